Source: an optimization exercise on an open RTL-to-GDS flow (aim: small area, a short achievable clock period and few clock cycles). Production flows keep margins and buffers that such runs may drop.
Where RTL was checked, it was by simulation tests only, not by an equivalence proof against the original.
Order is by start time. A run may have started before the one above it ended, and the first run may already hold edits.
The series may have gaps, and a smaller design here may also do less where the tests do not look.
Function not checked in runs 6 and 7: the RTL went through the layout flow alone.

$ cat design/flow/config.mk
export PLATFORM = sky130hd
export DESIGN_NAME = fvmc
export DESIGN_NICKNAME = fvmc
export VERILOG_FILES = /design/flow/design.v
export SDC_FILE = /design/flow/constraint.sdc
export NUM_CORES = 8
export LEC_CHECK = 0
export CAP_MARGIN = 20
export CORE_MARGIN = 2
export CORE_UTILIZATION = 40
export SETUP_SLACK_MARGIN = 2
export SLEW_MARGIN = 20
$ cat design/flow/constraint.sdc
create_clock -name core_clock -period 90.0 [get_ports {clk}]
set_input_delay 18.0000 -clock core_clock [delete_from_list [all_inputs] [get_ports {clk}]]
set_output_delay 18.0000 -clock core_clock [all_outputs]
set_load 0.01 [all_outputs]
$ cat design/flow/design.v
`default_nettype none
module fvmc (
    input  wire        clk,
    input  wire        rst,         
    input  wire        req,         
    input  wire        we,          
    input  wire [5:0]  addr,        
    input  wire [31:0] wdata,
    output wire        ack,         
    output reg  [31:0] rdata,       
    output wire [16:0] mot_yaw,
    output wire [16:0] mot_fwd
);
    localparam [5:0] A_CMD = 6'h00, A_ERR = 6'h01, A_PAYLOAD = 6'h02, A_FHI = 6'h03,
                     A_FLO = 6'h04, A_RESULT = 6'h05, A_STAT = 6'h06, A_COUNT = 6'h07,
                     A_DIST = 6'h08, A_TURN = 6'h09, A_STATE = 6'h0A, A_TARGET = 6'h0B,
                     A_POS = 6'h0C, A_VEL = 6'h0D, A_MYAW = 6'h0E, A_MFWD = 6'h0F,
                     A_ZCNT = 6'h10, A_DCNT = 6'h11, A_OPA = 6'h12, A_OPB = 6'h13,
                     A_OPRES = 6'h14, A_TDIST = 6'h15, A_SHEAD = 6'h18, A_SAX = 6'h19,
                     A_SAY = 6'h1A, A_SAZ = 6'h1B, A_SVALID = 6'h1C;
    localparam [7:0] OP_ENC = 8'h01, OP_DEC = 8'h02, OP_RXPUSH = 8'h03, OP_RXFLUSH = 8'h04,
                     OP_ENQ = 8'h10, OP_HALT = 8'h11, OP_TICK = 8'h12,
                     OP_HERR = 8'h20, OP_CORR = 8'h21;
    localparam integer E_CSUM = 0, E_ILL = 1, E_QFULL = 2, E_SENS = 3,
                       E_ENCOVF = 4, E_ACCSAT = 5, E_BUS = 6;
    localparam [2:0] J_HEAD = 3'd0, J_TURN = 3'd1, J_HX = 3'd2, J_BIG = 3'd3, J_VEL = 3'd4;
    localparam signed [35:0] WQMAX = 36'sd11529215046;
    localparam signed [35:0] WQMIN = -36'sd11529215047;
    localparam [17:0]        WRMAX = 18'd10955, WRMIN = 18'd149044;
    localparam signed [36:0] SQMAX = 37'sd2305843;
    localparam signed [36:0] SQMIN = -37'sd2305844;
    localparam [17:0]        SRMAX = 18'd1474, SRMIN = 18'd158525;
    localparam [24:0]        SGMAX = 25'd4775807, SGMIN = 25'd20224192;
    function automatic [16:0] corr(input signed [33:0] e);
        reg [33:0] a;
        begin
            if (e < 0) begin
                a = -e;
                corr = (a >= 34'd25000) ? 17'd125000 : (17'd100000 + a[16:0]);
            end else begin
                corr = (e >= 34'sd25000) ? 17'd25000 : e[16:0];
            end
        end
    endfunction
    function automatic signed [31:0] gate(input signed [31:0] a);
        gate = (a >= -32'sd500 && a <= 32'sd500) ? 32'sd0 : a;
    endfunction
    function automatic signed [19:0] herr_m(input [18:0] t, input [18:0] h);
        reg signed [19:0] d;
        begin
            d = $signed({1'b0, t}) - $signed({1'b0, h});
            if (d >= 20'sd180000)       herr_m = d - 20'sd360000;
            else if (d < -20'sd180000)  herr_m = d + 20'sd360000;
            else                        herr_m = d;
        end
    endfunction
    function automatic [24:0] rho5k(input [1:0] c);
        rho5k = (c == 2'd1) ? 25'd4035000 : (c == 2'd2) ? 25'd20960000 : 25'd0;
    endfunction
    reg  [6:0]  err;
    reg  [23:0] fv_payload;
    reg  [23:0] frame_hi;
    reg  [31:0] frame_lo;
    reg  [23:0] res_payload;
    reg         res_valid, res_src, res_decoded;
    reg  [2:0]  rxcnt;
    reg  [47:0] rxbuf;
    reg         last_enc_ovf;
    reg  [15:0] acc_cnt, rej_cnt;
    reg  [1:0]  fsel;              
    reg  [19:0] mc_dist;
    reg  [31:0] mc_turn;
    reg  [1:0]  phase;
    reg  [3:0]  qcount;
    reg  [1:0]  intol;
    reg  [2:0]  still;
    reg         head_def;
    reg  [18:0] mc_target;
    reg  [16:0] r_mot_yaw, r_mot_fwd;
    reg  [31:0] zero_cnt, done_cnt;
    reg  [31:0] opa, opb;
    reg  [19:0] opres;             
    reg  [19:0] task_dist;
    reg  [31:0] sens_head, sens_ax, sens_ay, sens_az;
    reg  [1:0]  sens_valid;
    reg  signed [31:0] a_prev;
    reg  signed [34:0] Wq;
    reg  [17:0] Wr;
    reg  [1:0]  rho;
    reg  signed [22:0] Sq;
    reg  [17:0] Sr;
    reg  [24:0] sig;
    reg  [8:0]  u_v;               
    reg         vel_valid, vel_pend;
    reg  [19:0] fifo_dist [0:7];
    reg  [18:0] fifo_tm   [0:7];   
    reg  [2:0]  fifo_rd;
    reg         turn_pend;
    reg  [2:0]  turn_slot;
    reg  [18:0] hm;                
    reg         hm_valid, head_pend;
    reg  signed [19:0] hx_e;       
    reg         hx_valid, hx_pend, opres_pend;
    reg  signed [16:0] big_qa;     
    reg  [17:0] big_ra;
    reg         big_valid;
    reg         dv_busy;
    reg  [1:0]  dv_cnt;
    reg  [2:0]  dv_job;
    reg         dv_neg;
    reg  [12:0] dv_rem;
    reg  [14:0] dv_q;
    reg  [7:0]  dv_low;
    assign mot_yaw = r_mot_yaw;
    assign mot_fwd = r_mot_fwd;
    reg mapped, ro;
    always @* begin
        mapped = 1'b1;
        ro     = 1'b0;
        case (addr)
            A_CMD, A_ERR, A_PAYLOAD, A_FHI, A_FLO, A_DIST, A_TURN, A_OPA, A_OPB,
            A_SHEAD, A_SAX, A_SAY, A_SAZ, A_SVALID: ro = 1'b0;
            A_RESULT, A_STAT, A_COUNT, A_STATE, A_TARGET, A_POS, A_VEL, A_MYAW, A_MFWD,
            A_ZCNT, A_DCNT, A_OPRES, A_TDIST: ro = 1'b1;
            default: mapped = 1'b0;
        endcase
    end
    wire [7:0] op = wdata[7:0];
    reg        legal;
    always @* begin
        case (op)
            OP_RXPUSH: legal = (wdata[31:16] == 16'd0);
            OP_ENC, OP_DEC, OP_RXFLUSH, OP_ENQ, OP_HALT, OP_TICK, OP_HERR, OP_CORR:
                       legal = (wdata[31:8] == 24'd0);
            default:   legal = 1'b0;
        endcase
    end
    wire is_cmd   = we && (addr == A_CMD);
    wire q_enc    = is_cmd && legal && op == OP_ENC;
    wire q_dec    = is_cmd && legal && op == OP_DEC;
    wire q_rxpush = is_cmd && legal && op == OP_RXPUSH;
    wire q_enq    = is_cmd && legal && op == OP_ENQ;
    wire q_tick   = is_cmd && legal && op == OP_TICK;
    wire q_herr   = is_cmd && legal && op == OP_HERR;
    wire q_corr   = is_cmd && legal && op == OP_CORR;
    wire        hv = sens_valid[0];
    wire        av = sens_valid[1];
    wire        fifo_empty = (qcount == 4'd0);
    wire        fifo_full  = (qcount == 4'd8);
    wire signed [31:0] gx = gate(sens_ax);
    wire signed [31:0] gy = gate(sens_ay);
    wire signed [31:0] gz = gate(sens_az);
    wire signed [32:0] a_sum = {a_prev[31], a_prev} + {gx[31], gx};
    wire        a_small = (a_sum >= -33'sd160000) && (a_sum < 33'sd160000);
    wire        adv_step = (phase == 2'd2) && hv && av;
    wire        turn_busy = turn_pend || (dv_busy && dv_job == J_TURN);
    wire        opab_busy = opres_pend;
    wire [23:0] fu_h = (fsel == 2'd0) ? fv_payload : (fsel == 2'd1) ? frame_hi : rxbuf[47:24];
    wire [42:0] fu_p = fu_h * 19'h4AAED;
    wire [18:0] fu_dl = fu_p[42:24];                        
    wire [23:0] fu_q1 = fu_h - {5'd0, fu_dl} + 24'd1;       
    wire [34:0] fu_m  = fu_q1 * 27'h4C11DB7;
    wire [34:0] fu_ce = fu_m - {fu_dl - 19'd1, 32'd0};      
    wire        fu_big = (fu_ce > 35'h1_04C1_1DB7);
    wire [32:0] fu_c  = fu_big ? (fu_ce[32:0] - 33'h1_04C1_1DB7) : fu_ce[32:0];
    wire [7:0]  rx_byte  = wdata[15:8];
    wire        rx_full  = (rxcnt == 3'd6);
    wire [31:0] dec_lo   = (fsel == 2'd2) ? {rxbuf[23:0], rx_byte} : frame_lo;
    wire        dec_ok   = fu_c[32] ? (dec_lo == 32'd0 && fu_c[31:0] == 32'h04C1_1DB7)
                                    : (dec_lo == fu_c[31:0]);
    reg stall;
    always @* begin
        stall = 1'b0;
        if (we) begin
            case (addr)
                A_TURN:       if (turn_busy) stall = 1'b1;
                A_OPA, A_OPB: if (opab_busy) stall = 1'b1;
                default: ;
            endcase
        end else begin
            case (addr)
                A_OPRES: if (opres_pend) stall = 1'b1;
                A_VEL:   if (!vel_valid) stall = 1'b1;
                default: ;
            endcase
        end
        if (q_enc && fsel != 2'd0) stall = 1'b1;
        if (q_dec && fsel != 2'd1) stall = 1'b1;
        if (q_rxpush && rx_full && fsel != 2'd2) stall = 1'b1;
        if (q_enq && turn_busy) stall = 1'b1;
        if ((q_herr || q_corr) && opres_pend) stall = 1'b1;
        if (q_tick && (turn_busy || !vel_valid || (hv && !hm_valid) ||
                       (adv_step && !a_small && !big_valid))) stall = 1'b1;
    end
    assign ack = !stall;
    wire do_acc = req & ack;
    wire do_wr  = do_acc & we;
    wire do_rd  = do_acc & ~we;
    wire c_enc    = do_acc && q_enc;
    wire c_dec    = do_acc && q_dec;
    wire c_rxpush = do_acc && q_rxpush;
    wire c_rxflsh = do_acc && is_cmd && legal && op == OP_RXFLUSH;
    wire c_enq    = do_acc && q_enq;
    wire c_halt   = do_acc && is_cmd && legal && op == OP_HALT;
    wire c_tick   = do_acc && q_tick;
    wire c_herr   = do_acc && q_herr;
    wire c_corr   = do_acc && q_corr;
    wire c_ill    = do_acc && is_cmd && !legal;
    wire big_need = req && q_tick && adv_step && !a_small && !big_valid;
    wire        t_start = (phase == 2'd0) && !fifo_empty;
    wire [18:0] h0m = hv ? hm : 19'd0;
    wire [19:0] st_sum = {1'b0, h0m} + {1'b0, fifo_tm[fifo_rd]};
    wire [18:0] start_target = (st_sum >= 20'd360000) ? (st_sum - 20'd360000) : st_sum[18:0];
    wire [1:0]  ph  = t_start ? 2'd1 : phase;
    wire [18:0] tgt = t_start ? start_target : mc_target;
    wire [1:0]  intol_c = t_start ? 2'd0 : intol;
    wire signed [19:0] eh = herr_m(tgt, hm);
    wire [19:0] abs_eh = eh[19] ? -eh : eh;
    wire        head_in = (abs_eh <= 20'd1000);
    wire signed [19:0] eh_adv = eh >>> 2;
    wire        is_still = (gx == 0) && (gy == 0) && (gz == 0);
    wire [2:0]  still_n  = is_still ? ((still >= 3'd5) ? 3'd5 : still + 3'd1) : 3'd0;
    wire        still5   = (still_n == 3'd5);
    wire signed [16:0] qa = a_small ? {17{a_sum[32]}} : big_qa;
    wire [17:0] ra_f = a_sum[32] ? (a_sum[17:0] + 18'd160000) : a_sum[17:0];
    wire [17:0] ra = a_small ? ra_f : big_ra;
    wire [18:0] wr_s = {1'b0, Wr} + {1'b0, ra};
    wire        c1   = (wr_s >= 19'd160000);
    wire [17:0] Wr1  = c1 ? (wr_s - 19'd160000) : wr_s[17:0];
    wire signed [35:0] Wq1 = {Wq[34], Wq} + {{19{qa[16]}}, qa} + {35'd0, c1};
    wire vover  = (Wq1 > WQMAX) || (Wq1 == WQMAX && (Wr1 > WRMAX || (Wr1 == WRMAX && rho == 2'd2)));
    wire vunder = (Wq1 < WQMIN) || (Wq1 == WQMIN && (Wr1 < WRMIN || (Wr1 == WRMIN && rho != 2'd2)));
    wire v_ovf  = !still5 && (vover || vunder);
    wire signed [34:0] Wq_n = still5 ? 35'sd0 : vover ? WQMAX[34:0] : vunder ? WQMIN[34:0] : Wq1[34:0];
    wire [17:0] Wr_n  = still5 ? 18'd0 : vover ? WRMAX : vunder ? WRMIN : Wr1;
    wire [1:0]  rho_n = still5 ? 2'd0 : vover ? 2'd1 : vunder ? 2'd2 : rho;
    wire [26:0] sig_s = {2'd0, sig} + {2'd0, rho5k(rho)} + {2'd0, rho5k(rho_n)};
    wire [1:0]  c2 = (sig_s >= 27'd50000000) ? 2'd2 : (sig_s >= 27'd25000000) ? 2'd1 : 2'd0;
    wire [26:0] sig_m = (c2 == 2'd2) ? 27'd50000000 : (c2 == 2'd1) ? 27'd25000000 : 27'd0;
    wire [24:0] sig1 = sig_s - sig_m;
    wire [19:0] sr_s = {2'd0, Sr} + {2'd0, Wr} + {2'd0, Wr_n} + {18'd0, c2};
    wire [1:0]  c3 = (sr_s >= 20'd320000) ? 2'd2 : (sr_s >= 20'd160000) ? 2'd1 : 2'd0;
    wire [19:0] sr_m = (c3 == 2'd2) ? 20'd320000 : (c3 == 2'd1) ? 20'd160000 : 20'd0;
    wire [17:0] Sr1 = sr_s - sr_m;
    wire signed [36:0] Sq1 = {{14{Sq[22]}}, Sq} + {{2{Wq[34]}}, Wq} + {{2{Wq_n[34]}}, Wq_n} + {35'd0, c3};
    wire pover  = (Sq1 > SQMAX) || (Sq1 == SQMAX && (Sr1 > SRMAX || (Sr1 == SRMAX && sig1 > SGMAX)));
    wire punder = (Sq1 < SQMIN) || (Sq1 == SQMIN && (Sr1 < SRMIN || (Sr1 == SRMIN && sig1 < SGMIN)));
    wire p_ovf  = pover || punder;
    wire signed [22:0] Sq_n = pover ? SQMAX[22:0] : punder ? SQMIN[22:0] : Sq1[22:0];
    wire [17:0] Sr_n  = pover ? SRMAX : punder ? SRMIN : Sr1;
    wire [24:0] sig_n = pover ? SGMAX : punder ? SGMIN : sig1;
    wire signed [24:0] de = $signed({5'd0, task_dist}) - {{2{Sq_n[22]}}, Sq_n};
    wire [24:0] abs_de = de[24] ? -de : de;
    wire        dist_in = (abs_de <= 25'd100);
    wire signed [44:0] vel_full = $signed({Wq, 8'd0}) + $signed({Wq, 7'd0}) + $signed({Wq, 4'd0})
                                + $signed({36'd0, u_v});
    wire [31:0] vel_rd = (vel_full > 45'sh0_7FFF_FFFF) ? 32'h7FFF_FFFF :
                         (vel_full < -45'sh0_8000_0000) ? 32'h8000_0000 : vel_full[31:0];
    always @* begin
        case (addr)
            A_ERR:     rdata = {25'd0, err};
            A_PAYLOAD: rdata = {8'd0, fv_payload};
            A_FHI:     rdata = {8'd0, frame_hi};
            A_FLO:     rdata = frame_lo;
            A_RESULT:  rdata = {5'd0, res_decoded, res_src, res_valid, res_payload};
            A_STAT:    rdata = {28'd0, last_enc_ovf, rxcnt};
            A_COUNT:   rdata = {rej_cnt, acc_cnt};
            A_DIST:    rdata = {12'd0, mc_dist};
            A_TURN:    rdata = mc_turn;
            A_STATE:   rdata = {20'd0, head_def, still, intol, qcount, phase};
            A_TARGET:  rdata = {13'd0, mc_target};
            A_POS:     rdata = {{9{Sq[22]}}, Sq};
            A_VEL:     rdata = vel_rd;
            A_MYAW:    rdata = {15'd0, r_mot_yaw};
            A_MFWD:    rdata = {15'd0, r_mot_fwd};
            A_ZCNT:    rdata = zero_cnt;
            A_DCNT:    rdata = done_cnt;
            A_OPA:     rdata = opa;
            A_OPB:     rdata = opb;
            A_OPRES:   rdata = {{12{opres[19]}}, opres};
            A_TDIST:   rdata = {12'd0, task_dist};
            A_SHEAD:   rdata = sens_head;
            A_SAX:     rdata = sens_ax;
            A_SAY:     rdata = sens_ay;
            A_SAZ:     rdata = sens_az;
            A_SVALID:  rdata = {30'd0, sens_valid};
            default:   rdata = 32'd0;
        endcase
    end
    wire [12:0] dv_d = (dv_job == J_BIG) ? 13'd625 : (dv_job == J_VEL) ? 13'd25 : 13'd5625;
    reg  [12:0] st_r;
    reg  [14:0] st_q;
    reg  [13:0] st_t;
    integer k;
    always @* begin
        st_r = dv_rem;
        st_q = dv_q;
        for (k = 0; k < 5; k = k + 1) begin
            st_t = {st_r, st_q[14]};
            if (st_t >= {1'b0, dv_d}) begin
                st_r = st_t[12:0] - dv_d;
                st_q = {st_q[13:0], 1'b1};
            end else begin
                st_r = st_t[12:0];
                st_q = {st_q[13:0], 1'b0};
            end
        end
    end
    wire        dv_last = dv_busy && (dv_cnt == 2'd0);
    wire [18:0] dv_fmu  = {st_r, dv_low[5:0]};
    wire [18:0] dv_fm   = dv_neg ? (19'd359999 - dv_fmu) : dv_fmu;
    wire signed [19:0] dv_e = dv_neg ? ($signed(20'd179999) - $signed({1'b0, dv_fmu}))
                                     : ($signed({1'b0, dv_fmu}) - $signed(20'd180000));
    wire [17:0] dv_rau = {st_r[9:0], dv_low};
    wire [17:0] dv_ra  = dv_neg ? (18'd159999 - dv_rau) : dv_rau;
    wire signed [16:0] dv_qa = dv_neg ? ~{2'b0, st_q} : {2'b0, st_q};
    wire wr_shead = do_wr && addr == A_SHEAD;
    wire wr_opa   = do_wr && addr == A_OPA;
    wire wr_opb   = do_wr && addr == A_OPB;
    wire wr_sax   = do_wr && addr == A_SAX;
    wire dv_free  = !dv_busy || dv_last;
    wire ld_head_now = wr_shead && (dv_free || dv_job == J_HEAD);
    wire ld_hx_now   = (wr_opa || wr_opb) && (dv_free || dv_job == J_HX);
    wire abort_big   = dv_busy && dv_job == J_BIG && !dv_last && (wr_sax || c_tick);
    wire dv_free2    = dv_free || abort_big;
    reg        ld;
    reg [2:0]  ld_job;
    always @* begin
        ld = 1'b1;
        ld_job = J_HEAD;
        if (ld_head_now)                                     ld_job = J_HEAD;
        else if (ld_hx_now)                                  ld_job = J_HX;
        else if (!dv_free2)                                  ld = 1'b0;
        else if (vel_pend)                                   ld_job = J_VEL;
        else if (head_pend)                                  ld_job = J_HEAD;
        else if (big_need && !(dv_busy && dv_job == J_BIG))  ld_job = J_BIG;
        else if (turn_pend)                                  ld_job = J_TURN;
        else if (hx_pend)                                    ld_job = J_HX;
        else                                                 ld = 1'b0;
    end
    wire [31:0] opa_n = wr_opa ? wdata : opa;
    wire [31:0] opb_n = wr_opb ? wdata : opb;
    wire [31:0] head_n = wr_shead ? wdata : sens_head;
    reg  [33:0] ld_x;
    always @* begin
        case (ld_job)
            J_HEAD:  ld_x = {{2{head_n[31]}}, head_n};
            J_TURN:  ld_x = {{2{mc_turn[31]}}, mc_turn};
            J_HX:    ld_x = {{2{opa_n[31]}}, opa_n} - {{2{opb_n[31]}}, opb_n} + 34'sd180000;
            J_BIG:   ld_x = {a_sum[32], a_sum};
            default: ld_x = {16'd0, Wr};
        endcase
    end
    wire        ld_neg = ld_x[33];
    wire [32:0] ld_u   = ld_neg ? ~ld_x[32:0] : ld_x[32:0];
    wire [27:0] ld_n   = (ld_job == J_BIG) ? {3'd0, ld_u[32:8]} : ld_u[33-1:6];
    always @(posedge clk) begin
        if (c_enq && !fifo_full)
            fifo_dist[fifo_rd + qcount[2:0]] <= mc_dist;
        if (dv_last && dv_job == J_TURN)
            fifo_tm[turn_slot] <= dv_fm;
        if (c_rxpush && !rx_full)
            rxbuf <= {rxbuf[39:0], rx_byte};
        if (dv_last && dv_job == J_HEAD) hm <= dv_fm;
        if (dv_last && dv_job == J_HX)   hx_e <= dv_e;
        if (dv_last && dv_job == J_BIG) begin
            big_qa <= dv_qa;
            big_ra <= dv_ra;
        end
        if (dv_last && dv_job == J_VEL)  u_v <= st_q[8:0];
        if (ld) begin
            dv_job <= ld_job;
            dv_neg <= ld_neg;
            dv_low <= ld_u[7:0];
            if (ld_job == J_VEL) begin
                dv_rem <= {9'd0, Wr[17:14]};
                dv_q   <= {Wr[13:4], 5'd0};
            end else begin
                dv_rem <= ld_n[27:15];
                dv_q   <= ld_n[14:0];
            end
        end else if (dv_busy) begin
            dv_rem <= st_r;
            dv_q   <= st_q;
        end
    end
    always @(posedge clk) begin
        if (rst) begin
            err <= 7'd0;
            fv_payload <= 24'd0; frame_hi <= 24'd0; frame_lo <= 32'd0;
            res_payload <= 24'd0; res_valid <= 1'b0; res_src <= 1'b0; res_decoded <= 1'b0;
            rxcnt <= 3'd0; last_enc_ovf <= 1'b0;
            acc_cnt <= 16'd0; rej_cnt <= 16'd0;
            fsel <= 2'd0;
            mc_dist <= 20'd0; mc_turn <= 32'd0;
            phase <= 2'd0; qcount <= 4'd0; intol <= 2'd0; still <= 3'd0; head_def <= 1'b0;
            mc_target <= 19'd0;
            r_mot_yaw <= 17'd0; r_mot_fwd <= 17'd0;
            zero_cnt <= 32'd0; done_cnt <= 32'd0;
            opa <= 32'd0; opb <= 32'd0; opres <= 20'd0;
            task_dist <= 20'd0;
            sens_head <= 32'd0; sens_ax <= 32'd0; sens_ay <= 32'd0; sens_az <= 32'd0;
            sens_valid <= 2'd0;
            a_prev <= 32'sd0;
            Wq <= 35'sd0; Wr <= 18'd0; rho <= 2'd0; Sq <= 23'sd0; Sr <= 18'd0; sig <= 25'd0;
            vel_valid <= 1'b0; vel_pend <= 1'b1;
            fifo_rd <= 3'd0;
            turn_pend <= 1'b0; turn_slot <= 3'd0;
            hm_valid <= 1'b0; head_pend <= 1'b1;
            hx_valid <= 1'b0; hx_pend <= 1'b1; opres_pend <= 1'b0;
            big_valid <= 1'b0;
            dv_busy <= 1'b0; dv_cnt <= 2'd0;
        end else begin
            if (dv_last) begin
                dv_busy <= 1'b0;
                case (dv_job)
                    J_HEAD: hm_valid <= 1'b1;
                    J_HX: begin
                        hx_valid <= 1'b1;
                        if (opres_pend) begin
                            opres <= dv_e;
                            opres_pend <= 1'b0;
                        end
                    end
                    J_BIG:  big_valid <= 1'b1;
                    J_VEL:  vel_valid <= 1'b1;
                    default: ;
                endcase
            end
            if (abort_big) dv_busy <= 1'b0;
            if (ld) begin
                dv_busy <= 1'b1;
                dv_cnt  <= (ld_job == J_VEL) ? 2'd1 : 2'd2;
                case (ld_job)
                    J_VEL:  vel_pend <= 1'b0;
                    J_HEAD: head_pend <= 1'b0;
                    J_TURN: turn_pend <= 1'b0;
                    J_HX:   hx_pend <= 1'b0;
                    default: ;
                endcase
            end else if (dv_busy) begin
                dv_cnt <= dv_cnt - 2'd1;
            end
            if (do_rd && !mapped) err[E_BUS] <= 1'b1;
            if (do_wr && !mapped) err[E_BUS] <= 1'b1;
            if (do_wr && mapped && ro) err[E_BUS] <= 1'b1;
            if (do_wr) begin
                case (addr)
                    A_ERR:     err <= err & ~wdata[6:0];
                    A_PAYLOAD: begin fv_payload <= wdata[23:0]; fsel <= 2'd0; end
                    A_FHI:     begin frame_hi <= wdata[23:0]; fsel <= 2'd1; end
                    A_FLO:     frame_lo <= wdata;
                    A_DIST:    mc_dist <= wdata[19:0];
                    A_TURN:    mc_turn <= wdata;
                    A_OPA:     opa <= wdata;
                    A_OPB:     opb <= wdata;
                    A_SHEAD:   sens_head <= wdata;
                    A_SAX:     sens_ax <= wdata;
                    A_SAY:     sens_ay <= wdata;
                    A_SAZ:     sens_az <= wdata;
                    A_SVALID:  sens_valid <= wdata[1:0];
                    default: ;
                endcase
            end
            if (wr_shead) begin
                hm_valid <= 1'b0;
                if (!ld_head_now) head_pend <= 1'b1;
            end
            if (wr_opa || wr_opb) begin
                hx_valid <= 1'b0;
                if (!ld_hx_now) hx_pend <= 1'b1;
            end
            if (wr_sax) big_valid <= 1'b0;
            if (req && q_enc && fsel != 2'd0) fsel <= 2'd0;
            if (req && q_dec && fsel != 2'd1) fsel <= 2'd1;
            if (req && q_rxpush && fsel != 2'd2) fsel <= 2'd2;
            if (c_ill) err[E_ILL] <= 1'b1;
            if (c_enc) begin
                frame_hi <= fv_payload | {23'd0, fu_c[32]};
                frame_lo <= fu_c[31:0];
                last_enc_ovf <= fu_c[32];
                if (fu_c[32]) err[E_ENCOVF] <= 1'b1;
            end
            if (c_rxflsh) rxcnt <= 3'd0;
            if (c_rxpush) begin
                if (!rx_full) begin
                    rxcnt <= rxcnt + 3'd1;
                end else begin
                    frame_hi <= rxbuf[47:24];
                    frame_lo <= {rxbuf[23:0], rx_byte};
                    rxcnt <= 3'd0;
                end
            end
            if (c_dec || (c_rxpush && rx_full)) begin
                res_decoded <= 1'b1;
                res_src     <= c_rxpush;
                if (dec_ok) begin
                    res_valid   <= 1'b1;
                    res_payload <= fu_h;
                    acc_cnt     <= acc_cnt + 16'd1;
                end else begin
                    res_valid   <= 1'b0;
                    res_payload <= 24'd0;
                    rej_cnt     <= rej_cnt + 16'd1;
                    err[E_CSUM] <= 1'b1;
                    r_mot_yaw   <= 17'd0;
                    r_mot_fwd   <= 17'd0;
                    zero_cnt    <= zero_cnt + 32'd1;
                end
            end
            if (c_enq) begin
                if (fifo_full) begin
                    err[E_QFULL] <= 1'b1;
                end else begin
                    qcount    <= qcount + 4'd1;
                    turn_pend <= 1'b1;
                    turn_slot <= fifo_rd + qcount[2:0];
                end
            end
            if (c_halt) begin
                qcount    <= 4'd0;
                phase     <= 2'd0;
                r_mot_yaw <= 17'd0;
                r_mot_fwd <= 17'd0;
                zero_cnt  <= zero_cnt + 32'd1;
            end
            if (c_herr) begin
                if (hx_valid)                          opres <= hx_e;
                else if (dv_last && dv_job == J_HX)    opres <= dv_e;
                else                                   opres_pend <= 1'b1;
            end
            if (c_corr) opres <= {3'd0, corr({{2{opa[31]}}, opa})};
            if (c_tick) big_valid <= 1'b0;
            if (c_tick && (phase != 2'd0 || !fifo_empty)) begin
                if (t_start) begin
                    fifo_rd   <= fifo_rd + 3'd1;
                    qcount    <= qcount - 4'd1;
                    head_def  <= !hv;
                    if (!hv) err[E_SENS] <= 1'b1;
                    mc_target <= start_target;
                    task_dist <= fifo_dist[fifo_rd];
                    still     <= 3'd0;
                    a_prev    <= 32'sd0;
                    Wq <= 35'sd0; Wr <= 18'd0; rho <= 2'd0;
                    Sq <= 23'sd0; Sr <= 18'd0; sig <= 25'd0;
                    phase     <= 2'd1;
                    intol     <= 2'd0;
                    vel_pend  <= 1'b1;
                    vel_valid <= 1'b0;
                end
                if (ph == 2'd1) begin
                    if (hv) begin
                        if (head_in && intol_c == 2'd1) begin
                            intol <= 2'd0;
                            phase <= 2'd2;
                        end else begin
                            intol     <= head_in ? intol_c + 2'd1 : 2'd0;
                            r_mot_yaw <= corr({{14{eh[19]}}, eh});
                            r_mot_fwd <= 17'd0;
                        end
                    end else begin
                        err[E_SENS] <= 1'b1;
                        intol     <= 2'd0;
                        r_mot_yaw <= 17'd0;
                        r_mot_fwd <= 17'd0;
                    end
                end else if (ph == 2'd2) begin
                    if (hv && av) begin
                        still  <= still_n;
                        a_prev <= gx;
                        Wq <= Wq_n; Wr <= Wr_n; rho <= rho_n;
                        Sq <= Sq_n; Sr <= Sr_n; sig <= sig_n;
                        vel_pend  <= 1'b1;
                        vel_valid <= 1'b0;
                        if (v_ovf || p_ovf) err[E_ACCSAT] <= 1'b1;
                        if (dist_in && intol == 2'd1) begin
                            intol     <= 2'd0;
                            phase     <= 2'd0;
                            r_mot_yaw <= 17'd0;
                            r_mot_fwd <= 17'd0;
                            zero_cnt  <= zero_cnt + 32'd1;
                            done_cnt  <= done_cnt + 32'd1;
                        end else begin
                            intol     <= dist_in ? intol + 2'd1 : 2'd0;
                            r_mot_fwd <= corr({{9{de[24]}}, de});
                            r_mot_yaw <= corr({{14{eh_adv[19]}}, eh_adv});
                        end
                    end else begin
                        err[E_SENS] <= 1'b1;
                        intol     <= 2'd0;
                        r_mot_yaw <= 17'd0;
                        r_mot_fwd <= 17'd0;
                    end
                end
            end
        end
    end
endmodule
`default_nettype wire
$ cat design/flow/run.sh
#!/bin/bash
# synth_recipe.tcl (not shown) runs the flow's synth.tcl, then flattens the netlist and writes it again
# the make line also repeats each setting of config.mk as NAME=value (left out here)
make -C /OpenROAD-flow-scripts/flow DESIGN_CONFIG=/design/flow/config.mk WORK_HOME=/design/flow/orfs CLKGATE_MAP_FILE= SYNTH_SCRIPT=/design/flow/synth_recipe.tcl finish
==> results of run 1 <==
[cell usage in the layout, fill, tap and decap left out, drive strengths merged, types with 302 or more instances in the layout]
master     n
buf      324
xnor2    467
ha       903
dfxtp    738
nand2   1008
a21oi    829
a22oi    302
edfxtp   482
nor2     910
inv     1050
nand3    331
fa       517
o21ai    552
[kinds of logic after synthesis]
group           count (synthesis)
simple gates                 3525
buf+inv                      1614
flops                        1220
xor+xnor                      700
compound gates               3088
mux                           456
fa+ha+maj                    1420
[how the worst max path moves through the flow]
stage	from	to	slack, ns
floorplan	addr[0]	rdata[0]	51.70
global placement	addr[3]	rdata[16]	49.31
detailed placement	addr[3]	rdata[6]	49.27
CTS	addr[3]	rdata[6]	49.26
global route	sens_ax[6]	done_cnt[29]	47.53
finish	addr[3]	rdata[1]	49.20
[tightest hold or removal path: stages, from the launching register on]
cell     delay, ns
dfxtp_1       0.32
nand2_1       0.06
nand2_1       0.04
[cell type report]
class | count | area [sq um] | area share (%)
flip-flops and latches | 1220 | 29300 | 24.8
clock inverters | 58 | 661 | 0.561
repair buffers | 431 | 3530 | 3.00
multi-input cells | 9189 | 71700 | 60.8
inverters | 1049 | 3940 | 3.34
diodes | 24 | 60.1 | 0.0510
clock buffers | 208 | 4280 | 3.63
well taps | 3533 | 4420 | 3.75
[state kept, by name, summed over array words and instances, names as in the netlist, 22 cells and up, named ones only]
| register | flops |
|---|---|
| frame_lo | 32 |
| sens_head | 32 |
| sens_ax | 32 |
| Sq | 23 |
| fv_payload | 24 |
| rxbuf | 48 |
| opa | 32 |
| sens_az | 32 |
| done_cnt | 32 |
| fifo_tm | 152 |
| res_payload | 24 |
| opb | 32 |
| fifo_dist | 160 |
| frame_hi | 24 |
| a_prev | 32 |
| sig | 22 |
| Wq | 35 |
| zero_cnt | 32 |
| mc_turn | 32 |
| sens_ay | 32 |
[through the flow]
stage	setup WS [ns]	instance area [sq um]	utilization, %
floorplan	51.70	106000	-
global placement	49.31	113000	42.6
detailed placement	49.27	113000	42.6
CTS	49.26	118000	44.4
global route	47.53	118000	44.5
finish	49.20	118000	44.5
[layer usage]
layer	share of wire [%]	up-vias	GRT usage, %	wire (um)
li1	-	43437	-	-
met1	41	49106	46.8	202000
met2	43	4980	53.3	211000
met3	9.1	1106	7.19	44900
met4	6.7	44	19.5	32800
met5	0.056	-	0.0176	276
==> summary.md, run 1 <==
| Metric | Value |
|---|---|
| Gpl congestion | `1.06` |
| DRC viols | `0` |
| Most frequent cell after synthesis | `inv_1` |
| Die W | `520 um` |
| Num ports | `109` |
| Adder-cell area share of the yosys netlist | `20.3%` |
| Critical R2R Launch | `sens_ax[6]` |
| Relative slew margins | `-1.25%` |
| Top_reg_cell synth | `dfxtp_1` |
| Max Clock Skew | `0.0903 ns` |
| R2R depth | `131` |
| Starting density of the core | `40.2%` |
| Share of cells above drive strength 1 | `7.81%` |
| Placed insts | `15421` |
| Area of the core | `265000 sq um` |
| Peak Freq | `0.0245 GHz` |
| Synth top cells by count | `inv_1 (1038), nand2_1 (1007), nor2_1 (906), ha_1 (903), a21oi_1 (828)` |
| First-pass iteration count of the detailed router | `9` |
| Post-synthesis mux area share | `5.33%` |
| Vias in the first global route | `93802` |
| Status | `failed layout checks` |
| Xor/xnor share of the synthesized area | `5.91%` |
| Final Hold Vio Count | `0` |
| Largest family of logic cells by synthesized area | `adder cells` |
| Die Y | `520 um` |
| Async S/R FF share, synth | `0%` |
| DP HPWL | `390 mm` |
| Delay of the slowest critical-path stage | `0.82 ns` |
| Bufs and invs on worst path | `4` |
| Final min period | `40.80 ns` |
| Post-synth top area share | `13.9%` |
| Clk root buf | `clkbuf_16` |
| Crit-path slowest cell | `nand2b_1` |
| WHS | `0.462 ns` |
| Worst-Skew Late Latency | `0.87 ns` |
| Hold WC Path Type | `reg2reg` |
| Sequential area share after synthesis | `27.5%` |
| Initial antenna violation count | `71` |
| Synth Warn # | `1` |
| Clock Sinks | `1220` |
| Post-synth top area cell | `dfxtp_1` |
| Port bufs | `108` |
| Hold path start | `Sr[0]` |
| Post-Syn Area | `106000 sq um` |
| Syn_nets | `13485` |
| Setup repair bufs after CTS | `0` |
| Unrepaired setup endpoints after global routing | `false` |
| Syn_area_per_cell | `8.85 sq um` |
| Wirelength, routed | `491 mm` |
| Hold Path Stages | `2` |
| Simple-Gate Fraction of Synth Area | `15.9%` |
| Max Root-Sink Buffers | `4` |
| CP Capture Type | `output pin` |
| Num rows | `189` |
| CP Data Required Time | `72.00 ns` |
| EDFF count, synth | `482` |
| Synth Register Bits | `1220` |
| Worst Setup Path Type | `in2out` |
| CP max FO | `34` |
| Antenna Nets Post-Route | `0` |
| Worst path depth | `11` |
| Synth area leaders | `dfxtp_1 (14%), edfxtp_1 (14%), ha_1 (11%)` |
| Cts hold-fix bufs | `0` |
| Total track usage | `35.2%` |
| CTS Buf Count | `152` |
| Post-synthesis compound-gate area fraction | `19.3%` |
| Final setup vio count | `0` |
| Layout check failures | `capacitance limit, slew limit` |
| Final Non-Filler Cells | `15712` |
| WL/cell | `31.3 um` |
| Largest net degree at the start of global routing | `168` |
| MaxCap Viol Count | `1` |
| Hold EP | `Sr[0]` |
| Total Die Area | `270000 sq um` |
| Max Slew Vio Count | `2` |
| Number of H-tree levels | `4` |
| Synthesis-to-finish area growth | `10.7%` |
| TNS Setup | `0 ns` |
| Crit path DAT | `22.80 ns` |
| Flop-to-flop setup slack | `49.57 ns` |
| Worst-Margin Slew | `1.51 ns` |
| Clock slew at reported path FFs | `0.06 ns` |
| First-pass GRT wire length | `692 mm` |
| Post-synthesis cell type count | `116` |
| Mapped Cells | `12023` |
| Critical path's top delay family | `buffers and inverters` |
| Drt first-iter violations | `12001` |
| Fill count | `25814` |
| Worst R2R End | `done_cnt[29]` |
| Total number of vias | `98673` |
| Final worst-path cycle share | `45.3%` |
| Critical Path Start Type | `primary input` |
| Critical path cell sequence | `clkdlybuf4s50_1 > nand2b_1 > nor3_2 > buf_4 > a22o_1 > a221oi_1 > nand3_1 > nor3_1 > o21ai_0 > buf_4 > clkdlybuf4s50_1` |
| NumNets Final | `13505` |
| Clock tree from TritonCTS | `built` |
| Drt via density | `6.28` |
| Resized Gates After CTS | `0` |
| Grt total ovfl | `0` |
Testbench counts, summed over its fixed seeds: cycles 162,262.
Power of run 1 is left out: the tool's default activity adds up to more than one toggle a clock period on the data nets, which glitch-free logic cannot reach.
==> run 2, diff against run 1 <==
--- a/design/flow/design.v
+++ b/design/flow/design.v
@@ -29,21 +29,18 @@
     localparam [17:0]        WRMAX = 18'd10955, WRMIN = 18'd149044;
     localparam signed [36:0] SQMAX = 37'sd2305843;
     localparam signed [36:0] SQMIN = -37'sd2305844;
+    localparam signed [24:0] SQMAX25 = 25'sd2305843;
+    localparam signed [24:0] SQMIN25 = -25'sd2305844;
     localparam [17:0]        SRMAX = 18'd1474, SRMIN = 18'd158525;
-    localparam [24:0]        SGMAX = 25'd4775807, SGMIN = 25'd20224192;
-    function automatic [16:0] corr(input signed [33:0] e);
-        reg [33:0] a;
+    localparam [12:0]        SKMAX = 13'd955, SKMIN = 13'd4044;    
+    function automatic [16:0] corr_s(input signed [31:0] e);
         begin
-            if (e < 0) begin
-                a = -e;
-                corr = (a >= 34'd25000) ? 17'd125000 : (17'd100000 + a[16:0]);
-            end else begin
-                corr = (e >= 34'sd25000) ? 17'd25000 : e[16:0];
-            end
+            if (e < 0) corr_s = (e <= -32'sd25000) ? 17'd125000 : (17'd100000 - e[16:0]);
+            else       corr_s = (e >=  32'sd25000) ? 17'd25000  : e[16:0];
         end
     endfunction
-    function automatic signed [31:0] gate(input signed [31:0] a);
-        gate = (a >= -32'sd500 && a <= 32'sd500) ? 32'sd0 : a;
+    function automatic gated(input [31:0] a);
+        gated = a[31] ? ((&a[30:9]) && a[8:0] >= 9'd12) : ((~|a[30:9]) && a[8:0] <= 9'd500);
     endfunction
     function automatic signed [19:0] herr_m(input [18:0] t, input [18:0] h);
         reg signed [19:0] d;
@@ -54,8 +51,8 @@
             else                        herr_m = d;
         end
     endfunction
-    function automatic [24:0] rho5k(input [1:0] c);
-        rho5k = (c == 2'd1) ? 25'd4035000 : (c == 2'd2) ? 25'd20960000 : 25'd0;
+    function automatic [12:0] rhov(input [1:0] c);
+        rhov = (c == 2'd1) ? 13'd807 : (c == 2'd2) ? 13'd4192 : 13'd0;
     endfunction
     reg  [6:0]  err;
     reg  [23:0] fv_payload;
@@ -89,7 +86,8 @@
     reg  [1:0]  rho;
     reg  signed [22:0] Sq;
     reg  [17:0] Sr;
-    reg  [24:0] sig;
+    reg  [12:0] sk;
+    reg  [1:0]  s0;
     reg  [8:0]  u_v;               
     reg         vel_valid, vel_pend;
     reg  [19:0] fifo_dist [0:7];
@@ -101,9 +99,10 @@
     reg         hm_valid, head_pend;
     reg  signed [19:0] hx_e;       
     reg         hx_valid, hx_pend, opres_pend;
-    reg  signed [16:0] big_qa;     
-    reg  [17:0] big_ra;
-    reg         big_valid;
+    reg  signed [34:0] wq1r;       
+    reg  [17:0] wr1r;              
+    reg         vovr, vunr;
+    reg         wp_valid, split_rdy;
     reg         dv_busy;
     reg  [1:0]  dv_cnt;
     reg  [2:0]  dv_job;
@@ -147,19 +146,485 @@
     wire        av = sens_valid[1];
     wire        fifo_empty = (qcount == 4'd0);
     wire        fifo_full  = (qcount == 4'd8);
-    wire signed [31:0] gx = gate(sens_ax);
-    wire signed [31:0] gy = gate(sens_ay);
-    wire signed [31:0] gz = gate(sens_az);
+    wire        zx = gated(sens_ax);
+    wire        zy = gated(sens_ay);
+    wire        zz = gated(sens_az);
+    wire signed [31:0] gx = zx ? 32'sd0 : sens_ax;
     wire signed [32:0] a_sum = {a_prev[31], a_prev} + {gx[31], gx};
-    wire        a_small = (a_sum >= -33'sd160000) && (a_sum < 33'sd160000);
+    wire        a_small = a_sum[32] ? ((&a_sum[31:18]) && a_sum[17:0] >= 18'd102144)
+                                    : ((~|a_sum[31:18]) && a_sum[17:0] < 18'd160000);
     wire        adv_step = (phase == 2'd2) && hv && av;
     wire        turn_busy = turn_pend || (dv_busy && dv_job == J_TURN);
     wire        opab_busy = opres_pend;
     wire [23:0] fu_h = (fsel == 2'd0) ? fv_payload : (fsel == 2'd1) ? frame_hi : rxbuf[47:24];
-    wire [42:0] fu_p = fu_h * 19'h4AAED;
+    wire p1_1 = fu_h[20] ^ ~fu_h[18] ^ ~fu_h[16];
+    wire p1_2 = (fu_h[20] & ~fu_h[18]) | (fu_h[20] & ~fu_h[16]) | (~fu_h[18] & ~fu_h[16]);
+    wire p1_3 = ~fu_h[12] ^ ~fu_h[10] ^ ~fu_h[8];
+    wire p1_4 = (~fu_h[12] & ~fu_h[10]) | (~fu_h[12] & ~fu_h[8]) | (~fu_h[10] & ~fu_h[8]);
+    wire p1_5 = ~fu_h[6] ^ fu_h[4] ^ fu_h[2];
+    wire p1_6 = (~fu_h[6] & fu_h[4]) | (~fu_h[6] & fu_h[2]) | (fu_h[4] & fu_h[2]);
+    wire p1_7 = fu_h[21] ^ ~fu_h[19] ^ ~fu_h[17];
+    wire p1_8 = (fu_h[21] & ~fu_h[19]) | (fu_h[21] & ~fu_h[17]) | (~fu_h[19] & ~fu_h[17]);
+    wire p1_9 = ~fu_h[13] ^ ~fu_h[11] ^ ~fu_h[9];
+    wire p1_10 = (~fu_h[13] & ~fu_h[11]) | (~fu_h[13] & ~fu_h[9]) | (~fu_h[11] & ~fu_h[9]);
+    wire p1_11 = ~fu_h[7] ^ fu_h[5] ^ fu_h[3];
+    wire p1_12 = (~fu_h[7] & fu_h[5]) | (~fu_h[7] & fu_h[3]) | (fu_h[5] & fu_h[3]);
+    wire p1_13 = fu_h[22] ^ ~fu_h[20] ^ ~fu_h[18];
+    wire p1_14 = (fu_h[22] & ~fu_h[20]) | (fu_h[22] & ~fu_h[18]) | (~fu_h[20] & ~fu_h[18]);
+    wire p1_15 = ~fu_h[14] ^ ~fu_h[12] ^ ~fu_h[10];
+    wire p1_16 = (~fu_h[14] & ~fu_h[12]) | (~fu_h[14] & ~fu_h[10]) | (~fu_h[12] & ~fu_h[10]);
+    wire p1_17 = ~fu_h[8] ^ fu_h[6] ^ fu_h[4];
+    wire p1_18 = (~fu_h[8] & fu_h[6]) | (~fu_h[8] & fu_h[4]) | (fu_h[6] & fu_h[4]);
+    wire p1_19 = fu_h[23] ^ ~fu_h[21] ^ ~fu_h[19];
+    wire p1_20 = (fu_h[23] & ~fu_h[21]) | (fu_h[23] & ~fu_h[19]) | (~fu_h[21] & ~fu_h[19]);
+    wire p1_21 = ~fu_h[15] ^ ~fu_h[13] ^ ~fu_h[11];
+    wire p1_22 = (~fu_h[15] & ~fu_h[13]) | (~fu_h[15] & ~fu_h[11]) | (~fu_h[13] & ~fu_h[11]);
+    wire p1_23 = ~fu_h[9] ^ fu_h[7] ^ fu_h[5];
+    wire p1_24 = (~fu_h[9] & fu_h[7]) | (~fu_h[9] & fu_h[5]) | (fu_h[7] & fu_h[5]);
+    wire p1_25 = ~fu_h[22] ^ ~fu_h[20] ^ ~fu_h[16];
+    wire p1_26 = (~fu_h[22] & ~fu_h[20]) | (~fu_h[22] & ~fu_h[16]) | (~fu_h[20] & ~fu_h[16]);
+    wire p1_27 = ~fu_h[14] ^ ~fu_h[12] ^ ~fu_h[10];
+    wire p1_28 = (~fu_h[14] & ~fu_h[12]) | (~fu_h[14] & ~fu_h[10]) | (~fu_h[12] & ~fu_h[10]);
+    wire p1_29 = ~fu_h[23] ^ ~fu_h[21] ^ ~fu_h[17];
+    wire p1_30 = (~fu_h[23] & ~fu_h[21]) | (~fu_h[23] & ~fu_h[17]) | (~fu_h[21] & ~fu_h[17]);
+    wire p1_31 = ~fu_h[15] ^ ~fu_h[13] ^ ~fu_h[11];
+    wire p1_32 = (~fu_h[15] & ~fu_h[13]) | (~fu_h[15] & ~fu_h[11]) | (~fu_h[13] & ~fu_h[11]);
+    wire p1_33 = ~fu_h[22] ^ ~fu_h[18] ^ ~fu_h[16];
+    wire p1_34 = (~fu_h[22] & ~fu_h[18]) | (~fu_h[22] & ~fu_h[16]) | (~fu_h[18] & ~fu_h[16]);
+    wire p1_35 = ~fu_h[14] ^ ~fu_h[12] ^ fu_h[10];
+    wire p1_36 = (~fu_h[14] & ~fu_h[12]) | (~fu_h[14] & fu_h[10]) | (~fu_h[12] & fu_h[10]);
+    wire p1_37 = ~fu_h[23] ^ ~fu_h[19] ^ ~fu_h[17];
+    wire p1_38 = (~fu_h[23] & ~fu_h[19]) | (~fu_h[23] & ~fu_h[17]) | (~fu_h[19] & ~fu_h[17]);
+    wire p1_39 = ~fu_h[15] ^ ~fu_h[13] ^ fu_h[11];
+    wire p1_40 = (~fu_h[15] & ~fu_h[13]) | (~fu_h[15] & fu_h[11]) | (~fu_h[13] & fu_h[11]);
+    wire p1_41 = ~fu_h[20] ^ ~fu_h[18] ^ ~fu_h[16];
+    wire p1_42 = (~fu_h[20] & ~fu_h[18]) | (~fu_h[20] & ~fu_h[16]) | (~fu_h[18] & ~fu_h[16]);
+    wire p1_43 = ~fu_h[14] ^ fu_h[12] ^ fu_h[10];
+    wire p1_44 = (~fu_h[14] & fu_h[12]) | (~fu_h[14] & fu_h[10]) | (fu_h[12] & fu_h[10]);
+    wire p1_45 = ~fu_h[21] ^ ~fu_h[19] ^ ~fu_h[17];
+    wire p1_46 = (~fu_h[21] & ~fu_h[19]) | (~fu_h[21] & ~fu_h[17]) | (~fu_h[19] & ~fu_h[17]);
+    wire p1_47 = ~fu_h[15] ^ fu_h[13] ^ fu_h[11];
+    wire p1_48 = (~fu_h[15] & fu_h[13]) | (~fu_h[15] & fu_h[11]) | (fu_h[13] & fu_h[11]);
+    wire p1_49 = ~fu_h[22] ^ ~fu_h[20] ^ ~fu_h[18];
+    wire p1_50 = (~fu_h[22] & ~fu_h[20]) | (~fu_h[22] & ~fu_h[18]) | (~fu_h[20] & ~fu_h[18]);
+    wire p1_51 = ~fu_h[16] ^ fu_h[14] ^ fu_h[12];
+    wire p1_52 = (~fu_h[16] & fu_h[14]) | (~fu_h[16] & fu_h[12]) | (fu_h[14] & fu_h[12]);
+    wire p1_53 = ~fu_h[23] ^ ~fu_h[21] ^ ~fu_h[19];
+    wire p1_54 = (~fu_h[23] & ~fu_h[21]) | (~fu_h[23] & ~fu_h[19]) | (~fu_h[21] & ~fu_h[19]);
+    wire p1_55 = ~fu_h[17] ^ fu_h[15] ^ fu_h[13];
+    wire p1_56 = (~fu_h[17] & fu_h[15]) | (~fu_h[17] & fu_h[13]) | (fu_h[15] & fu_h[13]);
+    wire p1_57 = ~fu_h[22] ^ ~fu_h[20] ^ ~fu_h[18];
+    wire p1_58 = (~fu_h[22] & ~fu_h[20]) | (~fu_h[22] & ~fu_h[18]) | (~fu_h[20] & ~fu_h[18]);
+    wire p1_59 = ~fu_h[23] ^ ~fu_h[21] ^ ~fu_h[19];
+    wire p1_60 = (~fu_h[23] & ~fu_h[21]) | (~fu_h[23] & ~fu_h[19]) | (~fu_h[21] & ~fu_h[19]);
+    wire p1_61 = fu_h[17] ^ fu_h[15] ^ 1'b1;
+    wire p1_62 = (fu_h[17] & fu_h[15]) | (fu_h[17] & 1'b1) | (fu_h[15] & 1'b1);
+    wire p1_63 = ~fu_h[22] ^ ~fu_h[20] ^ fu_h[18];
+    wire p1_64 = (~fu_h[22] & ~fu_h[20]) | (~fu_h[22] & fu_h[18]) | (~fu_h[20] & fu_h[18]);
+    wire p1_65 = ~fu_h[23] ^ ~fu_h[21] ^ fu_h[19];
+    wire p1_66 = (~fu_h[23] & ~fu_h[21]) | (~fu_h[23] & fu_h[19]) | (~fu_h[21] & fu_h[19]);
+    wire p1_67 = ~fu_h[22] ^ fu_h[20] ^ fu_h[18];
+    wire p1_68 = (~fu_h[22] & fu_h[20]) | (~fu_h[22] & fu_h[18]) | (fu_h[20] & fu_h[18]);
+    wire p1_69 = ~fu_h[23] ^ fu_h[21] ^ fu_h[19];
+    wire p1_70 = (~fu_h[23] & fu_h[21]) | (~fu_h[23] & fu_h[19]) | (fu_h[21] & fu_h[19]);
+    wire p1_71 = fu_h[23] ^ fu_h[21] ^ 1'b1;
+    wire p1_72 = (fu_h[23] & fu_h[21]) | (fu_h[23] & 1'b1) | (fu_h[21] & 1'b1);
+    wire p1_73 = p1_1 ^ p1_3 ^ p1_5;
+    wire p1_74 = (p1_1 & p1_3) | (p1_1 & p1_5) | (p1_3 & p1_5);
+    wire p1_75 = p1_2 ^ p1_4 ^ p1_6;
+    wire p1_76 = (p1_2 & p1_4) | (p1_2 & p1_6) | (p1_4 & p1_6);
+    wire p1_77 = p1_7 ^ p1_9 ^ p1_11;
+    wire p1_78 = (p1_7 & p1_9) | (p1_7 & p1_11) | (p1_9 & p1_11);
+    wire p1_79 = p1_8 ^ p1_10 ^ p1_12;
+    wire p1_80 = (p1_8 & p1_10) | (p1_8 & p1_12) | (p1_10 & p1_12);
+    wire p1_81 = p1_13 ^ p1_15 ^ p1_17;
+    wire p1_82 = (p1_13 & p1_15) | (p1_13 & p1_17) | (p1_15 & p1_17);
+    wire p1_83 = p1_14 ^ p1_16 ^ p1_18;
+    wire p1_84 = (p1_14 & p1_16) | (p1_14 & p1_18) | (p1_16 & p1_18);
+    wire p1_85 = p1_19 ^ p1_21 ^ p1_23;
+    wire p1_86 = (p1_19 & p1_21) | (p1_19 & p1_23) | (p1_21 & p1_23);
+    wire p1_87 = p1_20 ^ p1_22 ^ p1_24;
+    wire p1_88 = (p1_20 & p1_22) | (p1_20 & p1_24) | (p1_22 & p1_24);
+    wire p1_89 = p1_25 ^ p1_27 ^ fu_h[8];
+    wire p1_90 = (p1_25 & p1_27) | (p1_25 & fu_h[8]) | (p1_27 & fu_h[8]);
+    wire p1_91 = p1_26 ^ p1_28 ^ p1_29;
+    wire p1_92 = (p1_26 & p1_28) | (p1_26 & p1_29) | (p1_28 & p1_29);
+    wire p1_93 = p1_31 ^ fu_h[9] ^ fu_h[7];
+    wire p1_94 = (p1_31 & fu_h[9]) | (p1_31 & fu_h[7]) | (fu_h[9] & fu_h[7]);
+    wire p1_95 = p1_30 ^ p1_32 ^ p1_33;
+    wire p1_96 = (p1_30 & p1_32) | (p1_30 & p1_33) | (p1_32 & p1_33);
+    wire p1_97 = p1_35 ^ fu_h[8] ^ 1'b1;
+    wire p1_98 = (p1_35 & fu_h[8]) | (p1_35 & 1'b1) | (fu_h[8] & 1'b1);
+    wire p1_99 = p1_34 ^ p1_36 ^ p1_37;
+    wire p1_100 = (p1_34 & p1_36) | (p1_34 & p1_37) | (p1_36 & p1_37);
+    wire p1_101 = p1_39 ^ fu_h[9] ^ 1'b1;
+    wire p1_102 = (p1_39 & fu_h[9]) | (p1_39 & 1'b1) | (fu_h[9] & 1'b1);
+    wire p1_103 = p1_38 ^ p1_40 ^ p1_41;
+    wire p1_104 = (p1_38 & p1_40) | (p1_38 & p1_41) | (p1_40 & p1_41);
+    wire p1_105 = p1_42 ^ p1_44 ^ p1_45;
+    wire p1_106 = (p1_42 & p1_44) | (p1_42 & p1_45) | (p1_44 & p1_45);
+    wire p1_107 = p1_46 ^ p1_48 ^ p1_49;
+    wire p1_108 = (p1_46 & p1_48) | (p1_46 & p1_49) | (p1_48 & p1_49);
+    wire p1_109 = p1_50 ^ p1_52 ^ p1_53;
+    wire p1_110 = (p1_50 & p1_52) | (p1_50 & p1_53) | (p1_52 & p1_53);
+    wire p1_111 = p1_54 ^ p1_56 ^ p1_57;
+    wire p1_112 = (p1_54 & p1_56) | (p1_54 & p1_57) | (p1_56 & p1_57);
+    wire p1_113 = p1_58 ^ p1_59 ^ p1_61;
+    wire p1_114 = (p1_58 & p1_59) | (p1_58 & p1_61) | (p1_59 & p1_61);
+    wire p1_115 = p1_60 ^ p1_62 ^ p1_63;
+    wire p1_116 = (p1_60 & p1_62) | (p1_60 & p1_63) | (p1_62 & p1_63);
+    wire p1_117 = p1_64 ^ p1_65 ^ fu_h[17];
+    wire p1_118 = (p1_64 & p1_65) | (p1_64 & fu_h[17]) | (p1_65 & fu_h[17]);
+    wire p1_119 = p1_68 ^ p1_69 ^ 1'b1;
+    wire p1_120 = (p1_68 & p1_69) | (p1_68 & 1'b1) | (p1_69 & 1'b1);
+    wire p1_121 = p1_70 ^ fu_h[22] ^ fu_h[20];
+    wire p1_122 = (p1_70 & fu_h[22]) | (p1_70 & fu_h[20]) | (fu_h[22] & fu_h[20]);
+    wire p1_123 = p1_72 ^ fu_h[22] ^ 1'b1;
+    wire p1_124 = (p1_72 & fu_h[22]) | (p1_72 & 1'b1) | (fu_h[22] & 1'b1);
+    wire p1_125 = p1_74 ^ p1_75 ^ p1_77;
+    wire p1_126 = (p1_74 & p1_75) | (p1_74 & p1_77) | (p1_75 & p1_77);
+    wire p1_127 = p1_76 ^ p1_78 ^ p1_79;
+    wire p1_128 = (p1_76 & p1_78) | (p1_76 & p1_79) | (p1_78 & p1_79);
+    wire p1_129 = p1_80 ^ p1_82 ^ p1_83;
+    wire p1_130 = (p1_80 & p1_82) | (p1_80 & p1_83) | (p1_82 & p1_83);
+    wire p1_131 = p1_84 ^ p1_86 ^ p1_87;
+    wire p1_132 = (p1_84 & p1_86) | (p1_84 & p1_87) | (p1_86 & p1_87);
+    wire p1_133 = p1_88 ^ p1_90 ^ p1_91;
+    wire p1_134 = (p1_88 & p1_90) | (p1_88 & p1_91) | (p1_90 & p1_91);
+    wire p1_135 = p1_92 ^ p1_94 ^ p1_95;
+    wire p1_136 = (p1_92 & p1_94) | (p1_92 & p1_95) | (p1_94 & p1_95);
+    wire p1_137 = p1_96 ^ p1_98 ^ p1_99;
+    wire p1_138 = (p1_96 & p1_98) | (p1_96 & p1_99) | (p1_98 & p1_99);
+    wire p1_139 = p1_100 ^ p1_102 ^ p1_103;
+    wire p1_140 = (p1_100 & p1_102) | (p1_100 & p1_103) | (p1_102 & p1_103);
+    wire p1_141 = p1_104 ^ p1_105 ^ p1_47;
+    wire p1_142 = (p1_104 & p1_105) | (p1_104 & p1_47) | (p1_105 & p1_47);
+    wire p1_143 = p1_106 ^ p1_107 ^ p1_51;
+    wire p1_144 = (p1_106 & p1_107) | (p1_106 & p1_51) | (p1_107 & p1_51);
+    wire p1_145 = p1_108 ^ p1_109 ^ p1_55;
+    wire p1_146 = (p1_108 & p1_109) | (p1_108 & p1_55) | (p1_109 & p1_55);
+    wire p1_147 = p1_110 ^ p1_111 ^ fu_h[16];
+    wire p1_148 = (p1_110 & p1_111) | (p1_110 & fu_h[16]) | (p1_111 & fu_h[16]);
+    wire p1_149 = p1_114 ^ p1_115 ^ fu_h[16];
+    wire p1_150 = (p1_114 & p1_115) | (p1_114 & fu_h[16]) | (p1_115 & fu_h[16]);
+    wire p1_151 = p1_116 ^ p1_117 ^ 1'b1;
+    wire p1_152 = (p1_116 & p1_117) | (p1_116 & 1'b1) | (p1_117 & 1'b1);
+    wire p1_153 = p1_118 ^ p1_66 ^ p1_67;
+    wire p1_154 = (p1_118 & p1_66) | (p1_118 & p1_67) | (p1_66 & p1_67);
+    wire p1_155 = p1_124 ^ fu_h[23] ^ 1'b1;
+    wire p1_156 = (p1_124 & fu_h[23]) | (p1_124 & 1'b1) | (fu_h[23] & 1'b1);
+    wire p1_157 = p1_126 ^ p1_127 ^ p1_81;
+    wire p1_158 = (p1_126 & p1_127) | (p1_126 & p1_81) | (p1_127 & p1_81);
+    wire p1_159 = p1_128 ^ p1_129 ^ p1_85;
+    wire p1_160 = (p1_128 & p1_129) | (p1_128 & p1_85) | (p1_129 & p1_85);
+    wire p1_161 = p1_130 ^ p1_131 ^ p1_89;
+    wire p1_162 = (p1_130 & p1_131) | (p1_130 & p1_89) | (p1_131 & p1_89);
+    wire p1_163 = p1_132 ^ p1_133 ^ p1_93;
+    wire p1_164 = (p1_132 & p1_133) | (p1_132 & p1_93) | (p1_133 & p1_93);
+    wire p1_165 = p1_134 ^ p1_135 ^ p1_97;
+    wire p1_166 = (p1_134 & p1_135) | (p1_134 & p1_97) | (p1_135 & p1_97);
+    wire p1_167 = p1_136 ^ p1_137 ^ p1_101;
+    wire p1_168 = (p1_136 & p1_137) | (p1_136 & p1_101) | (p1_137 & p1_101);
+    wire p1_169 = p1_138 ^ p1_139 ^ p1_43;
+    wire p1_170 = (p1_138 & p1_139) | (p1_138 & p1_43) | (p1_139 & p1_43);
+    wire p1_171 = p1_140 ^ p1_141 ^ 1'b1;
+    wire p1_172 = (p1_140 & p1_141) | (p1_140 & 1'b1) | (p1_141 & 1'b1);
+    wire p1_173 = p1_142 ^ p1_143 ^ 1'b1;
+    wire p1_174 = (p1_142 & p1_143) | (p1_142 & 1'b1) | (p1_143 & 1'b1);
+    wire p1_175 = p1_144 ^ p1_145 ^ 1'b1;
+    wire p1_176 = (p1_144 & p1_145) | (p1_144 & 1'b1) | (p1_145 & 1'b1);
+    wire p1_177 = p1_146 ^ p1_147 ^ fu_h[14];
+    wire p1_178 = (p1_146 & p1_147) | (p1_146 & fu_h[14]) | (p1_147 & fu_h[14]);
+    wire p1_179 = p1_148 ^ p1_112 ^ p1_113;
+    wire p1_180 = (p1_148 & p1_112) | (p1_148 & p1_113) | (p1_112 & p1_113);
+    wire p1_181 = p1_160 ^ p1_161 ^ fu_h[6];
+    wire p1_182 = (p1_160 & p1_161) | (p1_160 & fu_h[6]) | (p1_161 & fu_h[6]);
+    wire p1_183 = p1_182 ^ p1_162 ^ p1_163;
+    wire p1_184 = (p1_182 & p1_162) | (p1_182 & p1_163) | (p1_162 & p1_163);
+    wire p1_185 = p1_184 ^ p1_164 ^ p1_165;
+    wire p1_186 = (p1_184 & p1_164) | (p1_184 & p1_165) | (p1_164 & p1_165);
+    wire p1_187 = p1_186 ^ p1_166 ^ p1_167;
+    wire p1_188 = (p1_186 & p1_166) | (p1_186 & p1_167) | (p1_166 & p1_167);
+    wire p1_189 = p1_188 ^ p1_168 ^ p1_169;
+    wire p1_190 = (p1_188 & p1_168) | (p1_188 & p1_169) | (p1_168 & p1_169);
+    wire p1_191 = p1_190 ^ p1_170 ^ p1_171;
+    wire p1_192 = (p1_190 & p1_170) | (p1_190 & p1_171) | (p1_170 & p1_171);
+    wire p1_193 = p1_192 ^ p1_172 ^ p1_173;
+    wire p1_194 = (p1_192 & p1_172) | (p1_192 & p1_173) | (p1_172 & p1_173);
+    wire p1_195 = p1_194 ^ p1_174 ^ p1_175;
+    wire p1_196 = (p1_194 & p1_174) | (p1_194 & p1_175) | (p1_174 & p1_175);
+    wire p1_197 = p1_196 ^ p1_176 ^ p1_177;
+    wire p1_198 = (p1_196 & p1_176) | (p1_196 & p1_177) | (p1_176 & p1_177);
+    wire p1_199 = p1_198 ^ p1_178 ^ p1_179;
+    wire p1_200 = (p1_198 & p1_178) | (p1_198 & p1_179) | (p1_178 & p1_179);
+    wire p1_201 = p1_200 ^ p1_180 ^ p1_149;
+    wire p1_202 = (p1_200 & p1_180) | (p1_200 & p1_149) | (p1_180 & p1_149);
+    wire p1_203 = p1_202 ^ p1_150 ^ p1_151;
+    wire p1_204 = (p1_202 & p1_150) | (p1_202 & p1_151) | (p1_150 & p1_151);
+    wire p1_205 = p1_204 ^ p1_152 ^ p1_153;
+    wire p1_206 = (p1_204 & p1_152) | (p1_204 & p1_153) | (p1_152 & p1_153);
+    wire p1_207 = p1_206 ^ p1_154 ^ p1_119;
+    wire p1_208 = (p1_206 & p1_154) | (p1_206 & p1_119) | (p1_154 & p1_119);
+    wire p1_209 = p1_208 ^ p1_120 ^ p1_121;
+    wire p1_210 = (p1_208 & p1_120) | (p1_208 & p1_121) | (p1_120 & p1_121);
+    wire p1_211 = p1_210 ^ p1_122 ^ p1_71;
+    wire p1_212 = (p1_210 & p1_122) | (p1_210 & p1_71) | (p1_122 & p1_71);
+    wire [42:0] p1_ra = {p1_156, p1_155, p1_212, p1_211, p1_209, p1_207, p1_205, p1_203, p1_201, p1_199, p1_197, p1_195, p1_193, p1_191, p1_189, p1_187, p1_185, p1_183, p1_181, p1_158, p1_157, p1_125, p1_73, 1'b0, 1'b0, 1'b0, 1'b0, 1'b0, 1'b0, 1'b0, 1'b0, 1'b0, 1'b0, 1'b0, 1'b0, 1'b0, 1'b0, 1'b0, 1'b0, 1'b0, 1'b0, 1'b0, 1'b0};
+    wire [42:0] p1_rb = {1'b1, 1'b0, p1_123, 1'b0, 1'b0, 1'b0, 1'b0, 1'b0, 1'b0, 1'b0, 1'b0, 1'b0, 1'b0, 1'b0, 1'b0, 1'b0, 1'b0, 1'b0, 1'b0, p1_159, 1'b1, 1'b1, 1'b1, 1'b0, 1'b0, 1'b0, 1'b0, 1'b0, 1'b0, 1'b0, 1'b0, 1'b0, 1'b0, 1'b0, 1'b0, 1'b0, 1'b0, 1'b0, 1'b0, 1'b0, 1'b0, 1'b0, 1'b0};
+    wire [42:0] fu_p = p1_ra + p1_rb;
     wire [18:0] fu_dl = fu_p[42:24];                        
     wire [23:0] fu_q1 = fu_h - {5'd0, fu_dl} + 24'd1;       
-    wire [34:0] fu_m  = fu_q1 * 27'h4C11DB7;
+    wire p2_1 = ~fu_q1[3] ^ ~fu_q1[0] ^ 1'b1;
+    wire p2_2 = (~fu_q1[3] & ~fu_q1[0]) | (~fu_q1[3] & 1'b1) | (~fu_q1[0] & 1'b1);
+    wire p2_3 = ~fu_q1[6] ^ ~fu_q1[3] ^ ~fu_q1[0];
+    wire p2_4 = (~fu_q1[6] & ~fu_q1[3]) | (~fu_q1[6] & ~fu_q1[0]) | (~fu_q1[3] & ~fu_q1[0]);
+    wire p2_5 = ~fu_q1[7] ^ ~fu_q1[4] ^ ~fu_q1[1];
+    wire p2_6 = (~fu_q1[7] & ~fu_q1[4]) | (~fu_q1[7] & ~fu_q1[1]) | (~fu_q1[4] & ~fu_q1[1]);
+    wire p2_7 = ~fu_q1[8] ^ ~fu_q1[5] ^ ~fu_q1[2];
+    wire p2_8 = (~fu_q1[8] & ~fu_q1[5]) | (~fu_q1[8] & ~fu_q1[2]) | (~fu_q1[5] & ~fu_q1[2]);
+    wire p2_9 = ~fu_q1[9] ^ ~fu_q1[6] ^ ~fu_q1[3];
+    wire p2_10 = (~fu_q1[9] & ~fu_q1[6]) | (~fu_q1[9] & ~fu_q1[3]) | (~fu_q1[6] & ~fu_q1[3]);
+    wire p2_11 = ~fu_q1[10] ^ ~fu_q1[7] ^ ~fu_q1[4];
+    wire p2_12 = (~fu_q1[10] & ~fu_q1[7]) | (~fu_q1[10] & ~fu_q1[4]) | (~fu_q1[7] & ~fu_q1[4]);
+    wire p2_13 = ~fu_q1[11] ^ ~fu_q1[8] ^ ~fu_q1[5];
+    wire p2_14 = (~fu_q1[11] & ~fu_q1[8]) | (~fu_q1[11] & ~fu_q1[5]) | (~fu_q1[8] & ~fu_q1[5]);
+    wire p2_15 = ~fu_q1[12] ^ ~fu_q1[9] ^ ~fu_q1[6];
+    wire p2_16 = (~fu_q1[12] & ~fu_q1[9]) | (~fu_q1[12] & ~fu_q1[6]) | (~fu_q1[9] & ~fu_q1[6]);
+    wire p2_17 = ~fu_q1[13] ^ ~fu_q1[10] ^ ~fu_q1[7];
+    wire p2_18 = (~fu_q1[13] & ~fu_q1[10]) | (~fu_q1[13] & ~fu_q1[7]) | (~fu_q1[10] & ~fu_q1[7]);
+    wire p2_19 = ~fu_q1[14] ^ ~fu_q1[11] ^ ~fu_q1[8];
+    wire p2_20 = (~fu_q1[14] & ~fu_q1[11]) | (~fu_q1[14] & ~fu_q1[8]) | (~fu_q1[11] & ~fu_q1[8]);
+    wire p2_21 = ~fu_q1[15] ^ ~fu_q1[12] ^ ~fu_q1[9];
+    wire p2_22 = (~fu_q1[15] & ~fu_q1[12]) | (~fu_q1[15] & ~fu_q1[9]) | (~fu_q1[12] & ~fu_q1[9]);
+    wire p2_23 = ~fu_q1[16] ^ ~fu_q1[13] ^ ~fu_q1[10];
+    wire p2_24 = (~fu_q1[16] & ~fu_q1[13]) | (~fu_q1[16] & ~fu_q1[10]) | (~fu_q1[13] & ~fu_q1[10]);
+    wire p2_25 = ~fu_q1[7] ^ fu_q1[3] ^ fu_q1[0];
+    wire p2_26 = (~fu_q1[7] & fu_q1[3]) | (~fu_q1[7] & fu_q1[0]) | (fu_q1[3] & fu_q1[0]);
+    wire p2_27 = ~fu_q1[17] ^ ~fu_q1[14] ^ ~fu_q1[11];
+    wire p2_28 = (~fu_q1[17] & ~fu_q1[14]) | (~fu_q1[17] & ~fu_q1[11]) | (~fu_q1[14] & ~fu_q1[11]);
+    wire p2_29 = ~fu_q1[8] ^ fu_q1[4] ^ fu_q1[1];
+    wire p2_30 = (~fu_q1[8] & fu_q1[4]) | (~fu_q1[8] & fu_q1[1]) | (fu_q1[4] & fu_q1[1]);
+    wire p2_31 = ~fu_q1[18] ^ ~fu_q1[15] ^ ~fu_q1[12];
+    wire p2_32 = (~fu_q1[18] & ~fu_q1[15]) | (~fu_q1[18] & ~fu_q1[12]) | (~fu_q1[15] & ~fu_q1[12]);
+    wire p2_33 = ~fu_q1[9] ^ fu_q1[5] ^ fu_q1[2];
+    wire p2_34 = (~fu_q1[9] & fu_q1[5]) | (~fu_q1[9] & fu_q1[2]) | (fu_q1[5] & fu_q1[2]);
+    wire p2_35 = ~fu_q1[19] ^ ~fu_q1[16] ^ ~fu_q1[13];
+    wire p2_36 = (~fu_q1[19] & ~fu_q1[16]) | (~fu_q1[19] & ~fu_q1[13]) | (~fu_q1[16] & ~fu_q1[13]);
+    wire p2_37 = ~fu_q1[10] ^ fu_q1[6] ^ fu_q1[3];
+    wire p2_38 = (~fu_q1[10] & fu_q1[6]) | (~fu_q1[10] & fu_q1[3]) | (fu_q1[6] & fu_q1[3]);
+    wire p2_39 = ~fu_q1[20] ^ ~fu_q1[17] ^ ~fu_q1[14];
+    wire p2_40 = (~fu_q1[20] & ~fu_q1[17]) | (~fu_q1[20] & ~fu_q1[14]) | (~fu_q1[17] & ~fu_q1[14]);
+    wire p2_41 = ~fu_q1[11] ^ fu_q1[7] ^ fu_q1[4];
+    wire p2_42 = (~fu_q1[11] & fu_q1[7]) | (~fu_q1[11] & fu_q1[4]) | (fu_q1[7] & fu_q1[4]);
+    wire p2_43 = ~fu_q1[21] ^ ~fu_q1[18] ^ ~fu_q1[15];
+    wire p2_44 = (~fu_q1[21] & ~fu_q1[18]) | (~fu_q1[21] & ~fu_q1[15]) | (~fu_q1[18] & ~fu_q1[15]);
+    wire p2_45 = ~fu_q1[12] ^ fu_q1[8] ^ fu_q1[5];
+    wire p2_46 = (~fu_q1[12] & fu_q1[8]) | (~fu_q1[12] & fu_q1[5]) | (fu_q1[8] & fu_q1[5]);
+    wire p2_47 = ~fu_q1[22] ^ ~fu_q1[19] ^ ~fu_q1[16];
+    wire p2_48 = (~fu_q1[22] & ~fu_q1[19]) | (~fu_q1[22] & ~fu_q1[16]) | (~fu_q1[19] & ~fu_q1[16]);
+    wire p2_49 = ~fu_q1[13] ^ fu_q1[9] ^ fu_q1[6];
+    wire p2_50 = (~fu_q1[13] & fu_q1[9]) | (~fu_q1[13] & fu_q1[6]) | (fu_q1[9] & fu_q1[6]);
+    wire p2_51 = ~fu_q1[23] ^ ~fu_q1[20] ^ ~fu_q1[17];
+    wire p2_52 = (~fu_q1[23] & ~fu_q1[20]) | (~fu_q1[23] & ~fu_q1[17]) | (~fu_q1[20] & ~fu_q1[17]);
+    wire p2_53 = ~fu_q1[14] ^ fu_q1[10] ^ fu_q1[7];
+    wire p2_54 = (~fu_q1[14] & fu_q1[10]) | (~fu_q1[14] & fu_q1[7]) | (fu_q1[10] & fu_q1[7]);
+    wire p2_55 = ~fu_q1[21] ^ ~fu_q1[18] ^ ~fu_q1[15];
+    wire p2_56 = (~fu_q1[21] & ~fu_q1[18]) | (~fu_q1[21] & ~fu_q1[15]) | (~fu_q1[18] & ~fu_q1[15]);
+    wire p2_57 = fu_q1[11] ^ fu_q1[8] ^ ~fu_q1[2];
+    wire p2_58 = (fu_q1[11] & fu_q1[8]) | (fu_q1[11] & ~fu_q1[2]) | (fu_q1[8] & ~fu_q1[2]);
+    wire p2_59 = ~fu_q1[22] ^ ~fu_q1[19] ^ ~fu_q1[16];
+    wire p2_60 = (~fu_q1[22] & ~fu_q1[19]) | (~fu_q1[22] & ~fu_q1[16]) | (~fu_q1[19] & ~fu_q1[16]);
+    wire p2_61 = fu_q1[12] ^ fu_q1[9] ^ ~fu_q1[3];
+    wire p2_62 = (fu_q1[12] & fu_q1[9]) | (fu_q1[12] & ~fu_q1[3]) | (fu_q1[9] & ~fu_q1[3]);
+    wire p2_63 = ~fu_q1[23] ^ ~fu_q1[20] ^ ~fu_q1[17];
+    wire p2_64 = (~fu_q1[23] & ~fu_q1[20]) | (~fu_q1[23] & ~fu_q1[17]) | (~fu_q1[20] & ~fu_q1[17]);
+    wire p2_65 = fu_q1[13] ^ fu_q1[10] ^ ~fu_q1[4];
+    wire p2_66 = (fu_q1[13] & fu_q1[10]) | (fu_q1[13] & ~fu_q1[4]) | (fu_q1[10] & ~fu_q1[4]);
+    wire p2_67 = fu_q1[2] ^ fu_q1[0] ^ 1'b1;
+    wire p2_68 = (fu_q1[2] & fu_q1[0]) | (fu_q1[2] & 1'b1) | (fu_q1[0] & 1'b1);
+    wire p2_69 = ~fu_q1[21] ^ ~fu_q1[18] ^ fu_q1[14];
+    wire p2_70 = (~fu_q1[21] & ~fu_q1[18]) | (~fu_q1[21] & fu_q1[14]) | (~fu_q1[18] & fu_q1[14]);
+    wire p2_71 = fu_q1[11] ^ ~fu_q1[5] ^ fu_q1[3];
+    wire p2_72 = (fu_q1[11] & ~fu_q1[5]) | (fu_q1[11] & fu_q1[3]) | (~fu_q1[5] & fu_q1[3]);
+    wire p2_73 = ~fu_q1[22] ^ ~fu_q1[19] ^ fu_q1[15];
+    wire p2_74 = (~fu_q1[22] & ~fu_q1[19]) | (~fu_q1[22] & fu_q1[15]) | (~fu_q1[19] & fu_q1[15]);
+    wire p2_75 = fu_q1[12] ^ ~fu_q1[6] ^ fu_q1[4];
+    wire p2_76 = (fu_q1[12] & ~fu_q1[6]) | (fu_q1[12] & fu_q1[4]) | (~fu_q1[6] & fu_q1[4]);
+    wire p2_77 = ~fu_q1[23] ^ ~fu_q1[20] ^ fu_q1[16];
+    wire p2_78 = (~fu_q1[23] & ~fu_q1[20]) | (~fu_q1[23] & fu_q1[16]) | (~fu_q1[20] & fu_q1[16]);
+    wire p2_79 = fu_q1[13] ^ ~fu_q1[7] ^ fu_q1[5];
+    wire p2_80 = (fu_q1[13] & ~fu_q1[7]) | (fu_q1[13] & fu_q1[5]) | (~fu_q1[7] & fu_q1[5]);
+    wire p2_81 = ~fu_q1[21] ^ fu_q1[17] ^ fu_q1[14];
+    wire p2_82 = (~fu_q1[21] & fu_q1[17]) | (~fu_q1[21] & fu_q1[14]) | (fu_q1[17] & fu_q1[14]);
+    wire p2_83 = ~fu_q1[8] ^ fu_q1[6] ^ fu_q1[4];
+    wire p2_84 = (~fu_q1[8] & fu_q1[6]) | (~fu_q1[8] & fu_q1[4]) | (fu_q1[6] & fu_q1[4]);
+    wire p2_85 = ~fu_q1[22] ^ fu_q1[18] ^ fu_q1[15];
+    wire p2_86 = (~fu_q1[22] & fu_q1[18]) | (~fu_q1[22] & fu_q1[15]) | (fu_q1[18] & fu_q1[15]);
+    wire p2_87 = ~fu_q1[9] ^ fu_q1[7] ^ fu_q1[5];
+    wire p2_88 = (~fu_q1[9] & fu_q1[7]) | (~fu_q1[9] & fu_q1[5]) | (fu_q1[7] & fu_q1[5]);
+    wire p2_89 = ~fu_q1[23] ^ fu_q1[19] ^ fu_q1[16];
+    wire p2_90 = (~fu_q1[23] & fu_q1[19]) | (~fu_q1[23] & fu_q1[16]) | (fu_q1[19] & fu_q1[16]);
+    wire p2_91 = ~fu_q1[10] ^ fu_q1[8] ^ fu_q1[6];
+    wire p2_92 = (~fu_q1[10] & fu_q1[8]) | (~fu_q1[10] & fu_q1[6]) | (fu_q1[8] & fu_q1[6]);
+    wire p2_93 = fu_q1[20] ^ fu_q1[17] ^ ~fu_q1[11];
+    wire p2_94 = (fu_q1[20] & fu_q1[17]) | (fu_q1[20] & ~fu_q1[11]) | (fu_q1[17] & ~fu_q1[11]);
+    wire p2_95 = fu_q1[21] ^ fu_q1[18] ^ ~fu_q1[12];
+    wire p2_96 = (fu_q1[21] & fu_q1[18]) | (fu_q1[21] & ~fu_q1[12]) | (fu_q1[18] & ~fu_q1[12]);
+    wire p2_97 = fu_q1[10] ^ fu_q1[8] ^ 1'b1;
+    wire p2_98 = (fu_q1[10] & fu_q1[8]) | (fu_q1[10] & 1'b1) | (fu_q1[8] & 1'b1);
+    wire p2_99 = p2_2 ^ ~fu_q1[4] ^ ~fu_q1[1];
+    wire p2_100 = (p2_2 & ~fu_q1[4]) | (p2_2 & ~fu_q1[1]) | (~fu_q1[4] & ~fu_q1[1]);
+    wire p2_101 = p2_8 ^ p2_9 ^ ~fu_q1[0];
+    wire p2_102 = (p2_8 & p2_9) | (p2_8 & ~fu_q1[0]) | (p2_9 & ~fu_q1[0]);
+    wire p2_103 = p2_10 ^ p2_11 ^ ~fu_q1[1];
+    wire p2_104 = (p2_10 & p2_11) | (p2_10 & ~fu_q1[1]) | (p2_11 & ~fu_q1[1]);
+    wire p2_105 = p2_12 ^ p2_13 ^ ~fu_q1[2];
+    wire p2_106 = (p2_12 & p2_13) | (p2_12 & ~fu_q1[2]) | (p2_13 & ~fu_q1[2]);
+    wire p2_107 = p2_14 ^ p2_15 ^ ~fu_q1[3];
+    wire p2_108 = (p2_14 & p2_15) | (p2_14 & ~fu_q1[3]) | (p2_15 & ~fu_q1[3]);
+    wire p2_109 = p2_16 ^ p2_17 ^ ~fu_q1[4];
+    wire p2_110 = (p2_16 & p2_17) | (p2_16 & ~fu_q1[4]) | (p2_17 & ~fu_q1[4]);
+    wire p2_111 = p2_18 ^ p2_19 ^ ~fu_q1[5];
+    wire p2_112 = (p2_18 & p2_19) | (p2_18 & ~fu_q1[5]) | (p2_19 & ~fu_q1[5]);
+    wire p2_113 = p2_20 ^ p2_21 ^ ~fu_q1[6];
+    wire p2_114 = (p2_20 & p2_21) | (p2_20 & ~fu_q1[6]) | (p2_21 & ~fu_q1[6]);
+    wire p2_115 = p2_22 ^ p2_23 ^ p2_25;
+    wire p2_116 = (p2_22 & p2_23) | (p2_22 & p2_25) | (p2_23 & p2_25);
+    wire p2_117 = p2_24 ^ p2_26 ^ p2_27;
+    wire p2_118 = (p2_24 & p2_26) | (p2_24 & p2_27) | (p2_26 & p2_27);
+    wire p2_119 = p2_28 ^ p2_30 ^ p2_31;
+    wire p2_120 = (p2_28 & p2_30) | (p2_28 & p2_31) | (p2_30 & p2_31);
+    wire p2_121 = p2_32 ^ p2_34 ^ p2_35;
+    wire p2_122 = (p2_32 & p2_34) | (p2_32 & p2_35) | (p2_34 & p2_35);
+    wire p2_123 = p2_36 ^ p2_38 ^ p2_39;
+    wire p2_124 = (p2_36 & p2_38) | (p2_36 & p2_39) | (p2_38 & p2_39);
+    wire p2_125 = p2_40 ^ p2_42 ^ p2_43;
+    wire p2_126 = (p2_40 & p2_42) | (p2_40 & p2_43) | (p2_42 & p2_43);
+    wire p2_127 = p2_44 ^ p2_46 ^ p2_47;
+    wire p2_128 = (p2_44 & p2_46) | (p2_44 & p2_47) | (p2_46 & p2_47);
+    wire p2_129 = p2_49 ^ ~fu_q1[0] ^ 1'b1;
+    wire p2_130 = (p2_49 & ~fu_q1[0]) | (p2_49 & 1'b1) | (~fu_q1[0] & 1'b1);
+    wire p2_131 = p2_48 ^ p2_50 ^ p2_51;
+    wire p2_132 = (p2_48 & p2_50) | (p2_48 & p2_51) | (p2_50 & p2_51);
+    wire p2_133 = p2_52 ^ p2_54 ^ p2_55;
+    wire p2_134 = (p2_52 & p2_54) | (p2_52 & p2_55) | (p2_54 & p2_55);
+    wire p2_135 = p2_57 ^ fu_q1[0] ^ 1'b1;
+    wire p2_136 = (p2_57 & fu_q1[0]) | (p2_57 & 1'b1) | (fu_q1[0] & 1'b1);
+    wire p2_137 = p2_56 ^ p2_58 ^ p2_59;
+    wire p2_138 = (p2_56 & p2_58) | (p2_56 & p2_59) | (p2_58 & p2_59);
+    wire p2_139 = p2_61 ^ fu_q1[1] ^ 1'b1;
+    wire p2_140 = (p2_61 & fu_q1[1]) | (p2_61 & 1'b1) | (fu_q1[1] & 1'b1);
+    wire p2_141 = p2_60 ^ p2_62 ^ p2_63;
+    wire p2_142 = (p2_60 & p2_62) | (p2_60 & p2_63) | (p2_62 & p2_63);
+    wire p2_143 = p2_64 ^ p2_66 ^ p2_68;
+    wire p2_144 = (p2_64 & p2_66) | (p2_64 & p2_68) | (p2_66 & p2_68);
+    wire p2_145 = p2_69 ^ p2_71 ^ fu_q1[1];
+    wire p2_146 = (p2_69 & p2_71) | (p2_69 & fu_q1[1]) | (p2_71 & fu_q1[1]);
+    wire p2_147 = p2_70 ^ p2_72 ^ p2_73;
+    wire p2_148 = (p2_70 & p2_72) | (p2_70 & p2_73) | (p2_72 & p2_73);
+    wire p2_149 = p2_75 ^ fu_q1[2] ^ 1'b1;
+    wire p2_150 = (p2_75 & fu_q1[2]) | (p2_75 & 1'b1) | (fu_q1[2] & 1'b1);
+    wire p2_151 = p2_74 ^ p2_76 ^ p2_77;
+    wire p2_152 = (p2_74 & p2_76) | (p2_74 & p2_77) | (p2_76 & p2_77);
+    wire p2_153 = p2_79 ^ fu_q1[3] ^ 1'b1;
+    wire p2_154 = (p2_79 & fu_q1[3]) | (p2_79 & 1'b1) | (fu_q1[3] & 1'b1);
+    wire p2_155 = p2_78 ^ p2_80 ^ p2_81;
+    wire p2_156 = (p2_78 & p2_80) | (p2_78 & p2_81) | (p2_80 & p2_81);
+    wire p2_157 = p2_82 ^ p2_84 ^ p2_85;
+    wire p2_158 = (p2_82 & p2_84) | (p2_82 & p2_85) | (p2_84 & p2_85);
+    wire p2_159 = p2_86 ^ p2_88 ^ p2_89;
+    wire p2_160 = (p2_86 & p2_88) | (p2_86 & p2_89) | (p2_88 & p2_89);
+    wire p2_161 = p2_90 ^ p2_92 ^ p2_93;
+    wire p2_162 = (p2_90 & p2_92) | (p2_90 & p2_93) | (p2_92 & p2_93);
+    wire p2_163 = p2_94 ^ p2_95 ^ p2_97;
+    wire p2_164 = (p2_94 & p2_95) | (p2_94 & p2_97) | (p2_95 & p2_97);
+    wire p2_165 = p2_100 ^ ~fu_q1[5] ^ ~fu_q1[2];
+    wire p2_166 = (p2_100 & ~fu_q1[5]) | (p2_100 & ~fu_q1[2]) | (~fu_q1[5] & ~fu_q1[2]);
+    wire p2_167 = p2_108 ^ p2_109 ^ fu_q1[0];
+    wire p2_168 = (p2_108 & p2_109) | (p2_108 & fu_q1[0]) | (p2_109 & fu_q1[0]);
+    wire p2_169 = p2_110 ^ p2_111 ^ fu_q1[1];
+    wire p2_170 = (p2_110 & p2_111) | (p2_110 & fu_q1[1]) | (p2_111 & fu_q1[1]);
+    wire p2_171 = p2_112 ^ p2_113 ^ fu_q1[2];
+    wire p2_172 = (p2_112 & p2_113) | (p2_112 & fu_q1[2]) | (p2_113 & fu_q1[2]);
+    wire p2_173 = p2_116 ^ p2_117 ^ p2_29;
+    wire p2_174 = (p2_116 & p2_117) | (p2_116 & p2_29) | (p2_117 & p2_29);
+    wire p2_175 = p2_118 ^ p2_119 ^ p2_33;
+    wire p2_176 = (p2_118 & p2_119) | (p2_118 & p2_33) | (p2_119 & p2_33);
+    wire p2_177 = p2_120 ^ p2_121 ^ p2_37;
+    wire p2_178 = (p2_120 & p2_121) | (p2_120 & p2_37) | (p2_121 & p2_37);
+    wire p2_179 = p2_122 ^ p2_123 ^ p2_41;
+    wire p2_180 = (p2_122 & p2_123) | (p2_122 & p2_41) | (p2_123 & p2_41);
+    wire p2_181 = p2_124 ^ p2_125 ^ p2_45;
+    wire p2_182 = (p2_124 & p2_125) | (p2_124 & p2_45) | (p2_125 & p2_45);
+    wire p2_183 = p2_126 ^ p2_127 ^ p2_129;
+    wire p2_184 = (p2_126 & p2_127) | (p2_126 & p2_129) | (p2_127 & p2_129);
+    wire p2_185 = p2_128 ^ p2_130 ^ p2_131;
+    wire p2_186 = (p2_128 & p2_130) | (p2_128 & p2_131) | (p2_130 & p2_131);
+    wire p2_187 = p2_132 ^ p2_133 ^ p2_135;
+    wire p2_188 = (p2_132 & p2_133) | (p2_132 & p2_135) | (p2_133 & p2_135);
+    wire p2_189 = p2_134 ^ p2_136 ^ p2_137;
+    wire p2_190 = (p2_134 & p2_136) | (p2_134 & p2_137) | (p2_136 & p2_137);
+    wire p2_191 = p2_138 ^ p2_140 ^ p2_141;
+    wire p2_192 = (p2_138 & p2_140) | (p2_138 & p2_141) | (p2_140 & p2_141);
+    wire p2_193 = p2_142 ^ p2_143 ^ p2_145;
+    wire p2_194 = (p2_142 & p2_143) | (p2_142 & p2_145) | (p2_143 & p2_145);
+    wire p2_195 = p2_144 ^ p2_146 ^ p2_147;
+    wire p2_196 = (p2_144 & p2_146) | (p2_144 & p2_147) | (p2_146 & p2_147);
+    wire p2_197 = p2_148 ^ p2_150 ^ p2_151;
+    wire p2_198 = (p2_148 & p2_150) | (p2_148 & p2_151) | (p2_150 & p2_151);
+    wire p2_199 = p2_152 ^ p2_154 ^ p2_155;
+    wire p2_200 = (p2_152 & p2_154) | (p2_152 & p2_155) | (p2_154 & p2_155);
+    wire p2_201 = p2_156 ^ p2_157 ^ p2_87;
+    wire p2_202 = (p2_156 & p2_157) | (p2_156 & p2_87) | (p2_157 & p2_87);
+    wire p2_203 = p2_158 ^ p2_159 ^ p2_91;
+    wire p2_204 = (p2_158 & p2_159) | (p2_158 & p2_91) | (p2_159 & p2_91);
+    wire p2_205 = p2_160 ^ p2_161 ^ fu_q1[9];
+    wire p2_206 = (p2_160 & p2_161) | (p2_160 & fu_q1[9]) | (p2_161 & fu_q1[9]);
+    wire p2_207 = p2_166 ^ p2_3 ^ 1'b1;
+    wire p2_208 = (p2_166 & p2_3) | (p2_166 & 1'b1) | (p2_3 & 1'b1);
+    wire p2_209 = p2_172 ^ p2_114 ^ p2_115;
+    wire p2_210 = (p2_172 & p2_114) | (p2_172 & p2_115) | (p2_114 & p2_115);
+    wire p2_211 = p2_184 ^ p2_185 ^ p2_53;
+    wire p2_212 = (p2_184 & p2_185) | (p2_184 & p2_53) | (p2_185 & p2_53);
+    wire p2_213 = p2_188 ^ p2_189 ^ p2_139;
+    wire p2_214 = (p2_188 & p2_189) | (p2_188 & p2_139) | (p2_189 & p2_139);
+    wire p2_215 = p2_190 ^ p2_191 ^ p2_65;
+    wire p2_216 = (p2_190 & p2_191) | (p2_190 & p2_65) | (p2_191 & p2_65);
+    wire p2_217 = p2_194 ^ p2_195 ^ p2_149;
+    wire p2_218 = (p2_194 & p2_195) | (p2_194 & p2_149) | (p2_195 & p2_149);
+    wire p2_219 = p2_196 ^ p2_197 ^ p2_153;
+    wire p2_220 = (p2_196 & p2_197) | (p2_196 & p2_153) | (p2_197 & p2_153);
+    wire p2_221 = p2_198 ^ p2_199 ^ p2_83;
+    wire p2_222 = (p2_198 & p2_199) | (p2_198 & p2_83) | (p2_199 & p2_83);
+    wire p2_223 = p2_200 ^ p2_201 ^ 1'b1;
+    wire p2_224 = (p2_200 & p2_201) | (p2_200 & 1'b1) | (p2_201 & 1'b1);
+    wire p2_225 = p2_202 ^ p2_203 ^ 1'b1;
+    wire p2_226 = (p2_202 & p2_203) | (p2_202 & 1'b1) | (p2_203 & 1'b1);
+    wire p2_227 = p2_204 ^ p2_205 ^ fu_q1[7];
+    wire p2_228 = (p2_204 & p2_205) | (p2_204 & fu_q1[7]) | (p2_205 & fu_q1[7]);
+    wire p2_229 = p2_206 ^ p2_162 ^ p2_163;
+    wire p2_230 = (p2_206 & p2_162) | (p2_206 & p2_163) | (p2_162 & p2_163);
+    wire p2_231 = p2_208 ^ p2_4 ^ p2_5;
+    wire p2_232 = (p2_208 & p2_4) | (p2_208 & p2_5) | (p2_4 & p2_5);
+    wire p2_233 = p2_212 ^ p2_186 ^ p2_187;
+    wire p2_234 = (p2_212 & p2_186) | (p2_212 & p2_187) | (p2_186 & p2_187);
+    wire p2_235 = p2_214 ^ p2_215 ^ p2_67;
+    wire p2_236 = (p2_214 & p2_215) | (p2_214 & p2_67) | (p2_215 & p2_67);
+    wire p2_237 = p2_216 ^ p2_192 ^ p2_193;
+    wire p2_238 = (p2_216 & p2_192) | (p2_216 & p2_193) | (p2_192 & p2_193);
+    wire p2_239 = p2_232 ^ p2_6 ^ p2_7;
+    wire p2_240 = (p2_232 & p2_6) | (p2_232 & p2_7) | (p2_6 & p2_7);
+    wire p2_241 = p2_240 ^ p2_101 ^ 1'b1;
+    wire p2_242 = (p2_240 & p2_101) | (p2_240 & 1'b1) | (p2_101 & 1'b1);
+    wire p2_243 = p2_242 ^ p2_102 ^ p2_103;
+    wire p2_244 = (p2_242 & p2_102) | (p2_242 & p2_103) | (p2_102 & p2_103);
+    wire p2_245 = p2_244 ^ p2_104 ^ p2_105;
+    wire p2_246 = (p2_244 & p2_104) | (p2_244 & p2_105) | (p2_104 & p2_105);
+    wire p2_247 = p2_246 ^ p2_106 ^ p2_107;
+    wire p2_248 = (p2_246 & p2_106) | (p2_246 & p2_107) | (p2_106 & p2_107);
+    wire [34:0] p2_ra = {p2_228, p2_226, p2_224, p2_222, p2_220, p2_218, p2_238, p2_236, p2_235, p2_234, p2_233, p2_211, p2_182, p2_180, p2_178, p2_176, p2_174, p2_210, p2_209, p2_170, p2_168, p2_248, p2_247, p2_245, p2_243, p2_241, p2_239, p2_231, p2_207, p2_165, p2_99, p2_1, ~fu_q1[2], ~fu_q1[1], ~fu_q1[0]};
+    wire [34:0] p2_rb = {p2_229, p2_227, p2_225, p2_223, p2_221, p2_219, p2_217, p2_237, 1'b0, p2_213, 1'b0, ~fu_q1[1], p2_183, p2_181, p2_179, p2_177, p2_175, p2_173, 1'b0, p2_171, p2_169, p2_167, 1'b0, 1'b0, 1'b0, 1'b0, 1'b0, 1'b0, 1'b0, 1'b0, 1'b0, 1'b0, 1'b0, 1'b0, 1'b1};
+    wire [34:0] fu_m = p2_ra + p2_rb;
     wire [34:0] fu_ce = fu_m - {fu_dl - 19'd1, 32'd0};      
     wire        fu_big = (fu_ce > 35'h1_04C1_1DB7);
     wire [32:0] fu_c  = fu_big ? (fu_ce[32:0] - 33'h1_04C1_1DB7) : fu_ce[32:0];
@@ -190,7 +655,7 @@
         if (q_enq && turn_busy) stall = 1'b1;
         if ((q_herr || q_corr) && opres_pend) stall = 1'b1;
         if (q_tick && (turn_busy || !vel_valid || (hv && !hm_valid) ||
-                       (adv_step && !a_small && !big_valid))) stall = 1'b1;
+                       (adv_step && !wp_valid))) stall = 1'b1;
     end
     assign ack = !stall;
     wire do_acc = req & ack;
@@ -206,7 +671,7 @@
     wire c_herr   = do_acc && q_herr;
     wire c_corr   = do_acc && q_corr;
     wire c_ill    = do_acc && is_cmd && !legal;
-    wire big_need = req && q_tick && adv_step && !a_small && !big_valid;
+    wire big_need = !wp_valid && !split_rdy && !a_small;
     wire        t_start = (phase == 2'd0) && !fifo_empty;
     wire [18:0] h0m = hv ? hm : 19'd0;
     wire [19:0] st_sum = {1'b0, h0m} + {1'b0, fifo_tm[fifo_rd]};
@@ -215,47 +680,53 @@
     wire [18:0] tgt = t_start ? start_target : mc_target;
     wire [1:0]  intol_c = t_start ? 2'd0 : intol;
     wire signed [19:0] eh = herr_m(tgt, hm);
-    wire [19:0] abs_eh = eh[19] ? -eh : eh;
-    wire        head_in = (abs_eh <= 20'd1000);
+    wire        head_in = (eh >= -20'sd1000) && (eh <= 20'sd1000);
     wire signed [19:0] eh_adv = eh >>> 2;
-    wire        is_still = (gx == 0) && (gy == 0) && (gz == 0);
+    wire        is_still = zx && zy && zz;
     wire [2:0]  still_n  = is_still ? ((still >= 3'd5) ? 3'd5 : still + 3'd1) : 3'd0;
     wire        still5   = (still_n == 3'd5);
-    wire signed [16:0] qa = a_small ? {17{a_sum[32]}} : big_qa;
+    wire signed [16:0] qa = split_rdy ? wq1r[16:0] : {17{a_sum[32]}};
     wire [17:0] ra_f = a_sum[32] ? (a_sum[17:0] + 18'd160000) : a_sum[17:0];
-    wire [17:0] ra = a_small ? ra_f : big_ra;
+    wire [17:0] ra = split_rdy ? wr1r : ra_f;
+    wire        wp_go = !wp_valid && (split_rdy || a_small);
     wire [18:0] wr_s = {1'b0, Wr} + {1'b0, ra};
     wire        c1   = (wr_s >= 19'd160000);
     wire [17:0] Wr1  = c1 ? (wr_s - 19'd160000) : wr_s[17:0];
     wire signed [35:0] Wq1 = {Wq[34], Wq} + {{19{qa[16]}}, qa} + {35'd0, c1};
     wire vover  = (Wq1 > WQMAX) || (Wq1 == WQMAX && (Wr1 > WRMAX || (Wr1 == WRMAX && rho == 2'd2)));
     wire vunder = (Wq1 < WQMIN) || (Wq1 == WQMIN && (Wr1 < WRMIN || (Wr1 == WRMIN && rho != 2'd2)));
-    wire v_ovf  = !still5 && (vover || vunder);
-    wire signed [34:0] Wq_n = still5 ? 35'sd0 : vover ? WQMAX[34:0] : vunder ? WQMIN[34:0] : Wq1[34:0];
-    wire [17:0] Wr_n  = still5 ? 18'd0 : vover ? WRMAX : vunder ? WRMIN : Wr1;
-    wire [1:0]  rho_n = still5 ? 2'd0 : vover ? 2'd1 : vunder ? 2'd2 : rho;
-    wire [26:0] sig_s = {2'd0, sig} + {2'd0, rho5k(rho)} + {2'd0, rho5k(rho_n)};
-    wire [1:0]  c2 = (sig_s >= 27'd50000000) ? 2'd2 : (sig_s >= 27'd25000000) ? 2'd1 : 2'd0;
-    wire [26:0] sig_m = (c2 == 2'd2) ? 27'd50000000 : (c2 == 2'd1) ? 27'd25000000 : 27'd0;
-    wire [24:0] sig1 = sig_s - sig_m;
+    wire v_ovf  = !still5 && (vovr || vunr);
+    wire signed [34:0] Wq_n = still5 ? 35'sd0 : vovr ? WQMAX[34:0] : vunr ? WQMIN[34:0] : wq1r;
+    wire [17:0] Wr_n  = still5 ? 18'd0 : vovr ? WRMAX : vunr ? WRMIN : wr1r;
+    wire [1:0]  rho_n = still5 ? 2'd0 : vovr ? 2'd1 : vunr ? 2'd2 : rho;
+    wire [13:0] sk_s = {1'b0, sk} + {1'b0, rhov(rho)} + {1'b0, rhov(rho_n)};
+    wire [1:0]  c2 = (sk_s >= 14'd10000) ? 2'd2 : (sk_s >= 14'd5000) ? 2'd1 : 2'd0;
+    wire [13:0] sk_m = (c2 == 2'd2) ? 14'd10000 : (c2 == 2'd1) ? 14'd5000 : 14'd0;
+    wire [12:0] sk1 = sk_s - sk_m;
     wire [19:0] sr_s = {2'd0, Sr} + {2'd0, Wr} + {2'd0, Wr_n} + {18'd0, c2};
     wire [1:0]  c3 = (sr_s >= 20'd320000) ? 2'd2 : (sr_s >= 20'd160000) ? 2'd1 : 2'd0;
     wire [19:0] sr_m = (c3 == 2'd2) ? 20'd320000 : (c3 == 2'd1) ? 20'd160000 : 20'd0;
     wire [17:0] Sr1 = sr_s - sr_m;
-    wire signed [36:0] Sq1 = {{14{Sq[22]}}, Sq} + {{2{Wq[34]}}, Wq} + {{2{Wq_n[34]}}, Wq_n} + {35'd0, c3};
-    wire pover  = (Sq1 > SQMAX) || (Sq1 == SQMAX && (Sr1 > SRMAX || (Sr1 == SRMAX && sig1 > SGMAX)));
-    wire punder = (Sq1 < SQMIN) || (Sq1 == SQMIN && (Sr1 < SRMIN || (Sr1 == SRMIN && sig1 < SGMIN)));
+    wire        wq_s22 = (&Wq[34:22]) || (~|Wq[34:22]);
+    wire        wq_s23 = (&Wq[34:23]) || (~|Wq[34:23]);
+    wire        tsmall = still5 ? wq_s23 : (!vovr && !vunr && wq_s22);
+    wire        tneg   = still5 ? Wq[34] : vovr ? 1'b0 : vunr ? 1'b1 : Wq[34];
+    wire signed [24:0] Sq1 = {{2{Sq[22]}}, Sq} + Wq[24:0] + Wq_n[24:0] + {23'd0, c3};
+    wire pover  = tsmall ? ((Sq1 > SQMAX25) || (Sq1 == SQMAX25 && (Sr1 > SRMAX || (Sr1 == SRMAX && (sk1 > SKMAX || (sk1 == SKMAX && s0 == 2'd2))))))
+                         : !tneg;
+    wire punder = tsmall ? ((Sq1 < SQMIN25) || (Sq1 == SQMIN25 && (Sr1 < SRMIN || (Sr1 == SRMIN && (sk1 < SKMIN || (sk1 == SKMIN && s0 != 2'd2))))))
+                         : tneg;
     wire p_ovf  = pover || punder;
     wire signed [22:0] Sq_n = pover ? SQMAX[22:0] : punder ? SQMIN[22:0] : Sq1[22:0];
     wire [17:0] Sr_n  = pover ? SRMAX : punder ? SRMIN : Sr1;
-    wire [24:0] sig_n = pover ? SGMAX : punder ? SGMIN : sig1;
+    wire [12:0] sk_n  = pover ? SKMAX : punder ? SKMIN : sk1;
+    wire [1:0]  s0_n  = pover ? 2'd1 : punder ? 2'd2 : s0;
     wire signed [24:0] de = $signed({5'd0, task_dist}) - {{2{Sq_n[22]}}, Sq_n};
-    wire [24:0] abs_de = de[24] ? -de : de;
-    wire        dist_in = (abs_de <= 25'd100);
-    wire signed [44:0] vel_full = $signed({Wq, 8'd0}) + $signed({Wq, 7'd0}) + $signed({Wq, 4'd0})
-                                + $signed({36'd0, u_v});
-    wire [31:0] vel_rd = (vel_full > 45'sh0_7FFF_FFFF) ? 32'h7FFF_FFFF :
-                         (vel_full < -45'sh0_8000_0000) ? 32'h8000_0000 : vel_full[31:0];
+    wire        dist_in = (de >= -25'sd100) && (de <= 25'sd100);
+    wire [31:0] vel_lo = {Wq[23:0], 8'd0} + {Wq[24:0], 7'd0} + {Wq[27:0], 4'd0} + {23'd0, u_v};
+    wire        vel_hi = (Wq > 35'sd5368709) || (Wq == 35'sd5368709 && u_v > 9'd47);
+    wire        vel_lo_sat = (Wq < -35'sd5368710) || (Wq == -35'sd5368710 && u_v < 9'd352);
+    wire [31:0] vel_rd = vel_hi ? 32'h7FFF_FFFF : vel_lo_sat ? 32'h8000_0000 : vel_lo;
     always @* begin
         case (addr)
             A_ERR:     rdata = {25'd0, err};
@@ -321,7 +792,8 @@
     wire dv_free  = !dv_busy || dv_last;
     wire ld_head_now = wr_shead && (dv_free || dv_job == J_HEAD);
     wire ld_hx_now   = (wr_opa || wr_opb) && (dv_free || dv_job == J_HX);
-    wire abort_big   = dv_busy && dv_job == J_BIG && !dv_last && (wr_sax || c_tick);
+    wire wp_inval    = wr_sax || c_tick;
+    wire abort_big   = dv_busy && dv_job == J_BIG && !dv_last && wp_inval;
     wire dv_free2    = dv_free || abort_big;
     reg        ld;
     reg [2:0]  ld_job;
@@ -364,8 +836,13 @@
         if (dv_last && dv_job == J_HEAD) hm <= dv_fm;
         if (dv_last && dv_job == J_HX)   hx_e <= dv_e;
         if (dv_last && dv_job == J_BIG) begin
-            big_qa <= dv_qa;
-            big_ra <= dv_ra;
+            wq1r <= {{18{dv_qa[16]}}, dv_qa};
+            wr1r <= dv_ra;
+        end else if (wp_go) begin
+            wq1r <= Wq1[34:0];
+            wr1r <= Wr1;
+            vovr <= vover;
+            vunr <= vunder;
         end
         if (dv_last && dv_job == J_VEL)  u_v <= st_q[8:0];
         if (ld) begin
@@ -402,13 +879,13 @@
             sens_head <= 32'd0; sens_ax <= 32'd0; sens_ay <= 32'd0; sens_az <= 32'd0;
             sens_valid <= 2'd0;
             a_prev <= 32'sd0;
-            Wq <= 35'sd0; Wr <= 18'd0; rho <= 2'd0; Sq <= 23'sd0; Sr <= 18'd0; sig <= 25'd0;
+            Wq <= 35'sd0; Wr <= 18'd0; rho <= 2'd0; Sq <= 23'sd0; Sr <= 18'd0; sk <= 13'd0; s0 <= 2'd0;
             vel_valid <= 1'b0; vel_pend <= 1'b1;
             fifo_rd <= 3'd0;
             turn_pend <= 1'b0; turn_slot <= 3'd0;
             hm_valid <= 1'b0; head_pend <= 1'b1;
             hx_valid <= 1'b0; hx_pend <= 1'b1; opres_pend <= 1'b0;
-            big_valid <= 1'b0;
+            wp_valid <= 1'b0; split_rdy <= 1'b0;
             dv_busy <= 1'b0; dv_cnt <= 2'd0;
         end else begin
             if (dv_last) begin
@@ -422,7 +899,7 @@
                             opres_pend <= 1'b0;
                         end
                     end
-                    J_BIG:  big_valid <= 1'b1;
+                    J_BIG:  split_rdy <= 1'b1;
                     J_VEL:  vel_valid <= 1'b1;
                     default: ;
                 endcase
@@ -470,7 +947,14 @@
                 hx_valid <= 1'b0;
                 if (!ld_hx_now) hx_pend <= 1'b1;
             end
-            if (wr_sax) big_valid <= 1'b0;
+            if (wp_go) begin
+                wp_valid  <= 1'b1;
+                split_rdy <= 1'b0;
+            end
+            if (wp_inval) begin
+                wp_valid  <= 1'b0;
+                split_rdy <= 1'b0;
+            end
             if (req && q_enc && fsel != 2'd0) fsel <= 2'd0;
             if (req && q_dec && fsel != 2'd1) fsel <= 2'd1;
             if (req && q_rxpush && fsel != 2'd2) fsel <= 2'd2;
@@ -529,8 +1013,7 @@
                 else if (dv_last && dv_job == J_HX)    opres <= dv_e;
                 else                                   opres_pend <= 1'b1;
             end
-            if (c_corr) opres <= {3'd0, corr({{2{opa[31]}}, opa})};
-            if (c_tick) big_valid <= 1'b0;
+            if (c_corr) opres <= {3'd0, corr_s(opa)};
             if (c_tick && (phase != 2'd0 || !fifo_empty)) begin
                 if (t_start) begin
                     fifo_rd   <= fifo_rd + 3'd1;
@@ -542,7 +1025,7 @@
                     still     <= 3'd0;
                     a_prev    <= 32'sd0;
                     Wq <= 35'sd0; Wr <= 18'd0; rho <= 2'd0;
-                    Sq <= 23'sd0; Sr <= 18'd0; sig <= 25'd0;
+                    Sq <= 23'sd0; Sr <= 18'd0; sk <= 13'd0; s0 <= 2'd0;
                     phase     <= 2'd1;
                     intol     <= 2'd0;
                     vel_pend  <= 1'b1;
@@ -555,7 +1038,7 @@
                             phase <= 2'd2;
                         end else begin
                             intol     <= head_in ? intol_c + 2'd1 : 2'd0;
-                            r_mot_yaw <= corr({{14{eh[19]}}, eh});
+                            r_mot_yaw <= corr_s({{12{eh[19]}}, eh});
                             r_mot_fwd <= 17'd0;
                         end
                     end else begin
@@ -569,7 +1052,7 @@
                         still  <= still_n;
                         a_prev <= gx;
                         Wq <= Wq_n; Wr <= Wr_n; rho <= rho_n;
-                        Sq <= Sq_n; Sr <= Sr_n; sig <= sig_n;
+                        Sq <= Sq_n; Sr <= Sr_n; sk <= sk_n; s0 <= s0_n;
                         vel_pend  <= 1'b1;
                         vel_valid <= 1'b0;
                         if (v_ovf || p_ovf) err[E_ACCSAT] <= 1'b1;
@@ -582,8 +1065,8 @@
                             done_cnt  <= done_cnt + 32'd1;
                         end else begin
                             intol     <= dist_in ? intol + 2'd1 : 2'd0;
-                            r_mot_fwd <= corr({{9{de[24]}}, de});
-                            r_mot_yaw <= corr({{14{eh_adv[19]}}, eh_adv});
+                            r_mot_fwd <= corr_s({{7{de[24]}}, de});
+                            r_mot_yaw <= corr_s({{12{eh_adv[19]}}, eh_adv});
                         end
                     end else begin
                         err[E_SENS] <= 1'b1;
==> design/flow/config.mk (replaced) <==
export PLATFORM = sky130hd
export DESIGN_NAME = fvmc
export DESIGN_NICKNAME = fvmc
export VERILOG_FILES = /design/flow/design.v
export SDC_FILE = /design/flow/constraint.sdc
export NUM_CORES = 8
export LEC_CHECK = 0
export CAP_MARGIN = 30
export CORE_MARGIN = 2
export CORE_UTILIZATION = 70
export SETUP_SLACK_MARGIN = 2
export SLEW_MARGIN = 30
==> summary.md, run 2 <==
| Metric | Value |
|---|---|
| Port bufs | `108 (unchanged)` |
| First-pass GRT wire length | `699 mm` |
| Grt total ovfl | `104` |
| Stop err | `[ERROR GRT-0116] Global routing finished with congestion. Check the congestion regions in the DRC Viewer.` |
| Total track usage | `69.9%` |
| Synth area leaders | `edfxtp_1 (16%), dfxtp_1 (16%), ha_1 (8.5%)` |
| Max Root-Sink Buffers | `3 (-1)` |
| Mapped Cells | `10678 (-11%)` |
| Num ports | `109 (unchanged)` |
| Pre-CTS WS | `49.32 ns (+0.0561 ns)` |
| Synth Warn # | `1 (unchanged)` |
| Post-Syn Area | `93100 sq um (-12%)` |
| Synth top cells by count | `nand2_1 (1131), nor2_1 (969), a21oi_1 (816), dfxtp_1 (732), inv_1 (657)` |
| Clk root buf | `clkbuf_16` |
| Die Y | `369 um (-29%)` |
| Top_reg_cell synth | `dfxtp_1` |
| Cts hold-fix bufs | `0 (unchanged)` |
| Die W | `369 um (-29%)` |
| Last stage reached | `5_1_grt` |
| Most frequent cell after synthesis | `nand2_1` |
| Starting density of the core | `70.6% (+30 points)` |
| Resized Gates After CTS | `0 (unchanged)` |
| Clock Sinks | `1235 (+1.2%)` |
| Post-synth top area cell | `edfxtp_1` |
| Syn_area_per_cell | `8.72 sq um (-1.5%)` |
| DP HPWL | `323 mm (-17%)` |
| Post-synthesis cell type count | `120 (+3.4%)` |
| Num rows | `133 (-30%)` |
| Vias in the first global route | `101426` |
| Status | `aborted with a tool error` |
| Largest net degree at the start of global routing | `175` |
| Synth Register Bits | `1235 (+1.2%)` |
| Async S/R FF share, synth | `0% (unchanged)` |
| Sequential area share after synthesis | `32.0% (+4.5 points)` |
| Post-synth top area share | `16.2% (+2.3 points)` |
| Setup repair bufs after CTS | `0 (unchanged)` |
| EDFF count, synth | `503 (+4.4%)` |
| Syn_nets | `11612 (-14%)` |
| CTS Buf Count | `132 (-13%)` |
| Gpl congestion | `1.24 (+17%)` |
| Number of H-tree levels | `4 (unchanged)` |
==> run 2: cell count changes after synthesis, moves of 40 or more <==
cell,previous run,this run
nand2_1,1007,1131
ha_1,903,635
nand3_1,331,191
nor2b_1,78,146
a21o_1,165,113
xor2_1,222,182
or3_1,129,55
and2_1,142,91
inv_1,1038,657
mux2i_1,294,225
fa_1,517,257
nor2_1,906,969
==> run 2: worst min-delay path by stage <==
stage	slack, ns	startpoint	endpoint	depth (start not counted)
2_1_floorplan	0.43	res_decoded	res_decoded	2
3_3_place_gp	0.44	res_decoded	res_decoded	2
3_5_place_dp	0.44	res_decoded	res_decoded	2
4_1_cts	0.45	res_decoded	res_decoded	2
==> run 2: per-stage QoR <==
step           utilization, %  instance area [sq um]  instances  hold slack (ns)
2_1_floorplan               -                  93100      10678            0.425
3_5_place_dp             73.2                  96400      12217            0.444
4_1_cts                  76.8                 101000      12458            0.452
3_3_place_gp             73.1                  96300      12215            0.439
==> run 2: cell families after synthesis <==
logic type	Yosys count	synth area share, %
DFF	1235	32.0
and+or+nand+nor	3426	17.2
xor gates and xnor gates	621	5.89
AOI/OAI and AO/OA	2882	20.4
muxes	411	5.63
buffers and inverters	1206	4.88
adders and majority gates	897	14.1
==> run 2: per-layer routing <==
metal,GRT usage (%),overflow
met1,74.2,2
met2,88.9,46
met3,49.2,3
met4,63.8,53
met5,17.4,0
Testbench counts for the RTL of run 2, summed over its fixed seeds: cycles 162,131.
==> run 3, diff against run 2 <==
--- a/design/flow/config.mk
+++ b/design/flow/config.mk
@@ -7,6 +7,6 @@
 export LEC_CHECK = 0
 export CAP_MARGIN = 30
 export CORE_MARGIN = 2
-export CORE_UTILIZATION = 70
+export CORE_UTILIZATION = 45
 export SETUP_SLACK_MARGIN = 2
 export SLEW_MARGIN = 30
==> summary.md, run 3 <==
| Metric | Value |
|---|---|
| Share of cells above drive strength 1 | `8.76%` |
| Grt total ovfl | `0` |
| Clock Sinks | `1235 (unchanged)` |
| Port bufs | `108 (unchanged)` |
| Synth Register Bits | `1235 (unchanged)` |
| Final min period | `40.88 ns` |
| Syn_area_per_cell | `8.72 sq um (unchanged)` |
| Post-Syn Area | `93100 sq um (unchanged)` |
| DRC viols | `0` |
| Mapped Cells | `10678 (unchanged)` |
| Status | `complete, no violations` |
| Critical Path Start Type | `primary input` |
| Clock tree from TritonCTS | `built` |
| Finished Core Util | `50.4%` |
| Final Hold Vio Count | `0` |
| Final setup vio count | `0` |
| Area of the core | `205000 sq um` |
| Worst Setup Path Type | `in2out` |
| Gr busiest metal | `met2` |
| Die W | `459 um (+24%)` |
| Most frequent cell after synthesis | `nand2_1` |
| Vias in the first global route | `81524` |
| Relative slew margins | `13.6%` |
| Max Clock Skew | `0.0656 ns` |
| Total Die Area | `211000 sq um` |
| NumNets Final | `11617` |
| Max FFs per register | `160` |
| Worst-Margin Slew | `1.29 ns` |
| Unrepaired setup endpoints after global routing | `false` |
| Post-synthesis cell type count | `120 (unchanged)` |
| Post-synth top area share | `16.2% (unchanged)` |
| Gpl congestion | `1.04 (-16%)` |
| Final worst-path cycle share | `45.4%` |
| DP HPWL | `352 mm (+9.0%)` |
| Setup repair bufs after CTS | `0 (unchanged)` |
| Total number of vias | `87623` |
| Synth Warn # | `1 (unchanged)` |
| Cts hold-fix bufs | `0 (unchanged)` |
| Top_reg_cell synth | `dfxtp_1` |
| Placed insts | `13221 (+8.2%)` |
| Antenna Nets Post-Route | `0` |
| Num rows | `166 (+25%)` |
| Total track usage | `41.6%` |
| M1 GR Usage | `51.8%` |
| Drt via density | `6.48` |
| CTS Buf Count | `147 (+11%)` |
| Largest net degree at the start of global routing | `221` |
| CP max FO | `32` |
| First-pass GRT wire length | `626 mm` |
| TNS Setup | `0 ns` |
| Crit path DAT | `22.88 ns` |
| Synth area leaders | `edfxtp_1 (16%), dfxtp_1 (16%), ha_1 (8.5%)` |
| Clock slew at reported path FFs | `0.06 ns` |
| Syn_nets | `11612 (unchanged)` |
| Num ports | `109 (unchanged)` |
| First-pass iteration count of the detailed router | `9` |
| Number of H-tree levels | `4 (unchanged)` |
| Synth top cells by count | `nand2_1 (1131), nor2_1 (969), a21oi_1 (816), dfxtp_1 (732), inv_1 (657)` |
| Global routing usage on met2 | `63.3%` |
| Hold WC Path Type | `reg2reg` |
| Post-synth top area cell | `edfxtp_1` |
| Max Slew Vio Count | `0` |
| Max Root-Sink Buffers | `3 (unchanged)` |
| Commonest non-fill, non-tap cell in the layout | `nand2_1` |
| Resized Gates After CTS | `0 (unchanged)` |
| Wirelength, routed | `451 mm` |
| WL/cell | `33.3 um` |
| Most frequent cells in the layout | `nand2_1 (1126), nor2_1 (930), a21oi_1 (812)` |
| Async S/R FF share, synth | `0% (unchanged)` |
| Routing usage on met3 | `8.98%` |
| EDFF count, synth | `503 (unchanged)` |
| Sequential area share after synthesis | `32.0% (unchanged)` |
| CP Data Required Time | `72.00 ns` |
| Worst-Skew Late Latency | `0.86 ns` |
| Initial antenna violation count | `44` |
| Clk root buf | `clkbuf_16` |
| Starting density of the core | `45.4% (-25 points)` |
| CP Capture Type | `output pin` |
| Final Non-Filler Cells | `13531` |
| Peak Freq | `0.0245 GHz` |
| MaxCap Viol Count | `0` |
| Synthesis-to-finish area growth | `11.1%` |
| Die Y | `459 um (+24%)` |
| Drt first-iter violations | `10153` |
## run 3: cell counts after synthesis
Identical to the previous run, type by type.
## run 3: kinds of logic after synthesis
logic type | synth area share, %
DFF | 32.0
muxes | 5.63
and+or+nand+nor | 17.2
buffers and inverters | 4.88
adders and majority gates | 14.1
AOI/OAI and AO/OA | 20.4
xor gates and xnor gates | 5.89
## run 3: worst max-delay path: stages
cell             delay [ns]
clkdlybuf4s50_1        1.03
nand2b_1               0.78
nor2_4                 0.05
buf_4                  0.32
a22o_1                 0.34
a221oi_1               0.22
nand4_1                0.21
a2111oi_1              0.59
buf_4                  0.24
o21ai_0                0.38
clkdlybuf4s50_1        0.64
## run 3: per-layer routing
metal	share of wire, %	wire [um]	vias to the layer above
li1	-	-	38711
met1	39	177000	43218
met2	43	196000	4557
met3	8.7	39100	1117
met4	8.8	39500	20
met5	0.056	251	-
## run 3: worst paths after layout
kind	slack (ns)	startpoint	to	cells past startpoint
worst min-delay path	0.46	sk[10]	sk[10]	2
worst max-delay path	49.12	addr[1]	rdata[2]	11
worst max register to register	64.62	sens_ax[27]	done_cnt[9]	89
worst min register to register	0.46	sk[10]	sk[10]	2
## run 3: cell type report
cell class	instances	area (sq um)
antenna	36	90.1
clock buffer	184	3990
clock inverter	89	1080
fill	19326	102000
inverter	667	2500
multi-input combinational	8237	59400
sequential	1235	29800
tap	2688	3360
timing repair buffer	395	3250
## run 3: through the flow
step / hold slack [ns] / setup slack (ns) / area [sq um]
after floorplan: 0.425 / 52.09 / 93100
after global placement: 0.450 / 49.37 / 98100
after detailed placement: 0.459 / 49.35 / 98200
after CTS: 0.466 / 49.33 / 103000
after global routing: 0.486 / 49.27 / 103000
final: 0.463 / 49.12 / 103000
Power of run 3 is left out for the same reason.
==> run 4, diff against run 3 <==
--- a/design/flow/config.mk
+++ b/design/flow/config.mk
@@ -7,6 +7,6 @@
 export LEC_CHECK = 0
 export CAP_MARGIN = 30
 export CORE_MARGIN = 2
-export CORE_UTILIZATION = 45
+export CORE_UTILIZATION = 52
 export SETUP_SLACK_MARGIN = 2
 export SLEW_MARGIN = 30
==> summary.md, run 4 <==
| Metric | Value |
|---|---|
| First-pass iteration count of the detailed router | `11 (+2)` |
| Commonest non-fill, non-tap cell in the layout | `nand2_1` |
| Share of cells above drive strength 1 | `8.61% (-0.16 points)` |
| Clock tree from TritonCTS | `built` |
| Finished Core Util | `57.8% (+7.4 points)` |
| Total number of vias | `90824 (+3.7%)` |
| Initial antenna violation count | `66 (+50%)` |
| CP max FO | `26 (-19%)` |
| DP HPWL | `347 mm (-1.4%)` |
| CP Capture Type | `output pin` |
| Largest net degree at the start of global routing | `202 (-8.6%)` |
| Unrepaired setup endpoints after global routing | `false` |
| Synth top cells by count | `nand2_1 (1131), nor2_1 (969), a21oi_1 (816), dfxtp_1 (732), inv_1 (657)` |
| EDFF count, synth | `503 (unchanged)` |
| Worst-Margin Slew | `1.18 ns (-0.107 ns)` |
| Max Slew Vio Count | `0 (unchanged)` |
| Area of the core | `178000 sq um (-13%)` |
| First-pass GRT wire length | `627 mm (about the same)` |
| Antenna Nets Post-Route | `0 (unchanged)` |
| Critical Path Start Type | `primary input` |
| Clock slew at reported path FFs | `0.06 ns (about the same)` |
| Worst Setup Path Type | `in2out` |
| Critical R2R Launch | `fsel[0]` |
| Die Y | `427 um (-6.9%)` |
| Synth Warn # | `1 (unchanged)` |
| Setup repair bufs after CTS | `0 (unchanged)` |
| Wirelength, routed | `451 mm (about the same)` |
| Post-synth top area cell | `edfxtp_1` |
| Flop-to-flop setup slack | `65.34 ns (+0.72 ns)` |
| Worst-Skew Late Latency | `0.88 ns (+0.02 ns)` |
| Num ports | `109 (unchanged)` |
| DRC viols | `0 (unchanged)` |
| Clock Sinks | `1235 (unchanged)` |
| Gpl congestion | `1.10 (+5.8%)` |
| Mapped Cells | `10678 (unchanged)` |
| Largest family of logic cells by synthesized area | `compound AO/OA/AOI/OAI gates` |
| Worst R2R End | `zero_cnt[13]` |
| WL/cell | `34.2 um (+2.7%)` |
| Top_reg_cell synth | `dfxtp_1` |
| Resized Gates After CTS | `0 (unchanged)` |
| Peak Freq | `0.0246 GHz (+0.46%)` |
| Vias in the first global route | `84433 (+3.6%)` |
| Synth Register Bits | `1235 (unchanged)` |
| TNS Setup | `0 ns (unchanged)` |
| Xor/xnor share of the synthesized area | `5.89% (unchanged)` |
| Cts hold-fix bufs | `0 (unchanged)` |
| Post-synth top area share | `16.2% (unchanged)` |
| Status | `complete, no violations` |
| Max Root-Sink Buffers | `3 (unchanged)` |
| Total Die Area | `182000 sq um (-13%)` |
| Crit path to | `rdata[25]` |
| Final min period | `40.69 ns (-0.188 ns)` |
| Drt first-iter violations | `13943 (+37%)` |
| Crit path DAT | `22.69 ns (-0.19 ns)` |
| Syn_nets | `11612 (unchanged)` |
| Final setup vio count | `0 (unchanged)` |
| Synth area leaders | `edfxtp_1 (16%), dfxtp_1 (16%), ha_1 (8.5%)` |
| Sequential area share after synthesis | `32.0% (unchanged)` |
| Async S/R FF share, synth | `0% (unchanged)` |
| Final Hold Vio Count | `0 (unchanged)` |
| CTS Buf Count | `142 (-3.4%)` |
| CP Data Required Time | `72.00 ns (about the same)` |
| Synthesis-to-finish area growth | `10.7%` |
| Starting density of the core | `52.2% (+6.9 points)` |
| Final worst-path cycle share | `45.2% (-0.21 points)` |
| Simple-Gate Fraction of Synth Area | `17.2% (unchanged)` |
| Max Clock Skew | `0.0751 ns (+0.00953 ns)` |
| Num rows | `155 (-6.6%)` |
| Post-synthesis compound-gate area fraction | `20.4% (unchanged)` |
| Post-synthesis cell type count | `120 (unchanged)` |
| Syn_area_per_cell | `8.72 sq um (unchanged)` |
| Grt total ovfl | `0 (unchanged)` |
| Adder-cell area share of the yosys netlist | `14.1% (unchanged)` |
| Post-synthesis mux area share | `5.63% (unchanged)` |
| Die W | `427 um (-6.9%)` |
| Drt via density | `6.89 (+6.5%)` |
| Total track usage | `48.3% (+6.6 points)` |
| NumNets Final | `11600 (-0.15%)` |
| Most frequent cells in the layout | `nand2_1 (1124), nor2_1 (932), a21oi_1 (809)` |
| Hold WC Path Type | `reg2reg` |
| Crit. Startpoint | `addr[1]` |
| Max FFs per register | `160 (unchanged)` |
| Post-Syn Area | `93100 sq um (unchanged)` |
| Clk root buf | `clkbuf_16` |
| Relative slew margins | `20.8% (+7.2 points)` |
| Port bufs | `108 (unchanged)` |
| MaxCap Viol Count | `0 (unchanged)` |
| Number of H-tree levels | `4 (unchanged)` |
| Most frequent cell after synthesis | `nand2_1` |
| R2R depth | `77 (-13%)` |
run 4: cell counts after synthesis:
No cell type changed its count.
run 4: area by class of cell:
class                           instances  area, sq um
Fill cell                           15326        75200
Antenna cell                           36         90.1
Timing Repair Buffer                  383         3170
Clock inverter                         80         1240
Multi-Input combinational cell       8237        59500
Sequential cell                      1235        29800
Inverter                              667         2500
Tap cell                             2355         2950
Clock buffer                          180         3850
run 4: worst max-delay path, stage by stage:
cell             delay [ns]
clkdlybuf4s50_1        0.65
nand2b_1               0.69
nor2_2                 0.35
buf_4                  0.38
a22o_1                 0.29
a221oi_1               0.28
nand3_1                0.26
a2111oi_2              0.99
o21ai_0                0.22
clkdlybuf4s50_1        0.54
run 4: logic make-up (layout without fill, tap and decap cells):
group                    after synthesis  in the layout
multiplexers                         411            411
other                                  0             36
AO/OA/AOI/OAI                       2882           2882
buffers and inverters               1206           1310
adder cells (fa/ha/maj)              897            897
flip-flops                          1235           1235
AND/OR/NAND/NOR                     3426           3426
XOR/XNOR                             621            621
run 4: worst min path at each step:
stage	startpoint	to	slack (ns)	cells past startpoint
final	sk[7]	sk[7]	0.46	2
after floorplan	res_decoded	res_decoded	0.43	2
after detailed placement	sk[7]	sk[7]	0.46	2
after global placement	sk[7]	sk[7]	0.44	2
after CTS	sk[7]	sk[7]	0.47	2
after global routing	sk[7]	sk[7]	0.50	2
run 4: metrics by stage:
stage / std cells / hold slack, ns / setup WS [ns] / area (sq um)
2_1_floorplan: 10678 / 0.425 / 52.09 / 93100
3_3_place_gp: 12875 / 0.445 / 49.59 / 97600
3_5_place_dp: 12876 / 0.463 / 49.54 / 97800
4_1_cts: 13136 / 0.466 / 49.53 / 103000
5_1_grt: 13144 / 0.497 / 49.34 / 103000
6_report: 13173 / 0.465 / 49.31 / 103000
run 4: per-layer routing:
metal	vias up	share of wire (%)	global-route usage (%)
li1	38625	-	-
met1	44072	37	60.7
met2	6603	41	69.4
met3	1504	13	14.2
met4	20	9.3	37.1
met5	-	0.060	0.503
Power of run 4 is left out for the same reason.
==> run 5, diff against run 4 <==
==> design/flow/flow/run.sh (new file) <==
#!/bin/bash
# Own layout flow: the standard ORFS flow, with the port buffers built from
# sky130_fd_sc_hd__buf_4 cells instead of the resizer's default buffer choice.
# Each tool writes its own logs under orfs/logs; the driver's output goes to standard.log.
set -o pipefail
export BUFFER_PORTS_ARGS="-buffer_cell sky130_fd_sc_hd__buf_4"
bash standard.sh > standard.log 2>&1
==> design/flow/standard.sh (new file) <==
#!/bin/bash
# synth_recipe.tcl (not shown) runs the flow's synth.tcl, then flattens the netlist and writes it again
# the make line also repeats each setting of config.mk as NAME=value (left out here)
make -C /OpenROAD-flow-scripts/flow DESIGN_CONFIG=/design/flow/config.mk WORK_HOME=/design/flow/orfs CLKGATE_MAP_FILE= SYNTH_SCRIPT=/design/flow/synth_recipe.tcl "${@:-finish}"
--- a/design/flow/config.mk
+++ b/design/flow/config.mk
@@ -7,6 +7,6 @@
 export LEC_CHECK = 0
 export CAP_MARGIN = 30
 export CORE_MARGIN = 2
-export CORE_UTILIZATION = 52
+export CORE_UTILIZATION = 45
 export SETUP_SLACK_MARGIN = 2
 export SLEW_MARGIN = 30
removed: design/flow/run.sh
==> summary.md, run 5 <==
| Metric | Value |
|---|---|
| Resized Gates After CTS | `0 (unchanged)` |
| Synth area leaders | `edfxtp_1 (16%), dfxtp_1 (16%), ha_1 (8.5%)` |
| Drt via density | `6.50 (-5.8%)` |
| Routing usage on met3 | `8.81% (-5.4 points)` |
| Final Non-Filler Cells | `13503 (+2.5%)` |
| Max Root-Sink Buffers | `3 (unchanged)` |
| Synth top cells by count | `nand2_1 (1131), nor2_1 (969), a21oi_1 (816), dfxtp_1 (732), inv_1 (657)` |
| Num ports | `109 (unchanged)` |
| CP Data Required Time | `72.00 ns (about the same)` |
| First-pass iteration count of the detailed router | `9 (-2)` |
| Critical Path Start Type | `primary input` |
| Number of H-tree levels | `4 (unchanged)` |
| Final min period | `39.83 ns (-0.866 ns)` |
| Syn_area_per_cell | `8.72 sq um (unchanged)` |
| Syn_nets | `11612 (unchanged)` |
| Commonest non-fill, non-tap cell in the layout | `nand2_1` |
| Drt first-iter violations | `10679 (-23%)` |
| Worst-Skew Late Latency | `0.87 ns (about the same)` |
| Final setup vio count | `0 (unchanged)` |
| CP Capture Type | `output pin` |
| MaxCap Viol Count | `0 (unchanged)` |
| Clk root buf | `clkbuf_16` |
| Post-synth top area share | `16.2% (unchanged)` |
| Max Slew Vio Count | `0 (unchanged)` |
| WL/cell | `33.7 um (-1.5%)` |
| Post-synthesis cell type count | `120 (unchanged)` |
| Unrepaired setup endpoints after global routing | `false` |
| Num rows | `166 (+7.1%)` |
| Async S/R FF share, synth | `0% (unchanged)` |
| Setup repair bufs after CTS | `0 (unchanged)` |
| Mapped Cells | `10678 (unchanged)` |
| Finished Core Util | `50.1% (-7.7 points)` |
| Synth Warn # | `1 (unchanged)` |
| Max Clock Skew | `0.0813 ns (+0.00621 ns)` |
| Post-Syn Area | `93100 sq um (unchanged)` |
| Crit-path slowest cell | `nand2_1` |
| Initial antenna violation count | `50 (-24%)` |
| Final worst-path cycle share | `44.3% (-0.96 points)` |
| First-pass GRT wire length | `629 mm (+0.41%)` |
| Crit path DAT | `21.83 ns (-0.86 ns)` |
| Cts hold-fix bufs | `0 (unchanged)` |
| Starting density of the core | `45.4% (-6.9 points)` |
| Die Y | `459 um (+7.4%)` |
| Hold WC Path Type | `reg2reg` |
| Worst Setup Path Type | `in2out` |
| EDFF count, synth | `503 (unchanged)` |
| Antenna Nets Post-Route | `0 (unchanged)` |
| Wirelength, routed | `455 mm (+0.97%)` |
| Max FFs per register | `160 (unchanged)` |
| Peak Freq | `0.0251 GHz (+2.2%)` |
| CP max FO | `22 (-15%)` |
| DP HPWL | `357 mm (+2.9%)` |
| NumNets Final | `11589 (-0.095%)` |
| Largest net degree at the start of global routing | `119 (-41%)` |
| Port bufs | `108 (unchanged)` |
| Vias in the first global route | `81760 (-3.2%)` |
| Delay of the slowest critical-path stage | `0.66 ns (-0.33 ns)` |
| Total Die Area | `211000 sq um (+15%)` |
| CTS Buf Count | `147 (+3.5%)` |
| Share of cells above drive strength 1 | `9.28% (+0.67 points)` |
| Relative slew margins | `20.2% (-0.60 points)` |
| Final Hold Vio Count | `0 (unchanged)` |
| Cell repeated most along the worst path | `buf_4` |
| Clock slew at reported path FFs | `0.05 ns (about the same)` |
| DRC viols | `0 (unchanged)` |
| Synth Register Bits | `1235 (unchanged)` |
| Critical path cell sequence | `buf_4 > inv_1 > nor2_1 > nand2_1 > nor2_2 > buf_4 > a221oi_1 > nand4_1 > nor3_1 > o21ai_0 > buf_4` |
| Post-synth top area cell | `edfxtp_1` |
| Total number of vias | `87726 (-3.4%)` |
| Gr busiest metal | `met2` |
| Placed insts | `13194 (+2.5%)` |
| Area of the core | `205000 sq um (+15%)` |
| Total track usage | `42.0% (-6.3 points)` |
| Clock Sinks | `1235 (unchanged)` |
| Synthesis-to-finish area growth | `10.5%` |
| Sequential area share after synthesis | `32.0% (unchanged)` |
| TNS Setup | `0 ns (unchanged)` |
| M1 GR Usage | `52.1% (-8.6 points)` |
| Clock tree from TritonCTS | `built` |
| WHS | `0.466 ns (+0.00115 ns)` |
| Status | `complete, no violations` |
| Most frequent cell after synthesis | `nand2_1` |
| Die W | `459 um (+7.4%)` |
| Gpl congestion | `1.08 (-2.0%)` |
| Worst-Margin Slew | `1.18 ns (+0.00495 ns)` |
| Global routing usage on met2 | `64.0% (-5.4 points)` |
| Grt total ovfl | `0 (unchanged)` |
| Top_reg_cell synth | `dfxtp_1` |
| Most frequent cells in the layout | `nand2_1 (1126), nor2_1 (933), a21oi_1 (811)` |
-- run 5: cell counts after synthesis --
No cell type changed its count.
-- run 5: through the flow --
step	worst slack [ns]	instance area, sq um
after floorplan	52.09	93100
after global placement	50.35	97600
after detailed placement	50.38	97700
after CTS	50.36	103000
after global routing	50.36	103000
final	50.17	103000
-- run 5: cell type report --
class	count	area [sq um]
fillers	19260	102000
multi-input cells	8237	59400
well taps	2688	3360
diodes	38	95.1
clock buffers	195	3940
repair buffers	367	2760
flip-flops and latches	1235	29800
clock inverters	76	1000
inverters	667	2500
-- run 5: path summary, 6_finish.rpt --
path | from | slack [ns] | end | depth (start not counted)
min | sk[10] | 0.47 | sk[10] | 2
max reg2reg | sens_ax[9] | 64.88 | zero_cnt[19] | 90
max | addr[4] | 50.17 | rdata[0] | 11
min reg2reg | sk[10] | 0.47 | sk[10] | 2
-- run 5: worst max-delay path: cells and delay by family --
family / cells / cell delay [ns]
simple gates: 5 / 1.86
compound gates: 2 / 0.99
buf+inv: 4 / 0.94
-- run 5: cell families after synthesis --
group	Yosys count	share of synthesized area (%)
flops	1235	32.0
mux	411	5.63
compound gates	2882	20.4
xor+xnor	621	5.89
buf+inv	1206	4.88
simple gates	3426	17.2
fa+ha+maj	897	14.1
-- run 5: routing by layer --
layer,routed length [um],vias up
li1,-,38658
met1,178000,43356
met2,199000,4584
met3,38100,1108
met4,40200,20
met5,120,-
Power of run 5 is left out for the same reason.
==> run 6, diff against run 5 <==
--- a/design/flow/design.v
+++ b/design/flow/design.v
@@ -825,7 +825,10 @@
     end
     wire        ld_neg = ld_x[33];
     wire [32:0] ld_u   = ld_neg ? ~ld_x[32:0] : ld_x[32:0];
-    wire [27:0] ld_n   = (ld_job == J_BIG) ? {3'd0, ld_u[32:8]} : ld_u[33-1:6];
+    wire [27:0] ld_n   = (ld_job == J_BIG) ? {3'd0, ld_u[32:8]} :
+                         (ld_job == J_VEL) ? {14'd0, Wr[17:4]} : ld_u[32:6];
+    wire        ld_short = (ld_job != J_VEL) && (ld_n[27:12] == 16'd0);
+    wire        ld_mid   = (ld_job == J_VEL) || (ld_n[27:17] == 11'd0);
     always @(posedge clk) begin
         if (c_enq && !fifo_full)
             fifo_dist[fifo_rd + qcount[2:0]] <= mc_dist;
@@ -849,9 +852,12 @@
             dv_job <= ld_job;
             dv_neg <= ld_neg;
             dv_low <= ld_u[7:0];
-            if (ld_job == J_VEL) begin
-                dv_rem <= {9'd0, Wr[17:14]};
-                dv_q   <= {Wr[13:4], 5'd0};
+            if (ld_short) begin
+                dv_rem <= ld_n[17:5];
+                dv_q   <= {ld_n[4:0], 10'd0};
+            end else if (ld_mid) begin
+                dv_rem <= ld_n[22:10];
+                dv_q   <= {ld_n[9:0], 5'd0};
             end else begin
                 dv_rem <= ld_n[27:15];
                 dv_q   <= ld_n[14:0];
@@ -907,7 +913,7 @@
             if (abort_big) dv_busy <= 1'b0;
             if (ld) begin
                 dv_busy <= 1'b1;
-                dv_cnt  <= (ld_job == J_VEL) ? 2'd1 : 2'd2;
+                dv_cnt  <= ld_short ? 2'd0 : ld_mid ? 2'd1 : 2'd2;
                 case (ld_job)
                     J_VEL:  vel_pend <= 1'b0;
                     J_HEAD: head_pend <= 1'b0;
--- a/design/flow/flow/run.sh
+++ b/design/flow/flow/run.sh
@@ -4,4 +4,6 @@
 # Each tool writes its own logs under orfs/logs; the driver's output goes to standard.log.
 set -o pipefail
 export BUFFER_PORTS_ARGS="-buffer_cell sky130_fd_sc_hd__buf_4"
+# ask the timing repair for 53 ns of setup slack at the 90 ns clock (paths of at most 37 ns)
+export SETUP_SLACK_MARGIN=53
 bash standard.sh > standard.log 2>&1
--- a/design/flow/config.mk
+++ b/design/flow/config.mk
@@ -8,5 +8,4 @@
 export CAP_MARGIN = 30
 export CORE_MARGIN = 2
 export CORE_UTILIZATION = 45
-export SETUP_SLACK_MARGIN = 2
 export SLEW_MARGIN = 30
==> summary.md, run 6 <==
| Metric | Value |
|---|---|
| Status | `complete, no violations` |
| Crit path DAT | `19.98 ns (-1.85 ns)` |
| Synthesis-to-finish area growth | `14.9%` |
| CTS Buf Count | `148 (+0.68%)` |
| M1 WL | `187 mm (+5.0%)` |
| Synth Warn # | `1 (unchanged)` |
| Total number of vias | `89692 (+2.2%)` |
| Delay of the slowest critical-path stage | `0.33 ns (-0.33 ns)` |
| Hold WC Path Type | `reg2reg` |
| Critical Path Start Type | `primary input` |
| FF/Latch Area | `29800 sq um (about the same)` |
| Max FFs per register | `160 (unchanged)` |
| Post-synth top area cell | `edfxtp_1` |
| Worst R2R End | `zero_cnt[21]` |
| Post-Syn Area | `93900 sq um (+0.86%)` |
| Post-synthesis cell type count | `121 (+0.83%)` |
| Drt first-iter violations | `11566 (+8.3%)` |
| Grt total ovfl | `0 (unchanged)` |
| Number of H-tree levels | `4 (unchanged)` |
| Most frequent cells in the layout | `nand2_1 (1070), nor2_1 (882), a21oi_1 (809)` |
| Port bufs | `108 (unchanged)` |
| Synth Register Bits | `1235 (unchanged)` |
| DP HPWL | `355 mm (-0.45%)` |
| Sequential area share after synthesis | `31.7% (-0.27 points)` |
| Hold path start | `rxbuf[19]` |
| Num rows | `167 (+0.60%)` |
| EDFF count, synth | `503 (unchanged)` |
| First-pass iteration count of the detailed router | `8 (-1)` |
| Post-synth top area share | `16.1% (-0.14 points)` |
| Bufs and invs on worst path | `4 (unchanged)` |
| Synth area leaders | `edfxtp_1 (16%), dfxtp_1 (16%), ha_1 (8.5%)` |
| CP Capture Type | `output pin` |
| Vias in the first global route | `83142 (+1.7%)` |
| Initial antenna violation count | `39 (-22%)` |
| Max Slew Vio Count | `0 (unchanged)` |
| Gpl congestion | `1.08 (about the same)` |
| Die W | `461 um (+0.42%)` |
| Hold Path Stages | `0 (-2)` |
| Final non-filler cell area | `108000 sq um (+4.9%)` |
| Syn_area_per_cell | `8.73 sq um (+0.16%)` |
| Fill count | `19371 (+0.58%)` |
| First-pass GRT wire length | `640 mm (+1.6%)` |
| NumNets Final | `11794 (+1.8%)` |
| DR WL met3 | `44.9 mm (+18%)` |
| Critical path cell sequence | `buf_12 > nor2b_4 > nand2_4 > nor2_4 > buf_12 > a22o_1 > a221oi_1 > and3_1 > o211ai_1 > buf_6 > buf_4` |
| Num ports | `109 (unchanged)` |
| Total Die Area | `212000 sq um (+0.85%)` |
| Top_reg_cell synth | `dfxtp_1` |
| DRC viols | `0 (unchanged)` |
| Largest net degree at the start of global routing | `153 (+29%)` |
| Unrepaired setup endpoints after global routing | `true` |
| Clock slew at reported path FFs | `0.06 ns (about the same)` |
| Synth top cells by count | `nand2_1 (1088), nor2_1 (924), a21oi_1 (818), dfxtp_1 (732), inv_1 (676)` |
| Antenna Nets Post-Route | `0 (unchanged)` |
| Max Clock Skew | `0.0963 ns (+0.0150 ns)` |
| Syn_nets | `11686 (+0.64%)` |
| Top routing layer used | `met5` |
| Final Hold Vio Count | `0 (unchanged)` |
| Max Root-Sink Buffers | `3 (unchanged)` |
| Peak Freq | `0.0263 GHz (+4.9%)` |
| Worst-Margin Slew | `1.12 ns (-0.0626 ns)` |
| Share of cells above drive strength 1 | `12.4% (+3.1 points)` |
| Final setup vio count | `0 (unchanged)` |
| Total track usage | `42.3% (+0.34 points)` |
| Die Y | `461 um (+0.42%)` |
| Clock tree from TritonCTS | `built` |
| Mapped Cells | `10752 (+0.69%)` |
| WL met2 | `193 mm (-3.1%)` |
| Final worst-path cycle share | `42.2% (-2.1 points)` |
| Starting density of the core | `45.3% (-0.068 points)` |
| Post-DP Area | `99000 sq um (+1.3%)` |
| Final min period | `37.98 ns (-1.85 ns)` |
| Async S/R FF share, synth | `0% (unchanged)` |
| Critical path's top delay family | `simple AND/OR/NAND/NOR gates` |
| Wirelength, routed | `461 mm (+1.4%)` |
| Worst-Skew Late Latency | `0.90 ns (+0.03 ns)` |
| Clock Sinks | `1235 (unchanged)` |
| Cell repeated most along the worst path | `buf_12` |
| Hold EP | `rxbuf[27]` |
| TNS Setup | `0 ns (unchanged)` |
| Crit-path slowest cell | `nor2_4` |
| Flop-to-flop setup slack | `65.23 ns (+0.35 ns)` |
| Worst Setup Path Type | `in2out` |
| Drt via density | `6.50 (+0.11%)` |
| WHS | `0.461 ns (-0.00512 ns)` |
| CP Data Required Time | `72.00 ns (about the same)` |
| Relative slew margins | `23.1% (+2.9 points)` |
| Clk root buf | `clkbuf_16` |
| Most frequent cell after synthesis | `nand2_1` |
| Commonest non-fill, non-tap cell in the layout | `nand2_1` |
| WL/cell | `33.5 um (-0.76%)` |
| MaxCap Viol Count | `0 (unchanged)` |
| Multi-input combinational cell area | `61600 sq um (+3.6%)` |
| Critical R2R Launch | `sens_ax[31]` |
| R2R depth | `85 (-5.6%)` |
| Area of the core | `207000 sq um (+1.0%)` |
| CP max FO | `7 (-68%)` |
[run 6: cell type report]
cell class | count | share of cell area [%]
clock inverters | 88 | 1.23
repair buffers | 500 | 4.75
well taps | 2788 | 3.23
multi-input cells | 8287 | 57.0
diodes | 15 | 0.0348
clock buffers | 189 | 3.74
inverters | 688 | 2.39
flip-flops and latches | 1235 | 27.6
[run 6: kinds of logic after synthesis]
group	Yosys count	share of synthesized area (%)
buf+inv	1234	4.97
xor+xnor	615	5.80
simple gates	3334	16.6
mux	443	5.89
flops	1235	31.7
fa+ha+maj	894	14.0
compound gates	2997	21.1
[run 6: worst max path at each step]
stage / to / cells past startpoint / start / slack (ns)
CTS: rdata[19] / 11 / addr[4] / 52.08
detailed placement: rdata[19] / 11 / addr[1] / 50.72
floorplan: ack / 8 / wdata[5] / 52.47
global route: rdata[28] / 10 / addr[4] / 52.02
global placement: rdata[19] / 11 / addr[0] / 50.69
finish: rdata[28] / 11 / addr[4] / 52.02
[run 6: worst register-to-register path, delay by kind of cell, from the launching register on]
kind,cells,cell delay (ns)
AOI/OAI and AO/OA,54,14.52
xor gates and xnor gates,1,0.13
adders and majority gates,10,3.67
buffers and inverters,9,1.71
DFF,1,0.74
and+or+nand+nor,11,3.80
[run 6: metal layers]
metal,global-route usage (%),up-vias
met5,0,-
met4,27.5,18
met3,9.15,1051
met2,62.2,4838
met1,56.1,44464
li1,-,39321
[run 6: metrics by stage]
step                std cells  setup slack, ns  util [%]
floorplan               10752            52.47         -
global placement        13329            50.69      47.7
detailed placement      13331            50.72      47.8
CTS                     13734            52.08      51.6
global route            13778            52.02      52.1
finish                  13790            52.02      52.1
[run 6: timing repair]
item,in CTS,in global routing
setup buffers,106,33
pin swaps,84,73
hold buffers,0,0
setup endpoints to repair,33,33
gates resized for setup,251,74
gates cloned,20,7
endpoints found under the hold margin,0,0
Power of run 6 is left out for the same reason.
==> run 7, diff against run 6 <==
==> design/flow/run.sh (new file) <==
#!/bin/bash
# synth_recipe.tcl (not shown) runs the flow's synth.tcl, then flattens the netlist and writes it again
# the make line also repeats each setting of config.mk as NAME=value (left out here)
make -C /OpenROAD-flow-scripts/flow DESIGN_CONFIG=/design/flow/config.mk WORK_HOME=/design/flow/orfs CLKGATE_MAP_FILE= SYNTH_SCRIPT=/design/flow/synth_recipe.tcl finish
--- a/design/flow/config.mk
+++ b/design/flow/config.mk
@@ -8,4 +8,7 @@
 export CAP_MARGIN = 30
 export CORE_MARGIN = 2
 export CORE_UTILIZATION = 45
+export CTS_CLUSTER_DIAMETER = 100
+export CTS_CLUSTER_SIZE = 22
+export SETUP_SLACK_MARGIN = 2
 export SLEW_MARGIN = 30
removed: design/flow/flow/run.sh
removed: design/flow/standard.sh
==> summary.md, run 7 <==
| Metric | Value |
|---|---|
| Synth area leaders | `edfxtp_1 (16%), dfxtp_1 (16%), ha_1 (8.5%)` |
| Worst setup margin | `49.49 ns (-2.53 ns)` |
| Share of cells above drive strength 1 | `7.52% (-4.9 points)` |
| Syn_area_per_cell | `8.73 sq um (unchanged)` |
| Async S/R FF share, synth | `0% (unchanged)` |
| Hold WC Path Type | `reg2reg` |
| Final Hold Vio Count | `0 (unchanged)` |
| Worst-Margin Slew | `1.16 ns (+0.0399 ns)` |
| Crit. Startpoint | `addr[4]` |
| Max FFs per register | `160 (unchanged)` |
| Critical Path Start Type | `primary input` |
| Top_reg_cell synth | `dfxtp_1` |
| Largest net degree at the start of global routing | `158 (+3.3%)` |
| Clock tree from TritonCTS | `built` |
| DP HPWL | `357 mm (+0.39%)` |
| Final non-filler cell area | `102000 sq um (-5.7%)` |
| Relative slew margins | `21.8% (-1.3 points)` |
| Synth top cells by count | `nand2_1 (1088), nor2_1 (924), a21oi_1 (818), dfxtp_1 (732), inv_1 (676)` |
| First-pass GRT wire length | `627 mm (-2.1%)` |
| Port bufs | `108 (unchanged)` |
| Grt total ovfl | `0 (unchanged)` |
| Worst-Skew Late Latency | `0.80 ns (-0.10 ns)` |
| Final setup vio count | `0 (unchanged)` |
| Post-Syn Area | `93900 sq um (unchanged)` |
| Fill count | `19819 (+2.3%)` |
| WL met2 | `188 mm (-2.3%)` |
| Num rows | `167 (unchanged)` |
| Crit path DAT | `22.51 ns (+2.53 ns)` |
| Top routing layer used | `met5` |
| DR WL met3 | `42.9 mm (-4.4%)` |
| Post-synth top area share | `16.1% (unchanged)` |
| EDFF count, synth | `503 (unchanged)` |
| M1 WL | `185 mm (-0.94%)` |
| Starting density of the core | `45.3% (unchanged)` |
| Drt via density | `6.53 (+0.33%)` |
| Post-DP Area | `99000 sq um (about the same)` |
| CTS Buf Count | `76 (-49%)` |
| CP Capture Type | `output pin` |
| Peak Freq | `0.0247 GHz (-6.3%)` |
| Post-synth top area cell | `edfxtp_1` |
| WL/cell | `33.3 um (-0.38%)` |
| Synth Register Bits | `1235 (unchanged)` |
| Clock slew at reported path FFs | `0.09 ns (+0.03 ns)` |
| Total track usage | `41.4% (-0.96 points)` |
| Syn_nets | `11686 (unchanged)` |
| Worst Setup Path Type | `in2out` |
| Status | `complete, no violations` |
| DRC viols | `0 (unchanged)` |
| Unrepaired setup endpoints after global routing | `false` |
| Max Root-Sink Buffers | `3 (unchanged)` |
| Vias in the first global route | `81612 (-1.8%)` |
| Synthesis-to-finish area growth | `8.35%` |
| Max Slew Vio Count | `0 (unchanged)` |
| Resized Gates After CTS | `0 (-100%)` |
| NumNets Final | `11587 (-1.8%)` |
| Total number of vias | `88262 (-1.6%)` |
| Initial antenna violation count | `57 (+46%)` |
| TNS Setup | `0 ns (unchanged)` |
| Commonest non-fill, non-tap cell in the layout | `nand2_1` |
| Critical R2R Launch | `fsel[0]` |
| Most frequent cell after synthesis | `nand2_1` |
| Synth Warn # | `1 (unchanged)` |
| Hold path start | `sk[3]` |
| First-pass iteration count of the detailed router | `9 (+1)` |
| Clk root buf | `clkbuf_16` |
| Area of the core | `207000 sq um (unchanged)` |
| Clock Sinks | `1235 (unchanged)` |
| Die Y | `461 um (unchanged)` |
| Antenna Nets Post-Route | `0 (unchanged)` |
| MaxCap Viol Count | `0 (unchanged)` |
| Number of H-tree levels | `3 (-1)` |
| Max Clock Skew | `0.0775 ns (-0.0188 ns)` |
| Sequential area share after synthesis | `31.7% (unchanged)` |
| Die W | `461 um (unchanged)` |
| Setup repair bufs after CTS | `0 (-100%)` |
| CP max FO | `20 (+13)` |
| Drt first-iter violations | `11997 (+3.7%)` |
| Post-synthesis cell type count | `121 (unchanged)` |
| Num ports | `109 (unchanged)` |
| Most frequent cells in the layout | `nand2_1 (1081), nor2_1 (896), a21oi_1 (813)` |
| Final min period | `40.51 ns (+2.53 ns)` |
| Mapped Cells | `10752 (unchanged)` |
| Cts hold-fix bufs | `0 (unchanged)` |
| Pre-CTS WS | `49.46 ns (-1.26 ns)` |
| CP Data Required Time | `72.00 ns (about the same)` |
| Final Non-Filler Cells | `13525 (-1.9%)` |
| Total Die Area | `212000 sq um (unchanged)` |
| Final worst-path cycle share | `45.0% (+2.8 points)` |
| Placed insts | `13361 (+0.23%)` |
| Gpl congestion | `1.07 (-0.60%)` |
| Wirelength, routed | `451 mm (-2.3%)` |
## run 7: cell counts after synthesis
No cell type changed its count.
## run 7: cell families (layout without fill, tap and decap cells)
group | after synthesis | count (layout) | share of synthesized area [%]
DFF | 1235 | 1235 | 31.7
xor gates and xnor gates | 615 | 615 | 5.80
buffers and inverters | 1234 | 1195 | 4.97
muxes | 443 | 443 | 5.89
AOI/OAI and AO/OA | 2997 | 2997 | 21.1
other | 0 | 24 | 0
and+or+nand+nor | 3334 | 3334 | 16.6
adders and majority gates | 894 | 894 | 14.0
## run 7: through the flow
step / util [%] / hold WS (ns)
detailed placement: 47.8 / 0.450
CTS: 49.0 / 0.465
global placement: 47.7 / 0.451
finish: 49.1 / 0.463
floorplan: - / 0.432
global route: 49.1 / 0.497
## run 7: critical path, cell delays in order
cell             delay [ns]
clkdlybuf4s50_1        0.65
nor2b_1                0.51
nand2_1                0.31
nor2_2                 0.73
buf_4                  0.50
a22o_1                 0.22
a221oi_1               0.05
o21ai_0                0.16
nor2_1                 0.23
o21ai_0                0.43
clkdlybuf4s50_1        0.71
## run 7: cell type report
cell class              count  area, sq um  area share (%)
diodes                     24         60.1          0.0590
clock buffers             105         2060            2.03
clock inverters            33          507           0.498
inverters                 688         2580            2.54
multi-input cells        8283        60200            59.1
flip-flops and latches   1235        29800            29.2
well taps                2788         3490            3.43
repair buffers            369         3110            3.06
## run 7: worst paths after layout
check | to | slack, ns | depth (start not counted)
worst max-delay path | rdata[17] | 49.49 | 11
worst min-delay path | sk[3] | 0.46 | 2
worst max register to register | zero_cnt[20] | 65.46 | 73
worst min register to register | sk[3] | 0.46 | 2
## run 7: per-layer routing
layer	GRT usage (%)	up-vias
met5	0	-
met4	26.5	38
met3	8.61	897
met2	60.5	4788
met1	55.4	43741
li1	-	38798
Power of run 7 is left out for the same reason.
==> run 8, diff against run 7 <==
--- a/design/flow/design.v
+++ b/design/flow/design.v
@@ -805,7 +805,7 @@
         else if (!dv_free2)                                  ld = 1'b0;
         else if (vel_pend)                                   ld_job = J_VEL;
         else if (head_pend)                                  ld_job = J_HEAD;
-        else if (big_need && !(dv_busy && dv_job == J_BIG))  ld_job = J_BIG;
+        else if (big_need && !wp_inval && !(dv_busy && dv_job == J_BIG)) ld_job = J_BIG;
         else if (turn_pend)                                  ld_job = J_TURN;
         else if (hx_pend)                                    ld_job = J_HX;
         else                                                 ld = 1'b0;
==> design/flow/flow/run.sh (new file) <==
#!/bin/bash
# Own layout flow: the standard ORFS flow, with the port buffers built from
# sky130_fd_sc_hd__buf_4 cells instead of the resizer's default buffer choice.
# Each tool writes its own logs under orfs/logs; the driver's output goes to standard.log.
set -o pipefail
export BUFFER_PORTS_ARGS="-buffer_cell sky130_fd_sc_hd__buf_4"
bash standard.sh > standard.log 2>&1
==> design/flow/standard.sh (new file) <==
#!/bin/bash
# synth_recipe.tcl (not shown) runs the flow's synth.tcl, then flattens the netlist and writes it again
# the make line also repeats each setting of config.mk as NAME=value (left out here)
make -C /OpenROAD-flow-scripts/flow DESIGN_CONFIG=/design/flow/config.mk WORK_HOME=/design/flow/orfs CLKGATE_MAP_FILE= SYNTH_SCRIPT=/design/flow/synth_recipe.tcl "${@:-finish}"
removed: design/flow/run.sh
==> summary.md, run 8 <==
| Metric | Value |
|---|---|
| Status | `complete, no violations` |
| Max Slew Vio Count | `0 (unchanged)` |
| First-pass GRT wire length | `627 mm (about the same)` |
| Resized Gates After CTS | `0 (unchanged)` |
| Hold Path Stages | `2 (unchanged)` |
| Largest net degree at the start of global routing | `178 (+13%)` |
| Sequential area share after synthesis | `31.5% (-0.15 points)` |
| MaxCap Viol Count | `0 (unchanged)` |
| Total Die Area | `213000 sq um (+0.48%)` |
| CP Capture Type | `output pin` |
| Hold path start | `sk[7]` |
| Final worst-path cycle share | `43.9% (-1.1 points)` |
| Setup repair bufs after CTS | `0 (unchanged)` |
| Critical R2R Launch | `fsel[0]` |
| Flop-to-flop setup slack | `66.02 ns (+0.56 ns)` |
| Unrepaired setup endpoints after global routing | `false` |
| Worst R2R End | `r_mot_yaw[13]` |
| Synth Warn # | `1 (unchanged)` |
| Max Clock Skew | `0.0823 ns (+0.00476 ns)` |
| Synth area leaders | `edfxtp_1 (16%), dfxtp_1 (16%), ha_1 (8.4%)` |
| Total number of vias | `89180 (+1.0%)` |
| Gpl congestion | `1.07 (-0.35%)` |
| Clock tree from TritonCTS | `built` |
| Syn_area_per_cell | `8.68 sq um (-0.61%)` |
| Syn_nets | `11804 (+1.0%)` |
| First-pass iteration count of the detailed router | `10 (+1)` |
| Max Root-Sink Buffers | `3 (unchanged)` |
| Cell repeated most along the worst path | `buf_4` |
| Antenna Nets Post-Route | `0 (unchanged)` |
| Port bufs | `108 (unchanged)` |
| Post-synth top area cell | `edfxtp_1` |
| Most frequent cell after synthesis | `nand2_1` |
| Final Non-Filler Cells | `13658 (+0.98%)` |
| Total track usage | `41.1% (-0.29 points)` |
| Max FFs per register | `160 (unchanged)` |
| Commonest non-fill, non-tap cell in the layout | `nand2_1` |
| NumNets Final | `11687 (+0.86%)` |
| Synth Register Bits | `1235 (unchanged)` |
| Top_reg_cell synth | `dfxtp_1` |
| Initial antenna violation count | `67 (+18%)` |
| Worst-Skew Late Latency | `0.82 ns (+0.02 ns)` |
| Hold WC Path Type | `reg2reg` |
| Drt first-iter violations | `12340 (+2.9%)` |
| Area of the core | `209000 sq um (+0.80%)` |
| Finished Core Util | `48.8% (-0.33 points)` |
| Final Hold Vio Count | `0 (unchanged)` |
| Worst-Margin Slew | `1.22 ns (+0.0598 ns)` |
| Share of cells above drive strength 1 | `8.73% (+1.2 points)` |
| Num rows | `168 (+0.60%)` |
| CP max FO | `57 (+190%)` |
| Synth top cells by count | `nand2_1 (1149), nor2_1 (878), a21oi_1 (846), dfxtp_1 (732), inv_1 (683)` |
| Critical path cell sequence | `buf_4 > nor2_1 > nand3_1 > nor2_4 > buf_4 > a22oi_1 > nand4_1 > a2111oi_0 > o211ai_1 > buf_4` |
| CP Data Required Time | `72.00 ns (about the same)` |
| Post-synth top area share | `16.0% (-0.077 points)` |
| Delay of the slowest critical-path stage | `0.77 ns (+0.04 ns)` |
| Grt total ovfl | `0 (unchanged)` |
| Most frequent cells in the layout | `nand2_1 (1139), nor2_1 (841), a21oi_1 (839)` |
| Synthesis-to-finish area growth | `7.98%` |
| EDFF count, synth | `503 (unchanged)` |
| Peak Freq | `0.0253 GHz (+2.5%)` |
| Cts hold-fix bufs | `0 (unchanged)` |
| Vias in the first global route | `82389 (+0.95%)` |
| Worst Setup Path Type | `in2out` |
| Drt via density | `6.53 (about the same)` |
| Crit path DAT | `21.51 ns (-1.00 ns)` |
| Wirelength, routed | `451 mm (about the same)` |
| Critical Path Start Type | `primary input` |
| Final min period | `39.51 ns (-1.00 ns)` |
| CTS Buf Count | `77 (+1.3%)` |
| Hold EP | `sk[7]` |
| Post-Syn Area | `94400 sq um (+0.48%)` |
| Relative slew margins | `18.0% (-3.8 points)` |
| Crit-path slowest cell | `buf_4` |
| Starting density of the core | `45.2% (-0.14 points)` |
| TNS Setup | `0 ns (unchanged)` |
| DP HPWL | `358 mm (+0.45%)` |
| DRC viols | `0 (unchanged)` |
| Post-synthesis cell type count | `132 (+9.1%)` |
| Num ports | `109 (unchanged)` |
| Number of H-tree levels | `3 (unchanged)` |
| Mapped Cells | `10870 (+1.1%)` |
| Clk root buf | `clkbuf_16` |
| Die W | `462 um (+0.24%)` |
| Async S/R FF share, synth | `0% (unchanged)` |
| R2R depth | `69 (-5.5%)` |
| Clock slew at reported path FFs | `0.07 ns (-0.02 ns)` |
| Final setup vio count | `0 (unchanged)` |
| Placed insts | `13477 (+0.87%)` |
| Die Y | `462 um (+0.24%)` |
| Clock Sinks | `1235 (unchanged)` |
| WL/cell | `33.0 um (-0.94%)` |
==> run 8: changes by cell type after synthesis, moves of 34 or more <==
cell	change
a222oi_1	+34
mux2i_1	-75
buf_1	+37
nand3_1	+148
a22oi_1	-43
nand2_1	+61
nor2_1	-46
a211oi_1	-51
==> run 8: routing by layer <==
metal | global-route usage [%] | wire length (um) | up-vias
met5 | 0 | 230 | -
met1 | 54.3 | 182000 | 44135
li1 | - | - | 39174
met3 | 8.17 | 43000 | 962
met2 | 60.6 | 190000 | 4879
met4 | 27.8 | 35800 | 30
==> run 8: cells by family (layout without fill, tap and decap cells) <==
| group | count (synthesis) | after routing | share of synthesized area [%] |
|---|---|---|---|
| AND/OR/NAND/NOR | 3550 | 3550 | 17.9 |
| AO/OA/AOI/OAI | 2907 | 2907 | 20.3 |
| buffers and inverters | 1263 | 1208 | 5.08 |
| flip-flops | 1235 | 1235 | 31.5 |
| adder cells (fa/ha/maj) | 895 | 895 | 13.9 |
| XOR/XNOR | 621 | 621 | 5.82 |
| multiplexers | 399 | 399 | 5.45 |
| other | 0 | 38 | 0 |
==> run 8: worst max-delay path by stage <==
stage             from        end  slack, ns  cells past startpoint
3_5_place_dp   addr[4]   rdata[2]      50.61                     10
6_report       addr[5]   rdata[2]      50.49                     10
2_1_floorplan  addr[0]  rdata[18]      52.19                     10
5_1_grt        addr[5]   rdata[2]      50.45                     10
3_3_place_gp   addr[3]   rdata[0]      50.56                     10
4_1_cts        addr[5]   rdata[2]      50.60                     10
==> run 8: critical path, delay by kind of cell <==
kind	cells	cell delay [ns]
AO/OA/AOI/OAI	3	0.77
buffers and inverters	3	1.16
AND/OR/NAND/NOR	4	1.52
==> run 8: area by class of cell <==
| cell class | instances | area, sq um |
|---|---|---|
| multi-input cells | 8372 | 60400 |
| diodes | 38 | 95.1 |
| fillers | 20158 | 107000 |
| repair buffers | 373 | 2840 |
| flip-flops and latches | 1235 | 29800 |
| well taps | 2805 | 3510 |
| clock inverters | 36 | 576 |
| inverters | 694 | 2610 |
| clock buffers | 105 | 2080 |
==> run 8: through the flow <==
stage                     setup slack [ns]  hold slack, ns  area (sq um)
final                                50.49           0.466        102000
after global routing                 50.45           0.471        102000
after CTS                            50.60           0.461        102000
after detailed placement             50.61           0.451         99100
after global placement               50.56           0.447         98800
after floorplan                      52.19           0.432         94400
Testbench counts for the RTL of run 8, summed over its fixed seeds: cycles 161,129.
Power of run 8 is left out for the same reason.
==> run 9, diff against run 8 <==
--- a/design/flow/flow/run.sh
+++ b/design/flow/flow/run.sh
@@ -4,4 +4,6 @@
 # Each tool writes its own logs under orfs/logs; the driver's output goes to standard.log.
 set -o pipefail
 export BUFFER_PORTS_ARGS="-buffer_cell sky130_fd_sc_hd__buf_4"
+# ask the timing repair for 51 ns of setup slack at the 90 ns clock
+export SETUP_SLACK_MARGIN=51
 bash standard.sh > standard.log 2>&1
--- a/design/flow/config.mk
+++ b/design/flow/config.mk
@@ -10,5 +10,4 @@
 export CORE_UTILIZATION = 45
 export CTS_CLUSTER_DIAMETER = 100
 export CTS_CLUSTER_SIZE = 22
-export SETUP_SLACK_MARGIN = 2
 export SLEW_MARGIN = 30
==> summary.md, run 9 <==
| Metric | Value |
|---|---|
| Drt first-iter violations | `12552 (+1.7%)` |
| Max Clock Skew | `0.0824 ns (+0.000106 ns)` |
| Crit path DAT | `21.08 ns (-0.43 ns)` |
| Clk root buf | `clkbuf_16` |
| Worst-Skew Late Latency | `0.82 ns (about the same)` |
| CP Capture Type | `output pin` |
| Async S/R FF share, synth | `0% (unchanged)` |
| Clock slew at reported path FFs | `0.07 ns (about the same)` |
| Antenna Nets Post-Route | `0 (unchanged)` |
| Flop-to-flop setup slack | `66.00 ns (-0.02 ns)` |
| Hold WC Path Type | `reg2reg` |
| Largest net degree at the start of global routing | `178 (unchanged)` |
| Global routing usage on met2 | `60.5% (about the same)` |
| CP Data Required Time | `72.00 ns (about the same)` |
| Hold path start | `sk[7]` |
| CP max FO | `57 (unchanged)` |
| CTS Buf Count | `77 (unchanged)` |
| Drt via density | `6.53 (about the same)` |
| Top_reg_cell synth | `dfxtp_1` |
| Synthesis-to-finish area growth | `8.15%` |
| Unrepaired setup endpoints after global routing | `true` |
| Post-Syn Area | `94400 sq um (unchanged)` |
| Total Die Area | `213000 sq um (unchanged)` |
| Area of the core | `209000 sq um (unchanged)` |
| First-pass GRT wire length | `627 mm (about the same)` |
| Synth Warn # | `1 (unchanged)` |
| EDFF count, synth | `503 (unchanged)` |
| Synth Register Bits | `1235 (unchanged)` |
| Max Root-Sink Buffers | `3 (unchanged)` |
| Number of H-tree levels | `3 (unchanged)` |
| Final non-filler cell area | `102000 sq um (+0.16%)` |
| NumNets Final | `11695 (+0.068%)` |
| TNS Setup | `0 ns (unchanged)` |
| Post-synth top area cell | `edfxtp_1` |
| Grt total ovfl | `0 (unchanged)` |
| Final setup vio count | `0 (unchanged)` |
| Routing usage on met3 | `8.40% (+0.22 points)` |
| DP HPWL | `358 mm (unchanged)` |
| Max FFs per register | `160 (unchanged)` |
| Syn_nets | `11804 (unchanged)` |
| MaxCap Viol Count | `0 (unchanged)` |
| First-pass iteration count of the detailed router | `10 (unchanged)` |
| Final min period | `39.08 ns (-0.438 ns)` |
| Critical R2R Launch | `fsel[0]` |
| Die Y | `462 um (unchanged)` |
| Worst-Margin Slew | `1.15 ns (-0.0750 ns)` |
| WL/cell | `33.0 um (about the same)` |
| Gpl congestion | `1.07 (unchanged)` |
| Num ports | `109 (unchanged)` |
| M1 GR Usage | `54.3% (about the same)` |
| Synth area leaders | `edfxtp_1 (16%), dfxtp_1 (16%), ha_1 (8.4%)` |
| Num rows | `168 (unchanged)` |
| Peak Freq | `0.0256 GHz (+1.1%)` |
| Most frequent cell after synthesis | `nand2_1` |
| Final worst-path cycle share | `43.4% (-0.49 points)` |
| Max Slew Vio Count | `0 (unchanged)` |
| Post-synthesis cell type count | `132 (unchanged)` |
| Wirelength, routed | `452 mm (+0.13%)` |
| Share of cells above drive strength 1 | `8.93% (+0.20 points)` |
| Hold EP | `sk[7]` |
| Cts hold-fix bufs | `0 (unchanged)` |
| Post-DP Area | `99100 sq um (unchanged)` |
| Clock Sinks | `1235 (unchanged)` |
| Worst R2R End | `r_mot_yaw[13]` |
| Worst Setup Path Type | `in2out` |
| Most frequent cells in the layout | `nand2_1 (1137), a21oi_1 (839), nor2_1 (836)` |
| Syn_area_per_cell | `8.68 sq um (unchanged)` |
| Mapped Cells | `10870 (unchanged)` |
| Total track usage | `41.1% (+0.061 points)` |
| Port bufs | `108 (unchanged)` |
| Initial antenna violation count | `70 (+4.5%)` |
| Commonest non-fill, non-tap cell in the layout | `nand2_1` |
| Starting density of the core | `45.2% (unchanged)` |
| DRC viols | `0 (unchanged)` |
| Die W | `462 um (unchanged)` |
| Status | `complete, no violations` |
| Synth top cells by count | `nand2_1 (1149), nor2_1 (878), a21oi_1 (846), dfxtp_1 (732), inv_1 (683)` |
| Vias in the first global route | `82416 (+0.033%)` |
| Relative slew margins | `23.0% (+5.0 points)` |
| Clock tree from TritonCTS | `built` |
| Final Hold Vio Count | `0 (unchanged)` |
| Sequential area share after synthesis | `31.5% (unchanged)` |
| Total number of vias | `89243 (+0.071%)` |
| Finished Core Util | `48.8% (+0.080 points)` |
| Gr busiest metal | `met2` |
| Hold Path Stages | `2 (unchanged)` |
| Critical Path Start Type | `primary input` |
| Post-synth top area share | `16.0% (unchanged)` |
| R2R depth | `69 (unchanged)` |
[run 9: cell counts after synthesis]
No cell type changed its count.
[run 9: metal layers]
layer / share of wire (%) / vias to the layer above
met3: 9.6 / 947
met2: 42 / 5063
met1: 40 / 44005
met4: 8.0 / 26
met5: 0.040 / -
li1: - / 39202
[run 9: layout make-up]
| type | count | area (sq um) |
|---|---|---|
| clock inverters | 36 | 576 |
| multi-input cells | 8372 | 60500 |
| inverters | 694 | 2610 |
| clock buffers | 105 | 2080 |
| well taps | 2805 | 3510 |
| flip-flops and latches | 1235 | 29800 |
| repair buffers | 381 | 2910 |
| diodes | 39 | 97.6 |
| fillers | 20181 | 107000 |
[run 9: timing repair]
| action | 4_1_cts | 5_1_grt |
|---|---|---|
| resized for setup | 16 | 10 |
| setup buffers | 6 | 1 |
| endpoints found under the setup margin | 27 | 20 |
| pin swaps | 3 | 2 |
[run 9: worst max path at each step]
stage | end | slack, ns | startpoint
2_1_floorplan | rdata[18] | 52.19 | addr[0]
3_3_place_gp | rdata[0] | 50.56 | addr[3]
3_5_place_dp | rdata[2] | 50.61 | addr[4]
5_1_grt | rdata[2] | 50.95 | addr[1]
4_1_cts | rdata[2] | 50.90 | addr[5]
6_report | rdata[11] | 50.92 | addr[1]
[run 9: worst max-delay path, stage by stage]
cell	delay, ns
buf_4	0.33
nand2b_2	0.44
nor2_4	0.13
buf_8	0.29
a221oi_1	0.50
nand4_1	0.33
nor2_1	0.60
o21ai_0	0.19
buf_4	0.19
[run 9: through the flow]
step | setup WS, ns | cells | hold WS, ns
after floorplan | 52.19 | 10870 | 0.432
after global placement | 50.56 | 13465 | 0.447
after detailed placement | 50.61 | 13477 | 0.451
after CTS | 50.90 | 13624 | 0.461
after global routing | 50.95 | 13642 | 0.471
final | 50.92 | 13667 | 0.466
[run 9: kinds of logic (layout without fill, tap and decap cells)]
logic type      after synthesis  after routing  synth area share (%)
other cells                   0             39                     0
mux                         399            399                  5.45
fa+ha+maj                   895            895                  13.9
buf+inv                    1263           1216                  5.08
compound gates             2907           2907                  20.3
simple gates               3550           3550                  17.9
xor+xnor                    621            621                  5.82
flops                      1235           1235                  31.5
Power of run 9 is left out for the same reason.
==> run 10, diff against run 9 <==
--- a/design/flow/design.v
+++ b/design/flow/design.v
@@ -97,8 +97,7 @@
     reg  [2:0]  turn_slot;
     reg  [18:0] hm;                
     reg         hm_valid, head_pend;
-    reg  signed [19:0] hx_e;       
-    reg         hx_valid, hx_pend, opres_pend;
+    reg         hx_valid, hx_pend, opres_pend;    
     reg  signed [34:0] wq1r;       
     reg  [17:0] wr1r;              
     reg         vovr, vunr;
@@ -723,6 +722,8 @@
     wire [1:0]  s0_n  = pover ? 2'd1 : punder ? 2'd2 : s0;
     wire signed [24:0] de = $signed({5'd0, task_dist}) - {{2{Sq_n[22]}}, Sq_n};
     wire        dist_in = (de >= -25'sd100) && (de <= 25'sd100);
+    wire [16:0] corr_yaw = corr_s((ph == 2'd1) ? {{12{eh[19]}}, eh} : {{12{eh_adv[19]}}, eh_adv});
+    wire [16:0] corr_fwd = corr_s(q_corr ? opa : {{7{de[24]}}, de});
     wire [31:0] vel_lo = {Wq[23:0], 8'd0} + {Wq[24:0], 7'd0} + {Wq[27:0], 4'd0} + {23'd0, u_v};
     wire        vel_hi = (Wq > 35'sd5368709) || (Wq == 35'sd5368709 && u_v > 9'd47);
     wire        vel_lo_sat = (Wq < -35'sd5368710) || (Wq == -35'sd5368710 && u_v < 9'd352);
@@ -790,35 +791,30 @@
     wire wr_opb   = do_wr && addr == A_OPB;
     wire wr_sax   = do_wr && addr == A_SAX;
     wire dv_free  = !dv_busy || dv_last;
-    wire ld_head_now = wr_shead && (dv_free || dv_job == J_HEAD);
-    wire ld_hx_now   = (wr_opa || wr_opb) && (dv_free || dv_job == J_HX);
     wire wp_inval    = wr_sax || c_tick;
-    wire abort_big   = dv_busy && dv_job == J_BIG && !dv_last && wp_inval;
+    wire abort_big   = dv_busy && !dv_last && ((dv_job == J_BIG && wp_inval) ||
+                                               (dv_job == J_HEAD && wr_shead) ||
+                                               (dv_job == J_HX && (wr_opa || wr_opb)));
     wire dv_free2    = dv_free || abort_big;
     reg        ld;
     reg [2:0]  ld_job;
     always @* begin
         ld = 1'b1;
         ld_job = J_HEAD;
-        if (ld_head_now)                                     ld_job = J_HEAD;
-        else if (ld_hx_now)                                  ld_job = J_HX;
-        else if (!dv_free2)                                  ld = 1'b0;
+        if (!dv_free2)                                       ld = 1'b0;
         else if (vel_pend)                                   ld_job = J_VEL;
-        else if (head_pend)                                  ld_job = J_HEAD;
+        else if (head_pend && !wr_shead)                     ld_job = J_HEAD;
         else if (big_need && !wp_inval && !(dv_busy && dv_job == J_BIG)) ld_job = J_BIG;
         else if (turn_pend)                                  ld_job = J_TURN;
-        else if (hx_pend)                                    ld_job = J_HX;
+        else if (hx_pend && !wr_opa && !wr_opb)              ld_job = J_HX;
         else                                                 ld = 1'b0;
     end
-    wire [31:0] opa_n = wr_opa ? wdata : opa;
-    wire [31:0] opb_n = wr_opb ? wdata : opb;
-    wire [31:0] head_n = wr_shead ? wdata : sens_head;
     reg  [33:0] ld_x;
     always @* begin
         case (ld_job)
-            J_HEAD:  ld_x = {{2{head_n[31]}}, head_n};
+            J_HEAD:  ld_x = {{2{sens_head[31]}}, sens_head};
             J_TURN:  ld_x = {{2{mc_turn[31]}}, mc_turn};
-            J_HX:    ld_x = {{2{opa_n[31]}}, opa_n} - {{2{opb_n[31]}}, opb_n} + 34'sd180000;
+            J_HX:    ld_x = {{2{opa[31]}}, opa} - {{2{opb[31]}}, opb} + 34'sd180000;
             J_BIG:   ld_x = {a_sum[32], a_sum};
             default: ld_x = {16'd0, Wr};
         endcase
@@ -837,7 +833,6 @@
         if (c_rxpush && !rx_full)
             rxbuf <= {rxbuf[39:0], rx_byte};
         if (dv_last && dv_job == J_HEAD) hm <= dv_fm;
-        if (dv_last && dv_job == J_HX)   hx_e <= dv_e;
         if (dv_last && dv_job == J_BIG) begin
             wq1r <= {{18{dv_qa[16]}}, dv_qa};
             wr1r <= dv_ra;
@@ -862,6 +857,9 @@
                 dv_rem <= ld_n[27:15];
                 dv_q   <= ld_n[14:0];
             end
+        end else if (dv_last && dv_job == J_HX) begin
+            dv_rem      <= dv_e[19:7];       
+            dv_low[6:0] <= dv_e[6:0];
         end else if (dv_busy) begin
             dv_rem <= st_r;
             dv_q   <= st_q;
@@ -911,6 +909,7 @@
                 endcase
             end
             if (abort_big) dv_busy <= 1'b0;
+            if (ld) hx_valid <= 1'b0;
             if (ld) begin
                 dv_busy <= 1'b1;
                 dv_cnt  <= ld_short ? 2'd0 : ld_mid ? 2'd1 : 2'd2;
@@ -947,11 +946,11 @@
             end
             if (wr_shead) begin
                 hm_valid <= 1'b0;
-                if (!ld_head_now) head_pend <= 1'b1;
+                head_pend <= 1'b1;
             end
             if (wr_opa || wr_opb) begin
                 hx_valid <= 1'b0;
-                if (!ld_hx_now) hx_pend <= 1'b1;
+                hx_pend <= 1'b1;
             end
             if (wp_go) begin
                 wp_valid  <= 1'b1;
@@ -1015,11 +1014,14 @@
                 zero_cnt  <= zero_cnt + 32'd1;
             end
             if (c_herr) begin
-                if (hx_valid)                          opres <= hx_e;
-                else if (dv_last && dv_job == J_HX)    opres <= dv_e;
-                else                                   opres_pend <= 1'b1;
+                if (hx_valid)                          opres <= {dv_rem, dv_low[6:0]};
+                else if (dv_last && dv_job == J_HX && !ld) opres <= dv_e;
+                else begin
+                    opres_pend <= 1'b1;
+                    if (!(dv_busy && dv_job == J_HX && !dv_last)) hx_pend <= 1'b1;
+                end
             end
-            if (c_corr) opres <= {3'd0, corr_s(opa)};
+            if (c_corr) opres <= {3'd0, corr_fwd};
             if (c_tick && (phase != 2'd0 || !fifo_empty)) begin
                 if (t_start) begin
                     fifo_rd   <= fifo_rd + 3'd1;
@@ -1044,7 +1046,7 @@
                             phase <= 2'd2;
                         end else begin
                             intol     <= head_in ? intol_c + 2'd1 : 2'd0;
-                            r_mot_yaw <= corr_s({{12{eh[19]}}, eh});
+                            r_mot_yaw <= corr_yaw;
                             r_mot_fwd <= 17'd0;
                         end
                     end else begin
@@ -1071,8 +1073,8 @@
                             done_cnt  <= done_cnt + 32'd1;
                         end else begin
                             intol     <= dist_in ? intol + 2'd1 : 2'd0;
-                            r_mot_fwd <= corr_s({{7{de[24]}}, de});
-                            r_mot_yaw <= corr_s({{12{eh_adv[19]}}, eh_adv});
+                            r_mot_fwd <= corr_fwd;
+                            r_mot_yaw <= corr_yaw;
                         end
                     end else begin
                         err[E_SENS] <= 1'b1;
==> design/flow/config.mk (replaced) <==
export PLATFORM = sky130hd
export DESIGN_NAME = fvmc
export DESIGN_NICKNAME = fvmc
export VERILOG_FILES = /design/flow/design.v
export SDC_FILE = /design/flow/constraint.sdc
export NUM_CORES = 8
export LEC_CHECK = 0
export CAP_MARGIN = 20
export CORE_MARGIN = 2
export CORE_UTILIZATION = 45
export CTS_CLUSTER_DIAMETER = 100
export CTS_CLUSTER_SIZE = 22
export GPL_TIMING_DRIVEN = 0
export SLEW_MARGIN = 20
==> summary.md, run 10 <==
| Metric | Value |
|---|---|
| Status | `complete, no violations` |
| Cell repeated most along the worst path | `clkbuf_4` |
| Syn_nets | `11755 (-0.42%)` |
| Clock Sinks | `1215 (-1.6%)` |
| Num rows | `166 (-1.2%)` |
| Most frequent cell after synthesis | `nand2_1` |
| WL/cell | `34.8 um (+5.5%)` |
| Port bufs | `97 (-10%)` |
| Post-synthesis cell type count | `116 (-12%)` |
| Simple-Gate Fraction of Synth Area | `17.4% (-0.43 points)` |
| EDFF count, synth | `483 (-4.0%)` |
| Top_reg_cell synth | `dfxtp_1` |
| Crit-path slowest cell | `a221oi_1` |
| Hold path start | `res_payload[5]` |
| Hold EP | `res_payload[5]` |
| Sequential area share after synthesis | `31.4% (-0.18 points)` |
| Max Clock Skew | `0.0713 ns (-0.0111 ns)` |
| CP Capture Type | `output pin` |
| Number of H-tree levels | `3 (unchanged)` |
| Post-synth top area cell | `dfxtp_1` |
| Relative slew margins | `13.2% (-9.8 points)` |
| CP Data Required Time | `72.00 ns (about the same)` |
| Wirelength, routed | `483 mm (+7.0%)` |
| Clock slew at reported path FFs | `0.09 ns (+0.02 ns)` |
| Critical R2R Launch | `sens_ax[11]` |
| Total Die Area | `210000 sq um (-1.4%)` |
| Starting density of the core | `45.4% (+0.20 points)` |
| Critical path cell sequence | `clkbuf_4 > nand2b_1 > clkbuf_4 > nor2_2 > clkbuf_4 > clkbuf_4 > a221oi_1 > nand3_1 > nor3_4 > o21ai_1 > buf_4` |
| Max Root-Sink Buffers | `3 (unchanged)` |
| Most frequent cells in the layout | `nand2_1 (1152), nor2_1 (970), a21oi_1 (950)` |
| Post-Syn Area | `93000 sq um (-1.4%)` |
| Worst Setup Path Type | `in2out` |
| Bufs and invs on worst path | `5 (+2)` |
| Commonest non-fill, non-tap cell in the layout | `nand2_1` |
| Post-synthesis compound-gate area fraction | `21.2% (+0.87 points)` |
| Share of cells above drive strength 1 | `7.62% (-1.3 points)` |
| Mapped Cells | `10823 (-0.43%)` |
| Final Hold Vio Count | `0 (unchanged)` |
| Hold Path Stages | `2 (unchanged)` |
| Synth Warn # | `1 (unchanged)` |
| Initial antenna violation count | `69 (-1.4%)` |
| Synthesis-to-finish area growth | `9.62%` |
| First-pass iteration count of the detailed router | `9 (-1)` |
| CTS Buf Count | `76 (-1.3%)` |
| Drt via density | `6.66 (+2.0%)` |
| First-pass GRT wire length | `660 mm (+5.2%)` |
| Total track usage | `44.5% (+3.4 points)` |
| Final min period | `39.25 ns (+0.177 ns)` |
| Syn_area_per_cell | `8.59 sq um (-1.0%)` |
| Num ports | `109 (unchanged)` |
| Fill count | `19715 (-2.3%)` |
| Peak Freq | `0.0255 GHz (-0.45%)` |
| Async S/R FF share, synth | `0% (unchanged)` |
| Final setup vio count | `0 (unchanged)` |
| Area of the core | `205000 sq um (-1.9%)` |
| Largest net degree at the start of global routing | `43 (-76%)` |
| Total number of vias | `92394 (+3.5%)` |
| Synth area leaders | `dfxtp_1 (16%), edfxtp_1 (16%), ha_1 (8.5%)` |
| Xor/xnor share of the synthesized area | `5.76% (-0.060 points)` |
| Clk root buf | `clkbuf_16` |
| R2R depth | `90 (+30%)` |
| Crit path DAT | `21.25 ns (+0.17 ns)` |
| Worst-Margin Slew | `1.27 ns (+0.119 ns)` |
| DRC viols | `0 (unchanged)` |
| Hold WC Path Type | `reg2reg` |
| NumNets Final | `12005 (+2.7%)` |
| Clock tree from TritonCTS | `built` |
| Synth Register Bits | `1215 (-1.6%)` |
| Adder-cell area share of the yosys netlist | `14.1% (+0.19 points)` |
| Max Slew Vio Count | `0 (unchanged)` |
| Worst R2R End | `done_cnt[28]` |
| Synth top cells by count | `nand2_1 (1155), nor2_1 (1003), a21oi_1 (951), dfxtp_1 (732), inv_1 (721)` |
| Worst-Skew Late Latency | `0.81 ns (about the same)` |
| Post-synth top area share | `15.8% (-0.25 points)` |
| Delay of the slowest critical-path stage | `0.57 ns (-0.03 ns)` |
| Drt first-iter violations | `13347 (+6.3%)` |
| Unrepaired setup endpoints after global routing | `true` |
| Final worst-path cycle share | `43.6% (+0.20 points)` |
| Cts hold-fix bufs | `0 (unchanged)` |
| Flop-to-flop setup slack | `61.78 ns (-4.22 ns)` |
| MaxCap Viol Count | `0 (unchanged)` |
| Antenna Nets Post-Route | `0 (unchanged)` |
| Critical path's top delay family | `buffers and inverters` |
| Gpl congestion | `1.14 (+6.7%)` |
| Max FFs per register | `160 (unchanged)` |
| Largest family of logic cells by synthesized area | `compound AO/OA/AOI/OAI gates` |
| TNS Setup | `0 ns (unchanged)` |
| Critical Path Start Type | `primary input` |
| Vias in the first global route | `84185 (+2.1%)` |
| Grt total ovfl | `0 (unchanged)` |
| DP HPWL | `391 mm (+9.2%)` |
| Post-synthesis mux area share | `4.95% (-0.50 points)` |
| CP max FO | `10 (-82%)` |
| Die Y | `459 um (-0.72%)` |
| Die W | `459 um (-0.72%)` |
-- run 10: per-stage QoR --
stage	worst slack (ns)	hold WS (ns)	util (%)	instances	area [sq um]
2_1_floorplan	52.00	0.427	-	10823	93000
3_3_place_gp	47.10	0.437	47.4	13608	97100
3_5_place_dp	48.58	0.448	48.0	13674	98500
4_1_cts	50.94	0.462	49.6	13812	102000
5_1_grt	50.87	0.492	49.7	13822	102000
6_report	50.75	0.462	49.7	13867	102000
-- run 10: cell type report --
type / count / area, sq um / area share [%]
multi-input cells: 8329 / 60000 / 58.9
flip-flops and latches: 1215 / 29200 / 28.6
well taps: 2688 / 3360 / 3.30
inverters: 730 / 2740 / 2.69
plain buffers: 549 / 2330 / 2.29
clock buffers: 104 / 2040 / 2.00
repair buffers: 172 / 1670 / 1.64
clock inverters: 32 / 478 / 0.469
diodes: 48 / 120 / 0.118
-- run 10: worst max-delay path by stage --
stage             start         to  slack (ns)  cells past startpoint
2_1_floorplan   addr[3]  rdata[18]       52.00                     11
3_3_place_gp    addr[0]  rdata[28]       47.10                     10
3_5_place_dp    addr[0]  rdata[13]       48.58                     11
4_1_cts         addr[1]  rdata[13]       50.94                     12
5_1_grt        wdata[4]        ack       50.87                      8
6_report        addr[0]  rdata[16]       50.75                     11
-- run 10: cell families (layout without fill, tap and decap cells) --
family / after synthesis / after routing
muxes: 347 / 347
and+or+nand+nor: 3496 / 3496
buffers and inverters: 1279 / 1587
xor gates and xnor gates: 595 / 595
other: 0 / 48
adders and majority gates: 894 / 894
DFF: 1215 / 1215
AOI/OAI and AO/OA: 2997 / 2997
-- run 10: tightest hold or removal path: cells and delay by family (launching register included) --
kind / cells / cell delay (ns)
flip-flops: 1 / 0.32
AND/OR/NAND/NOR: 1 / 0.05
AO/OA/AOI/OAI: 1 / 0.05
-- run 10: layer usage --
metal / routed length, um / GRT usage, %
met1: 187000 / 56.6
met4: 45900 / 35.0
met3: 56400 / 13.9
met2: 193000 / 62.1
met5: 350 / 0.253
-- run 10: repair_timing --
action / in CTS / in global routing
pin swaps: 15 / 16
resized for setup: 200 / 40
setup buffers: 2 / 2
endpoints found under the setup margin: 33 / 27
gates cloned: 0 / 0
Testbench counts for the RTL of run 10, summed over its fixed seeds: cycles 161,913.
Power of run 10 is left out for the same reason.
==> run 11, diff against run 10 <==
==> design/flow/config.mk (replaced) <==
export PLATFORM = sky130hd
export DESIGN_NAME = fvmc
export DESIGN_NICKNAME = fvmc
export VERILOG_FILES = /design/flow/design.v
export SDC_FILE = /design/flow/constraint.sdc
export NUM_CORES = 8
export LEC_CHECK = 0
export CAP_MARGIN = 30
export CORE_MARGIN = 2
export CORE_UTILIZATION = 45
export CTS_CLUSTER_DIAMETER = 100
export CTS_CLUSTER_SIZE = 22
export SLEW_MARGIN = 30
==> summary.md, run 11 <==
| Metric | Value |
|---|---|
| Status | `complete, no violations` |
| Max Slew Vio Count | `0 (unchanged)` |
| Clock tree from TritonCTS | `built` |
| Total track usage | `42.7% (-1.8 points)` |
| Mapped Cells | `10823 (unchanged)` |
| CTS Buf Count | `76 (unchanged)` |
| Drt first-iter violations | `10806 (-19%)` |
| Number of H-tree levels | `3 (unchanged)` |
| Area of the core | `205000 sq um (unchanged)` |
| Final setup vio count | `0 (unchanged)` |
| Die Y | `459 um (unchanged)` |
| Num rows | `166 (unchanged)` |
| Synth area leaders | `dfxtp_1 (16%), edfxtp_1 (16%), ha_1 (8.5%)` |
| Synth Warn # | `1 (unchanged)` |
| Post-DP Area | `97600 sq um (-0.86%)` |
| Peak Freq | `0.0255 GHz (+0.25%)` |
| DRC viols | `0 (unchanged)` |
| Wirelength, routed | `463 mm (-4.1%)` |
| Hold WC Path Type | `reg2reg` |
| MaxCap Viol Count | `0 (unchanged)` |
| Relative slew margins | `25.1% (+12 points)` |
| Syn_nets | `11755 (unchanged)` |
| Fill count | `19568 (-0.75%)` |
| Post-synth top area cell | `dfxtp_1` |
| Synth Register Bits | `1215 (unchanged)` |
| Async S/R FF share, synth | `0% (unchanged)` |
| DR WL met3 | `46.9 mm (-17%)` |
| Unrepaired setup endpoints after global routing | `true` |
| EDFF count, synth | `483 (unchanged)` |
| CP Data Required Time | `72.00 ns (about the same)` |
| Max FFs per register | `160 (unchanged)` |
| Syn_area_per_cell | `8.59 sq um (unchanged)` |
| Synth top cells by count | `nand2_1 (1155), nor2_1 (1003), a21oi_1 (951), dfxtp_1 (732), inv_1 (721)` |
| Most frequent cell after synthesis | `nand2_1` |
| Sequential area share after synthesis | `31.4% (unchanged)` |
| Post-Syn Area | `93000 sq um (unchanged)` |
| Top routing layer used | `met5` |
| Clock slew at reported path FFs | `0.08 ns (about the same)` |
| Post-synthesis cell type count | `116 (unchanged)` |
| Largest net degree at the start of global routing | `167 (+290%)` |
| Total number of vias | `89164 (-3.5%)` |
| Total Die Area | `210000 sq um (unchanged)` |
| Clk root buf | `clkbuf_16` |
| Post-synth top area share | `15.8% (unchanged)` |
| Gpl congestion | `1.08 (-5.3%)` |
| Cts hold-fix bufs | `0 (unchanged)` |
| CP max FO | `22 (+12)` |
| TNS Setup | `0 ns (unchanged)` |
| Clock Sinks | `1215 (unchanged)` |
| M1 WL | `177 mm (-5.5%)` |
| Share of cells above drive strength 1 | `8.39% (+0.77 points)` |
| WL met2 | `198 mm (+2.4%)` |
| Top_reg_cell synth | `dfxtp_1` |
| Max Clock Skew | `0.0670 ns (-0.00434 ns)` |
| Drt via density | `6.59 (-1.0%)` |
| First-pass iteration count of the detailed router | `8 (-1)` |
| Antenna Nets Post-Route | `0 (unchanged)` |
| Starting density of the core | `45.4% (unchanged)` |
| Most frequent cells in the layout | `nand2_1 (1144), nor2_1 (965), a21oi_1 (944)` |
| Worst-Margin Slew | `1.11 ns (-0.151 ns)` |
| First-pass GRT wire length | `640 mm (-3.1%)` |
| Grt total ovfl | `0 (unchanged)` |
| Crit path DAT | `21.15 ns (-0.10 ns)` |
| Num ports | `109 (unchanged)` |
| Vias in the first global route | `82541 (-2.0%)` |
| DP HPWL | `367 mm (-6.3%)` |
| Commonest non-fill, non-tap cell in the layout | `nand2_1` |
| Critical Path Start Type | `primary input` |
| Final min period | `39.15 ns (-0.0988 ns)` |
| Initial antenna violation count | `72 (+4.3%)` |
| Final non-filler cell area | `100000 sq um (-1.5%)` |
| Worst Setup Path Type | `in2out` |
| Final worst-path cycle share | `43.5% (-0.11 points)` |
| Port bufs | `108 (+11%)` |
| Final Hold Vio Count | `0 (unchanged)` |
| Die W | `459 um (unchanged)` |
| WL/cell | `34.3 um (-1.6%)` |
| NumNets Final | `11656 (-2.9%)` |
| Max Root-Sink Buffers | `3 (unchanged)` |
| Synthesis-to-finish area growth | `8.00%` |
| Worst-Skew Late Latency | `0.79 ns (-0.02 ns)` |
| CP Capture Type | `output pin` |
## run 11: cell count changes in the layout (fill, tap and decap cells not counted), sizes merged
| cell | delta |
|---|---|
| clkbuf | -441 |
| buf | +94 |
| diode | +7 |
| bufinv | -1 |
| clkdlybuf4s15 | -1 |
| clkinv | -1 |
| clkinvlp | -1 |
| inv | -1 |
## run 11: layer usage
layer	global-route usage (%)	up-vias
met3	11.1	1269
met4	32.5	36
met1	52.5	43846
li1	-	38903
met2	64.0	5110
met5	0	-
## run 11: worst max-delay path, stage by stage
cell	delay (ns)
buf_4	0.31
or2_2	0.41
nor3_2	0.06
buf_4	0.26
a22o_1	0.30
a221oi_1	0.21
nand3_1	0.13
nor3_2	0.62
o21ai_0	0.50
buf_4	0.28
## run 11: repair_timing
action,in CTS,in global routing
setup buffers,0,0
endpoints found under the setup margin,24,20
resized for setup,24,12
## run 11: cell families (layout without fill, tap and decap cells)
group           after synthesis  count (layout)  synth area share [%]
compound gates             2997            2997                  21.2
buf+inv                    1279            1235                  5.19
fa+ha+maj                   894             894                  14.1
flops                      1215            1215                  31.4
other cells                   0              55                     0
xor+xnor                    595             595                  5.76
simple gates               3496            3496                  17.4
mux                         347             347                  4.95
## run 11: per-stage QoR
step                      setup WS [ns]  hold WS (ns)  util, %  std cells
final                             50.85         0.476     49.0      13522
after global routing              50.97         0.487     48.9      13479
after CTS                         50.89         0.471     48.8      13465
after detailed placement          50.26         0.459     47.6      13332
after global placement            50.05         0.440     47.6      13332
after floorplan                   52.00         0.427        -      10823
## run 11: cell type report
| cell class | count | area [sq um] | share of cell area (%) |
|---|---|---|---|
| Antenna cell | 55 | 138 | 0.137 |
| Inverter | 730 | 2740 | 2.73 |
| Sequential cell | 1215 | 29200 | 29.0 |
| Clock buffer | 105 | 2040 | 2.03 |
| Clock inverter | 28 | 340 | 0.339 |
| Multi-Input combinational cell | 8329 | 59800 | 59.5 |
| Timing Repair Buffer | 372 | 2870 | 2.86 |
| Tap cell | 2688 | 3360 | 3.35 |
## run 11: worst paths after layout
check	endpoint	cells past startpoint	startpoint	slack [ns]
setup / recovery	rdata[9]	10	addr[1]	50.85
hold / removal	head_pend	2	head_pend	0.48
setup reg to reg	zero_cnt[25]	87	sens_ax[2]	64.75
hold reg to reg	head_pend	2	head_pend	0.48
Power of run 11 is left out for the same reason.
==> run 12, diff against run 11 <==
==> design/flow/flow/run.sh (replaced) <==
#!/bin/bash
# Own layout flow: the standard ORFS flow, with the port buffers built from
# sky130_fd_sc_hd__buf_4 cells instead of the resizer's default buffer choice.
# Each tool writes its own logs under orfs/logs; the driver's output goes to standard.log.
set -o pipefail
export BUFFER_PORTS_ARGS="-buffer_cell sky130_fd_sc_hd__buf_4"
# ask the timing repair for 52 ns of setup slack at the 90 ns clock
export SETUP_SLACK_MARGIN=52
bash standard.sh > standard.log 2>&1
==> summary.md, run 12 <==
| Metric | Value |
|---|---|
| Syn_area_per_cell | `8.59 sq um (unchanged)` |
| Clock tree from TritonCTS | `built` |
| Synth Warn # | `1 (unchanged)` |
| Peak Freq | `0.0262 GHz (+2.4%)` |
| Crit path DAT | `20.24 ns (-0.91 ns)` |
| Mapped Cells | `10823 (unchanged)` |
| Unrepaired setup endpoints after global routing | `true` |
| Top_reg_cell synth | `dfxtp_1` |
| Crit-path slowest cell | `nor3_4` |
| Most frequent cell after synthesis | `nand2_1` |
| Synth Register Bits | `1215 (unchanged)` |
| Max Root-Sink Buffers | `3 (unchanged)` |
| Starting density of the core | `45.4% (unchanged)` |
| Critical path cell sequence | `buf_12 > nor2b_4 > nand3b_1 > buf_8 > nor2_4 > buf_4 > a221oi_2 > nand3_1 > nor3_4 > o21ai_1 > buf_4` |
| Final min period | `38.24 ns (-0.913 ns)` |
| EDFF count, synth | `483 (unchanged)` |
| Critical path's top delay family | `simple AND/OR/NAND/NOR gates` |
| CP max FO | `6 (-73%)` |
| Grt total ovfl | `0 (unchanged)` |
| Port bufs | `108 (unchanged)` |
| Status | `complete, no violations` |
| Clock slew at reported path FFs | `0.10 ns (+0.02 ns)` |
| Relative slew margins | `18.5% (-6.6 points)` |
| Max Slew Vio Count | `0 (unchanged)` |
| Num rows | `166 (unchanged)` |
| Drt via density | `6.61 (+0.18%)` |
| Num ports | `109 (unchanged)` |
| Synth top cells by count | `nand2_1 (1155), nor2_1 (1003), a21oi_1 (951), dfxtp_1 (732), inv_1 (721)` |
| Gpl congestion | `1.08 (-0.59%)` |
| Most frequent cells in the layout | `nand2_1 (1141), nor2_1 (955), a21oi_1 (943)` |
| Final non-filler cell area | `103000 sq um (+3.0%)` |
| Fill count | `19406 (-0.83%)` |
| Worst Setup Path Type | `in2out` |
| CP Data Required Time | `72.00 ns (about the same)` |
| Antenna Nets Post-Route | `0 (unchanged)` |
| Clk root buf | `clkbuf_16` |
| WHS | `0.469 ns (-0.00707 ns)` |
| Clock Sinks | `1215 (unchanged)` |
| Worst-Margin Slew | `1.21 ns (+0.0992 ns)` |
| Drt first-iter violations | `11851 (+9.7%)` |
| Syn_nets | `11755 (unchanged)` |
| Total number of vias | `90424 (+1.4%)` |
| Synth area leaders | `dfxtp_1 (16%), edfxtp_1 (16%), ha_1 (8.5%)` |
| First-pass GRT wire length | `649 mm (+1.5%)` |
| Delay of the slowest critical-path stage | `0.50 ns (-0.12 ns)` |
| Max Clock Skew | `0.0565 ns (-0.0105 ns)` |
| Vias in the first global route | `83472 (+1.1%)` |
| Bufs and invs on worst path | `4 (+1)` |
| Post-Syn Area | `93000 sq um (unchanged)` |
| Final worst-path cycle share | `42.5% (-1.0 points)` |
| Post-synth top area share | `15.8% (unchanged)` |
| NumNets Final | `11827 (+1.5%)` |
| MaxCap Viol Count | `0 (unchanged)` |
| Commonest non-fill, non-tap cell in the layout | `nand2_1` |
| TNS Setup | `0 ns (unchanged)` |
| Synthesis-to-finish area growth | `11.2%` |
| Die W | `459 um (unchanged)` |
| Cell repeated most along the worst path | `buf_4` |
| Wirelength, routed | `473 mm (+2.1%)` |
| Initial antenna violation count | `79 (+9.7%)` |
| Die Y | `459 um (unchanged)` |
| Final Non-Filler Cells | `13689 (+1.2%)` |
| Area of the core | `205000 sq um (unchanged)` |
| DP HPWL | `368 mm (+0.23%)` |
| Final setup vio count | `0 (unchanged)` |
| Number of H-tree levels | `3 (unchanged)` |
| Total track usage | `43.4% (+0.73 points)` |
| Critical Path Start Type | `primary input` |
| Async S/R FF share, synth | `0% (unchanged)` |
| Post-synthesis cell type count | `116 (unchanged)` |
| DRC viols | `0 (unchanged)` |
| Largest net degree at the start of global routing | `100 (-40%)` |
| Max FFs per register | `160 (unchanged)` |
| CTS Buf Count | `77 (+1.3%)` |
| Post-DP Area | `97600 sq um (about the same)` |
| Post-synth top area cell | `dfxtp_1` |
| WL/cell | `34.6 um (+0.89%)` |
| Sequential area share after synthesis | `31.4% (unchanged)` |
| Share of cells above drive strength 1 | `10.8% (+2.5 points)` |
| Worst-Skew Late Latency | `0.80 ns (about the same)` |
| First-pass iteration count of the detailed router | `9 (+1)` |
| Total Die Area | `210000 sq um (unchanged)` |
| Final Hold Vio Count | `0 (unchanged)` |
| Placed insts | `13327 (-0.038%)` |
| Hold WC Path Type | `reg2reg` |
| CP Capture Type | `output pin` |
-- run 12: timing repair --
action,in CTS,in global routing
pin swaps,63,76
setup buffers,98,59
endpoints found under the hold margin,0,0
resized for setup,229,96
cloned,7,11
endpoints found under the setup margin,33,31
hold buffers,0,0
-- run 12: logic make-up after synthesis --
family / Yosys count / share of synthesized area, %
muxes: 347 / 4.95
AOI/OAI and AO/OA: 2997 / 21.2
xor gates and xnor gates: 595 / 5.76
buffers and inverters: 1279 / 5.19
adders and majority gates: 894 / 14.1
DFF: 1215 / 31.4
and+or+nand+nor: 3496 / 17.4
-- run 12: path summary, 6_finish.rpt --
| path | from | endpoint | slack [ns] | cells past startpoint |
|---|---|---|---|---|
| worst min register to register | s0[1] | s0[1] | 0.47 | 2 |
| worst min-delay path | s0[1] | s0[1] | 0.47 | 2 |
| worst max register to register | sens_ax[31] | zero_cnt[23] | 63.94 | 89 |
| worst max-delay path | addr[4] | rdata[0] | 51.76 | 11 |
-- run 12: metal layers --
metal	share of wire, %	up-vias	GRT usage, %
met3	10	1321	11.2
met1	38	44591	53.6
met4	8.9	52	32.2
met5	0.12	-	0.620
met2	43	5194	65.3
li1	-	39266	-
-- run 12: worst register-to-register path: cells and delay by family, from the launching register on --
family,cells,cell delay [ns]
AOI/OAI and AO/OA,48,12.30
xor gates and xnor gates,3,0.91
adders and majority gates,11,4.08
buffers and inverters,10,2.01
DFF,1,0.73
muxes,1,0.38
and+or+nand+nor,16,5.57
-- run 12: area by class of cell --
type / instances / area [sq um] / share of cell area, %
well taps: 2688 / 3360 / 3.25
clock inverters: 36 / 492 / 0.475
repair buffers: 541 / 4870 / 4.71
multi-input cells: 8330 / 60700 / 58.6
inverters: 730 / 2740 / 2.65
flip-flops and latches: 1215 / 29200 / 28.2
clock buffers: 104 / 2050 / 1.98
diodes: 45 / 113 / 0.109
-- run 12: stage by stage --
step	utilization, %	worst slack (ns)
after floorplan	-	52.10
after CTS	49.8	51.86
after detailed placement	47.6	50.17
final	50.5	51.76
after global placement	47.6	49.90
after global routing	50.4	51.78
Power of run 12 is left out for the same reason.
==> run 13, diff against run 12 <==
--- a/design/flow/design.v
+++ b/design/flow/design.v
@@ -780,11 +780,12 @@
     end
     wire        dv_last = dv_busy && (dv_cnt == 2'd0);
     wire [18:0] dv_fmu  = {st_r, dv_low[5:0]};
-    wire [18:0] dv_fm   = dv_neg ? (19'd359999 - dv_fmu) : dv_fmu;
-    wire signed [19:0] dv_e = dv_neg ? ($signed(20'd179999) - $signed({1'b0, dv_fmu}))
-                                     : ($signed({1'b0, dv_fmu}) - $signed(20'd180000));
     wire [17:0] dv_rau = {st_r[9:0], dv_low};
-    wire [17:0] dv_ra  = dv_neg ? (18'd159999 - dv_rau) : dv_rau;
+    wire [18:0] dv_pu  = (dv_job == J_BIG) ? {1'b0, dv_rau} : dv_fmu;
+    wire [18:0] dv_pc  = (dv_job == J_BIG) ? 19'd159999 : 19'd359999;
+    wire [18:0] dv_fm  = dv_neg ? (dv_pc - dv_pu) : dv_pu;
+    wire [17:0] dv_ra  = dv_fm[17:0];
+    wire signed [19:0] dv_e = $signed({1'b0, dv_fm}) - $signed(20'd180000);
     wire signed [16:0] dv_qa = dv_neg ? ~{2'b0, st_q} : {2'b0, st_q};
     wire wr_shead = do_wr && addr == A_SHEAD;
     wire wr_opa   = do_wr && addr == A_OPA;
==> design/flow/flow/run.sh (replaced) <==
#!/bin/bash
# Own layout flow: the standard ORFS flow, with the port buffers built from
# sky130_fd_sc_hd__buf_4 cells instead of the resizer's default buffer choice.
# Each tool writes its own logs under orfs/logs; the driver's output goes to standard.log.
set -o pipefail
export BUFFER_PORTS_ARGS="-buffer_cell sky130_fd_sc_hd__buf_4"
# ask the timing repair for 51 ns of setup slack at the 90 ns clock
export SETUP_SLACK_MARGIN=51
bash standard.sh > standard.log 2>&1
==> summary.md, run 13 <==
| Metric | Value |
|---|---|
| Status | `complete, no violations` |
| First-pass GRT wire length | `650 mm (+0.11%)` |
| Grt total ovfl | `0 (unchanged)` |
| Antenna Nets Post-Route | `0 (unchanged)` |
| Num rows | `166 (unchanged)` |
| Xor/xnor share of the synthesized area | `5.81% (+0.044 points)` |
| Synthesis-to-finish area growth | `7.94%` |
| Most frequent cells in the layout | `nand2_1 (1136), nor2_1 (905), a21oi_1 (889)` |
| Max Root-Sink Buffers | `3 (unchanged)` |
| Die Y | `457 um (-0.38%)` |
| Crit path DAT | `21.10 ns (+0.86 ns)` |
| Clk root buf | `clkbuf_16` |
| Relative slew margins | `22.4% (+3.9 points)` |
| Sequential area share after synthesis | `31.6% (+0.24 points)` |
| Simple-Gate Fraction of Synth Area | `17.2% (-0.22 points)` |
| Vias in the first global route | `80764 (-3.2%)` |
| NumNets Final | `11511 (-2.7%)` |
| Final Hold Vio Count | `0 (unchanged)` |
| Syn_nets | `11592 (-1.4%)` |
| Starting density of the core | `45.2% (-0.16 points)` |
| Synth top cells by count | `nand2_1 (1140), nor2_1 (944), a21oi_1 (894), dfxtp_1 (732), inv_1 (703)` |
| Worst Setup Path Type | `in2out` |
| CP Capture Type | `output pin` |
| First-pass iteration count of the detailed router | `9 (unchanged)` |
| Synth area leaders | `dfxtp_1 (16%), edfxtp_1 (16%), ha_1 (8.6%)` |
| Peak Freq | `0.0256 GHz (-2.2%)` |
| Post-synthesis cell type count | `138 (+19%)` |
| Num ports | `109 (unchanged)` |
| Clock Sinks | `1215 (unchanged)` |
| CP Data Required Time | `72.00 ns (about the same)` |
| Largest family of logic cells by synthesized area | `compound AO/OA/AOI/OAI gates` |
| Gpl congestion | `1.15 (+7.1%)` |
| MaxCap Viol Count | `0 (unchanged)` |
| Cts hold-fix bufs | `0 (unchanged)` |
| Post-Syn Area | `92300 sq um (-0.76%)` |
| Largest net degree at the start of global routing | `103 (+3.0%)` |
| DP HPWL | `371 mm (+1.0%)` |
| Initial antenna violation count | `115 (+46%)` |
| Commonest non-fill, non-tap cell in the layout | `nand2_1` |
| Total track usage | `44.3% (+0.89 points)` |
| Max Clock Skew | `0.0828 ns (+0.0263 ns)` |
| Total Die Area | `209000 sq um (-0.75%)` |
| Clock tree from TritonCTS | `built` |
| Worst-Margin Slew | `1.16 ns (-0.0581 ns)` |
| Final worst-path cycle share | `43.4% (+0.96 points)` |
| Number of H-tree levels | `3 (unchanged)` |
| Post-synthesis compound-gate area fraction | `20.8% (-0.41 points)` |
| Max FFs per register | `160 (unchanged)` |
| Fill count | `19562 (+0.80%)` |
| CP max FO | `30 (+24)` |
| Top_reg_cell synth | `dfxtp_1` |
| Crit. Startpoint | `addr[1]` |
| TNS Setup | `0 ns (unchanged)` |
| Most frequent cell after synthesis | `nand2_1` |
| Total number of vias | `88672 (-1.9%)` |
| Share of cells above drive strength 1 | `8.30% (-2.5 points)` |
| Final setup vio count | `0 (unchanged)` |
| WL/cell | `35.5 um (+2.5%)` |
| Clock slew at reported path FFs | `0.10 ns (about the same)` |
| Syn_area_per_cell | `8.66 sq um (+0.76%)` |
| Synth Warn # | `1 (unchanged)` |
| Worst-Skew Late Latency | `0.79 ns (about the same)` |
| Die W | `457 um (-0.38%)` |
| Post-synth top area share | `15.9% (+0.12 points)` |
| DRC viols | `0 (unchanged)` |
| Port bufs | `108 (unchanged)` |
| Hold path start | `hm_valid` |
| Final min period | `39.10 ns (+0.864 ns)` |
| CTS Buf Count | `75 (-2.6%)` |
| Unrepaired setup endpoints after global routing | `true` |
| Post-synthesis mux area share | `5.19% (+0.24 points)` |
| Area of the core | `204000 sq um (-0.41%)` |
| Adder-cell area share of the yosys netlist | `14.2% (+0.11 points)` |
| Synth Register Bits | `1215 (unchanged)` |
| Hold WC Path Type | `reg2reg` |
| EDFF count, synth | `483 (unchanged)` |
| Critical R2R Launch | `sens_ax[9]` |
| Wirelength, routed | `475 mm (+0.31%)` |
| Max Slew Vio Count | `0 (unchanged)` |
| Async S/R FF share, synth | `0% (unchanged)` |
| Post-synth top area cell | `dfxtp_1` |
| Drt first-iter violations | `11339 (-4.3%)` |
| Drt via density | `6.62 (+0.24%)` |
| Critical Path Start Type | `primary input` |
| Mapped Cells | `10660 (-1.5%)` |
-- run 13: changes by cell type in the layout (fill, tap and decap cells not counted), moves of 34 or more --
cell / before / now
a22oi_1: 309 / 248
nand4_1: 106 / 140
buf_4: 457 / 382
buf_6: 39 / 1
o21ai_0: 427 / 516
mux2i_1: 165 / 229
nor2_1: 955 / 905
a21oi_1: 943 / 889
mux2_2: 94 / 58
or3_1: 50 / 88
-- run 13: metal layers --
| metal | global-route usage [%] | routed length (um) |
|---|---|---|
| met4 | 36.0 | 45100 |
| met3 | 13.5 | 46700 |
| met2 | 65.6 | 203000 |
| met1 | 53.1 | 179000 |
| met5 | 0 | 356 |
-- run 13: cell families after synthesis --
group                    count (synthesis)
XOR/XNOR                               593
multiplexers                           371
AO/OA/AOI/OAI                         2926
buffers and inverters                 1263
flip-flops                            1215
adder cells (fa/ha/maj)                894
AND/OR/NAND/NOR                       3398
-- run 13: cell type report --
class                           instances  area, sq um  share of cell area [%]
Multi-Input combinational cell       8182        58900                    59.1
Antenna cell                           71          178                   0.178
Sequential cell                      1215        29200                    29.3
Tap cell                             2688         3360                    3.38
Timing Repair Buffer                  387         2950                    2.96
Clock inverter                         25          310                   0.311
Clock buffer                          105         2060                    2.07
Inverter                              718         2700                    2.71
-- run 13: repair_timing --
action | CTS | global route
setup endpoints to repair | 24 | 13
resized for setup | 8 | 3
setup buffers | 0 | 2
pin swaps | 0 | 1
-- run 13: final timing paths --
check                                    end  slack (ns)  depth (start not counted)
worst max-delay path               rdata[25]       50.90                          9
worst min register to register      hm_valid        0.47                          1
worst min-delay path                hm_valid        0.47                          1
worst max register to register  zero_cnt[24]       62.90                         88
-- run 13: worst max-delay path: stages --
cell,delay (ns)
buf_4,0.21
nand2_1,0.60
nor2_2,0.04
buf_4,0.32
a22oi_1,0.27
nand2_1,0.20
a221oi_1,0.43
o2111ai_1,0.60
buf_4,0.36
-- run 13: per-stage QoR --
stage	hold WS, ns	cell area (sq um)	util, %	worst slack [ns]	instances
final	0.469	99600	48.8	50.90	13391
after detailed placement	0.448	96900	47.5	50.64	13187
after CTS	0.471	99300	48.7	50.98	13317
after floorplan	0.432	92300	-	52.12	10660
after global placement	0.444	96800	47.4	50.38	13184
after global routing	0.484	99500	48.7	50.99	13328
Testbench counts for the RTL of run 13, summed over its fixed seeds: cycles 161,913.
Power of run 13 is left out for the same reason.
==> run 14, diff against run 13 <==
--- a/design/flow/config.mk
+++ b/design/flow/config.mk
@@ -7,7 +7,7 @@
 export LEC_CHECK = 0
 export CAP_MARGIN = 30
 export CORE_MARGIN = 2
-export CORE_UTILIZATION = 45
+export CORE_UTILIZATION = 55
 export CTS_CLUSTER_DIAMETER = 100
 export CTS_CLUSTER_SIZE = 22
 export SLEW_MARGIN = 30
==> summary.md, run 14 <==
| Metric | Value |
|---|---|
| Clock tree from TritonCTS | `built` |
| Final setup vio count | `0 (unchanged)` |
| Most frequent cells in the layout | `nand2_1 (1134), nor2_1 (907), a21oi_1 (890)` |
| Die Y | `414 um (-9.5%)` |
| Flop-to-flop setup slack | `61.58 ns (-1.32 ns)` |
| MaxCap Viol Count | `0 (unchanged)` |
| Clock Sinks | `1215 (unchanged)` |
| Post-Syn Area | `92300 sq um (unchanged)` |
| Num rows | `150 (-9.6%)` |
| Largest net degree at the start of global routing | `96 (-6.8%)` |
| First-pass iteration count of the detailed router | `14 (+5)` |
| Commonest non-fill, non-tap cell in the layout | `nand2_1` |
| First-pass GRT wire length | `659 mm (+1.4%)` |
| Sequential area share after synthesis | `31.6% (unchanged)` |
| CP max FO | `21 (-30%)` |
| Mapped Cells | `10660 (unchanged)` |
| Wirelength, routed | `480 mm (+1.2%)` |
| Crit path DAT | `21.01 ns (-0.09 ns)` |
| Max Slew Vio Count | `0 (unchanged)` |
| Die W | `414 um (-9.5%)` |
| Final Hold Vio Count | `0 (unchanged)` |
| Post-synth top area share | `15.9% (unchanged)` |
| NumNets Final | `11453 (-0.50%)` |
| Worst Setup Path Type | `in2out` |
| Relative slew margins | `20.1% (-2.3 points)` |
| Grt total ovfl | `0 (unchanged)` |
| CTS Buf Count | `71 (-5.3%)` |
| CP Capture Type | `output pin` |
| Crit-path slowest cell | `nor2_4` |
| Synth top cells by count | `nand2_1 (1140), nor2_1 (944), a21oi_1 (894), dfxtp_1 (732), inv_1 (703)` |
| Peak Freq | `0.0256 GHz (+0.23%)` |
| Post-synth top area cell | `dfxtp_1` |
| DRC viols | `0 (unchanged)` |
| CP Data Required Time | `72.00 ns (about the same)` |
| Port bufs | `108 (unchanged)` |
| Hold WC Path Type | `reg2reg` |
| Synthesis-to-finish area growth | `6.73%` |
| Drt first-iter violations | `15615 (+38%)` |
| Async S/R FF share, synth | `0% (unchanged)` |
| Max Root-Sink Buffers | `3 (unchanged)` |
| Worst-Margin Slew | `1.19 ns (+0.0342 ns)` |
| Top_reg_cell synth | `dfxtp_1` |
| Area of the core | `167000 sq um (-18%)` |
| WL/cell | `37.4 um (+5.4%)` |
| DP HPWL | `366 mm (-1.4%)` |
| Clk root buf | `clkbuf_16` |
| Status | `complete, no violations` |
| Final min period | `39.01 ns (-0.0910 ns)` |
| Clock slew at reported path FFs | `0.09 ns (about the same)` |
| Number of H-tree levels | `3 (unchanged)` |
| Drt via density | `7.26 (+9.7%)` |
| Total track usage | `54.9% (+11 points)` |
| Critical path cell sequence | `buf_4 > nor2_1 > nand3_1 > nor2_4 > nand2_1 > o21ai_0 > a221oi_1 > nand4_1 > nor2_1 > o21ai_0 > buf_4` |
| Final worst-path cycle share | `43.3% (-0.10 points)` |
| Fill count | `13929 (-29%)` |
| Starting density of the core | `55.3% (+10 points)` |
| Total number of vias | `93287 (+5.2%)` |
| Num ports | `109 (unchanged)` |
| Total Die Area | `171000 sq um (-18%)` |
| Synth Warn # | `1 (unchanged)` |
| Unrepaired setup endpoints after global routing | `true` |
| TNS Setup | `0 ns (unchanged)` |
| Syn_nets | `11592 (unchanged)` |
| Synth area leaders | `dfxtp_1 (16%), edfxtp_1 (16%), ha_1 (8.6%)` |
| Synth Register Bits | `1215 (unchanged)` |
| Antenna Nets Post-Route | `0 (unchanged)` |
| Vias in the first global route | `84920 (+5.1%)` |
| Finished Core Util | `59.0% (+10 points)` |
| Share of cells above drive strength 1 | `7.71% (-0.59 points)` |
| Initial antenna violation count | `98 (-15%)` |
| Syn_area_per_cell | `8.66 sq um (unchanged)` |
| Post-synthesis cell type count | `138 (unchanged)` |
| EDFF count, synth | `483 (unchanged)` |
| Max Clock Skew | `0.0703 ns (-0.0125 ns)` |
| Most frequent cell after synthesis | `nand2_1` |
| Delay of the slowest critical-path stage | `0.86 ns (+0.26 ns)` |
| Worst-Skew Late Latency | `0.79 ns (about the same)` |
| Critical Path Start Type | `primary input` |
| Max FFs per register | `160 (unchanged)` |
| Gpl congestion | `1.19 (+3.3%)` |
-- run 14: cell counts after synthesis --
Identical to the previous run, type by type.
-- run 14: worst paths after layout --
check / to / cells past startpoint / start
hold / removal: rxbuf[20] / 0 / rxbuf[12]
setup reg to reg: zero_cnt[26] / 89 / sens_ax[26]
setup / recovery: rdata[13] / 11 / addr[5]
hold reg to reg: rxbuf[20] / 0 / rxbuf[12]
-- run 14: per-stage QoR --
step	instance area, sq um	hold WS (ns)	std cells	setup slack [ns]
final	98500	0.480	12847	50.99
after CTS	98100	0.475	12774	50.99
after global placement	95800	0.451	12646	50.67
after global routing	98400	0.492	12786	51.00
after floorplan	92300	0.432	10660	52.12
after detailed placement	95900	0.456	12648	50.86
-- run 14: repair_timing --
action | in CTS | in global routing
endpoints found under the setup margin | 10 | 9
pin swaps | 0 | 1
setup buffers | 0 | 0
endpoints found under the hold margin | 0 | 0
gates resized for setup | 4 | 6
hold buffers | 0 | 0
-- run 14: layout make-up --
type	instances	area, sq um	share of cell area, %
Multi-Input combinational cell	8182	58900	59.8
Sequential cell	1215	29200	29.6
Tap cell	2204	2760	2.80
Inverter	718	2700	2.74
Timing Repair Buffer	333	2570	2.61
Clock buffer	105	1940	1.96
Clock inverter	21	260	0.264
Antenna cell	69	173	0.175
-- run 14: critical path: cells and delay by family --
kind	cells	cell delay (ns)
buf+inv	2	0.29
compound gates	3	0.64
simple gates	6	2.06
-- run 14: kinds of logic (layout without fill, tap and decap cells) --
group	after synthesis	count (layout)	synth area share, %
compound gates	2926	2926	20.8
xor+xnor	593	593	5.81
fa+ha+maj	894	894	14.2
buf+inv	1263	1177	5.19
flops	1215	1215	31.6
mux	371	371	5.19
other cells	0	69	0
simple gates	3398	3398	17.2
-- run 14: layer usage --
layer  routed length [um]  global-route usage [%]
met1               158000                    60.6
met2               194000                    77.7
met5                  668                    2.40
met4                59000                    51.9
met3                68700                    24.6
Power of run 14 is left out for the same reason.
==> run 15, diff against run 14 <==
==> design/flow/flow/run.sh (replaced) <==
#!/bin/bash
# Own layout flow: the standard ORFS flow, with the port buffers built from
# sky130_fd_sc_hd__buf_4 cells instead of the resizer's default buffer choice.
# Each tool writes its own logs under orfs/logs; the driver's output goes to standard.log.
set -o pipefail
export BUFFER_PORTS_ARGS="-buffer_cell sky130_fd_sc_hd__buf_4"
# ask the timing repair for 51.6 ns of setup slack at the 90 ns clock
export SETUP_SLACK_MARGIN=51.6
bash standard.sh > standard.log 2>&1
--- a/design/flow/config.mk
+++ b/design/flow/config.mk
@@ -7,7 +7,7 @@
 export LEC_CHECK = 0
 export CAP_MARGIN = 30
 export CORE_MARGIN = 2
-export CORE_UTILIZATION = 55
+export CORE_UTILIZATION = 45
 export CTS_CLUSTER_DIAMETER = 100
 export CTS_CLUSTER_SIZE = 22
 export SLEW_MARGIN = 30
==> summary.md, run 15 <==
| Metric | Value |
|---|---|
| Final Non-Filler Cells | `13402 (+4.3%)` |
| Sequential area share after synthesis | `31.6% (unchanged)` |
| Vias in the first global route | `81023 (-4.6%)` |
| Clk root buf | `clkbuf_16` |
| Bufs and invs on worst path | `4 (+2)` |
| Clock tree from TritonCTS | `built` |
| Clock slew at reported path FFs | `0.10 ns (about the same)` |
| Top_reg_cell synth | `dfxtp_1` |
| Post-synthesis cell type count | `138 (unchanged)` |
| Synthesis-to-finish area growth | `8.48%` |
| CP max FO | `20 (-4.8%)` |
| MaxCap Viol Count | `0 (unchanged)` |
| Total track usage | `44.7% (-10 points)` |
| Drt via density | `6.62 (-8.8%)` |
| Share of cells above drive strength 1 | `8.78% (+1.1 points)` |
| TNS Setup | `0 ns (unchanged)` |
| Die W | `457 um (+10%)` |
| Delay of the slowest critical-path stage | `0.57 ns (-0.29 ns)` |
| Post-synth top area cell | `dfxtp_1` |
| Unrepaired setup endpoints after global routing | `true` |
| Total Die Area | `209000 sq um (+22%)` |
| Max Clock Skew | `0.0932 ns (+0.0229 ns)` |
| Relative slew margins | `21.0% (+0.93 points)` |
| CP Capture Type | `output pin` |
| Critical Path Start Type | `primary input` |
| Die Y | `457 um (+10%)` |
| Hold path start | `hm_valid` |
| DP HPWL | `371 mm (+1.5%)` |
| Largest net degree at the start of global routing | `103 (+7.3%)` |
| Most frequent cell after synthesis | `nand2_1` |
| Status | `complete, no violations` |
| Num rows | `166 (+11%)` |
| Post-synth top area share | `15.9% (unchanged)` |
| Antenna Nets Post-Route | `0 (unchanged)` |
| Syn_nets | `11592 (unchanged)` |
| Synth top cells by count | `nand2_1 (1140), nor2_1 (944), a21oi_1 (894), dfxtp_1 (732), inv_1 (703)` |
| WL/cell | `35.7 um (-4.5%)` |
| Worst Setup Path Type | `in2out` |
| Clock Sinks | `1215 (unchanged)` |
| Max Root-Sink Buffers | `3 (unchanged)` |
| Starting density of the core | `45.2% (-10 points)` |
| Worst-Margin Slew | `1.18 ns (-0.00945 ns)` |
| NumNets Final | `11533 (+0.70%)` |
| Hold WC Path Type | `reg2reg` |
| Syn_area_per_cell | `8.66 sq um (unchanged)` |
| Placed insts | `13187 (+4.3%)` |
| Number of H-tree levels | `3 (unchanged)` |
| Critical path cell sequence | `buf_4 > nor2b_4 > nand3_4 > buf_4 > nor2_4 > buf_4 > a22o_1 > a221oi_1 > nand3_1 > or3_1 > buf_4` |
| Commonest non-fill, non-tap cell in the layout | `nand2_1` |
| Wirelength, routed | `479 mm (-0.37%)` |
| Total number of vias | `88745 (-4.9%)` |
| First-pass GRT wire length | `654 mm (-0.75%)` |
| Async S/R FF share, synth | `0% (unchanged)` |
| Synth Warn # | `1 (unchanged)` |
| Critical R2R Launch | `sens_ax[9]` |
| Peak Freq | `0.0260 GHz (+1.2%)` |
| Drt first-iter violations | `11138 (-29%)` |
| Worst-Skew Late Latency | `0.79 ns (about the same)` |
| CTS Buf Count | `75 (+5.6%)` |
| Crit. Startpoint | `addr[4]` |
| Crit-path slowest cell | `or3_1` |
| Max Slew Vio Count | `0 (unchanged)` |
| Max FFs per register | `160 (unchanged)` |
| Initial antenna violation count | `102 (+4.1%)` |
| Port bufs | `108 (unchanged)` |
| Gpl congestion | `1.15 (-3.2%)` |
| Crit path DAT | `20.53 ns (-0.48 ns)` |
| Synth area leaders | `dfxtp_1 (16%), edfxtp_1 (16%), ha_1 (8.6%)` |
| Critical path's top delay family | `simple AND/OR/NAND/NOR gates` |
| Mapped Cells | `10660 (unchanged)` |
| EDFF count, synth | `483 (unchanged)` |
| CP Data Required Time | `72.00 ns (about the same)` |
| Cell repeated most along the worst path | `buf_4` |
| Most frequent cells in the layout | `nand2_1 (1131), nor2_1 (897), a21oi_1 (890)` |
| Num ports | `109 (unchanged)` |
| Final setup vio count | `0 (unchanged)` |
| Final min period | `38.53 ns (-0.479 ns)` |
| Synth Register Bits | `1215 (unchanged)` |
| Final worst-path cycle share | `42.8% (-0.53 points)` |
| Grt total ovfl | `0 (unchanged)` |
| Post-Syn Area | `92300 sq um (unchanged)` |
| Final Hold Vio Count | `0 (unchanged)` |
| DRC viols | `0 (unchanged)` |
| Area of the core | `204000 sq um (+22%)` |
| First-pass iteration count of the detailed router | `8 (-6)` |
[run 15: metal layers]
layer  up-vias  part of all wire, %  global-route usage (%)
met5         -                0.092                       0
met4        66                   10                    38.6
met3      1454                   10                    14.7
met2      5042                   42                    64.8
met1     43722                   37                    53.1
li1      38461                    -                       -
[run 15: final timing paths]
path / to / slack [ns] / depth (start not counted)
hold / removal: hm_valid / 0.47 / 1
setup reg to reg: zero_cnt[24] / 62.75 / 88
hold reg to reg: hm_valid / 0.47 / 1
setup / recovery: rdata[31] / 51.47 / 11
[run 15: layout make-up]
cell class / count / area [sq um]
repair buffers: 409 / 3230
clock buffers: 105 / 2060
clock inverters: 25 / 310
well taps: 2688 / 3360
fillers: 19542 / 104000
multi-input cells: 8182 / 59100
flip-flops and latches: 1215 / 29200
inverters: 718 / 2700
diodes: 60 / 150
[run 15: cell families (layout without fill, tap and decap cells)]
group           after synthesis  count (layout)  synth area share [%]
simple gates               3398            3398                  17.2
xor+xnor                    593             593                  5.81
buf+inv                    1263            1257                  5.19
compound gates             2926            2926                  20.8
other cells                   0              60                     0
fa+ha+maj                   894             894                  14.2
flops                      1215            1215                  31.6
mux                         371             371                  5.19
[run 15: worst register-to-register path, delay by kind of cell, from the launching register on]
family,cells,cell delay [ns]
and+or+nand+nor,21,7.57
AOI/OAI and AO/OA,48,13.04
adders and majority gates,11,3.99
DFF,1,0.90
buffers and inverters,6,0.74
xor gates and xnor gates,2,0.99
[run 15: through the flow]
| step | hold WS (ns) | area (sq um) | util, % | setup WS, ns |
|---|---|---|---|---|
| floorplan | 0.432 | 92300 | - | 52.12 |
| global placement | 0.444 | 96800 | 47.4 | 50.38 |
| detailed placement | 0.448 | 96900 | 47.5 | 50.64 |
| CTS | 0.471 | 99700 | 48.8 | 51.58 |
| global route | 0.485 | 100000 | 49.0 | 51.53 |
| finish | 0.470 | 100000 | 49.0 | 51.47 |
[run 15: what timing repair did]
item / CTS / global route
endpoints found under the setup margin: 33 / 16
pin swaps: 15 / 12
hold buffers: 0 / 0
gates resized for setup: 63 / 23
setup buffers: 15 / 8
gates cloned: 0 / 0
Power of run 15 is left out for the same reason.
==> run 16, diff against run 15 <==
--- a/design/flow/config.mk
+++ b/design/flow/config.mk
@@ -7,7 +7,7 @@
 export LEC_CHECK = 0
 export CAP_MARGIN = 30
 export CORE_MARGIN = 2
-export CORE_UTILIZATION = 45
+export CORE_UTILIZATION = 55
 export CTS_CLUSTER_DIAMETER = 100
 export CTS_CLUSTER_SIZE = 22
 export SLEW_MARGIN = 30
==> summary.md, run 16 <==
| Metric | Value |
|---|---|
| Final worst-path cycle share | `42.8% (about the same)` |
| CP Capture Type | `output pin` |
| Status | `complete, no violations` |
| Die W | `414 um (-9.5%)` |
| Total Die Area | `171000 sq um (-18%)` |
| Unrepaired setup endpoints after global routing | `true` |
| Initial antenna violation count | `99 (-2.9%)` |
| Post-synth top area cell | `dfxtp_1` |
| Total number of vias | `93566 (+5.4%)` |
| Num rows | `150 (-9.6%)` |
| Final Hold Vio Count | `0 (unchanged)` |
| Die Y | `414 um (-9.5%)` |
| CTS Buf Count | `71 (-5.3%)` |
| Hold Path Stages | `0 (-1)` |
| Post-Syn Area | `92300 sq um (unchanged)` |
| Share of cells above drive strength 1 | `8.15% (-0.62 points)` |
| Max Slew Vio Count | `0 (unchanged)` |
| R2R depth | `89 (+1.1%)` |
| Commonest non-fill, non-tap cell in the layout | `nand2_1` |
| Total track usage | `55.0% (+10 points)` |
| Drt via density | `7.27 (+9.8%)` |
| Max Clock Skew | `0.0710 ns (-0.0222 ns)` |
| Top_reg_cell synth | `dfxtp_1` |
| First-pass GRT wire length | `660 mm (+0.95%)` |
| Antenna Nets Post-Route | `0 (unchanged)` |
| Largest net degree at the start of global routing | `96 (-6.8%)` |
| Drt first-iter violations | `15626 (+40%)` |
| Syn_nets | `11592 (unchanged)` |
| Max Root-Sink Buffers | `3 (unchanged)` |
| Delay of the slowest critical-path stage | `0.58 ns (about the same)` |
| Hold path start | `rxbuf[12]` |
| Grt total ovfl | `0 (unchanged)` |
| TNS Setup | `0 ns (unchanged)` |
| WL met2 | `195 mm (-3.0%)` |
| Vias in the first global route | `84846 (+4.7%)` |
| Synth area leaders | `dfxtp_1 (16%), edfxtp_1 (16%), ha_1 (8.6%)` |
| Clock tree from TritonCTS | `built` |
| Num ports | `109 (unchanged)` |
| DP HPWL | `366 mm (-1.4%)` |
| Number of H-tree levels | `3 (unchanged)` |
| NumNets Final | `11475 (-0.50%)` |
| Top routing layer used | `met5` |
| Critical Path Start Type | `primary input` |
| WL/cell | `37.4 um (+4.7%)` |
| Final non-filler cell area | `99000 sq um (-1.2%)` |
| Clock Sinks | `1215 (unchanged)` |
| Sequential area share after synthesis | `31.6% (unchanged)` |
| Starting density of the core | `55.3% (+10 points)` |
| Most frequent cell after synthesis | `nand2_1` |
| M1 WL | `158 mm (-12%)` |
| Synth Register Bits | `1215 (unchanged)` |
| Clk root buf | `clkbuf_16` |
| EDFF count, synth | `483 (unchanged)` |
| Worst R2R End | `zero_cnt[26]` |
| Hold EP | `rxbuf[20]` |
| Async S/R FF share, synth | `0% (unchanged)` |
| Final min period | `38.51 ns (-0.0258 ns)` |
| Crit-path slowest cell | `a221oi_1` |
| Critical R2R Launch | `sens_ax[26]` |
| Post-DP Area | `95900 sq um (-1.1%)` |
| Synth Warn # | `1 (unchanged)` |
| Relative slew margins | `20.4% (-0.63 points)` |
| Clock slew at reported path FFs | `0.10 ns (about the same)` |
| DR WL met3 | `69.1 mm (+42%)` |
| MaxCap Viol Count | `0 (unchanged)` |
| CP max FO | `31 (+55%)` |
| First-pass iteration count of the detailed router | `14 (+6)` |
| Max FFs per register | `160 (unchanged)` |
| Port bufs | `108 (unchanged)` |
| Worst-Margin Slew | `1.18 ns (+0.00102 ns)` |
| Worst Setup Path Type | `in2out` |
| Synth top cells by count | `nand2_1 (1140), nor2_1 (944), a21oi_1 (894), dfxtp_1 (732), inv_1 (703)` |
| CP Data Required Time | `72.00 ns (about the same)` |
| Post-synth top area share | `15.9% (unchanged)` |
| Worst path depth | `10 (-1)` |
| Hold WC Path Type | `reg2reg` |
| Post-synthesis cell type count | `138 (unchanged)` |
| Synthesis-to-finish area growth | `7.21%` |
| Most frequent cells in the layout | `nand2_1 (1131), nor2_1 (901), a21oi_1 (890)` |
| Crit path DAT | `20.51 ns (-0.02 ns)` |
| DRC viols | `0 (unchanged)` |
| Pre-CTS WS | `50.86 ns (+0.213 ns)` |
| Mapped Cells | `10660 (unchanged)` |
| Critical path's top delay family | `compound AO/OA/AOI/OAI gates` |
| Gpl congestion | `1.19 (+3.3%)` |
| Area of the core | `167000 sq um (-18%)` |
| Flop-to-flop setup slack | `61.64 ns (-1.11 ns)` |
| Peak Freq | `0.0260 GHz (about the same)` |
| Critical path cell sequence | `buf_8 > nand2b_4 > nor2_2 > buf_6 > a22o_1 > a221oi_1 > nand4_1 > nor2_1 > o21ai_0 > buf_4` |
| Wirelength, routed | `481 mm (+0.56%)` |
| Syn_area_per_cell | `8.66 sq um (unchanged)` |
| Final setup vio count | `0 (unchanged)` |
| Worst-Skew Late Latency | `0.79 ns (about the same)` |
| Worst setup margin | `51.49 ns (+0.0258 ns)` |
| Bufs and invs on worst path | `3 (-1)` |
-- run 16: final cells by class --
| class | count | area, sq um |
|---|---|---|
| inverter | 718 | 2700 |
| timing repair buffer | 354 | 2780 |
| clock inverter | 21 | 260 |
| antenna | 71 | 178 |
| sequential | 1215 | 29200 |
| multi-input combinational | 8183 | 59200 |
| tap | 2204 | 2760 |
| clock buffer | 105 | 1940 |
| fill | 13900 | 67900 |
-- run 16: what timing repair did --
action	4_1_cts	5_1_grt
setup endpoints to repair	32	20
pin swaps	7	10
gates cloned	1	0
gates resized for setup	41	26
hold buffers	0	0
setup buffers	11	9
-- run 16: how the worst max path moves through the flow --
| stage | end | slack (ns) | from |
|---|---|---|---|
| 3_3_place_gp | rdata[15] | 50.67 | addr[4] |
| 6_report | rdata[2] | 51.49 | addr[1] |
| 3_5_place_dp | rdata[0] | 50.86 | addr[4] |
| 4_1_cts | rdata[17] | 51.48 | addr[4] |
| 5_1_grt | rdata[17] | 51.55 | addr[4] |
| 2_1_floorplan | rdata[5] | 52.12 | addr[0] |
-- run 16: stage by stage --
stage               utilization (%)  hold slack [ns]  cells
floorplan                         -            0.432  10660
global placement               57.4            0.451  12646
detailed placement             57.5            0.456  12648
CTS                            58.9            0.475  12786
global route                   59.2            0.498  12809
finish                         59.3            0.483  12871
-- run 16: cell families after synthesis --
logic type | after synthesis | share of synthesized area (%)
buffers and inverters | 1263 | 5.19
AOI/OAI and AO/OA | 2926 | 20.8
muxes | 371 | 5.19
DFF | 1215 | 31.6
xor gates and xnor gates | 593 | 5.81
and+or+nand+nor | 3398 | 17.2
adders and majority gates | 894 | 14.2
-- run 16: routing by layer --
metal / global-route usage [%] / up-vias
met1: 61.1 / 44490
met5: 0.735 / -
met2: 77.8 / 8074
met4: 51.5 / 50
li1: - / 38332
met3: 24.9 / 2620
Power of run 16 is left out for the same reason.

re-timing with driven ports:
The flow's constraints put no driver on any port. The routed layouts listed below were extracted and timed again, unchanged, in two steps. Step 1 assumes that a clkbuf_16 drives the clock port and a buf_2 every other input. Step 2 adds t to the input delays and takes it off the output delays; t is the mean of the earliest and latest rising clock arrival at the registers after step 1. Input paths then give back, and output paths get back, about the clock's delay inside the block. a / b / c = ideal ports / drivers / drivers and shift; a / b = the first two.
run | shift t [ns] | setup WS [ns] | hold slack, ns | worst register clock-pin slew, ns
run 1 | 0.916 | 49.197 / 49.174 / 49.174 | 0.462 / 0.462 / 0.462 | 0.08 / 0.08
run 3 | 0.923 | 49.119 / 49.087 / 49.087 | 0.463 / 0.463 / 0.463 | 0.07 / 0.07
run 4 | 0.932 | 49.307 / 49.160 / 49.160 | 0.465 / 0.465 / 0.465 | 0.07 / 0.07
run 5 | 0.923 | 50.172 / 50.115 / 50.115 | 0.466 / 0.466 / 0.466 | 0.07 / 0.07
run 6 | 0.962 | 52.020 / 51.893 / 51.893 | 0.461 / 0.461 / 0.461 | 0.07 / 0.07
run 7 | 0.848 | 49.486 / 49.448 / 49.448 | 0.463 / 0.463 / 0.463 | 0.10 / 0.10
run 8 | 0.866 | 50.487 / 50.455 / 50.455 | 0.466 / 0.466 / 0.466 | 0.10 / 0.10
run 9 | 0.862 | 50.925 / 50.902 / 50.902 | 0.466 / 0.466 / 0.466 | 0.11 / 0.11
run 10 | 0.885 | 50.748 / 50.722 / 50.722 | 0.462 / 0.462 / 0.462 | 0.11 / 0.11
run 11 | 0.841 | 50.847 / 50.681 / 50.681 | 0.476 / 0.476 / 0.476 | 0.11 / 0.11
run 12 | 0.861 | 51.760 / 51.332 / 51.332 | 0.469 / 0.469 / 0.469 | 0.11 / 0.11
run 13 | 0.850 | 50.895 / 50.867 / 50.867 | 0.469 / 0.469 / 0.469 | 0.11 / 0.11
run 14 | 0.852 | 50.986 / 50.850 / 50.850 | 0.480 / 0.480 / 0.480 | 0.11 / 0.11
run 15 | 0.850 | 51.465 / 51.441 / 51.441 | 0.470 / 0.470 / 0.470 | 0.11 / 0.11
run 16 | 0.849 | 51.491 / 51.440 / 51.440 | 0.483 / 0.483 / 0.483 | 0.11 / 0.11
For run 12, which loses most, drivers alone change the setup slack by -0.428 ns; drivers and shift together by -0.428 ns.
